What follows belongs to an exercise in optimizing a design on an open flow for small area and a short achievable clock period; a production flow would make more cautious choices.
Only simulation tests tie the RTL to the original design; equivalence was not proved.
The runs stand in the order in which they began. Some may have run side by side, so a run need not build on the results above it, and the first need not be the original design.
Some runs may be left out. An edit can pass the tests and still lose a function that they never use.

<file path="flow/config.mk">
export PLATFORM = sky130hd
export DESIGN_NAME = nectx
export DESIGN_NICKNAME = nectx
export VERILOG_FILES = /design/flow/design.v
export SDC_FILE = /design/flow/constraint.sdc
export NUM_CORES = 4
export LEC_CHECK = 0
export CAP_MARGIN = 20
export CORE_MARGIN = 2
export CORE_UTILIZATION = 40
export SLEW_MARGIN = 20
</file>
<file path="flow/constraint.sdc">
create_clock -name core_clock -period 40.0 [get_ports {clk}]
set_input_delay 8.0000 -clock core_clock [delete_from_list [all_inputs] [get_ports {clk}]]
set_output_delay 8.0000 -clock core_clock [all_outputs]
set_load 0.01 [all_outputs]
</file>
<file path="flow/design.v">
module nectx (
    input             clk,
    input             rst,
    input      [31:0] top,
    input             host_we,
    input      [2:0]  host_addr,
    input      [31:0] host_wdata,
    output reg [31:0] host_rdata,
    output     [31:0] carrier
);
    localparam [31:0] LEAD_MARK     = 32'd128;
    localparam [31:0] LEAD_SPACE    = 32'd64;
    localparam [31:0] BIT_MARK      = 32'd8;
    localparam [31:0] BIT_0_SPACE   = 32'd8;
    localparam [31:0] BIT_1_SPACE   = 32'd24;
    localparam [31:0] TRAIL_MARK    = 32'd8;
    localparam [31:0] REPEAT_SPACE  = 32'd32;
    localparam [31:0] REPEAT_PERIOD = 32'd1564;
    localparam [6:0]  DUTY_DEFAULT  = 7'd33;
    localparam [3:0] PH_IDLE           = 4'd0;
    localparam [3:0] PH_LEAD_MARK      = 4'd1;
    localparam [3:0] PH_LEAD_SPACE     = 4'd2;
    localparam [3:0] PH_BIT_MARK       = 4'd3;
    localparam [3:0] PH_BIT_SPACE      = 4'd4;
    localparam [3:0] PH_TRAIL_MARK     = 4'd5;
    localparam [3:0] PH_RPT_LEAD_MARK  = 4'd6;
    localparam [3:0] PH_RPT_SPACE      = 4'd7;
    localparam [3:0] PH_RPT_TRAIL_MARK = 4'd8;
    localparam [1:0] RPT_IDLE      = 2'd0;
    localparam [1:0] RPT_REPEATING = 2'd1;
    localparam [1:0] RPT_STOPPING  = 2'd2;
    localparam [1:0] FG_IDLE = 2'd0;
    localparam [1:0] FG_JOIN = 2'd1;
    localparam [1:0] FG_EMIT = 2'd2;
    localparam OWNER_FG = 1'b0;
    localparam OWNER_BG = 1'b1;
    localparam [7:0] OP_DECODE_RAW        = 8'h01;
    localparam [7:0] OP_ENCODE_RAW        = 8'h02;
    localparam [7:0] OP_SEND_BYTES        = 8'h03;
    localparam [7:0] OP_SEND_REPEAT_FRAME = 8'h04;
    localparam [7:0] OP_SEND              = 8'h05;
    localparam [7:0] OP_SEND_RAW          = 8'h06;
    localparam [7:0] OP_STOP_REPEAT       = 8'h07;
    localparam [7:0] OP_CONFIGURE         = 8'h08;
    reg [31:0] cmd_arg_reg;      
    reg [7:0]  cmd_op;
    reg [31:0] cmd_arg;
    reg [31:0] frame;
    reg [31:0] r_duration;
    reg [31:0] r_code;
    reg [24:0] r_decode;
    reg [3:0]  seq_phase;
    reg [4:0]  bit_idx;
    reg [31:0] ivl_cnt;
    reg [31:0] dur_acc;
    reg        seq_owner;
    reg        ill;
    reg        ovr;
    reg        auto_rpt;
    reg [6:0]  duty;
    reg [1:0]  rpt_state;
    reg [31:0] rpt_wait;
    reg [1:0]  fg_stage;
    reg [31:0] carrier_value;
    wire busy = (fg_stage != FG_IDLE);
    assign carrier = carrier_value;
    wire [31:0] status = {16'd0, bit_idx, seq_phase, seq_owner, ovr, ill,
                          (carrier_value != 32'd0), rpt_state, busy};
    always @(*) begin
        case (host_addr)
            3'd0:    host_rdata = cmd_arg_reg;
            3'd1:    host_rdata = {24'd0, cmd_op};
            3'd2:    host_rdata = status;
            3'd3:    host_rdata = r_duration;
            3'd4:    host_rdata = r_code;
            3'd5:    host_rdata = {7'd0, r_decode};
            3'd6:    host_rdata = {25'd0, duty};
            default: host_rdata = 32'd0;
        endcase
    end
    wire [31:0] iss_arg = cmd_arg_reg;
    wire [7:0]  dec_low     = iss_arg[7:0];
    wire [7:0]  dec_high    = iss_arg[15:8];
    wire [7:0]  dec_command = iss_arg[23:16];
    wire [7:0]  dec_inv     = iss_arg[31:24];
    wire        dec_valid   = (dec_command == ~dec_inv);
    wire [15:0] dec_address = (dec_high == ~dec_low) ? {8'd0, dec_low} : {dec_high, dec_low};
    wire [7:0]  enc_low  = iss_arg[7:0];
    wire [7:0]  enc_high = (iss_arg[15:8] == 8'd0) ? ~enc_low : iss_arg[15:8];
    wire [31:0] enc_code = {~iss_arg[23:16], iss_arg[23:16], enc_high, enc_low};
    wire [31:0] n_arg;           
    wire [7:0]  n_op;            
    wire [7:0]  snd_low   = n_arg[7:0];
    wire [7:0]  snd_high  = (n_arg[15:8] == 8'd0) ? ~snd_low : n_arg[15:8];
    wire [31:0] snd_frame = {~n_arg[23:16], n_arg[23:16], snd_high, snd_low};
    wire [15:0] raw_addr  = (n_arg[15:8] == ~n_arg[7:0]) ? {8'd0, n_arg[7:0]} : n_arg[15:0];
    wire [7:0]  raw_low   = raw_addr[7:0];
    wire [7:0]  raw_high  = (raw_addr[15:8] == 8'd0) ? ~raw_low : raw_addr[15:8];
    wire [31:0] raw_frame = {~n_arg[23:16], n_arg[23:16], raw_high, raw_low};
    wire        issue   = host_we && (host_addr == 3'd1) && !busy;
    wire [7:0]  iss_op  = host_wdata[7:0];
    reg iss_legal;
    always @(*) begin
        case (iss_op)
            OP_DECODE_RAW:        iss_legal = 1'b1;
            OP_ENCODE_RAW:        iss_legal = (iss_arg[31:24] == 8'd0);
            OP_SEND_BYTES:        iss_legal = 1'b1;
            OP_SEND_REPEAT_FRAME: iss_legal = (iss_arg == 32'd0);
            OP_SEND:              iss_legal = (iss_arg[31:25] == 7'd0);
            OP_SEND_RAW:          iss_legal = 1'b1;
            OP_STOP_REPEAT:       iss_legal = (iss_arg == 32'd0);
            OP_CONFIGURE:         iss_legal = (iss_arg[31:8] == 24'd0);
            default:              iss_legal = 1'b0;
        endcase
    end
    assign n_arg = issue ? iss_arg : cmd_arg;
    assign n_op  = issue ? iss_op  : cmd_op;
    wire cur_is_mark = (seq_phase == PH_LEAD_MARK) || (seq_phase == PH_BIT_MARK) ||
                       (seq_phase == PH_TRAIL_MARK) || (seq_phase == PH_RPT_LEAD_MARK) ||
                       (seq_phase == PH_RPT_TRAIL_MARK);
    reg  [6:0]  n_duty_cfg;
    wire [7:0]  cfg_duty = iss_arg[7:0];
    always @(*) begin
        n_duty_cfg = duty;
        if (issue && iss_legal && iss_op == OP_CONFIGURE)
            n_duty_cfg = (cfg_duty >= 8'd1 && cfg_duty <= 8'd100) ? cfg_duty[6:0] : DUTY_DEFAULT;
    end
    wire [38:0] on_product = top * n_duty_cfg;
    wire [38:0] on_quot    = on_product / 39'd100;
    wire [31:0] on_value   = on_quot[31:0];
    reg [31:0] n_cmd_arg_reg;
    reg [7:0]  n_cmd_op;
    reg [31:0] n_cmd_arg;
    reg [31:0] n_frame;
    reg [31:0] n_r_duration;
    reg [31:0] n_r_code;
    reg [24:0] n_r_decode;
    reg [3:0]  n_seq_phase;
    reg [4:0]  n_bit_idx;
    reg [31:0] n_ivl_cnt;
    reg [31:0] n_dur_acc;
    reg        n_seq_owner;
    reg        n_ill;
    reg        n_ovr;
    reg        n_auto_rpt;
    reg [6:0]  n_duty;
    reg [1:0]  n_rpt_state;
    reg [31:0] n_rpt_wait;
    reg [1:0]  n_fg_stage;
    reg [31:0] n_carrier_value;
    reg        do_enter;         
    reg        frame_start;      
    reg        fg_frame_end;
    reg        bg_frame_end;
    reg  [3:0] ent_phase;        
    reg  [4:0] ent_idx;          
    reg [31:0] ent_dur;          
    reg        ent_is_mark;
    always @(*) begin
        n_cmd_arg_reg   = cmd_arg_reg;
        n_cmd_op        = cmd_op;
        n_cmd_arg       = cmd_arg;
        n_frame         = frame;
        n_r_duration    = r_duration;
        n_r_code        = r_code;
        n_r_decode      = r_decode;
        n_seq_phase     = seq_phase;
        n_bit_idx       = bit_idx;
        n_ivl_cnt       = ivl_cnt;
        n_dur_acc       = dur_acc;
        n_seq_owner     = seq_owner;
        n_ill           = ill;
        n_ovr           = ovr;
        n_auto_rpt      = auto_rpt;
        n_duty          = n_duty_cfg;
        n_rpt_state     = rpt_state;
        n_rpt_wait      = rpt_wait;
        n_fg_stage      = fg_stage;
        n_carrier_value = carrier_value;
        do_enter     = 1'b0;
        frame_start  = 1'b0;
        ent_phase    = PH_IDLE;
        ent_idx      = 5'd0;
        fg_frame_end = 1'b0;
        bg_frame_end = 1'b0;
        if (host_we) begin
            case (host_addr)
                3'd0: begin
                    if (!busy) n_cmd_arg_reg = host_wdata;
                    else       n_ovr = 1'b1;
                end
                3'd1: begin
                    if (busy) begin
                        n_ovr = 1'b1;
                    end else begin
                        n_cmd_op  = iss_op;
                        n_cmd_arg = iss_arg;
                        if (!iss_legal) begin
                            n_auto_rpt = 1'b0;
                            n_ill      = 1'b1;
                        end else begin
                            n_auto_rpt = (iss_op == OP_SEND) && iss_arg[24];
                            case (iss_op)
                                OP_DECODE_RAW:
                                    n_r_decode = {dec_valid, dec_command, dec_address};
                                OP_ENCODE_RAW:
                                    n_r_code = enc_code;
                                OP_SEND_BYTES, OP_SEND_REPEAT_FRAME, OP_SEND, OP_STOP_REPEAT: begin
                                    n_fg_stage = FG_JOIN;
                                    if (rpt_state == RPT_REPEATING) n_rpt_state = RPT_STOPPING;
                                end
                                OP_SEND_RAW: begin
                                    if (dec_valid) begin
                                        n_fg_stage = FG_JOIN;
                                        if (rpt_state == RPT_REPEATING) n_rpt_state = RPT_STOPPING;
                                    end else begin
                                        n_r_duration = 32'd0;
                                    end
                                end
                                default: ;  
                            endcase
                        end
                    end
                end
                3'd2: begin
                    n_ill = ill & ~host_wdata[4];
                    n_ovr = ovr & ~host_wdata[5];
                end
                default: ;
            endcase
        end
        if (seq_phase != PH_IDLE && ivl_cnt == 32'd0) begin
            if (cur_is_mark) n_carrier_value = 32'd0;
            case (seq_phase)
                PH_LEAD_MARK:  begin do_enter = 1'b1; ent_phase = PH_LEAD_SPACE; ent_idx = 5'd0; end
                PH_LEAD_SPACE: begin do_enter = 1'b1; ent_phase = PH_BIT_MARK;   ent_idx = 5'd0; end
                PH_BIT_MARK:   begin do_enter = 1'b1; ent_phase = PH_BIT_SPACE;  ent_idx = bit_idx; end
                PH_BIT_SPACE: begin
                    do_enter = 1'b1;
                    if (bit_idx != 5'd31) begin ent_phase = PH_BIT_MARK;   ent_idx = bit_idx + 5'd1; end
                    else                  begin ent_phase = PH_TRAIL_MARK; ent_idx = 5'd31;          end
                end
                PH_RPT_LEAD_MARK: begin do_enter = 1'b1; ent_phase = PH_RPT_SPACE;      ent_idx = 5'd0; end
                PH_RPT_SPACE:     begin do_enter = 1'b1; ent_phase = PH_RPT_TRAIL_MARK; ent_idx = 5'd0; end
                default: begin
                    n_seq_phase = PH_IDLE;
                    if (seq_owner == OWNER_FG) fg_frame_end = 1'b1;
                    else                       bg_frame_end = 1'b1;
                end
            endcase
        end
        if (fg_frame_end) begin
            n_r_duration = dur_acc;
            if (n_op == OP_SEND && auto_rpt) begin
                n_rpt_state = RPT_REPEATING;
                n_rpt_wait  = (dur_acc <= REPEAT_PERIOD) ? (REPEAT_PERIOD - dur_acc) : 32'd0;
            end
            n_fg_stage = FG_IDLE;
        end
        if (bg_frame_end)
            n_rpt_wait = (dur_acc <= REPEAT_PERIOD) ? (REPEAT_PERIOD - dur_acc) : 32'd0;
        if (n_rpt_state == RPT_STOPPING &&
            !(n_seq_phase != PH_IDLE && seq_owner == OWNER_BG)) begin
            n_rpt_state = RPT_IDLE;
            n_rpt_wait  = 32'd0;
        end
        if (n_fg_stage == FG_JOIN && n_rpt_state == RPT_IDLE) begin
            case (n_op)
                OP_SEND_BYTES: begin
                    n_frame = n_arg;
                    n_fg_stage = FG_EMIT; n_seq_owner = OWNER_FG;
                    do_enter = 1'b1; frame_start = 1'b1; ent_phase = PH_LEAD_MARK; ent_idx = 5'd0;
                end
                OP_SEND: begin
                    n_frame = snd_frame;
                    n_fg_stage = FG_EMIT; n_seq_owner = OWNER_FG;
                    do_enter = 1'b1; frame_start = 1'b1; ent_phase = PH_LEAD_MARK; ent_idx = 5'd0;
                end
                OP_SEND_RAW: begin
                    n_frame = raw_frame;
                    n_fg_stage = FG_EMIT; n_seq_owner = OWNER_FG;
                    do_enter = 1'b1; frame_start = 1'b1; ent_phase = PH_LEAD_MARK; ent_idx = 5'd0;
                end
                OP_SEND_REPEAT_FRAME: begin
                    n_fg_stage = FG_EMIT; n_seq_owner = OWNER_FG;
                    do_enter = 1'b1; frame_start = 1'b1; ent_phase = PH_RPT_LEAD_MARK; ent_idx = 5'd0;
                end
                default: begin
                    n_fg_stage = FG_IDLE;
                end
            endcase
        end
        if (n_rpt_state == RPT_REPEATING && n_seq_phase == PH_IDLE && !do_enter &&
            n_rpt_wait == 32'd0) begin
            n_seq_owner = OWNER_BG;
            do_enter = 1'b1; frame_start = 1'b1; ent_phase = PH_RPT_LEAD_MARK; ent_idx = 5'd0;
        end
        case (ent_phase)
            PH_LEAD_MARK:      ent_dur = LEAD_MARK;
            PH_LEAD_SPACE:     ent_dur = LEAD_SPACE;
            PH_BIT_MARK:       ent_dur = BIT_MARK;
            PH_BIT_SPACE:      ent_dur = n_frame[ent_idx] ? BIT_1_SPACE : BIT_0_SPACE;
            PH_TRAIL_MARK:     ent_dur = TRAIL_MARK;
            PH_RPT_LEAD_MARK:  ent_dur = LEAD_MARK;
            PH_RPT_SPACE:      ent_dur = REPEAT_SPACE;
            PH_RPT_TRAIL_MARK: ent_dur = TRAIL_MARK;
            default:           ent_dur = 32'd0;
        endcase
        ent_is_mark = (ent_phase == PH_LEAD_MARK) || (ent_phase == PH_BIT_MARK) ||
                      (ent_phase == PH_TRAIL_MARK) || (ent_phase == PH_RPT_LEAD_MARK) ||
                      (ent_phase == PH_RPT_TRAIL_MARK);
        if (do_enter) begin
            n_seq_phase = ent_phase;
            n_bit_idx   = ent_idx;
            n_ivl_cnt   = ent_dur;
            n_dur_acc   = (frame_start ? 32'd0 : dur_acc) + ent_dur;
            if (ent_is_mark) n_carrier_value = on_value;
        end
        if (n_seq_phase != PH_IDLE)
            n_ivl_cnt = n_ivl_cnt - 32'd1;
        if (n_rpt_state == RPT_REPEATING && n_seq_phase == PH_IDLE && n_rpt_wait != 32'd0)
            n_rpt_wait = n_rpt_wait - 32'd1;
    end
    always @(posedge clk) begin
        if (rst) begin
            cmd_arg_reg   <= 32'd0;
            cmd_op        <= 8'd0;
            cmd_arg       <= 32'd0;
            frame         <= 32'd0;
            r_duration    <= 32'd0;
            r_code        <= 32'd0;
            r_decode      <= 25'd0;
            seq_phase     <= PH_IDLE;
            bit_idx       <= 5'd0;
            ivl_cnt       <= 32'd0;
            dur_acc       <= 32'd0;
            seq_owner     <= OWNER_FG;
            ill           <= 1'b0;
            ovr           <= 1'b0;
            auto_rpt      <= 1'b0;
            duty          <= DUTY_DEFAULT;
            rpt_state     <= RPT_IDLE;
            rpt_wait      <= 32'd0;
            fg_stage      <= FG_IDLE;
            carrier_value <= 32'd0;
        end else begin
            cmd_arg_reg   <= n_cmd_arg_reg;
            cmd_op        <= n_cmd_op;
            cmd_arg       <= n_cmd_arg;
            frame         <= n_frame;
            r_duration    <= n_r_duration;
            r_code        <= n_r_code;
            r_decode      <= n_r_decode;
            seq_phase     <= n_seq_phase;
            bit_idx       <= n_bit_idx;
            ivl_cnt       <= n_ivl_cnt;
            dur_acc       <= n_dur_acc;
            seq_owner     <= n_seq_owner;
            ill           <= n_ill;
            ovr           <= n_ovr;
            auto_rpt      <= n_auto_rpt;
            duty          <= n_duty;
            rpt_state     <= n_rpt_state;
            rpt_wait      <= n_rpt_wait;
            fg_stage      <= n_fg_stage;
            carrier_value <= n_carrier_value;
        end
    end
endmodule
</file>
<file path="flow/run.sh">
#!/bin/bash
# synth_recipe.tcl (not shown) runs the flow's synth.tcl, then flattens the netlist and writes it again
# the make line also repeats each setting of config.mk as NAME=value (left out here)
make -C /OpenROAD-flow-scripts/flow DESIGN_CONFIG=/design/flow/config.mk WORK_HOME=/design/flow/orfs CLKGATE_MAP_FILE= SYNTH_SCRIPT=/design/flow/synth_recipe.tcl finish
</file>
==> results.txt, run 1 <==
- Post-synth top area share: 0.2160
- Dominant synthesized flop cell: dfxtp_1
- Syn Area/Cell: 7.643 um2
- Syn Inst Count: 4111
- Post-Syn Area: 0.03142 mm2
- Worst EP arrival: 36250 ps
- Synth area leaders: dfxtp_1 (22%), fa_1 (9.6%), nand2_1 (6.5%)
- Total placed cells including tap cells: 5097
- CTS tree: built
- Antenna violations before repair: 0
- Reg clk slew, reported paths: 60 ps
- GRT Residual Overflow: 0
- Detailed placer's ending HPWL: 74.22 mm
- Remaining DRCs: 0
- Largest net degree at the start of global routing: 190
- Max reg flops: 64
- Root Driver: clkbuf_16
- Placed inst area: 0.03355 mm2
- Final Setup Violations: 0
- Die area: 0.08081 mm2
- Final Cell Area: 0.03500 mm2
- Clock sink count: 339
- Outcome: finished clean
- Area Overhead vs Synth: 11.38%
- Slew of the pin with the lowest slew margin: 1122 ps
- Longest Clk Path Bufs: 3
- Number of buffers created by CTS: 42
- Post-synth EDFFs: 0
- Ports: 134
- Effective utilization at floorplan: 0.4049
- Worst skew pair latency: 600 ps
- Die height: 284.3 um
- Cell Rows: 102
- Post-DRT Antenna Nets: 0
- Hold slack: 452.7 ps
- Most numerous cell in the Yosys netlist: nand2_1
- Setup TNS Final: 0 ps
- GP Congestion: 0.9698
- H-tree level count: 2
- Crit path top cell by count: a21oi_1
- RSZ-0062 raised after global routing: no
- # diodes: 0
- Tcrit/Tclk final: 0.8941
- Via density: 5.834
- CP Data Required Time: 40490 ps
- Max-cap check violation count: 0
- CTS Hold Bufs: 0
- Post-CTS Setup Repair Bufs: 0
- Port bufs: 133
- Syn_nets: 4398
- CP max FO: 33
- Global-route wire length before repair: 160.7 mm
- Worst Setup End Kind: flip-flop
- CP startpoint kind: primary input
- Initial DRC Count: 2376
- Post-synth ARST share: 0
- Min-delay worst type: flip-flop to flip-flop
- Final hold vios: 0
- Slowest stage delay, CP: 720 ps
- Ys Warns: 1
- Drt pass-1 iters: 5
- Finished Layout Cells: 5171
- Crit Path Class: primary input to flip-flop
- Distinct cells, synth: 135
- Synthesized flop and latch total: 339
- Die outline width: 284.3 um
- Drt wl/cell: 19.20 um
- Crit-path slowest cell: a311oi_1
- Cts repair resizes: 0
- Slew Limit Fails: 0
- Share of cells above drive strength 1: 0.07504
- Via count: 30167
- Clk_skew: 37.00 ps
- Final WL: 99.30 mm
- Vias in the first global route: 28850
- Final nets: 4388
- Relative slew margins: 0.2421
- Final min period: 35770 ps
- Post-synthesis sequential area ratio: 0.2160
- Area leader, netlist: dfxtp_1
- Gr usage total: 0.2411
- Core Area: 0.07759 mm2
- Max Clock Freq: 27.96 MHz
- Top post-synthesis cells by count: nand2_1 (547), nor2_1 (448), dfxtp_1 (339)
==> kinds of logic (layout without fill, tap and decap cells) <==
logic type      count (synthesis)  in the layout  synth area share
buf+inv                       378            398           0.04635
flops                         339            339            0.2160
xor+xnor                      177            177           0.05137
simple gates                 1739           1739            0.2637
mux                           137            137           0.04874
fa+ha+maj                     221            221            0.1235
compound gates               1120           1120            0.2504
==> placed cells by master (no fill, tap or decap), types with 36 or more instances in the layout <==
master	netlist	final
xor2_1	62	62
o21ai_1	39	39
xnor2_1	108	106
a31oi_1	45	43
ha_1	67	67
mux2i_1	101	101
nand4_1	45	45
buf_4	1	44
clkbuf_16	0	42
inv_1	144	144
and3_1	36	36
dfxtp_1	339	339
clkdlybuf4s50_1	0	130
nand3_1	110	110
nor2_1	448	447
nor3_1	111	107
a211oi_1	52	52
and2_1	216	216
nor4_1	40	38
a22oi_1	58	58
fa_1	150	150
a21oi_1	333	332
nand2_1	547	547
o21ai_0	142	141
==> worst max-delay path: cells and delay by family <==
kind / cells / cell delay (ps)
fa+ha+maj: 5 / 2500
buf+inv: 4 / 970
simple gates: 25 / 7010
compound gates: 42 / 13120
mux: 7 / 2790
xor+xnor: 6 / 1740
==> metrics by stage <==
step                setup slack [ps]  utilization
floorplan                       8085            -
global placement                3894       0.4324
detailed placement              3995       0.4324
CTS                             4511       0.4508
global route                    2265       0.4510
finish                          4234       0.4510
==> path summary, 6_finish.rpt <==
check	slack, ps	start	cells after the start	end
worst min-delay path	450	r_decode[15]	2	r_decode[15]
worst max register to register	10790	cmd_arg_reg[10]	91	carrier_value[0]
worst min register to register	450	r_decode[15]	2	r_decode[15]
worst max-delay path	4230	host_wdata[1]	89	carrier_value[0]
==> final cells by class <==
cell class                 count  area [um2]
tap                         1040        1301
sequential                   339        6787
timing repair buffer         179        1682
clock buffer                  60        1249
fill                        7941       42600
inverter                     145       544.3
multi-input combinational   3394       23260
clock inverter                14       177.7
==> metal layers <==
layer | track usage | part of all wire | up-vias | wire length (um)
met5 | 0 | 0 | - | 0
met4 | 0.08513 | 0.037 | 0 | 3673
met3 | 0.02464 | 0.047 | 184 | 4663
met2 | 0.4084 | 0.47 | 876 | 47110
met1 | 0.3184 | 0.44 | 14442 | 43860
li1 | - | - | 14665 | -
Power of run 1 is not shown: default switching activity piles up to over one toggle a cycle in this logic, so the estimate is an artifact.
==> run 2, diff against run 1 <==
==> flow/design.v (replaced) <==
module nectx (
    input             clk,
    input             rst,
    input      [31:0] top,
    input             host_we,
    input      [2:0]  host_addr,
    input      [31:0] host_wdata,
    output reg [31:0] host_rdata,
    output     [31:0] carrier
);
    localparam [6:0] DUTY_DEFAULT = 7'd33;
    localparam [3:0] PH_IDLE           = 4'd0;
    localparam [3:0] PH_LEAD_MARK      = 4'd1;
    localparam [3:0] PH_LEAD_SPACE     = 4'd2;
    localparam [3:0] PH_BIT_MARK       = 4'd3;
    localparam [3:0] PH_BIT_SPACE      = 4'd4;
    localparam [3:0] PH_TRAIL_MARK     = 4'd5;
    localparam [3:0] PH_RPT_LEAD_MARK  = 4'd6;
    localparam [3:0] PH_RPT_SPACE      = 4'd7;
    localparam [3:0] PH_RPT_TRAIL_MARK = 4'd8;
    localparam [1:0] RPT_IDLE      = 2'd0;
    localparam [1:0] RPT_REPEATING = 2'd1;
    localparam [1:0] RPT_STOPPING  = 2'd2;
    localparam [7:0] OP_DECODE_RAW        = 8'h01;
    localparam [7:0] OP_ENCODE_RAW        = 8'h02;
    localparam [7:0] OP_SEND_BYTES        = 8'h03;
    localparam [7:0] OP_SEND_REPEAT_FRAME = 8'h04;
    localparam [7:0] OP_SEND              = 8'h05;
    localparam [7:0] OP_SEND_RAW          = 8'h06;
    localparam [7:0] OP_STOP_REPEAT       = 8'h07;
    localparam [7:0] OP_CONFIGURE         = 8'h08;
    localparam integer NA = 14;
    reg [31:0] cmd_arg_reg;      
    reg [7:0]  cmd_op;
    reg [6:0]  r_dur;            
    reg        r_code_v;         
    reg [23:0] r_code;           
    reg [24:0] r_decode;
    reg [3:0]  seq_phase;
    reg [4:0]  bit_idx;
    reg        seq_owner;
    reg        ill;
    reg        ovr;
    reg        busy;
    reg [1:0]  rpt_state;
    reg [6:0]  duty;
    reg [10:0] t;                
    reg [1:0]  units;            
    reg [6:0]  md;               
    reg [32:0] div_a;            
    reg [38:0] w;                
    function [5:0] dstep;        
        input [4:0] r;
        input       b;
        reg   [5:0] x;
        begin
            x = {r, b};
            if (x >= 6'd25) dstep = {1'b1, x[4:0] - 5'd25};
            else            dstep = {1'b0, x[4:0]};
        end
    endfunction
    function [32:0] stage_a;     
        input [31:0] tp;
        reg   [4:0]  r;
        reg   [5:0]  s;
        integer      k;
        begin
            r = {1'b0, tp[31:28]};       
            stage_a = 33'd0;
            for (k = 4; k < NA; k = k + 1) begin
                s = dstep(r, tp[31 - k]);
                stage_a[32 - (k - 4)] = s[5];
                r = s[4:0];
            end
            stage_a[32 - (NA - 4) -: 5] = r;
            stage_a[31 - NA:0]          = tp[31 - NA:0];
        end
    endfunction
    function [38:0] stage_b;     
        input [32:0] da;
        reg   [4:0]  r;
        reg   [5:0]  s;
        integer      k;
        begin
            stage_b = 39'd0;
            stage_b[38 -: NA - 4] = da[32 -: NA - 4];
            r = da[32 - (NA - 4) -: 5];
            for (k = NA; k < 43; k = k + 1) begin
                s = dstep(r, (k < 32) ? da[31 - k] : 1'b0);
                stage_b[42 - k] = s[5];
                r = s[4:0];
            end
        end
    endfunction
    wire [32:0] n_div_a = stage_a(top);
    wire [38:0] n_w     = stage_b(div_a);
    always @(posedge clk) begin
        div_a <= n_div_a;
        w     <= n_w;
    end
    wire [45:0] prod = {7'd0, w & {39{md[0]}}}
                     + {6'd0, w & {39{md[1]}}, 1'b0}
                     + {5'd0, w & {39{md[2]}}, 2'b0}
                     + {4'd0, w & {39{md[3]}}, 3'b0}
                     + {3'd0, w & {39{md[4]}}, 4'b0}
                     + {2'd0, w & {39{md[5]}}, 5'b0}
                     + {1'd0, w & {39{md[6]}}, 6'b0}
                     + {39'd0, md};
    assign carrier = prod[44:13];
    wire mark_nz = |carrier;
    always @(*) begin
        case (host_addr)
            3'd0:    host_rdata = cmd_arg_reg;
            3'd1:    host_rdata = {24'd0, cmd_op};
            3'd2:    host_rdata = {16'd0, bit_idx, seq_phase, seq_owner, ovr, ill,
                                   mark_nz, rpt_state, busy};
            3'd3:    host_rdata = {21'd0, r_dur, |r_dur, 3'd0};
            3'd4:    host_rdata = {r_code_v ? ~r_code[23:16] : 8'd0, r_code};
            3'd5:    host_rdata = {7'd0, r_decode};
            3'd6:    host_rdata = {25'd0, duty};
            default: host_rdata = 32'd0;
        endcase
    end
    wire [31:0] a     = cmd_arg_reg;
    wire [7:0]  op    = host_wdata[7:0];
    wire        wr0   = host_we && (host_addr == 3'd0);
    wire        wr1   = host_we && (host_addr == 3'd1);
    wire        wr2   = host_we && (host_addr == 3'd2);
    wire        issue = wr1 && !busy;
    wire a_z     = (a == 32'd0);
    wire a_hi8z  = (a[31:24] == 8'd0);
    wire a_hi7z  = (a[31:25] == 7'd0);
    wire a_hi24z = (a[31:8] == 24'd0);
    wire dec_valid = (a[23:16] == ~a[31:24]);
    reg legal;
    always @(*) begin
        case (op)
            OP_DECODE_RAW, OP_SEND_BYTES, OP_SEND_RAW: legal = 1'b1;
            OP_ENCODE_RAW:                        legal = a_hi8z;
            OP_SEND_REPEAT_FRAME, OP_STOP_REPEAT: legal = a_z;
            OP_SEND:                              legal = a_hi7z;
            OP_CONFIGURE:                         legal = a_hi24z;
            default:                              legal = 1'b0;
        endcase
    end
    wire join_issue = issue && legal &&
                      (op == OP_SEND_BYTES || op == OP_SEND_REPEAT_FRAME ||
                       op == OP_SEND || op == OP_STOP_REPEAT ||
                       (op == OP_SEND_RAW && dec_valid));
    wire raw_inval  = issue && (op == OP_SEND_RAW) && !dec_valid;
    wire cfg_now    = issue && (op == OP_CONFIGURE) && a_hi24z;
    wire [6:0] cfg_val = (a[7:0] >= 8'd1 && a[7:0] <= 8'd100) ? a[6:0] : DUTY_DEFAULT;
    wire [6:0] n_d     = cfg_now ? cfg_val : duty;       
    wire [7:0] n_op    = issue ? op : cmd_op;
    wire [15:0] dec_addr = (a[15:8] == ~a[7:0]) ? {8'd0, a[7:0]} : a[15:0];
    wire [7:0]  enc_high = (a[15:8] == 8'd0) ? ~a[7:0] : a[15:8];
    wire        is_bytes = ~cmd_op[2];
    wire [7:0]  f_mid    = (!is_bytes && a[15:8] == 8'd0) ? ~a[7:0] : a[15:8];
    wire [7:0]  f_hi     = is_bytes ? a[31:24] : ~a[23:16];
    wire [31:0] frame    = {f_hi, a[23:16], f_mid, a[7:0]};
    wire        fbit     = frame[bit_idx];
    wire active = (seq_phase != PH_IDLE);
    wire bnd    = (t[2:0] == 3'd0);
    reg  ivl_end;
    always @(*) begin
        case (seq_phase)
            PH_LEAD_MARK, PH_RPT_LEAD_MARK: ivl_end = t[7];            
            PH_LEAD_SPACE:                  ivl_end = t[7] & t[6];     
            PH_BIT_MARK, PH_TRAIL_MARK:     ivl_end = bnd;
            PH_BIT_SPACE:                   ivl_end = bnd && (units == 2'd0);
            PH_RPT_SPACE:                   ivl_end = t[5];            
            PH_RPT_TRAIL_MARK:              ivl_end = t[3];            
            default:                        ivl_end = 1'b0;
        endcase
    end
    wire frame_end = ivl_end && (seq_phase == PH_TRAIL_MARK || seq_phase == PH_RPT_TRAIL_MARK);
    wire fg_end    = frame_end && !seq_owner;
    wire bg_busy   = seq_owner && active && !frame_end;
    wire start_rpt = fg_end && (cmd_op == OP_SEND) && a[24];
    reg [1:0] rpt1;
    always @(*) begin
        rpt1 = rpt_state;
        if (join_issue && rpt_state == RPT_REPEATING) rpt1 = RPT_STOPPING;
        if (start_rpt)                                rpt1 = RPT_REPEATING;
        if (rpt1 == RPT_STOPPING && !bg_busy)         rpt1 = RPT_IDLE;
    end
    wire joining   = join_issue || (busy && rpt_state == RPT_STOPPING);
    wire join_done = joining && (rpt1 == RPT_IDLE);
    wire fg_start  = join_done && (n_op != OP_STOP_REPEAT);
    wire fire      = (rpt1 == RPT_REPEATING) && !active && t[10] && t[9] && t[4] && t[3] && t[2];
    reg [3:0] n_phase;
    reg [4:0] n_bit;
    reg [1:0] n_units;
    reg [6:0] n_md;
    reg [10:0] n_t;
    reg       n_owner;
    always @(*) begin
        n_phase = seq_phase;
        n_bit   = bit_idx;
        n_units = units;
        n_md    = md;
        n_t     = t + 11'd1;
        n_owner = seq_owner;
        if (ivl_end) begin
            case (seq_phase)
                PH_LEAD_MARK:     begin n_phase = PH_LEAD_SPACE; n_md = 7'd0; end
                PH_LEAD_SPACE:    begin n_phase = PH_BIT_MARK;   n_md = n_d;  end
                PH_BIT_MARK:      begin n_phase = PH_BIT_SPACE;  n_md = 7'd0;
                                        n_units = fbit ? 2'd2 : 2'd0; end
                PH_BIT_SPACE: begin
                    n_md = n_d;
                    if (bit_idx != 5'd31) begin n_phase = PH_BIT_MARK; n_bit = bit_idx + 5'd1; end
                    else                        n_phase = PH_TRAIL_MARK;
                end
                PH_RPT_LEAD_MARK: begin n_phase = PH_RPT_SPACE;      n_md = 7'd0; end
                PH_RPT_SPACE:     begin n_phase = PH_RPT_TRAIL_MARK; n_md = n_d;  end
                default:          begin n_phase = PH_IDLE;           n_md = 7'd0; end
            endcase
        end else if (seq_phase == PH_BIT_SPACE && bnd) begin
            n_units = units - 2'd1;
        end
        if (fg_start) begin
            n_owner = 1'b0;
            n_phase = (n_op == OP_SEND_REPEAT_FRAME) ? PH_RPT_LEAD_MARK : PH_LEAD_MARK;
            n_bit   = 5'd0;
            n_md    = n_d;
            n_t     = 11'd1;
        end
        if (fire) begin
            n_owner = 1'b1;
            n_phase = PH_RPT_LEAD_MARK;
            n_bit   = 5'd0;
            n_md    = n_d;
            n_t     = 11'd1;
        end
    end
    always @(posedge clk) begin
        t     <= n_t;
        units <= n_units;
    end
    always @(posedge clk) begin
        if (rst) begin
            cmd_arg_reg <= 32'd0;
            cmd_op      <= 8'd0;
            r_dur       <= 7'd0;
            r_code_v    <= 1'b0;
            r_code      <= 24'd0;
            r_decode    <= 25'd0;
            seq_phase   <= PH_IDLE;
            bit_idx     <= 5'd0;
            seq_owner   <= 1'b0;
            ill         <= 1'b0;
            ovr         <= 1'b0;
            busy        <= 1'b0;
            rpt_state   <= RPT_IDLE;
            duty        <= DUTY_DEFAULT;
            md          <= 7'd0;
        end else begin
            if (wr0 && !busy) cmd_arg_reg <= host_wdata;
            if ((wr0 || wr1) && busy) ovr <= 1'b1;
            else if (wr2)             ovr <= ovr & ~host_wdata[5];
            if (issue && !legal) ill <= 1'b1;
            else if (wr2)        ill <= ill & ~host_wdata[4];
            if (issue) cmd_op <= op;
            if (issue && op == OP_DECODE_RAW)
                r_decode <= {dec_valid, a[23:16], dec_addr};
            if (issue && op == OP_ENCODE_RAW && a_hi8z) begin
                r_code_v <= 1'b1;
                r_code   <= {a[23:16], enc_high, a[7:0]};
            end
            if (cfg_now) duty <= cfg_val;
            if (raw_inval)   r_dur <= 7'd0;
            else if (fg_end) r_dur <= t[10:4];
            busy      <= (busy || join_issue) && !fg_end && !(join_done && n_op == OP_STOP_REPEAT);
            rpt_state <= rpt1;
            seq_phase <= n_phase;
            bit_idx   <= n_bit;
            seq_owner <= n_owner;
            md        <= n_md;
        end
    end
endmodule
==> run 2 against run 1 <==
Net effect:
- sequential share of layout area is 2.7 points lower
- synthesized cell count shrank 33%
- cell count is 31% lower
- critical endpoint is now w[4]
- highest routed layer is now met5
- global-route usage fell by 3.2 points
- still clean
- die area is 27% lower
- hold slack worse by 120 ps
==> results.txt, run 2 <==
- Outcome: finished clean
- Placed inst area: 0.02455 mm2 (-27%)
- Via density: 5.555 (-4.8%)
- Tcrit/Tclk final: 0.6969 (-0.1972)
- Synthesized flop and latch total: 211 (-38%)
- Final hold vios: 0 (unchanged)
- H-tree level count: 1 (-1)
- Post-synth EDFFs: 2 (+2)
- CTS Hold Bufs: 0 (unchanged)
- Via count: 19780 (-34%)
- Gr usage total: 0.2094 (-0.03172)
- Adder-cell area share of the yosys netlist: 0.2502 (+0.1267)
- Final min period: 27880 ps (-7889 ps)
- FILL cells: 5532 (-30%)
- Die height: 242.1 um (-15%)
- Max reg flops: 39 (-39%)
- Post-synthesis xor/xnor area fraction: 0.03773 (-0.01364)
- Post-Syn Area: 0.02268 mm2 (-28%)
- Slowest stage delay, CP: 690 ps (-30 ps)
- Die area: 0.05863 mm2 (-27%)
- CP startpoint kind: flip-flop
- Final Cell Area: 0.02542 mm2 (-27%)
- Final nets: 3193 (-27%)
- Finished Layout Cells: 3561 (-31%)
- Syn Inst Count: 2739 (-33%)
- Largest net degree at the start of global routing: 96 (-49%)
- Setup TNS Final: 0 ps (unchanged)
- Drt pass-1 iters: 5 (unchanged)
- Post-CTS Setup Repair Bufs: 0 (unchanged)
- Ys Warns: 1 (unchanged)
- GP Congestion: 0.8689 (-10%)
- Share of cells above drive strength 1: 0.06170 (-0.01334)
- Compound-gate portion of the synthesized area: 0.1693 (-0.08108)
- Clock sink count: 211 (-38%)
- Total placed cells including tap cells: 3512 (-31%)
- Port bufs: 133 (unchanged)
- Effective utilization at floorplan: 0.4031 (-0.001851)
- Drt wl/cell: 17.33 um (-9.7%)
- Die outline width: 242.1 um (-15%)
- Area Overhead vs Synth: 12.07%
- Crit-path slowest cell: and4b_1
- Clk_skew: 16.28 ps (-20.71 ps)
- Distinct cells, synth: 113 (-16%)
- Slew of the pin with the lowest slew margin: 1062 ps (-60.03 ps)
- Hold slack: 329.9 ps (-122.8 ps)
- Cell Rows: 87 (-15%)
- GRT Residual Overflow: 0 (unchanged)
- Min-delay worst type: flip-flop to flip-flop
- Top post-synthesis cells by count: nand2_1 (366), dfxtp_1 (209), nor2_1 (198)
- Syn Area/Cell: 8.282 um2 (+8.4%)
- Final Setup Violations: 0 (unchanged)
- Post-synth ARST share: 0 (unchanged)
- Proportion of synthesized area in mux cells: 0.05339 (+0.004651)
- CP max FO: 19 (-42%)
- CP Data Required Time: 40430 ps (-60 ps)
- Reg clk slew, reported paths: 60 ps (about the same)
- Post-synth top area share: 0.1844 (-0.03155)
- Root Driver: clkbuf_16
- Remaining DRCs: 0 (unchanged)
- Global-route wire length before repair: 103.2 mm (-36%)
- Max Clock Freq: 35.87 MHz (+28%)
- Longest Clk Path Bufs: 3 (unchanged)
- Initial DRC Count: 1316 (-45%)
- Post-DRT Antenna Nets: 0 (unchanged)
- Crit path top cell by count: ha_1
- Final WL: 61.73 mm (-38%)
- Relative slew margins: 0.2919 (+0.04981)
- RSZ-0062 raised after global routing: no
- Vias in the first global route: 20024 (-31%)
- Crit Path Class: flip-flop to flip-flop
- Simple-gate portion of the synthesized area: 0.2448 (-0.01887)
- Most frequent cells in the layout: nand2_1 (366), dfxtp_1 (209), nor2_1 (198)
- Area leader, netlist: dfxtp_1
- Worst Setup End Kind: flip-flop
- Antenna violations before repair: 2 (+2)
- Detailed placer's ending HPWL: 46.17 mm (-38%)
- Synth area leaders: dfxtp_1 (18%), fa_1 (17%), ha_1 (8.2%)
- Max-cap check violation count: 0 (unchanged)
- Most numerous cell in the Yosys netlist: nand2_1
- Worst EP arrival: 28300 ps (-7950 ps)
- Ports: 134 (unchanged)
- Syn_nets: 3148 (-28%)
- Main combinational cell family by area after synthesis: adder cells
- CTS tree: built
- Post-synthesis sequential area ratio: 0.1871 (-0.02890)
- Commonest non-fill, non-tap cell in the layout: nand2_1
- Reg2reg setup slack: 12120 ps (+1330 ps)
- Number of buffers created by CTS: 26 (-38%)
- Worst skew pair latency: 580 ps (-20 ps)
- Core Area: 0.05628 mm2 (-27%)
- Dominant synthesized flop cell: dfxtp_1
- Slew Limit Fails: 0 (unchanged)
- Cts repair resizes: 0 (unchanged)
run 2: changes by cell type after synthesis, sizes merged, moves of 49 or more:
cell	before	now
nand2	548	369
ha	67	148
xnor2	115	66
clkbuf	197	119
nor2	450	198
a21oi	342	168
dfxtp	339	209
nand3	111	47
o21ai	188	71
run 2: path summary, 6_finish.rpt:
check	from	depth (start not counted)	to
setup reg to reg	div_a[17]	114	w[4]
setup / recovery	div_a[17]	114	w[4]
hold reg to reg	div_a[26]	0	w[32]
hold / removal	div_a[26]	0	w[32]
run 2: kinds of logic after synthesis:
| group | Yosys count |
|---|---|
| XOR/XNOR | 96 |
| flip-flops | 211 |
| multiplexers | 102 |
| buffers and inverters | 331 |
| adder cells (fa/ha/maj) | 339 |
| AND/OR/NAND/NOR | 1111 |
| AO/OA/AOI/OAI | 549 |
run 2: final cells by class:
class / count / area (um2) / share of cell area
flip-flops and latches: 211 / 4244 / 0.1669
well taps: 756 / 945.9 / 0.03721
multi-input cells: 2197 / 17150 / 0.6745
clock inverters: 11 / 141.4 / 0.005562
inverters: 194 / 728.2 / 0.02864
diodes: 1 / 2.502 / 0.00009843
clock buffers: 37 / 732.0 / 0.02879
repair buffers: 154 / 1481 / 0.05827
run 2: critical path: cells and delay by family (launching register included):
kind | cells | cell delay [ps]
compound gates | 33 | 8540
xor+xnor | 19 | 5490
fa+ha+maj | 19 | 5130
buf+inv | 15 | 1760
flops | 1 | 380
mux | 1 | 300
simple gates | 27 | 6080
run 2: metal layers:
metal | track usage | vias to the layer above | wire, um
met5 | 0 | - | 27
met4 | 0.04829 | 4 | 1098
met3 | 0.02781 | 78 | 2940
met2 | 0.3655 | 463 | 29740
met1 | 0.2745 | 9665 | 27920
li1 | - | 9570 | -
run 2: through the flow:
| step | utilization | setup slack, ps |
|---|---|---|
| detailed placement | 0.4362 | 12650 |
| CTS | 0.4517 | 12490 |
| global placement | 0.4362 | 13840 |
| floorplan | - | 16900 |
| global route | 0.4517 | 9554 |
| finish | 0.4517 | 12120 |
Power of run 2 is left out for the same reason.
==> run 3, diff against run 2 <==
--- a/flow/design.v
+++ b/flow/design.v
@@ -98,14 +98,26 @@
         div_a <= n_div_a;
         w     <= n_w;
     end
-    wire [45:0] prod = {7'd0, w & {39{md[0]}}}
-                     + {6'd0, w & {39{md[1]}}, 1'b0}
-                     + {5'd0, w & {39{md[2]}}, 2'b0}
-                     + {4'd0, w & {39{md[3]}}, 3'b0}
-                     + {3'd0, w & {39{md[4]}}, 4'b0}
-                     + {2'd0, w & {39{md[5]}}, 5'b0}
-                     + {1'd0, w & {39{md[6]}}, 6'b0}
-                     + {39'd0, md};
+    wire [9:0] md_ext = {2'b00, md, 1'b0};
+    reg  [39:0] bth [0:3];       
+    reg  [3:0]  bneg;
+    reg         b_one, b_two;
+    integer     j;
+    always @(*) begin
+        for (j = 0; j < 4; j = j + 1) begin
+            b_one   = md_ext[2*j+1] ^ md_ext[2*j];
+            b_two   = (md_ext[2*j+2] & ~md_ext[2*j+1] & ~md_ext[2*j]) |
+                      (~md_ext[2*j+2] & md_ext[2*j+1] & md_ext[2*j]);
+            bneg[j] = md_ext[2*j+2];
+            bth[j]  = (({40{b_one}} & {1'b0, w}) | ({40{b_two}} & {w, 1'b0})) ^ {40{bneg[j]}};
+        end
+    end
+    wire [47:0] prod = {6'b0, ~bneg[0], bneg[0], bneg[0], bth[0]}
+                     + {5'b0, 1'b1, ~bneg[1], bth[1], 2'b0}
+                     + {3'b0, 1'b1, ~bneg[2], bth[2], 4'b0}
+                     + {1'b0, 1'b1, ~bneg[3], bth[3], 6'b0}
+                     + {40'b0, 1'b0, bneg[3], 1'b0, bneg[2], 1'b0, bneg[1], 1'b0, bneg[0]}
+                     + {41'b0, md};
     assign carrier = prod[44:13];
     wire mark_nz = |carrier;
     always @(*) begin
--- a/flow/config.mk
+++ b/flow/config.mk
@@ -5,6 +5,7 @@
 export SDC_FILE = /design/flow/constraint.sdc
 export NUM_CORES = 4
 export LEC_CHECK = 0
+export ABC_AREA = 1
 export CAP_MARGIN = 20
 export CORE_MARGIN = 2
 export CORE_UTILIZATION = 40
==> run 3 against run 2 <==
Net effect:
- still clean
- die area is 8.7% lower
- clock skew is 28 ps higher
- global-route usage hardly changed
- hold slack worse by 5.9 ps
- cell area is 6.8% lower
- critical path depth is 57 lower
- first-iteration DRC count is 9.8% lower
- synthesized area is 8.8% lower
- register-to-register slack better by 9600 ps
- fmax is 36% higher
- utilization is 1.1 points higher
- critical path type is now flip-flop to output port
- critical endpoint is now host_rdata[3]
- largest cell class unchanged
==> results.txt, run 3 <==
- Slew of the pin with the lowest slew margin: 1032 ps (-30.58 ps)
- Vias in the first global route: 18873 (-5.7%)
- Ports: 134 (unchanged)
- Reg clk slew, reported paths: 60 ps (about the same)
- FILL cells: 5083 (-8.1%)
- Clock sink count: 211 (unchanged)
- Cell Rows: 83 (-4.6%)
- Worst EP arrival: 12560 ps (-15740 ps)
- Area leader, netlist: dfxtp_1
- Crit-path slowest cell: clkdlybuf4s50_1
- Synth area leaders: dfxtp_1 (20%), ha_1 (9.1%), xor2_1 (8.1%)
- Max-cap check violation count: 0 (unchanged)
- Setup TNS Final: 0 ps (unchanged)
- GP Congestion: 0.9232 (+6.2%)
- Longest Clk Path Bufs: 3 (unchanged)
- CP startpoint kind: flip-flop
- RSZ-0062 raised after global routing: no
- Slowest stage delay, CP: 580 ps (-110 ps)
- Die height: 231.4 um (-4.4%)
- Worst skew pair latency: 600 ps (+20 ps)
- Syn Area/Cell: 7.401 um2 (-11%)
- Ys Warns: 2 (+1)
- Area Overhead vs Synth: 14.57%
- Post-DRT Antenna Nets: 0 (unchanged)
- Largest net degree at the start of global routing: 80 (-17%)
- Post-Syn Area: 0.02069 mm2 (-8.8%)
- Commonest non-fill, non-tap cell in the layout: nand2_1
- Dominant synthesized flop cell: dfxtp_1
- Share of cells above drive strength 1: 0.1094 (+0.04769)
- Post-synth top area share: 0.2023 (+0.01782)
- CTS Hold Bufs: 0 (unchanged)
- Tcrit/Tclk final: 0.5139 (-0.1830)
- Via count: 19086 (-3.5%)
- Min-delay worst type: flip-flop to flip-flop
- Final Setup Violations: 0 (unchanged)
- Synthesized flop and latch total: 211 (unchanged)
- Relative slew margins: 0.3070 (+0.01509)
- Post-synth ARST share: 0 (unchanged)
- Max Clock Freq: 48.65 MHz (+36%)
- Crit path top cell by count: a21oi_1
- Number of buffers created by CTS: 28 (+7.7%)
- CTS tree: built
- Detailed placer's ending HPWL: 42.29 mm (-8.4%)
- Root Driver: clkbuf_16
- Port bufs: 133 (unchanged)
- Top post-synthesis cells by count: nand2_1 (399), inv_1 (384), dfxtp_1 (209)
- Initial DRC Count: 1187 (-9.8%)
- Slew Limit Fails: 0 (unchanged)
- Worst Setup End Kind: output port
- Die outline width: 231.4 um (-4.4%)
- Final WL: 55.85 mm (-9.5%)
- Drt wl/cell: 15.57 um (-10%)
- Gr usage total: 0.2096 (+0.0002509)
- Post-CTS Setup Repair Bufs: 0 (unchanged)
- Post-synthesis sequential area ratio: 0.2052 (+0.01807)
- # diodes: 0 (-1)
- GRT Residual Overflow: 0 (unchanged)
- Final min period: 20560 ps (-7320 ps)
- Post-synth EDFFs: 2 (unchanged)
- Syn Inst Count: 2795 (+2.0%)
- Die area: 0.05355 mm2 (-8.7%)
- Cts repair resizes: 0 (unchanged)
- Max reg flops: 39 (unchanged)
- Syn_nets: 3097 (-1.6%)
- Core Area: 0.05120 mm2 (-9.0%)
- CP Data Required Time: 32000 ps (-8430 ps)
- Final hold vios: 0 (unchanged)
- Crit Path Class: flip-flop to output port
- Global-route wire length before repair: 93.98 mm (-9.0%)
- Final nets: 3187 (-0.19%)
- H-tree level count: 1 (unchanged)
- CP max FO: 43 (+24)
- Distinct cells, synth: 63 (-44%)
- Final Util: 0.4629 (+0.01119)
- Most numerous cell in the Yosys netlist: nand2_1
- Via density: 5.321 (-4.2%)
- Outcome: finished clean
- Remaining DRCs: 0 (unchanged)
- Most frequent cells in the layout: nand2_1 (399), inv_1 (384), dfxtp_1 (206)
- Clk_skew: 44.63 ps (+28.35 ps)
- Drt pass-1 iters: 6 (+1)
- Effective utilization at floorplan: 0.4040 (+0.0009651)
- Antenna violations before repair: 0 (-2)
==> run 3: cell types whose count changed in the layout (fill, tap and decap cells not counted), moves of 59 or more <==
cell and delta:
nor2_1 -94, xor2_1 +162, and2_1 -184, nor3_1 -65
fa_1 -109, o22ai_1 +154, o21ai_0 +93, inv_1 +197
nand3_1 +134, nand2_2 +84, nand2_4 +59
==> run 3: cell families after synthesis <==
family	Yosys count	share of synthesized area
AOI/OAI and AO/OA	594	0.1714
xor gates and xnor gates	234	0.09944
adders and majority gates	232	0.1701
buffers and inverters	515	0.09514
DFF	211	0.2052
muxes	6	0.002903
and+or+nand+nor	1003	0.2559
==> run 3: worst max-delay path, delay by kind of cell (launching register included) <==
family	cells	cell delay, ps
flip-flops	1	310
AO/OA/AOI/OAI	29	5640
buffers and inverters	17	2670
XOR/XNOR	2	340
adder cells (fa/ha/maj)	5	2080
AND/OR/NAND/NOR	4	880
==> run 3: stage by stage <==
step                      cell area, um2  setup slack, ps  hold WS [ps]  std cells
after floorplan                    20690            21840         309.6       2795
after global placement             22710            20270         315.8       3535
after detailed placement           22710            20020         314.4       3535
after CTS                          23700            19360         326.3       3587
after global routing               23700            18360         326.7       3587
final                              23700            19440         324.0       3587
==> run 3: area by class of cell <==
cell class	count	area, um2	area share
Multi-Input combinational cell	2069	14520	0.6126
Sequential cell	211	4248	0.1792
Inverter	420	1597	0.06736
Timing Repair Buffer	155	1496	0.06314
Tap cell	680	850.8	0.03590
Clock buffer	30	728.2	0.03073
Clock inverter	22	262.8	0.01109
==> run 3: per-layer routing <==
layer,vias to the layer above,wire length [um],global-route usage
li1,9584,-,-
met1,8952,25140,0.2751
met2,467,25990,0.3522
met3,83,3230,0.03383
met4,0,1486,0.06371
met5,-,0,0
==> run 3: final timing paths <==
path | from | end | slack, ps | cells after the start
max | md[3] | host_rdata[3] | 19440 | 57
max reg2reg | div_a[17] | w[0] | 21730 | 147
min | div_a[25] | w[31] | 320 | 0
min reg2reg | div_a[25] | w[31] | 320 | 0
Power of run 3 is left out for the same reason.
==> run 4, diff against run 3 <==
--- a/flow/design.v
+++ b/flow/design.v
@@ -112,12 +112,22 @@
             bth[j]  = (({40{b_one}} & {1'b0, w}) | ({40{b_two}} & {w, 1'b0})) ^ {40{bneg[j]}};
         end
     end
-    wire [47:0] prod = {6'b0, ~bneg[0], bneg[0], bneg[0], bth[0]}
-                     + {5'b0, 1'b1, ~bneg[1], bth[1], 2'b0}
-                     + {3'b0, 1'b1, ~bneg[2], bth[2], 4'b0}
-                     + {1'b0, 1'b1, ~bneg[3], bth[3], 6'b0}
-                     + {40'b0, 1'b0, bneg[3], 1'b0, bneg[2], 1'b0, bneg[1], 1'b0, bneg[0]}
-                     + {41'b0, md};
+    wire [47:0] row0 = {6'b0, ~bneg[0], bneg[0], bneg[0], bth[0]};
+    wire [47:0] row1 = {5'b0, 1'b1, ~bneg[1], bth[1], 1'b0, bneg[0]};
+    wire [47:0] row2 = {3'b0, 1'b1, ~bneg[2], bth[2], 1'b0, bneg[1], 2'b0};
+    wire [47:0] row3 = {2'b0, 1'b1, bth[3], 1'b0, bneg[2], 4'b0};
+    wire [47:0] row4 = {41'b0, md};
+    function [95:0] csa;         
+        input [47:0] x, y, z;
+        begin
+            csa[47:0]  = x ^ y ^ z;
+            csa[95:48] = {(x[46:0] & y[46:0]) | (x[46:0] & z[46:0]) | (y[46:0] & z[46:0]), 1'b0};
+        end
+    endfunction
+    wire [95:0] cs1 = csa(row0, row1, row2);
+    wire [95:0] cs2 = csa(cs1[47:0], cs1[95:48], row3);
+    wire [95:0] cs3 = csa(cs2[47:0], cs2[95:48], row4);
+    wire [47:0] prod = cs3[47:0] + cs3[95:48];
     assign carrier = prod[44:13];
     wire mark_nz = |carrier;
     always @(*) begin
==> run 4 against run 3 <==
Net effect:
- die area is 1.2% higher
- clock skew rose by 4.3 ps
- cell count is 3.3% higher
- sequential share of layout area fell by 0.10 points
- critical path type unchanged
- critical endpoint unchanged
- largest cell class unchanged
==> results.txt, run 4 <==
- CP max FO: 37 (-14%)
- Ys Warns: 2 (unchanged)
- Post-synth ARST share: 0 (unchanged)
- Worst EP arrival: 12090 ps (-470 ps)
- Core Area: 0.05151 mm2 (+0.61%)
- Post-synthesis sequential area ratio: 0.2027 (-0.002428)
- Area leader, netlist: dfxtp_1
- Root Driver: clkbuf_16
- Post-CTS Setup Repair Bufs: 0 (unchanged)
- Slew of the pin with the lowest slew margin: 1146 ps (+114.4 ps)
- Drt wl/cell: 14.83 um (-4.8%)
- Max-cap check violation count: 0 (unchanged)
- Die outline width: 232.8 um (+0.59%)
- RSZ-0062 raised after global routing: no
- Syn_nets: 3217 (+3.9%)
- Crit-path slowest cell: clkdlybuf4s50_1
- Largest net degree at the start of global routing: 67 (-16%)
- Final nets: 3306 (+3.7%)
- Outcome: finished clean
- CTS tree: built
- Post-synth top area share: 0.1999 (-0.002394)
- Die area: 0.05418 mm2 (+1.2%)
- Max Clock Freq: 49.77 MHz (+2.3%)
- Clk_skew: 48.90 ps (+4.276 ps)
- Vias in the first global route: 18908 (+0.19%)
- Seq. cell area: 0.004244 mm2 (about the same)
- Ports: 134 (unchanged)
- Antenna violations before repair: 0 (unchanged)
- Worst skew pair latency: 600 ps (about the same)
- GP Congestion: 0.8832 (-4.3%)
- Port bufs: 133 (unchanged)
- Final min period: 20090 ps (-463.0 ps)
- Via count: 19506 (+2.2%)
- Dominant synthesized flop cell: dfxtp_1
- CP startpoint kind: flip-flop
- Slew Limit Fails: 0 (unchanged)
- Most numerous cell in the Yosys netlist: inv_1
- Setup TNS Final: 0 ps (unchanged)
- Max reg flops: 39 (unchanged)
- # diodes: 0 (unchanged)
- Final Setup Violations: 0 (unchanged)
- Worst Setup End Kind: output port
- Commonest non-fill, non-tap cell in the layout: inv_1
- CP Data Required Time: 32000 ps (about the same)
- Syn Area/Cell: 7.179 um2 (-3.0%)
- Cell Rows: 83 (unchanged)
- Syn Inst Count: 2916 (+4.3%)
- Global-route wire length before repair: 92.57 mm (-1.5%)
- Remaining DRCs: 0 (unchanged)
- Tcrit/Tclk final: 0.5023 (-0.01157)
- Most frequent cells in the layout: inv_1 (495), nand2_1 (427), dfxtp_1 (209)
- Area Overhead vs Synth: 13.76%
- Post-DRT Antenna Nets: 0 (unchanged)
- Longest Clk Path Bufs: 3 (unchanged)
- Detailed placer's ending HPWL: 41.53 mm (-1.8%)
- Multi-input gate area: 0.01438 mm2 (-0.97%)
- Clock sink count: 211 (unchanged)
- Post-Syn Area: 0.02093 mm2 (+1.2%)
- Via density: 5.265 (-1.1%)
- Hold slack: 322.1 ps (-1.895 ps)
- Share of cells above drive strength 1: 0.09421 (-0.01518)
- GRT Residual Overflow: 0 (unchanged)
- Synth area leaders: dfxtp_1 (20%), ha_1 (8.9%), inv_1 (8.9%)
- Effective utilization at floorplan: 0.4064 (+0.002366)
- Cts repair resizes: 0 (unchanged)
- R2R cell count: 149 (+1.4%)
- Drt pass-1 iters: 5 (-1)
- Top post-synthesis cells by count: inv_1 (496), nand2_1 (428), dfxtp_1 (209)
- Gr usage total: 0.2025 (-0.007147)
- H-tree level count: 1 (unchanged)
- Final WL: 54.94 mm (-1.6%)
- Die height: 232.8 um (+0.59%)
- Min-delay worst type: flip-flop to flip-flop
- Slowest stage delay, CP: 580 ps (about the same)
- Distinct cells, synth: 58 (-7.9%)
- Final hold vios: 0 (unchanged)
- Post-synth EDFFs: 2 (unchanged)
- Synthesized flop and latch total: 211 (unchanged)
- Crit Path Class: flip-flop to output port
- FILL cells: 5208 (+2.5%)
- Initial DRC Count: 1351 (+14%)
- Reg clk slew, reported paths: 60 ps (about the same)
- Worst hold path depth: 0 (unchanged)
- Relative slew margins: 0.2308 (-0.07618)
- Number of buffers created by CTS: 28 (unchanged)
- Crit path top cell by count: a21oi_1
- CTS Hold Bufs: 0 (unchanged)
[run 4: changes by cell type in the layout (fill, tap and decap cells not counted), moves of 6 or more]
cell | previous run | this run
nor2_1 | 104 | 137
inv_1 | 384 | 495
o21ai_0 | 148 | 139
nand2_4 | 59 | 51
nand2_1 | 399 | 427
nand3_1 | 181 | 175
o211ai_1 | 12 | 22
o221ai_1 | 13 | 6
[run 4: logic make-up (layout without fill, tap and decap cells)]
kind of cell             after synthesis  after routing  synth area share
multiplexers                           3              3          0.001435
flip-flops                           211            211            0.2027
AO/OA/AOI/OAI                        580            580            0.1656
XOR/XNOR                             235            235            0.1001
adder cells (fa/ha/maj)              231            231            0.1675
buffers and inverters                617            726            0.1116
AND/OR/NAND/NOR                     1039           1039            0.2510
[run 4: routing by layer]
layer / vias to the layer above / global-route usage / part of all wire
met1: 9189 / 0.2694 / 0.46
met5: - / 0 / 0
li1: 9815 / - / -
met4: 0 / 0.04857 / 0.018
met3: 71 / 0.02708 / 0.054
met2: 431 / 0.3458 / 0.47
[run 4: final cells by class]
| cell class | count | share of cell area |
|---|---|---|
| Timing Repair Buffer | 151 | 0.06241 |
| Clock buffer | 37 | 0.03252 |
| Sequential cell | 211 | 0.1782 |
| Multi-Input combinational cell | 2088 | 0.6037 |
| Inverter | 525 | 0.08296 |
| Tap cell | 680 | 0.03573 |
| Clock inverter | 13 | 0.004518 |
[run 4: path summary, 6_finish.rpt]
kind                            slack (ps)            end  startpoint
worst max-delay path                 19910  host_rdata[3]       md[0]
worst min-delay path                   320          w[31]   div_a[25]
worst max register to register       21350           w[0]   div_a[17]
worst min register to register         320          w[31]   div_a[25]
[run 4: metrics by stage]
step	worst slack, ps	area, um2	cells	util
floorplan	22380	20930	2916	-
global placement	19870	22900	3654	0.4446
detailed placement	19610	22900	3654	0.4446
CTS	18910	23790	3704	0.4618
global route	18530	23820	3705	0.4623
finish	19910	23820	3705	0.4623
[run 4: critical path, delay by kind of cell (launching register included)]
family | cells | cell delay (ps)
AO/OA/AOI/OAI | 28 | 5350
XOR/XNOR | 2 | 370
adder cells (fa/ha/maj) | 4 | 1800
buffers and inverters | 21 | 2270
flip-flops | 1 | 420
AND/OR/NAND/NOR | 8 | 1280
Power of run 4 is left out for the same reason.
==> run 5, diff against run 4 <==
--- a/flow/config.mk
+++ b/flow/config.mk
@@ -6,7 +6,7 @@
 export NUM_CORES = 4
 export LEC_CHECK = 0
 export ABC_AREA = 1
-export CAP_MARGIN = 20
+export CAP_MARGIN = 0
 export CORE_MARGIN = 2
-export CORE_UTILIZATION = 40
-export SLEW_MARGIN = 20
+export CORE_UTILIZATION = 60
+export SLEW_MARGIN = 0
==> run 5 against run 4 <==
Net effect:
- via count grew 0.73%
- first-iteration DRC count grew 0.52%
- global-route usage grew 9.7 points
- non-clock buffer count shrank 2
- sequential cell count is the same
- register-to-register slack got worse by 90 ps
- fmax shrank 0.36%
- worst setup slack got worse by 73 ps
- die area fell by 33%
- synthesized cell count is the same
- critical path type unchanged
- hold slack gained 11 ps
==> results.txt, run 5 <==
- Crit-path slowest cell: inv_1
- Ports: 134 (unchanged)
- Slew of the pin with the lowest slew margin: 1198 ps (+52.21 ps)
- Die height: 190.8 um (-18%)
- Post-CTS Setup Repair Bufs: 0 (unchanged)
- Crit Path Class: flip-flop to output port
- # diodes: 0 (unchanged)
- Post-synthesis sequential area ratio: 0.2027 (unchanged)
- Crit path top cell by count: inv_1
- Root Driver: clkbuf_16
- Slowest stage delay, CP: 890 ps (+310 ps)
- Syn Area/Cell: 7.179 um2 (unchanged)
- Core Area: 0.03446 mm2 (-33%)
- Outcome: finished clean
- Top post-synthesis cells by count: inv_1 (496), nand2_1 (428), dfxtp_1 (209)
- Drt pass-1 iters: 6 (+1)
- GRT Residual Overflow: 0 (unchanged)
- RSZ-0062 raised after global routing: no
- CP startpoint kind: flip-flop
- Reg-to-reg endpoint: w[0]
- Max-cap check violation count: 0 (unchanged)
- Final Cell Area: 0.02351 mm2 (-1.3%)
- Gr usage total: 0.2993 (+0.09677)
- Relative slew margins: 0.1986 (-0.03222)
- Ys Warns: 2 (unchanged)
- GP Congestion: 0.9209 (+4.3%)
- Setup TNS Final: 0 ps (unchanged)
- Largest net degree at the start of global routing: 68 (+1.5%)
- Syn Inst Count: 2916 (unchanged)
- Antenna violations before repair: 0 (unchanged)
- Total placed cells including tap cells: 3428 (-6.2%)
- Reg2reg setup slack: 21260 ps (-90 ps)
- Distinct cells, synth: 58 (unchanged)
- Most numerous cell in the Yosys netlist: inv_1
- Effective utilization at floorplan: 0.6075 (+0.2011)
- Detailed placer's ending HPWL: 41.01 mm (-1.2%)
- Commonest non-fill, non-tap cell in the layout: inv_1
- Post-synth ARST share: 0 (unchanged)
- H-tree level count: 1 (unchanged)
- Final hold vios: 0 (unchanged)
- R2R cell count: 149 (unchanged)
- Vias in the first global route: 18720 (-0.99%)
- Hold Path Sink: w[35]
- Max Clock Freq: 49.59 MHz (-0.36%)
- Clk_skew: 11.85 ps (-37.05 ps)
- Worst EP arrival: 12170 ps (+80 ps)
- Die outline width: 190.8 um (-18%)
- Final Setup Violations: 0 (unchanged)
- Remaining DRCs: 0 (unchanged)
- Most frequent cells in the layout: inv_1 (496), nand2_1 (428), dfxtp_1 (209)
- Final Util: 0.6823 (+0.2200)
- Worst r2r src: div_a[18]
- Number of buffers created by CTS: 26 (-7.1%)
- Synth area leaders: dfxtp_1 (20%), ha_1 (8.9%), inv_1 (8.9%)
- Worst hold path depth: 0 (unchanged)
- Syn_nets: 3217 (unchanged)
- CP max FO: 38 (+2.7%)
- Port bufs: 133 (unchanged)
- Min-delay src: div_a[29]
- Final WL: 54.52 mm (-0.78%)
- Placed inst area: 0.02262 mm2 (-1.2%)
- Post-Syn Area: 0.02093 mm2 (unchanged)
- Dominant synthesized flop cell: dfxtp_1
- Area Overhead vs Synth: 12.31%
- CP Data Required Time: 32000 ps (about the same)
- Clock sink count: 211 (unchanged)
- Slew Limit Fails: 0 (unchanged)
- Final nets: 3302 (-0.12%)
- Share of cells above drive strength 1: 0.09235 (-0.001861)
- Crit path from: md[3]
- Post-DRT Antenna Nets: 0 (unchanged)
- Cell Rows: 68 (-18%)
- Die area: 0.03640 mm2 (-33%)
- Worst skew pair latency: 550 ps (-50 ps)
- Reg clk slew, reported paths: 60 ps (about the same)
- Area leader, netlist: dfxtp_1
- Global-route wire length before repair: 90.91 mm (-1.8%)
- Finished Layout Cells: 3476 (-6.2%)
- Longest Clk Path Bufs: 3 (unchanged)
- Initial DRC Count: 1358 (+0.52%)
- Post-synth top area share: 0.1999 (unchanged)
- Cts repair resizes: 0 (unchanged)
- Max reg flops: 39 (unchanged)
- Tcrit/Tclk final: 0.5042 (+0.001817)
- Via density: 5.652 (+7.4%)
- CTS tree: built
- Final min period: 20170 ps (+72.70 ps)
- Min-delay worst type: flip-flop to flip-flop
- Drt wl/cell: 15.68 um (+5.8%)
- Worst Setup End Kind: output port
- Post-synth EDFFs: 2 (unchanged)
- Via count: 19648 (+0.73%)
- Synthesized flop and latch total: 211 (unchanged)
- CTS Hold Bufs: 0 (unchanged)
==> run 5: cell counts after synthesis <==
No cell type changed its count.
==> run 5: layout make-up <==
| class | count | area (um2) |
|---|---|---|
| well taps | 455 | 569.3 |
| multi-input cells | 2088 | 14380 |
| inverters | 525 | 1976 |
| clock inverters | 13 | 166.4 |
| flip-flops and latches | 211 | 4244 |
| fillers | 3061 | 10950 |
| clock buffers | 35 | 724.4 |
| repair buffers | 149 | 1451 |
==> run 5: cell families after synthesis <==
| kind of cell | Yosys count | share of synthesized area |
|---|---|---|
| xor gates and xnor gates | 235 | 0.1001 |
| AOI/OAI and AO/OA | 580 | 0.1656 |
| muxes | 3 | 0.001435 |
| buffers and inverters | 617 | 0.1116 |
| and+or+nand+nor | 1039 | 0.2510 |
| DFF | 211 | 0.2027 |
| adders and majority gates | 231 | 0.1675 |
==> run 5: worst max-delay path by stage <==
stage | end | slack, ps | cells after the start
floorplan | host_rdata[3] | 22380 | 63
global route | host_rdata[3] | 18600 | 63
CTS | host_rdata[3] | 19790 | 63
detailed placement | host_rdata[3] | 20400 | 63
global placement | host_rdata[3] | 20770 | 63
finish | host_rdata[3] | 19830 | 63
==> run 5: worst max-delay path: cells and delay by family, from the launching register on <==
| kind | cells | cell delay (ps) |
|---|---|---|
| AO/OA/AOI/OAI | 26 | 4900 |
| buffers and inverters | 21 | 2610 |
| adder cells (fa/ha/maj) | 4 | 1770 |
| AND/OR/NAND/NOR | 10 | 1210 |
| flip-flops | 1 | 650 |
| XOR/XNOR | 2 | 420 |
==> run 5: routing by layer <==
metal,vias up,share of wire,global-route usage
met5,-,0,0
met4,0,0.024,0.07722
met3,87,0.052,0.03460
met2,512,0.48,0.5194
met1,9238,0.44,0.3940
li1,9811,-,-
==> run 5: stage by stage <==
stage | hold WS [ps] | setup slack [ps]
2_1_floorplan | 309.6 | 22380
3_3_place_gp | 320.8 | 20770
3_5_place_dp | 317.9 | 20400
4_1_cts | 338.7 | 19790
5_1_grt | 347.9 | 18600
6_report | 333.4 | 19830
Power of run 5 is left out for the same reason.
==> run 6, diff against run 5 <==
--- a/flow/design.v
+++ b/flow/design.v
@@ -29,7 +29,7 @@
     localparam [7:0] OP_SEND_RAW          = 8'h06;
     localparam [7:0] OP_STOP_REPEAT       = 8'h07;
     localparam [7:0] OP_CONFIGURE         = 8'h08;
-    localparam integer NA = 14;
+    localparam integer NA = 10;
     reg [31:0] cmd_arg_reg;      
     reg [7:0]  cmd_op;
     reg [6:0]  r_dur;            
@@ -49,14 +49,16 @@
     reg [6:0]  md;               
     reg [32:0] div_a;            
     reg [38:0] w;                
-    function [5:0] dstep;        
+    function [5:0] dstep;
         input [4:0] r;
         input       b;
-        reg   [5:0] x;
         begin
-            x = {r, b};
-            if (x >= 6'd25) dstep = {1'b1, x[4:0] - 5'd25};
-            else            dstep = {1'b0, x[4:0]};
+            dstep[5] = (r[4]) | (r[3] & r[2] & r[0]) | (r[3] & r[2] & r[1]) | (r[3] & r[2] & b);
+            dstep[4] = (r[3] & ~r[2]) | (r[4] & r[2] & r[0]) | (r[4] & r[2] & b) | (r[4] & r[2] & r[1]) | (r[3] & ~r[1] & ~r[0] & ~b);
+            dstep[3] = (~r[4] & ~r[3] & r[2]) | (r[4] & ~r[2] & b) | (r[4] & ~r[2] & r[1]) | (r[2] & ~r[1] & ~r[0] & ~b) | (r[4] & ~r[2] & r[0]);
+            dstep[2] = (r[1] & r[0]) | (r[1] & b) | (r[4] & ~r[1] & ~r[0] & ~b) | (~r[4] & ~r[2] & r[1]) | (~r[4] & ~r[3] & r[1]);
+            dstep[1] = (r[0] & b) | (r[4] & ~r[0] & ~b) | (~r[4] & ~r[3] & r[0]) | (r[3] & ~r[2] & r[0]) | (r[3] & r[2] & r[1] & ~r[0] & ~b);
+            dstep[0] = (r[4] & ~b) | (~r[4] & ~r[2] & b) | (~r[4] & ~r[3] & b) | (r[3] & r[2] & r[0] & ~b) | (r[3] & r[2] & r[1] & ~b);
         end
     endfunction
     function [32:0] stage_a;     
@@ -127,7 +129,22 @@
     wire [95:0] cs1 = csa(row0, row1, row2);
     wire [95:0] cs2 = csa(cs1[47:0], cs1[95:48], row3);
     wire [95:0] cs3 = csa(cs2[47:0], cs2[95:48], row4);
-    wire [47:0] prod = cs3[47:0] + cs3[95:48];
+    wire [47:0] sx = cs3[47:0];
+    wire [47:0] sy = cs3[95:48];
+    reg  [47:0] prod;
+    reg  [6:0]  blk0, blk1;
+    reg         cy;
+    integer     bk;
+    always @(*) begin
+        cy = 1'b0;
+        prod = 48'd0;
+        for (bk = 0; bk < 48; bk = bk + 6) begin
+            blk0 = {1'b0, sx[bk +: 6]} + {1'b0, sy[bk +: 6]};
+            blk1 = {1'b0, sx[bk +: 6]} + {1'b0, sy[bk +: 6]} + 7'd1;
+            prod[bk +: 6] = cy ? blk1[5:0] : blk0[5:0];
+            cy = cy ? blk1[6] : blk0[6];
+        end
+    end
     assign carrier = prod[44:13];
     wire mark_nz = |carrier;
     always @(*) begin
--- a/flow/config.mk
+++ b/flow/config.mk
@@ -6,7 +6,7 @@
 export NUM_CORES = 4
 export LEC_CHECK = 0
 export ABC_AREA = 1
-export CAP_MARGIN = 0
+export CAP_MARGIN = 20
 export CORE_MARGIN = 2
-export CORE_UTILIZATION = 60
-export SLEW_MARGIN = 0
+export CORE_UTILIZATION = 40
+export SLEW_MARGIN = 20
==> run 6 against run 5 <==
Net effect:
- cell count grew 18%
- synthesized cell count is 14% higher
- non-clock buffer count did not move
- hold slack got worse by 8.1 ps
- fmax rose by 7.4%
- still clean on timing, DRC and antenna
- sequential share of layout area decreased by 0.99 points
==> results.txt, run 6 <==
- Outcome: finished clean
- Crit-path slowest cell: nand2_1
- Gr busiest metal: met2
- Tcrit/Tclk final: 0.4694 (-0.03473)
- Die outline width: 238.5 um (+25%)
- Worst EP arrival: 10780 ps (-1390 ps)
- Number of buffers created by CTS: 27 (+3.8%)
- Antenna violations before repair: 0 (unchanged)
- Port bufs: 133 (unchanged)
- Distinct cells, synth: 60 (+3.4%)
- Remaining DRCs: 0 (unchanged)
- Crit Path Class: primary input to output port
- Clk_skew: 8.096 ps (-3.759 ps)
- Post-synth top area share: 0.1902 (-0.009674)
- CP Data Required Time: 32000 ps (about the same)
- Gr usage total: 0.2081 (-0.09116)
- Met1 Track Usage GR: 0.2908 (-0.1031)
- Reg clk slew, reported paths: 60 ps (about the same)
- Post-DRT Antenna Nets: 0 (unchanged)
- Relative slew margins: 0.3177 (+0.1191)
- Final min period: 18780 ps (-1389 ps)
- CTS tree: built
- Drt pass-1 iters: 5 (-1)
- Most numerous cell in the Yosys netlist: nand2_1
- Core Area: 0.05413 mm2 (+57%)
- Post-synthesis sequential area ratio: 0.1929 (-0.009813)
- Max Clock Freq: 53.26 MHz (+7.4%)
- Via density: 5.176 (-8.4%)
- CP startpoint kind: primary input
- Initial DRC Count: 1369 (+0.81%)
- Final Setup Violations: 0 (unchanged)
- Max-cap check violation count: 0 (unchanged)
- Final Cell Area: 0.02487 mm2 (+5.8%)
- Post-Syn Area: 0.02200 mm2 (+5.1%)
- Crit path top cell by count: clkdlybuf4s50_1
- Largest net degree at the start of global routing: 78 (+15%)
- CP max FO: 18 (-53%)
- Hold Path Sink: w[35]
- R2R cell count: 124 (-17%)
- Commonest non-fill, non-tap cell in the layout: nand2_1
- Slowest stage delay, CP: 600 ps (-290 ps)
- Final hold vios: 0 (unchanged)
- Slew of the pin with the lowest slew margin: 1022 ps (-175.9 ps)
- Post-synth EDFFs: 2 (unchanged)
- Synth area leaders: dfxtp_1 (19%), nand2_1 (11%), inv_1 (9.1%)
- Reg-to-reg endpoint: w[0]
- Slew Limit Fails: 0 (unchanged)
- Post-CTS Setup Repair Bufs: 0 (unchanged)
- Area leader, netlist: dfxtp_1
- Share of cells above drive strength 1: 0.1140 (+0.02161)
- Worst Setup End Kind: output port
- Syn_nets: 3571 (+11%)
- Die height: 238.5 um (+25%)
- Synthesized flop and latch total: 211 (unchanged)
- Total placed cells including tap cells: 4069 (+19%)
- Worst hold path depth: 0 (unchanged)
- Ports: 134 (unchanged)
- Dominant synthesized flop cell: dfxtp_1
- Min-delay worst type: flip-flop to flip-flop
- CTS Hold Bufs: 0 (unchanged)
- Buf+Inv Stages, Crit Path: 3 (-86%)
- Syn Inst Count: 3315 (+14%)
- Ys Warns: 2 (unchanged)
- # diodes: 0 (unchanged)
- Detailed placer's ending HPWL: 45.19 mm (+10%)
- RSZ-0062 raised after global routing: no
- GP Congestion: 0.9121 (-0.96%)
- Setup TNS Final: 0 ps (unchanged)
- Cts repair resizes: 0 (unchanged)
- Post-synth ARST share: 0 (unchanged)
- Cell Rows: 85 (+25%)
- Finished Layout Cells: 4118 (+18%)
- Max reg flops: 39 (unchanged)
- Cell breakdown of the critical path: clkdlybuf4s50_1, nor2_1, nand2_1, inv_1, a221oi_1, o221ai_1, clkdlybuf4s50_1
- M3 GR Usage: 0.02725 (-0.007345)
- Final nets: 3658 (+11%)
- Area Overhead vs Synth: 13.07%
- Drt wl/cell: 14.41 um (-8.1%)
- Final WL: 59.33 mm (+8.8%)
- H-tree level count: 1 (unchanged)
- Vias in the first global route: 20024 (+7.0%)
- Longest Clk Path Bufs: 3 (unchanged)
- Reg2reg setup slack: 27020 ps (+5760 ps)
- Placed inst area: 0.02399 mm2 (+6.1%)
- Delay-heaviest family, CP: buffers and inverters
- Die area: 0.05689 mm2 (+56%)
- Min-delay src: div_a[29]
- Most frequent cells in the layout: nand2_1 (627), inv_1 (528), nand3_1 (215)
- Effective utilization at floorplan: 0.4064 (-0.2011)
- Root Driver: clkbuf_16
- GRT Residual Overflow: 0 (unchanged)
- Global-route wire length before repair: 99.55 mm (+9.5%)
- Hold slack: 325.4 ps (-8.068 ps)
- Worst r2r src: div_a[21]
- Clock sink count: 211 (unchanged)
- Met2 Resource Use GR: 0.3400 (-0.1793)
- Syn Area/Cell: 6.636 um2 (-7.6%)
- Top post-synthesis cells by count: nand2_1 (628), inv_1 (531), nand3_1 (216)
- Worst skew pair latency: 570 ps (+20 ps)
- Via count: 21316 (+8.5%)
==> run 6: cell count changes after synthesis, sizes merged, moves of 13 or more <==
| cell | delta |
|---|---|
| o211ai | -13 |
| xor2 | -42 |
| nor3 | +13 |
| inv | +74 |
| nand3 | +56 |
| nor2 | +72 |
| ha | -52 |
| nand4 | -24 |
| o21ai | +48 |
| nand2 | +222 |
| a21oi | +30 |
==> run 6: area by class of cell <==
type                            instances  area (um2)
Fill cell                            5599       29260
Multi-Input combinational cell       2413       15160
Sequential cell                       211        4244
Inverter                              600        2270
Timing Repair Buffer                  149        1451
Tap cell                              696       870.8
Clock buffer                           36       749.5
Clock inverter                         13       130.1
==> run 6: per-layer routing <==
| metal | share of wire | up-vias |
|---|---|---|
| met5 | 0 | - |
| met4 | 0.023 | 0 |
| met3 | 0.051 | 74 |
| met2 | 0.45 | 486 |
| met1 | 0.48 | 9700 |
| li1 | - | 11056 |
==> run 6: kinds of logic (layout without fill, tap and decap cells) <==
logic type                 Yosys count  in the layout  synth area share
AOI/OAI and AO/OA                  667            667            0.1814
buffers and inverters              691            798            0.1192
adders and majority gates          186            186            0.1362
and+or+nand+nor                   1374           1374            0.2962
xor gates and xnor gates           184            184           0.07326
muxes                                2              2         0.0009101
DFF                                211            211            0.1929
==> run 6: worst max path at each step <==
stage	startpoint	end	slack [ps]	cells past startpoint
floorplan	host_addr[2]	host_rdata[8]	22720	6
global placement	host_addr[2]	host_rdata[2]	21260	7
detailed placement	host_addr[2]	host_rdata[2]	21270	7
CTS	host_addr[2]	host_rdata[2]	21270	7
global route	host_addr[1]	host_rdata[4]	21070	7
finish	host_addr[1]	host_rdata[0]	21220	7
==> run 6: per-stage QoR <==
| step | setup WS (ps) | utilization |
|---|---|---|
| 6_report | 21220 | 0.4595 |
| 5_1_grt | 21070 | 0.4595 |
| 4_1_cts | 21270 | 0.4594 |
| 3_5_place_dp | 21270 | 0.4432 |
| 3_3_place_gp | 21260 | 0.4432 |
| 2_1_floorplan | 22720 | - |
==> run 6: worst register-to-register path: cells and delay by family, from the launching register on <==
family	cells	cell delay [ps]
flops	1	350
compound gates	11	2040
simple gates	100	9490
buf+inv	13	990
Power of run 6 is left out for the same reason.
==> run 7, diff against run 6 <==
--- a/flow/config.mk
+++ b/flow/config.mk
@@ -8,5 +8,5 @@
 export ABC_AREA = 1
 export CAP_MARGIN = 20
 export CORE_MARGIN = 2
-export CORE_UTILIZATION = 40
+export CORE_UTILIZATION = 88
 export SLEW_MARGIN = 20
==> run 7 against run 6 <==
Net effect:
- the flow now stops in global placement without I/O
- synthesized cell count unchanged
- synthesized area unchanged
==> results.txt, run 7 <==
- Synth area leaders: dfxtp_1 (19%), nand2_1 (11%), inv_1 (9.1%)
- Most numerous cell in the Yosys netlist: nand2_1
- Post-synthesis sequential area ratio: 0.1929 (unchanged)
- Post-synth ARST share: 0 (unchanged)
- Exit stage: global placement without I/O
- Area leader, netlist: dfxtp_1
- Syn_nets: 3571 (unchanged)
- Tool Error: [ERROR GPL-0301] Utilization 102.294 % exceeds 100%.
- Cell Rows: 57 (-33%)
- Synthesized flop and latch total: 211 (unchanged)
- Post-Syn Area: 0.02200 mm2 (unchanged)
- Die height: 162.1 um (-32%)
- Ys Warns: 2 (unchanged)
- Outcome: did not finish
- Syn Inst Count: 3315 (unchanged)
- Dominant synthesized flop cell: dfxtp_1
- Post-synth EDFFs: 2 (unchanged)
- Post-synth top area share: 0.1902 (unchanged)
- Effective utilization at floorplan: 0.8993 (+0.4929)
- Top post-synthesis cells by count: nand2_1 (628), inv_1 (531), nand3_1 (216)
- Syn Area/Cell: 6.636 um2 (unchanged)
- Distinct cells, synth: 60 (unchanged)
- Die outline width: 162.1 um (-32%)
-- run 7: cell counts after synthesis --
No cell type changed its count.
-- run 7: logic make-up after synthesis --
family | share of synthesized area
AOI/OAI and AO/OA | 0.1814
buffers and inverters | 0.1192
muxes | 0.0009101
xor gates and xnor gates | 0.07326
and+or+nand+nor | 0.2962
DFF | 0.1929
adders and majority gates | 0.1362
==> run 8, diff against run 7 <==
--- a/flow/config.mk
+++ b/flow/config.mk
@@ -8,5 +8,5 @@
 export ABC_AREA = 1
 export CAP_MARGIN = 20
 export CORE_MARGIN = 2
-export CORE_UTILIZATION = 88
+export CORE_UTILIZATION = 75
 export SLEW_MARGIN = 20
==> run 8 against run 7 <==
Net effect:
- the run now finishes clean
- synthesized area stayed put
- synthesized cell count stayed put
==> results.txt, run 8 <==
- Outcome: finished clean
- Worst skew pair latency: 550 ps
- GRT Residual Overflow: 0
- Met2 WL post-DR: 31.42 mm
- Vias in the first global route: 23734
- Worst EP arrival: 10740 ps
- Gr usage total: 0.4230
- Die outline width: 175.3 um (+8.1%)
- GP Congestion: 0.9402
- Setup TNS Final: 0 ps
- Post-synth ARST share: 0 (unchanged)
- H-tree level count: 1
- Relative slew margins: 0.3025
- Final WL: 66.20 mm
- Post-Syn Area: 0.02200 mm2 (unchanged)
- Crit-path slowest cell: nand2_1
- Simple-gate portion of the synthesized area: 0.2962 (unchanged)
- Longest Clk Path Bufs: 3
- Die height: 175.3 um (+8.1%)
- Post-DRT Antenna Nets: 0
- Slowest stage delay, CP: 610 ps
- Post-synthesis xor/xnor area fraction: 0.07326 (unchanged)
- Core Area: 0.02878 mm2
- Min-delay worst type: flip-flop to flip-flop
- Number of buffers created by CTS: 24
- Ports: 134
- Delay-heaviest family, CP: buffers and inverters
- Cell breakdown of the critical path: clkdlybuf4s50_1, nor2_1, nand2_1, inv_1, a221oi_1, o221ai_1, clkdlybuf4s50_1
- Effective utilization at floorplan: 0.7644 (-0.1349)
- Met3 wire length: 6.112 mm
- Slew Limit Fails: 0
- Initial DRC Count: 3327
- Commonest non-fill, non-tap cell in the layout: nand2_1
- Cts repair resizes: 0
- Adder-cell area share of the yosys netlist: 0.1362 (unchanged)
- Final hold vios: 0
- Syn Inst Count: 3315 (unchanged)
- Via count: 24062
- Post-synth EDFFs: 2 (unchanged)
- CTS tree: built
- Top post-synthesis cells by count: nand2_1 (628), inv_1 (531), nand3_1 (216)
- Drt pass-1 iters: 9
- Global-route wire length before repair: 109.5 mm
- Largest net degree at the start of global routing: 77
- Syn_nets: 3571 (unchanged)
- Detailed placer's ending HPWL: 48.31 mm
- Area leader, netlist: dfxtp_1
- Final nets: 3655
- Slew of the pin with the lowest slew margin: 1045 ps
- Area Overhead vs Synth: 11.05%
- Root Driver: clkbuf_16
- Proportion of synthesized area in mux cells: 0.0009100 (unchanged)
- DR top layer: met5
- Distinct cells, synth: 60 (unchanged)
- Share of cells above drive strength 1: 0.1135
- # diodes: 0
- Clk_skew: 15.97 ps
- Final min period: 18740 ps
- Remaining DRCs: 0
- Die area: 0.03072 mm2
- Reg clk slew, reported paths: 60 ps
- Ys Warns: 2 (unchanged)
- CTS Hold Bufs: 0
- Antenna violations before repair: 1
- Post-synth top area share: 0.1902 (unchanged)
- Via density: 6.330
- Tcrit/Tclk final: 0.4685
- Cell Rows: 62 (+8.8%)
- Met1 WL: 24.25 mm
- Crit path top cell by count: clkdlybuf4s50_1
- Synthesized flop and latch total: 211 (unchanged)
- Most numerous cell in the Yosys netlist: nand2_1
- Max-cap check violation count: 0
- Post-synthesis sequential area ratio: 0.1929 (unchanged)
- Syn Area/Cell: 6.636 um2 (unchanged)
- Clock sink count: 211
- Dominant synthesized flop cell: dfxtp_1
- Hold slack: 326.3 ps
- RSZ-0062 raised after global routing: no
- CP startpoint kind: primary input
- Most frequent cells in the layout: nand2_1 (627), inv_1 (530), nand3_1 (215)
- Post-CTS Setup Repair Bufs: 0
- Final Setup Violations: 0
- Crit Path Class: primary input to output port
- Main combinational cell family by area after synthesis: simple AND/OR/NAND/NOR gates
- Max Clock Freq: 53.36 MHz
- CP Data Required Time: 32000 ps
- Buf+Inv Stages, Crit Path: 3
- Compound-gate portion of the synthesized area: 0.1814 (unchanged)
- CP max FO: 18
- Max reg flops: 39
- Worst Setup End Kind: output port
- Synth area leaders: dfxtp_1 (19%), nand2_1 (11%), inv_1 (9.1%)
- Port bufs: 133
- Drt wl/cell: 17.42 um
## run 8: cell counts after synthesis
Identical to the previous run, type by type.
## run 8: layer usage
metal	vias to the layer above	track usage
li1	11028	-
met1	10929	0.4893
met2	1621	0.7287
met3	482	0.07229
met4	2	0.2632
met5	-	0
## run 8: worst paths after layout
kind                              startpoint            end  slack [ps]  cells past startpoint
worst max-delay path            host_addr[1]  host_rdata[0]       21260                      7
worst min-delay path               div_a[32]          w[38]         330                      0
worst max register to register     div_a[24]           w[0]       26030                    127
worst min register to register     div_a[32]          w[38]         330                      0
## run 8: cell type report
cell class	instances	area, um2
Multi-Input combinational cell	2413	15150
Timing Repair Buffer	149	1451
Inverter	600	2270
Tap cell	384	480.5
Clock buffer	31	708.2
Sequential cell	211	4244
Fill cell	1711	4350
Clock inverter	13	122.6
## run 8: logic make-up (layout without fill, tap and decap cells)
group | count (synthesis) | in the layout
buf+inv | 691 | 793
simple gates | 1374 | 1374
xor+xnor | 184 | 184
fa+ha+maj | 186 | 186
mux | 2 | 2
flops | 211 | 211
compound gates | 667 | 667
## run 8: metrics by stage
step	setup slack, ps	std cells	instance area (um2)	utilization
after floorplan	22720	3315	22000	-
after global placement	21280	3757	23600	0.8199
after detailed placement	21260	3757	23600	0.8199
after CTS	21230	3801	24430	0.8488
after global routing	21190	3801	24430	0.8488
final	21260	3801	24430	0.8488
Power of run 8 is left out for the same reason.
==> run 9, diff against run 8 <==
==> flow/flow/run.sh (new file) <==
#!/bin/bash
# The standard layout (standard.sh: standard synthesis, floorplan,
# placement, CTS, routing), except that the port buffers are buf_2 cells
# instead of the default clkdlybuf4s50_1 delay cells.
set -euo pipefail
export BUFFER_PORTS_ARGS="-buffer_cell sky130_fd_sc_hd__buf_2"
bash standard.sh finish > standard.log 2>&1
==> flow/standard.sh (new file) <==
#!/bin/bash
# synth_recipe.tcl (not shown) runs the flow's synth.tcl, then flattens the netlist and writes it again
# the make line also repeats each setting of config.mk as NAME=value (left out here)
make -C /OpenROAD-flow-scripts/flow DESIGN_CONFIG=/design/flow/config.mk WORK_HOME=/design/flow/orfs CLKGATE_MAP_FILE= SYNTH_SCRIPT=/design/flow/synth_recipe.tcl "${@:-finish}"
--- a/flow/config.mk
+++ b/flow/config.mk
@@ -8,5 +8,5 @@
 export ABC_AREA = 1
 export CAP_MARGIN = 20
 export CORE_MARGIN = 2
-export CORE_UTILIZATION = 75
+export CORE_UTILIZATION = 40
 export SLEW_MARGIN = 20
removed: flow/run.sh
==> run 9 against run 8 <==
Net effect:
- utilization shrank 40 points
- global-route usage shrank 22 points
- wire length shrank 12%
- clock skew grew 0.87 ps
- synthesized area is the same
- via count shrank 13%
- die area grew 85%
- register-to-register slack gained 940 ps
- largest cell class unchanged
- worst setup slack gained 760 ps
- critical path depth is the same
- still clean on timing, DRC and antenna
- non-clock buffer count grew 1
- count of clock-buffer cells in the layout grew 3
==> results.txt, run 9 <==
- Die height: 238.5 um (+36%)
- Remaining DRCs: 0 (unchanged)
- Pre-CTS WS: 22050 ps (+799.0 ps)
- CP startpoint kind: primary input
- Top post-synthesis cells by count: nand2_1 (628), inv_1 (531), nand3_1 (216)
- CTS Hold Bufs: 0 (unchanged)
- Gr busiest metal: met2
- Min-delay src: div_a[28]
- Ports: 134 (unchanged)
- Dominant synthesized flop cell: dfxtp_1
- Post-CTS Setup Repair Bufs: 0 (unchanged)
- Initial DRC Count: 1219 (-63%)
- Max reg flops: 39 (unchanged)
- Compound-gate portion of the synthesized area: 0.1814 (unchanged)
- Port bufs: 133 (unchanged)
- Cts repair resizes: 0 (unchanged)
- Longest Clk Path Bufs: 3 (unchanged)
- Syn Area/Cell: 6.636 um2 (unchanged)
- Simple-gate portion of the synthesized area: 0.2962 (unchanged)
- Crit path top cell by count: buf_2
- Buf+Inv Stages, Crit Path: 3 (unchanged)
- Reg2reg setup slack: 26970 ps (+940 ps)
- Crit Path Class: primary input to output port
- Clock sink count: 211 (unchanged)
- Outcome: finished clean
- Cell breakdown of the critical path: buf_2, nor2_1, nand2_1, inv_1, a221oi_1, o221ai_1, buf_2
- Synth area leaders: dfxtp_1 (19%), nand2_1 (11%), inv_1 (9.1%)
- Final nets: 3659 (+0.11%)
- Worst hold path depth: 0 (unchanged)
- Distinct cells, synth: 60 (unchanged)
- Via density: 5.108 (-19%)
- # diodes: 0 (unchanged)
- Proportion of synthesized area in mux cells: 0.0009100 (unchanged)
- Post-synth ARST share: 0 (unchanged)
- GRT Residual Overflow: 0 (unchanged)
- Vias in the first global route: 19505 (-18%)
- Syn_nets: 3571 (unchanged)
- GP Congestion: 0.9107 (-3.1%)
- H-tree level count: 1 (unchanged)
- CP Data Required Time: 32000 ps (about the same)
- Total placed cells including tap cells: 4070 (+8.3%)
- Max Clock Freq: 55.62 MHz (+4.2%)
- Drt wl/cell: 14.11 um (-19%)
- Syn Inst Count: 3315 (unchanged)
- RSZ-0062 raised after global routing: no
- Slew of the pin with the lowest slew margin: 1087 ps (+42.00 ps)
- Setup TNS Final: 0 ps (unchanged)
- Gr usage total: 0.2028 (-0.2202)
- Synthesized flop and latch total: 211 (unchanged)
- Slowest stage delay, CP: 590 ps (-20 ps)
- Fin worst setup slack: 22020 ps (+761.4 ps)
- Worst EP arrival: 9980 ps (-760 ps)
- Post-synth top area share: 0.1902 (unchanged)
- Final hold vios: 0 (unchanged)
- Area leader, netlist: dfxtp_1
- Relative slew margins: 0.2747 (-0.02779)
- Antenna violations before repair: 1 (unchanged)
- Worst r2r src: div_a[21]
- Min-delay worst type: flip-flop to flip-flop
- Post-Syn Area: 0.02200 mm2 (unchanged)
- Post-DRT Antenna Nets: 0 (unchanged)
- Drt pass-1 iters: 5 (-4)
- Worst skew pair latency: 580 ps (+30 ps)
- Slew Limit Fails: 0 (unchanged)
- Final min period: 17980 ps (-761.4 ps)
- Largest net degree at the start of global routing: 78 (+1.3%)
- Final WL: 58.05 mm (-12%)
- Post-synth EDFFs: 2 (unchanged)
- Hold Path Sink: w[34]
- R2R cell count: 128 (+0.79%)
- Final Setup Violations: 0 (unchanged)
- CP max FO: 18 (unchanged)
- Via count: 21020 (-13%)
- Post-synthesis xor/xnor area fraction: 0.07326 (unchanged)
- Crit-path slowest cell: nand2_1
- Global-route wire length before repair: 97.22 mm (-11%)
- Die area: 0.05689 mm2 (+85%)
- Area Overhead vs Synth: 10.04%
- Clk_skew: 16.84 ps (+0.8733 ps)
- Finished Layout Cells: 4115 (+8.3%)
- CTS tree: built
- Reg clk slew, reported paths: 50 ps (about the same)
- Adder-cell area share of the yosys netlist: 0.1362 (unchanged)
- Reg-to-reg endpoint: w[0]
- Most numerous cell in the Yosys netlist: nand2_1
- Delay-heaviest family, CP: buffers and inverters
- Ys Warns: 2 (unchanged)
- M3 GR Usage: 0.02991 (-0.04239)
- Hold slack: 324.4 ps (-1.946 ps)
- Die outline width: 238.5 um (+36%)
- Met2 Resource Use GR: 0.3379 (-0.3907)
- Cell Rows: 85 (+37%)
- Tcrit/Tclk final: 0.4495 (-0.01903)
- Main combinational cell family by area after synthesis: simple AND/OR/NAND/NOR gates
- Post-synthesis sequential area ratio: 0.1929 (unchanged)
- Met1 Track Usage GR: 0.2797 (-0.2096)
- Share of cells above drive strength 1: 0.1521 (+0.03854)
- Number of buffers created by CTS: 27 (+13%)
- Max-cap check violation count: 0 (unchanged)
- Detailed placer's ending HPWL: 44.96 mm (-6.9%)
- Commonest non-fill, non-tap cell in the layout: nand2_1
- Core Area: 0.05413 mm2 (+88%)
- Root Driver: clkbuf_16
- Effective utilization at floorplan: 0.4064 (-0.3580)
- Most frequent cells in the layout: nand2_1 (628), inv_1 (529), nand3_1 (215)
- Worst Setup End Kind: output port
-- run 9: cell counts after synthesis --
Identical to the previous run, type by type.
-- run 9: final cells by class --
type                       count  area, um2
sequential                   211       4244
multi-input combinational   2413      15160
timing repair buffer         150      793.3
clock inverter                11      132.6
clock buffer                  34      742.0
tap                          696      870.8
fill                        5618      29930
inverter                     600       2270
-- run 9: cells by family (layout without fill, tap and decap cells) --
kind of cell               count (synthesis)  count (layout)
and+or+nand+nor                         1374            1374
buffers and inverters                    691             795
AOI/OAI and AO/OA                        667             667
DFF                                      211             211
adders and majority gates                186             186
xor gates and xnor gates                 184             184
muxes                                      2               2
-- run 9: per-layer routing --
metal	wire length, um	share of wire
met5	13	0.00022
met4	1009	0.017
met1	27600	0.48
met3	2847	0.049
met2	26580	0.46
-- run 9: per-stage QoR --
step	area, um2	utilization
floorplan	22000	-
global placement	23330	0.4310
detailed placement	23330	0.4310
CTS	24210	0.4472
global route	24210	0.4472
finish	24210	0.4472
-- run 9: worst max path at each step --
stage / start / to / slack, ps / depth (start not counted)
after floorplan: host_addr[2] / host_rdata[8] / 22720 / 6
after detailed placement: host_addr[1] / host_rdata[0] / 22050 / 7
after global routing: md[1] / host_rdata[3] / 21660 / 44
final: host_addr[1] / host_rdata[0] / 22020 / 7
after CTS: host_addr[1] / host_rdata[0] / 22080 / 7
after global placement: host_addr[1] / host_rdata[0] / 22110 / 7
Power of run 9 is left out for the same reason.
==> run 10, diff against run 9 <==
==> flow/flow/run.sh (replaced) <==
#!/bin/bash
# The standard layout (standard.sh: standard synthesis, floorplan,
# placement, CTS, routing), except that the port buffers are buf_2 cells
# instead of the default clkdlybuf4s50_1 delay cells, and the resizer's
# setup repair aims for 23 ns of slack at the 40 ns clock (a 17 ns
# period) instead of 0, so it also sizes up the paths that set the
# achieved period.
set -euo pipefail
export BUFFER_PORTS_ARGS="-buffer_cell sky130_fd_sc_hd__buf_2"
export SETUP_SLACK_MARGIN=23
bash standard.sh finish > standard.log 2>&1
==> run 10 against run 9 <==
Net effect:
- wire length increased by 5.8%
- utilization up 2.1 points
- worst setup slack improved by 630 ps
- still clean on timing, DRC and antenna
==> results.txt, run 10 <==
- Most frequent cells in the layout: nand2_1 (607), inv_1 (520), nand3_1 (214)
- Drt pass-1 iters: 5 (unchanged)
- Via density: 5.220 (+2.2%)
- Gr usage total: 0.2115 (+0.008727)
- Root Driver: clkbuf_16
- GRT Residual Overflow: 0 (unchanged)
- Ports: 134 (unchanged)
- RSZ-0062 raised after global routing: yes
- Area Overhead vs Synth: 15.15%
- Worst Setup End Kind: output port
- Area leader, netlist: dfxtp_1
- Worst r2r src: div_a[21]
- Detailed placer's ending HPWL: 44.90 mm (-0.15%)
- Vias in the first global route: 20197 (+3.5%)
- CTS tree: built
- Delay-heaviest family, CP: buffers and inverters
- R2R cell count: 120 (-6.3%)
- Final Setup Violations: 0 (unchanged)
- Post-synthesis sequential area ratio: 0.1929 (unchanged)
- Buf+Inv Stages, Crit Path: 6 (+3)
- Post-Syn Area: 0.02200 mm2 (unchanged)
- Syn Area/Cell: 6.636 um2 (unchanged)
- Crit Path Class: primary input to output port
- Final min period: 17350 ps (-630.0 ps)
- Fin worst setup slack: 22650 ps (+630.0 ps)
- Most numerous cell in the Yosys netlist: nand2_1
- Share of cells above drive strength 1: 0.1861 (+0.03406)
- Min-delay src: div_a[28]
- Dominant synthesized flop cell: dfxtp_1
- Worst path depth: 9 (+2)
- Top post-synthesis cells by count: nand2_1 (628), inv_1 (531), nand3_1 (216)
- Worst EP arrival: 9350 ps (-630 ps)
- Max-cap check violation count: 0 (unchanged)
- Largest net degree at the start of global routing: 78 (unchanged)
- CP startpoint kind: primary input
- Slew of the pin with the lowest slew margin: 1022 ps (-64.91 ps)
- Core Area: 0.05413 mm2 (unchanged)
- Final WL: 61.41 mm (+5.8%)
- Synthesized flop and latch total: 211 (unchanged)
- Post-synth EDFFs: 2 (unchanged)
- Multi-input gate area: 0.01565 mm2 (+3.3%)
- Commonest non-fill, non-tap cell in the layout: nand2_1
- Relative slew margins: 0.3180 (+0.04332)
- Outcome: finished clean
- Pre-CTS WS: 22100 ps (+42.50 ps)
- Initial DRC Count: 1549 (+27%)
- Final hold vios: 0 (unchanged)
- Syn Inst Count: 3315 (unchanged)
- Post-synth top area share: 0.1902 (unchanged)
- FILL cells: 5509 (-1.9%)
- H-tree level count: 1 (unchanged)
- Ys Warns: 2 (unchanged)
- Worst hold path depth: 0 (unchanged)
- Crit path from: host_addr[2]
- Clock sink count: 211 (unchanged)
- Antenna violations before repair: 0 (-1)
- Slew Limit Fails: 0 (unchanged)
- Global-route wire length before repair: 101.0 mm (+3.9%)
- Synth area leaders: dfxtp_1 (19%), nand2_1 (11%), inv_1 (9.1%)
- CTS Hold Bufs: 0 (unchanged)
- Longest Clk Path Bufs: 3 (unchanged)
- Die area: 0.05689 mm2 (unchanged)
- Drt wl/cell: 14.76 um (+4.6%)
- Worst skew pair latency: 580 ps (about the same)
- Number of buffers created by CTS: 27 (unchanged)
- # diodes: 0 (unchanged)
- Cell Rows: 85 (unchanged)
- Slowest stage delay, CP: 350 ps (-240 ps)
- GP Congestion: 0.9116 (about the same)
- Post-synth ARST share: 0 (unchanged)
- Max reg flops: 39 (unchanged)
- CP max FO: 5 (-13)
- Clk_skew: 16.83 ps (-0.01350 ps)
- Setup TNS Final: 0 ps (unchanged)
- Cell breakdown of the critical path: buf_12, clkinvlp_4, buf_6, nand2_4, buf_12, clkinvlp_4, a221oi_2, o221ai_1, buf_2
- Min-delay worst type: flip-flop to flip-flop
- Final nets: 3700 (+1.1%)
- Max Clock Freq: 57.64 MHz (+3.6%)
- Effective utilization at floorplan: 0.4064 (unchanged)
- Die height: 238.5 um (unchanged)
- Tcrit/Tclk final: 0.4338 (-0.01575)
- CP Data Required Time: 32000 ps (about the same)
- Distinct cells, synth: 60 (unchanged)
- Remaining DRCs: 0 (unchanged)
- Die outline width: 238.5 um (unchanged)
- Post-DRT Antenna Nets: 0 (unchanged)
- Reg clk slew, reported paths: 50 ps (about the same)
- Crit-path slowest cell: a221oi_2
- Via count: 21721 (+3.3%)
- Seq. cell area: 0.004253 mm2 (+0.21%)
- Syn_nets: 3571 (unchanged)
- Port bufs: 133 (unchanged)
-- run 10: final cells by class --
class / count / share of cell area
repair buffers: 190 / 0.05340
clock buffers: 40 / 0.03018
well taps: 696 / 0.03438
multi-input cells: 2414 / 0.6180
clock inverters: 10 / 0.005878
inverters: 600 / 0.09029
flip-flops and latches: 211 / 0.1679
-- run 10: cells by family (layout without fill, tap and decap cells) --
logic type	Yosys count	in the layout	share of synthesized area
buf+inv	691	840	0.1192
fa+ha+maj	186	186	0.1362
mux	2	2	0.0009101
compound gates	667	667	0.1814
flops	211	211	0.1929
simple gates	1374	1375	0.2962
xor+xnor	184	184	0.07326
-- run 10: final timing paths --
| check | to | slack, ps |
|---|---|---|
| worst min-delay path | w[34] | 320 |
| worst max register to register | w[0] | 27050 |
| worst min register to register | w[34] | 320 |
| worst max-delay path | host_rdata[1] | 22650 |
-- run 10: what timing repair did --
item,4_1_cts,5_1_grt
setup endpoints to repair,32,32
resized for setup,91,68
setup buffers,27,9
cloned,4,1
pin swaps,17,17
-- run 10: through the flow --
stage	instance area [um2]	hold WS, ps	std cells	utilization
after global routing	25330	326.3	4161	0.4679
after detailed placement	23340	315.3	4070	0.4312
final	25330	322.8	4161	0.4679
after global placement	23340	311.6	4070	0.4312
after floorplan	22020	309.6	3315	-
after CTS	24910	326.0	4151	0.4601
-- run 10: routing by layer --
layer | vias to the layer above | global-route usage | share of wire
li1 | 11119 | - | -
met1 | 9937 | 0.2880 | 0.46
met3 | 115 | 0.03118 | 0.056
met4 | 0 | 0.05871 | 0.027
met2 | 550 | 0.3483 | 0.45
met5 | - | 0 | 0
-- run 10: worst reg2reg max path, delay by kind of cell, from the launching register on --
| kind | cells | cell delay (ps) |
|---|---|---|
| simple gates | 97 | 9370 |
| compound gates | 11 | 2240 |
| buf+inv | 12 | 830 |
| flops | 1 | 360 |
Power of run 10 is left out for the same reason.
==> run 11, diff against run 10 <==
--- a/flow/design.v
+++ b/flow/design.v
@@ -29,7 +29,6 @@
     localparam [7:0] OP_SEND_RAW          = 8'h06;
     localparam [7:0] OP_STOP_REPEAT       = 8'h07;
     localparam [7:0] OP_CONFIGURE         = 8'h08;
-    localparam integer NA = 10;
     reg [31:0] cmd_arg_reg;      
     reg [7:0]  cmd_op;
     reg [6:0]  r_dur;            
@@ -61,44 +60,29 @@
             dstep[0] = (r[4] & ~b) | (~r[4] & ~r[2] & b) | (~r[4] & ~r[3] & b) | (r[3] & r[2] & r[0] & ~b) | (r[3] & r[2] & r[1] & ~b);
         end
     endfunction
-    function [32:0] stage_a;     
-        input [31:0] tp;
-        reg   [4:0]  r;
-        reg   [5:0]  s;
-        integer      k;
+    localparam integer NB = 20;
+    function [NB + 4:0] dblock;  
+        input [4:0]    r0;
+        input [NB-1:0] bits;
+        reg   [4:0]    r;
+        reg   [5:0]    st;
+        integer        k;
         begin
-            r = {1'b0, tp[31:28]};       
-            stage_a = 33'd0;
-            for (k = 4; k < NA; k = k + 1) begin
-                s = dstep(r, tp[31 - k]);
-                stage_a[32 - (k - 4)] = s[5];
-                r = s[4:0];
+            r = r0;
+            for (k = 0; k < NB; k = k + 1) begin
+                st = dstep(r, bits[NB - 1 - k]);
+                dblock[NB + 4 - k] = st[5];
+                r = st[4:0];
             end
-            stage_a[32 - (NA - 4) -: 5] = r;
-            stage_a[31 - NA:0]          = tp[31 - NA:0];
+            dblock[4:0] = r;
         end
     endfunction
-    function [38:0] stage_b;     
-        input [32:0] da;
-        reg   [4:0]  r;
-        reg   [5:0]  s;
-        integer      k;
-        begin
-            stage_b = 39'd0;
-            stage_b[38 -: NA - 4] = da[32 -: NA - 4];
-            r = da[32 - (NA - 4) -: 5];
-            for (k = NA; k < 43; k = k + 1) begin
-                s = dstep(r, (k < 32) ? da[31 - k] : 1'b0);
-                stage_b[42 - k] = s[5];
-                r = s[4:0];
-            end
-        end
-    endfunction
-    wire [32:0] n_div_a = stage_a(top);
-    wire [38:0] n_w     = stage_b(div_a);
+    wire [4:0]      blk_r   = rst ? {1'b0, top[31:28]} : div_a[12:8];
+    wire [NB-1:0]   blk_in  = rst ? top[27:8] : {div_a[7:0], 12'd0};
+    wire [NB + 4:0] blk_out = dblock(blk_r, blk_in);
     always @(posedge clk) begin
-        div_a <= n_div_a;
-        w     <= n_w;
+        if (rst) div_a <= {blk_out, top[7:0]};
+        w <= {div_a[32:13], blk_out[NB + 4 -: 19]};
     end
     wire [9:0] md_ext = {2'b00, md, 1'b0};
     reg  [39:0] bth [0:3];       
==> flow/flow/run.sh (replaced) <==
#!/bin/bash
# The standard layout (standard.sh: standard synthesis, floorplan,
# placement, CTS, routing), except that the port buffers are buf_2 cells
# instead of the default clkdlybuf4s50_1 delay cells, and the resizer's
# setup repair aims for 22.5 ns of slack at the 40 ns clock (a 17.5 ns
# period) instead of 0, so it also sizes up the paths that set the
# achieved period.
set -euo pipefail
export BUFFER_PORTS_ARGS="-buffer_cell sky130_fd_sc_hd__buf_2"
export SETUP_SLACK_MARGIN=22.5
bash standard.sh finish > standard.log 2>&1
==> run 11 against run 10 <==
Net effect:
- still clean on timing, DRC and antenna
- global-route usage is 0.12 points higher
- die area shrank 6.4%
- sequential share of layout area grew 3.1 points
- first-iteration DRC count is 14% lower
- cell area is 8.8% lower
- wire length fell by 5.3%
- non-clock buffer count is 32 lower
- register-to-register slack gained 3800 ps
- clock skew increased by 17 ps
- synthesized cell count down 10%
- cell count fell by 9.5%
- critical path depth is the same
- critical path type unchanged
- critical endpoint is now host_rdata[6]
==> results.txt, run 11 <==
- Outcome: finished clean
- Initial DRC Count: 1326 (-14%)
- Area leader, netlist: dfxtp_1
- Cell breakdown of the critical path: buf_2, inv_1, nor3_2, buf_4, nand2_1, o21ai_0, a221oi_1, nand2_1, buf_2
- Max reg flops: 39 (unchanged)
- Post-synth ARST share: 0 (unchanged)
- Min-delay src: div_a[15]
- Top post-synthesis cells by count: nand2_1 (613), inv_1 (463), nand3_1 (184)
- Antenna violations before repair: 0 (unchanged)
- Synthesized flop and latch total: 211 (unchanged)
- Slew of the pin with the lowest slew margin: 743.9 ps (-277.9 ps)
- Post-synth top area share: 0.1713 (-0.01890)
- Global-route wire length before repair: 94.70 mm (-6.2%)
- Worst r2r src: div_a[12]
- Commonest non-fill, non-tap cell in the layout: nand2_1
- Max-cap check violation count: 0 (unchanged)
- Via count: 19994 (-8.0%)
- Synth area leaders: dfxtp_1 (17%), nand2_1 (11%), fa_1 (8.7%)
- H-tree level count: 1 (unchanged)
- Final min period: 17430 ps (+76.60 ps)
- Root Driver: clkbuf_16
- Reg-to-reg endpoint: div_a[10]
- Reg2reg setup slack: 30830 ps (+3780 ps)
- Effective utilization at floorplan: 0.4026 (-0.003793)
- Setup TNS Final: 0 ps (unchanged)
- Slew Limit Fails: 0 (unchanged)
- Hold Path Sink: w[21]
- Crit-path slowest cell: buf_4
- Clock sink count: 211 (unchanged)
- Worst path depth: 9 (unchanged)
- Drt pass-1 iters: 5 (unchanged)
- Remaining DRCs: 0 (unchanged)
- Post-synth EDFFs: 35 (+33)
- Tcrit/Tclk final: 0.4357 (+0.001915)
- Longest Clk Path Bufs: 3 (unchanged)
- # diodes: 0 (unchanged)
- CP startpoint kind: primary input
- Area Overhead vs Synth: 12.25%
- Seq. cell area: 0.004583 mm2 (+7.8%)
- Reg clk slew, reported paths: 70 ps (+20 ps)
- Worst hold path depth: 0 (unchanged)
- Post-Syn Area: 0.02057 mm2 (-6.5%)
- Relative slew margins: 0.5040 (+0.1860)
- CP max FO: 25 (+20)
- Syn_nets: 3232 (-9.5%)
- Vias in the first global route: 19130 (-5.3%)
- Worst skew pair latency: 570 ps (about the same)
- Syn Area/Cell: 6.912 um2 (+4.2%)
- Ports: 134 (unchanged)
- CP Data Required Time: 32000 ps (about the same)
- Delay-heaviest family, CP: buffers and inverters
- Port bufs: 133 (unchanged)
- Most frequent cells in the layout: nand2_1 (605), inv_1 (462), nand3_1 (179)
- Post-DRT Antenna Nets: 0 (unchanged)
- Post-synthesis sequential area ratio: 0.2224 (+0.02946)
- Slowest stage delay, CP: 340 ps (about the same)
- Detailed placer's ending HPWL: 44.29 mm (-1.4%)
- Multi-input gate area: 0.01381 mm2 (-12%)
- Final Setup Violations: 0 (unchanged)
- RSZ-0062 raised after global routing: yes
- Crit Path Class: primary input to output port
- Via density: 5.308 (+1.7%)
- Worst Setup End Kind: output port
- Core Area: 0.05109 mm2 (-5.6%)
- Drt wl/cell: 15.43 um (+4.6%)
- R2R cell count: 86 (-28%)
- Die outline width: 230.8 um (-3.2%)
- Worst EP arrival: 9430 ps (+80 ps)
- Min-delay worst type: flip-flop to flip-flop
- Syn Inst Count: 2976 (-10%)
- Clk_skew: 33.65 ps (+16.82 ps)
- GP Congestion: 0.8930 (-2.0%)
- Dominant synthesized flop cell: dfxtp_1
- Die height: 230.8 um (-3.2%)
- Most numerous cell in the Yosys netlist: nand2_1
- FILL cells: 5292 (-3.9%)
- Share of cells above drive strength 1: 0.1503 (-0.03584)
- Final hold vios: 0 (unchanged)
- Distinct cells, synth: 56 (-6.7%)
- Final nets: 3323 (-10%)
- Buf+Inv Stages, Crit Path: 4 (-2)
- Cell Rows: 83 (-2.4%)
- Max Clock Freq: 57.38 MHz (-0.44%)
- Ys Warns: 2 (unchanged)
- CTS tree: built
- GRT Residual Overflow: 0 (unchanged)
- Die area: 0.05325 mm2 (-6.4%)
- Number of buffers created by CTS: 26 (-3.7%)
- Final WL: 58.14 mm (-5.3%)
- Gr usage total: 0.2127 (+0.001200)
- Largest net degree at the start of global routing: 80 (+2.6%)
## run 11: cell count changes in the layout (fill, tap and decap cells not counted), moves of 34 or more
cell     change
nand3_1     -35
inv_1       -58
a21oi_1     -34
nor2_1      -35
nand2_2     -49
## run 11: per-layer routing
| metal | routed length, um | global-route usage | vias to the layer above | part of all wire |
|---|---|---|---|---|
| met5 | 0 | 0 | - | 0 |
| met4 | 1254 | 0.05665 | 0 | 0.022 |
| met3 | 3063 | 0.02396 | 82 | 0.053 |
| met2 | 27250 | 0.3561 | 530 | 0.47 |
| met1 | 26580 | 0.2900 | 9436 | 0.46 |
| li1 | - | - | 9946 | - |
## run 11: stage by stage
stage / instance area (um2) / setup slack, ps / std cells / hold WS, ps / utilization
6_report: 23090 / 22570 / 3767 / 335.1 / 0.4519
5_1_grt: 23090 / 22450 / 3767 / 342.8 / 0.4519
4_1_cts: 22820 / 22520 / 3762 / 331.9 / 0.4465
3_5_place_dp: 21840 / 21920 / 3714 / 326.9 / 0.4274
3_3_place_gp: 21840 / 22010 / 3714 / 325.2 / 0.4274
2_1_floorplan: 20570 / 22990 / 2976 / 323.3 / -
## run 11: worst max path at each step
stage	start	to
after detailed placement	host_addr[1]	host_rdata[8]
after floorplan	host_addr[2]	host_rdata[4]
final	host_addr[2]	host_rdata[6]
after global placement	host_addr[1]	host_rdata[8]
after CTS	md[1]	host_rdata[3]
after global routing	rst	div_a[13]
## run 11: layout make-up
type | instances | share of cell area
Multi-Input combinational cell | 2156 | 0.5983
Sequential cell | 211 | 0.1985
Inverter | 514 | 0.08426
Timing Repair Buffer | 158 | 0.04118
Tap cell | 680 | 0.03685
Clock buffer | 33 | 0.03148
Clock inverter | 15 | 0.009429
## run 11: timing repair
action	in CTS	in global routing
hold buffers	0	0
setup buffers	0	2
endpoints found under the setup margin	32	11
pin swaps	0	9
resized for setup	8	51
gates cloned	0	2
## run 11: kinds of logic (layout without fill, tap and decap cells)
family | after synthesis | in the layout | synth area share
AOI/OAI and AO/OA | 579 | 579 | 0.1673
xor gates and xnor gates | 179 | 179 | 0.07622
adders and majority gates | 186 | 186 | 0.1456
buffers and inverters | 609 | 720 | 0.1145
DFF | 211 | 211 | 0.2224
and+or+nand+nor | 1212 | 1212 | 0.2740
Power of run 11 is left out for the same reason.
==> run 12, diff against run 11 <==
==> flow/design.v: back to that of run 6 <==
==> run 12 against run 11 <==
Net effect:
- synthesized cell count is 11% higher
- global-route usage fell by 0.99 points
- critical endpoint is now host_rdata[0]
- synthesized area rose by 6.9%
- wire length is essentially flat
- clock skew shrank 18 ps
- still clean on timing, DRC and antenna
- cell count increased by 9.3%
- non-clock buffer count down 7
- worst setup slack gained 60 ps
- sequential share of layout area is 2.3 points lower
==> results.txt, run 12 <==
- Outcome: finished clean
- Top post-synthesis cells by count: nand2_1 (628), inv_1 (531), nand3_1 (216)
- Initial DRC Count: 1295 (-2.3%)
- Longest Clk Path Bufs: 3 (unchanged)
- Root Driver: clkbuf_16
- Crit Path Class: primary input to output port
- GRT Residual Overflow: 0 (unchanged)
- Post-synth EDFFs: 2 (-94%)
- Ports: 134 (unchanged)
- Final min period: 17370 ps (-60.40 ps)
- Die height: 238.5 um (+3.4%)
- Met2 Resource Use GR: 0.3380 (-0.01812)
- Core Area: 0.05413 mm2 (+5.9%)
- Final nets: 3660 (+10%)
- Area leader, netlist: dfxtp_1
- Setup TNS Final: 0 ps (unchanged)
- Area Overhead vs Synth: 10.41%
- Most numerous cell in the Yosys netlist: nand2_1
- CTS Hold Bufs: 0 (unchanged)
- Post-synth top area share: 0.1902 (+0.01890)
- Clk_skew: 15.27 ps (-18.38 ps)
- Worst r2r src: div_a[21]
- Detailed placer's ending HPWL: 44.96 mm (+1.5%)
- H-tree level count: 1 (unchanged)
- Met1 Track Usage GR: 0.2797 (-0.01035)
- Max reg flops: 39 (unchanged)
- Max Clock Freq: 57.58 MHz (+0.35%)
- Worst Setup End Kind: output port
- Reg2reg setup slack: 26980 ps (-3850 ps)
- Die area: 0.05689 mm2 (+6.8%)
- Vias in the first global route: 19501 (+1.9%)
- Port bufs: 133 (unchanged)
- Syn Area/Cell: 6.636 um2 (-4.0%)
- Final Util: 0.4487 (-0.003205)
- RSZ-0062 raised after global routing: yes
- Via count: 21092 (+5.5%)
- Worst skew pair latency: 570 ps (about the same)
- Worst EP arrival: 9370 ps (-60 ps)
- FILL cells: 5615 (+6.1%)
- Post-DRT Antenna Nets: 0 (unchanged)
- Post-synthesis sequential area ratio: 0.1929 (-0.02946)
- Relative slew margins: 0.2823 (-0.2218)
- Reg-to-reg endpoint: w[0]
- CP Data Required Time: 32000 ps (about the same)
- Crit path from: host_addr[1]
- CP max FO: 18 (-28%)
- Final Cell Area: 0.02429 mm2 (+5.2%)
- Post-synth ARST share: 0 (unchanged)
- Final hold vios: 0 (unchanged)
- Tcrit/Tclk final: 0.4342 (-0.001510)
- Largest net degree at the start of global routing: 78 (-2.5%)
- M3 GR Usage: 0.02991 (+0.005945)
- Most frequent cells in the layout: nand2_1 (627), inv_1 (528), nand3_1 (215)
- Distinct cells, synth: 60 (+7.1%)
- Min-delay worst type: flip-flop to flip-flop
- Commonest non-fill, non-tap cell in the layout: nand2_1
- R2R cell count: 128 (+49%)
- Dominant synthesized flop cell: dfxtp_1
- Effective utilization at floorplan: 0.4064 (+0.003793)
- Via density: 5.124 (-3.5%)
- Clock sink count: 211 (unchanged)
- Final WL: 58.15 mm (about the same)
- Synthesized flop and latch total: 211 (unchanged)
- Drt wl/cell: 14.13 um (-8.5%)
- Max-cap check violation count: 0 (unchanged)
- GP Congestion: 0.9107 (+2.0%)
- Synth area leaders: dfxtp_1 (19%), nand2_1 (11%), inv_1 (9.1%)
- Global-route wire length before repair: 97.23 mm (+2.7%)
- Crit path capture: host_rdata[0]
- Final Setup Violations: 0 (unchanged)
- Remaining DRCs: 0 (unchanged)
- Gr usage total: 0.2028 (-0.009902)
- # diodes: 0 (unchanged)
- Ys Warns: 2 (unchanged)
- Antenna violations before repair: 1 (+1)
- Placed inst area: 0.02333 mm2 (+6.8%)
- Slew of the pin with the lowest slew margin: 1075 ps (+331.5 ps)
- Drt pass-1 iters: 5 (unchanged)
- Reg clk slew, reported paths: 50 ps (-20 ps)
- CTS tree: built
- Share of cells above drive strength 1: 0.1547 (+0.004371)
- Post-Syn Area: 0.02200 mm2 (+6.9%)
- CP startpoint kind: primary input
- Cell Rows: 85 (+2.4%)
- Die outline width: 238.5 um (+3.4%)
- Slew Limit Fails: 0 (unchanged)
- Syn Inst Count: 3315 (+11%)
- Gr busiest metal: met2
- Number of buffers created by CTS: 27 (+3.8%)
- Syn_nets: 3571 (+10%)
run 12: final cells by class:
type                       count  area (um2)  share of cell area
multi-input combinational   2413       15190              0.6253
tap                          696       870.8             0.03585
sequential                   211        4252              0.1750
timing repair buffer         151       832.0             0.03426
inverter                     600        2273             0.09360
clock buffer                  34       742.0             0.03055
clock inverter                11       132.6            0.005460
run 12: through the flow:
stage	hold slack [ps]	cells	setup WS (ps)
6_report	324.4	4116	22630
5_1_grt	337.2	4116	22460
4_1_cts	326.2	4115	22520
3_5_place_dp	313.2	4070	22050
3_3_place_gp	310.8	4070	22110
2_1_floorplan	309.6	3315	22720
run 12: logic make-up (layout without fill, tap and decap cells):
group,after synthesis,in the layout,share of synthesized area
DFF,211,211,0.1929
and+or+nand+nor,1374,1374,0.2962
buffers and inverters,691,796,0.1192
adders and majority gates,186,186,0.1362
muxes,2,2,0.0009101
AOI/OAI and AO/OA,667,667,0.1814
xor gates and xnor gates,184,184,0.07326
run 12: worst min-delay path by stage:
stage,from,end,slack (ps),cells past startpoint
after floorplan,div_a[27],w[33],310,0
final,div_a[28],w[34],320,0
after CTS,div_a[28],w[34],330,0
after global placement,div_a[29],w[35],310,0
after global routing,div_a[29],w[35],340,0
after detailed placement,div_a[28],w[34],310,0
run 12: timing repair:
item	in CTS	in global routing
pin swaps	0	1
endpoints found under the setup margin	11	6
resized for setup	3	18
setup buffers	0	1
run 12: critical path, cell delays in order:
cell	delay (ps)
buf_2	130
nor2_1	90
nand2_4	240
clkinvlp_4	210
a221oi_1	330
o221ai_1	180
buf_2	170
run 12: layer usage:
| metal | wire (um) | up-vias | share of wire |
|---|---|---|---|
| li1 | - | 11041 | - |
| met1 | 27570 | 9575 | 0.47 |
| met2 | 26700 | 405 | 0.46 |
| met3 | 2852 | 69 | 0.049 |
| met4 | 1013 | 2 | 0.017 |
| met5 | 13 | - | 0.00022 |
Power of run 12 is left out for the same reason.
==> run 13, diff against run 12 <==
--- a/flow/design.v
+++ b/flow/design.v
@@ -29,7 +29,6 @@
     localparam [7:0] OP_SEND_RAW          = 8'h06;
     localparam [7:0] OP_STOP_REPEAT       = 8'h07;
     localparam [7:0] OP_CONFIGURE         = 8'h08;
-    localparam integer NA = 10;
     reg [31:0] cmd_arg_reg;      
     reg [7:0]  cmd_op;
     reg [6:0]  r_dur;            
@@ -61,44 +60,29 @@
             dstep[0] = (r[4] & ~b) | (~r[4] & ~r[2] & b) | (~r[4] & ~r[3] & b) | (r[3] & r[2] & r[0] & ~b) | (r[3] & r[2] & r[1] & ~b);
         end
     endfunction
-    function [32:0] stage_a;     
-        input [31:0] tp;
-        reg   [4:0]  r;
-        reg   [5:0]  s;
-        integer      k;
+    localparam integer NB = 20;
+    function [NB + 4:0] dblock;  
+        input [4:0]    r0;
+        input [NB-1:0] bits;
+        reg   [4:0]    r;
+        reg   [5:0]    st;
+        integer        k;
         begin
-            r = {1'b0, tp[31:28]};       
-            stage_a = 33'd0;
-            for (k = 4; k < NA; k = k + 1) begin
-                s = dstep(r, tp[31 - k]);
-                stage_a[32 - (k - 4)] = s[5];
-                r = s[4:0];
+            r = r0;
+            for (k = 0; k < NB; k = k + 1) begin
+                st = dstep(r, bits[NB - 1 - k]);
+                dblock[NB + 4 - k] = st[5];
+                r = st[4:0];
             end
-            stage_a[32 - (NA - 4) -: 5] = r;
-            stage_a[31 - NA:0]          = tp[31 - NA:0];
+            dblock[4:0] = r;
         end
     endfunction
-    function [38:0] stage_b;     
-        input [32:0] da;
-        reg   [4:0]  r;
-        reg   [5:0]  s;
-        integer      k;
-        begin
-            stage_b = 39'd0;
-            stage_b[38 -: NA - 4] = da[32 -: NA - 4];
-            r = da[32 - (NA - 4) -: 5];
-            for (k = NA; k < 43; k = k + 1) begin
-                s = dstep(r, (k < 32) ? da[31 - k] : 1'b0);
-                stage_b[42 - k] = s[5];
-                r = s[4:0];
-            end
-        end
-    endfunction
-    wire [32:0] n_div_a = stage_a(top);
-    wire [38:0] n_w     = stage_b(div_a);
+    wire [4:0]      blk_r   = rst ? {1'b0, top[31:28]} : div_a[12:8];
+    wire [NB-1:0]   blk_in  = rst ? top[27:8] : {div_a[7:0], 12'd0};
+    wire [NB + 4:0] blk_out = dblock(blk_r, blk_in);
     always @(posedge clk) begin
-        div_a <= n_div_a;
-        w     <= n_w;
+        if (rst) div_a <= {blk_out, top[7:0]};
+        w <= {div_a[32:13], blk_out[NB + 4 -: 19]};
     end
     wire [9:0] md_ext = {2'b00, md, 1'b0};
     reg  [39:0] bth [0:3];       
@@ -132,21 +116,21 @@
     wire [47:0] sx = cs3[47:0];
     wire [47:0] sy = cs3[95:48];
     reg  [47:0] prod;
-    reg  [6:0]  blk0, blk1;
+    reg  [16:0] blk0, blk1;
     reg         cy;
     integer     bk;
     always @(*) begin
         cy = 1'b0;
         prod = 48'd0;
-        for (bk = 0; bk < 48; bk = bk + 6) begin
-            blk0 = {1'b0, sx[bk +: 6]} + {1'b0, sy[bk +: 6]};
-            blk1 = {1'b0, sx[bk +: 6]} + {1'b0, sy[bk +: 6]} + 7'd1;
-            prod[bk +: 6] = cy ? blk1[5:0] : blk0[5:0];
-            cy = cy ? blk1[6] : blk0[6];
+        for (bk = 0; bk < 48; bk = bk + 16) begin
+            blk0 = {1'b0, sx[bk +: 16]} + {1'b0, sy[bk +: 16]};
+            blk1 = {1'b0, sx[bk +: 16]} + {1'b0, sy[bk +: 16]} + 17'd1;
+            prod[bk +: 16] = cy ? blk1[15:0] : blk0[15:0];
+            cy = cy ? blk1[16] : blk0[16];
         end
     end
     assign carrier = prod[44:13];
-    wire mark_nz = |carrier;
+    wire mark_nz = (|md && |w[38:13]) || |prod[19:13];
     always @(*) begin
         case (host_addr)
             3'd0:    host_rdata = cmd_arg_reg;
==> run 13 against run 12 <==
Net effect:
- still clean on timing, DRC and antenna
- via count is 5.1% lower
- fmax down 0.64%
- sequential cell count did not move
- wire length grew 1.8%
- register-to-register slack better by 3900 ps
- worst setup slack got worse by 110 ps
- synthesized area decreased by 7.7%
- count of clock-buffer cells in the layout down 1
- clock skew up 16 ps
- global-route usage up 1.1 points
- die area down 7.6%
- largest cell class unchanged
==> results.txt, run 13 <==
- Outcome: finished clean
- Longest Clk Path Bufs: 3 (unchanged)
- Main combinational cell family by area after synthesis: simple AND/OR/NAND/NOR gates
- GRT Residual Overflow: 0 (unchanged)
- Top post-synthesis cells by count: nand2_1 (615), inv_1 (412), nand3_1 (189)
- Area Overhead vs Synth: 12.89%
- Cell Rows: 82 (-3.5%)
- RSZ-0062 raised after global routing: yes
- Reg clk slew, reported paths: 60 ps (about the same)
- Die height: 229.3 um (-3.9%)
- Drt wl/cell: 15.80 um (+12%)
- Post-DRT Antenna Nets: 0 (unchanged)
- Most frequent cells in the layout: nand2_1 (611), inv_1 (409), nand3_1 (187)
- Synthesized flop and latch total: 211 (unchanged)
- Simple-gate portion of the synthesized area: 0.2758 (-0.02038)
- Antenna violations before repair: 0 (-1)
- # diodes: 0 (unchanged)
- Number of buffers created by CTS: 25 (-7.4%)
- Post-synthesis sequential area ratio: 0.2253 (+0.03238)
- Placed inst area: 0.02158 mm2 (-7.5%)
- Ys Warns: 2 (unchanged)
- Area leader, netlist: dfxtp_1
- Post-synth top area share: 0.1735 (-0.01666)
- Final Setup Violations: 0 (unchanged)
- CP startpoint kind: primary input
- Max reg flops: 39 (unchanged)
- Compound-gate portion of the synthesized area: 0.1671 (-0.01431)
- Reg2reg setup slack: 30840 ps (+3860 ps)
- Syn Inst Count: 2954 (-11%)
- Worst EP arrival: 9480 ps (+110 ps)
- CP Data Required Time: 32000 ps (about the same)
- Setup TNS Final: 0 ps (unchanged)
- Core Area: 0.05017 mm2 (-7.3%)
- Die area: 0.05258 mm2 (-7.6%)
- Post-synth ARST share: 0 (unchanged)
- CTS Hold Bufs: 0 (unchanged)
- Relative slew margins: 0.3379 (+0.05561)
- Syn_nets: 3202 (-10%)
- Global-route wire length before repair: 94.74 mm (-2.6%)
- GP Congestion: 0.8893 (-2.3%)
- Via count: 20012 (-5.1%)
- Distinct cells, synth: 59 (-1.7%)
- Gr usage total: 0.2139 (+0.01105)
- Clock sink count: 211 (unchanged)
- Dominant synthesized flop cell: dfxtp_1
- Slew Limit Fails: 0 (unchanged)
- Share of cells above drive strength 1: 0.1475 (-0.007132)
- Post-synth EDFFs: 35 (+33)
- Worst Setup End Kind: output port
- Worst r2r src: div_a[12]
- Remaining DRCs: 0 (unchanged)
- Effective utilization at floorplan: 0.4047 (-0.001696)
- Root Driver: clkbuf_16
- Adder-cell area share of the yosys netlist: 0.1408 (+0.004591)
- Worst skew pair latency: 560 ps (about the same)
- Post-synthesis xor/xnor area fraction: 0.07937 (+0.006117)
- Drt pass-1 iters: 7 (+2)
- Final Cell Area: 0.02292 mm2 (-5.6%)
- Via density: 5.338 (+4.2%)
- Largest net degree at the start of global routing: 86 (+10%)
- Initial DRC Count: 1270 (-1.9%)
- Tcrit/Tclk final: 0.4370 (+0.002798)
- Ports: 134 (unchanged)
- Final hold vios: 0 (unchanged)
- Crit Path Class: primary input to output port
- Commonest non-fill, non-tap cell in the layout: nand2_1
- Clk_skew: 31.24 ps (+15.97 ps)
- Max-cap check violation count: 0 (unchanged)
- Final WL: 59.22 mm (+1.8%)
- Syn Area/Cell: 6.873 um2 (+3.6%)
- Die outline width: 229.3 um (-3.9%)
- CP max FO: 12 (-6)
- Final min period: 17480 ps (+111.9 ps)
- Fin worst setup slack: 22520 ps (-111.9 ps)
- Min-delay worst type: flip-flop to flip-flop
- Vias in the first global route: 19350 (-0.77%)
- Detailed placer's ending HPWL: 42.73 mm (-5.0%)
- Min-delay src: div_a[15]
- Post-Syn Area: 0.02030 mm2 (-7.7%)
- Most numerous cell in the Yosys netlist: nand2_1
- CTS tree: built
- Slew of the pin with the lowest slew margin: 990.9 ps (-84.59 ps)
- Crit path from: host_addr[2]
- H-tree level count: 1 (unchanged)
- Port bufs: 133 (unchanged)
- Synth area leaders: dfxtp_1 (17%), nand2_1 (11%), fa_1 (8.3%)
- Final nets: 3307 (-9.6%)
- Max Clock Freq: 57.21 MHz (-0.64%)
- Pre-CTS WS: 21920 ps (-135.0 ps)
- Proportion of synthesized area in mux cells: 0.001479 (+0.0005690)
## run 13: cell type report
class | count | area, um2
clock buffer | 33 | 705.7
timing repair inverter | 3 | 30.03
clock inverter | 12 | 98.84
timing repair buffer | 172 | 1115
multi-input combinational | 2164 | 13710
sequential | 211 | 4574
tap | 672 | 840.8
fill | 5092 | 27250
inverter | 482 | 1848
## run 13: cells by family (layout without fill, tap and decap cells)
family | Yosys count | count (layout)
AO/OA/AOI/OAI | 569 | 569
XOR/XNOR | 184 | 184
adder cells (fa/ha/maj) | 178 | 178
buffers and inverters | 580 | 702
flip-flops | 211 | 211
multiplexers | 3 | 3
AND/OR/NAND/NOR | 1229 | 1230
## run 13: metal layers
metal  global-route usage  wire length (um)  vias to the layer above  share of wire
met5                    0                 0                        -              0
met4              0.05154              1003                        0          0.017
met3              0.01967              3550                       74          0.060
met2               0.3592             27200                      605           0.46
met1               0.2960             27470                     9433           0.46
li1                     -                 -                     9900              -
## run 13: what timing repair did
action / CTS / global route
resized for setup: 7 / 48
setup buffers: 3 / 13
pin swaps: 0 / 11
setup endpoints to repair: 25 / 21
cloned: 1 / 8
## run 13: worst paths after layout
kind | end | cells after the start
min | w[21] | 0
max | host_rdata[24] | 7
min reg2reg | w[21] | 0
max reg2reg | div_a[11] | 95
## run 13: worst max-delay path, stage by stage
cell        delay, ps
clkbuf_4          210
clkinvlp_4        210
nor3_4            280
buf_2             380
nand2_1           110
o221ai_1          100
buf_2             170
## run 13: through the flow
step           utilization  std cells  hold slack, ps
3_5_place_dp        0.4300       3679           326.9
6_report            0.4568       3749           336.2
2_1_floorplan            -       2954           323.3
5_1_grt             0.4568       3749           345.0
3_3_place_gp        0.4296       3678           325.1
4_1_cts             0.4475       3728           336.4
Power of run 13 is left out for the same reason.
==> run 14, diff against run 13 <==
==> flow/flow/run.sh (replaced) <==
#!/bin/bash
# The standard layout (standard.sh: standard synthesis, floorplan,
# placement, CTS, routing), except that the port buffers are buf_2 cells
# instead of the default clkdlybuf4s50_1 delay cells, and the resizer's
# setup repair aims for 22.8 ns of slack at the 40 ns clock (a 17.2 ns
# period) instead of 0, so it also sizes up the paths that set the
# achieved period.
set -euo pipefail
export BUFFER_PORTS_ARGS="-buffer_cell sky130_fd_sc_hd__buf_2"
export SETUP_SLACK_MARGIN=22.8
bash standard.sh finish > standard.log 2>&1
==> run 14 against run 13 <==
Net effect:
- still clean on timing, DRC and antenna
- wire length up 2.5%
- cell area up 5.0%
- register-to-register slack worse by 40 ps
- synthesized cell count unchanged
- clock skew down 13 ps
- critical path type unchanged
- critical endpoint is now host_rdata[1]
- largest cell class unchanged
==> results.txt, run 14 <==
- Synth area leaders: dfxtp_1 (17%), nand2_1 (11%), fa_1 (8.3%)
- FILL cells: 4999 (-1.8%)
- Min-delay src: div_a[15]
- Worst r2r src: div_a[10]
- CTS tree: built
- Max reg flops: 39 (unchanged)
- Crit path from: host_addr[2]
- CTS Hold Bufs: 0 (unchanged)
- Via density: 5.378 (+0.75%)
- Placed inst area: 0.02159 mm2 (about the same)
- Syn Inst Count: 2954 (unchanged)
- Ys Warns: 2 (unchanged)
- Total placed cells including tap cells: 3679 (unchanged)
- Worst EP arrival: 9250 ps (-230 ps)
- Post-synth ARST share: 0 (unchanged)
- Area Overhead vs Synth: 18.59%
- Cell Rows: 82 (unchanged)
- Die height: 229.3 um (unchanged)
- RSZ-0062 raised after global routing: yes
- Finished Layout Cells: 3790 (+1.1%)
- Global-route wire length before repair: 94.45 mm (-0.30%)
- Effective utilization at floorplan: 0.4047 (unchanged)
- Post-DRT Antenna Nets: 0 (unchanged)
- GRT Residual Overflow: 0 (unchanged)
- Clk_skew: 17.84 ps (-13.40 ps)
- Share of cells above drive strength 1: 0.1973 (+0.04976)
- Dominant synthesized flop cell: dfxtp_1
- Die outline width: 229.3 um (unchanged)
- Most frequent cells in the layout: nand2_1 (549), inv_1 (405), nand3_1 (175)
- Gr usage total: 0.2132 (-0.0006631)
- Vias in the first global route: 19225 (-0.65%)
- H-tree level count: 1 (unchanged)
- Die area: 0.05258 mm2 (unchanged)
- Outcome: finished clean
- Slew of the pin with the lowest slew margin: 869.6 ps (-121.3 ps)
- Syn Area/Cell: 6.873 um2 (unchanged)
- Longest Clk Path Bufs: 3 (unchanged)
- Drt wl/cell: 16.02 um (+1.4%)
- Largest net degree at the start of global routing: 86 (unchanged)
- Drt pass-1 iters: 7 (unchanged)
- Final WL: 60.72 mm (+2.5%)
- Initial DRC Count: 1514 (+19%)
- Final min period: 17250 ps (-227.5 ps)
- Synthesized flop and latch total: 211 (unchanged)
- Tcrit/Tclk final: 0.4313 (-0.005688)
- Number of buffers created by CTS: 25 (unchanged)
- Post-synth top area share: 0.1735 (unchanged)
- Post-synth EDFFs: 35 (unchanged)
- Final hold vios: 0 (unchanged)
- GP Congestion: 0.8788 (-1.2%)
- Via count: 20382 (+1.8%)
- Final Cell Area: 0.02408 mm2 (+5.0%)
- Area leader, netlist: dfxtp_1
- CP Data Required Time: 32000 ps (about the same)
- Max-cap check violation count: 0 (unchanged)
- Detailed placer's ending HPWL: 42.40 mm (-0.78%)
- Reg clk slew, reported paths: 60 ps (about the same)
- Max Clock Freq: 57.97 MHz (+1.3%)
- CP startpoint kind: primary input
- Final nets: 3346 (+1.2%)
- Syn_nets: 3202 (unchanged)
- Min-delay worst type: flip-flop to flip-flop
- Ports: 134 (unchanged)
- Post-synthesis sequential area ratio: 0.2253 (unchanged)
- Remaining DRCs: 0 (unchanged)
- Relative slew margins: 0.4164 (+0.07849)
- Top post-synthesis cells by count: nand2_1 (615), inv_1 (412), nand3_1 (189)
- Crit Path Class: primary input to output port
- Root Driver: clkbuf_16
- Slew Limit Fails: 0 (unchanged)
- Worst skew pair latency: 560 ps (about the same)
- Worst Setup End Kind: output port
- Final Setup Violations: 0 (unchanged)
- Port bufs: 133 (unchanged)
- Commonest non-fill, non-tap cell in the layout: nand2_1
- Setup TNS Final: 0 ps (unchanged)
- Post-Syn Area: 0.02030 mm2 (unchanged)
- Distinct cells, synth: 59 (unchanged)
- Most numerous cell in the Yosys netlist: nand2_1
- CP max FO: 5 (-7)
- Antenna violations before repair: 1 (+1)
- Clock sink count: 211 (unchanged)
- Core Area: 0.05017 mm2 (unchanged)
## run 14: worst paths after layout
check | cells after the start | endpoint | slack, ps
setup reg to reg | 88 | div_a[9] | 30800
hold reg to reg | 0 | w[21] | 340
setup / recovery | 8 | host_rdata[1] | 22750
hold / removal | 0 | w[21] | 340
## run 14: worst max-delay path, stage by stage
cell,delay (ps)
buf_12,100
clkinvlp_4,180
nor3_4,270
buf_6,190
clkbuf_16,170
a221oi_4,60
o2111ai_2,100
buf_2,170
## run 14: timing repair
action,CTS,global route
gates resized for setup,36,200
setup buffers,21,31
cloned,2,10
setup endpoints to repair,38,46
pin swaps,6,63
## run 14: cell families (layout without fill, tap and decap cells)
| group | count (synthesis) | in the layout | share of synthesized area |
|---|---|---|---|
| buf+inv | 580 | 742 | 0.1102 |
| other cells | 0 | 1 | 0 |
| xor+xnor | 184 | 184 | 0.07937 |
| compound gates | 569 | 569 | 0.1671 |
| simple gates | 1229 | 1230 | 0.2758 |
| fa+ha+maj | 178 | 178 | 0.1408 |
| flops | 211 | 211 | 0.2253 |
| mux | 3 | 3 | 0.001479 |
## run 14: layout make-up
type	count	area, um2	share of cell area
multi-input cells	2164	14300	0.5940
diodes	1	2.502	0.0001039
repair buffers	210	1524	0.06330
repair inverters	4	41.29	0.001715
inverters	482	1859	0.07722
well taps	672	840.8	0.03492
flip-flops and latches	211	4577	0.1901
clock inverters	18	262.8	0.01091
clock buffers	28	666.9	0.02770
## run 14: per-stage QoR
step / utilization / hold WS [ps] / setup WS (ps)
floorplan: - / 323.3 / 22820
detailed placement: 0.4303 / 326.9 / 21890
global route: 0.4799 / 344.1 / 22640
global placement: 0.4297 / 324.0 / 21970
finish: 0.4799 / 336.8 / 22750
CTS: 0.4558 / 335.1 / 22780
## run 14: metal layers
layer,share of wire,track usage
met5,0,0
met4,0.024,0.05864
met3,0.071,0.03262
met2,0.46,0.3507
met1,0.45,0.2903
Power of run 14 is left out for the same reason.
==> run 15, diff against run 14 <==
==> flow/flow/run.sh (replaced) <==
#!/bin/bash
# The standard layout (standard.sh: standard synthesis, floorplan,
# placement, CTS, routing), except that the port buffers are buf_2 cells
# instead of the default clkdlybuf4s50_1 delay cells, and the resizer's
# setup repair aims for 22.5 ns of slack at the 40 ns clock (a 17.5 ns
# period) instead of 0, so it also sizes up the paths that set the
# achieved period.
set -euo pipefail
export BUFFER_PORTS_ARGS="-buffer_cell sky130_fd_sc_hd__buf_2"
export SETUP_SLACK_MARGIN=22.5
bash standard.sh finish > standard.log 2>&1
--- a/flow/config.mk
+++ b/flow/config.mk
@@ -8,5 +8,5 @@
 export ABC_AREA = 1
 export CAP_MARGIN = 20
 export CORE_MARGIN = 2
-export CORE_UTILIZATION = 40
+export CORE_UTILIZATION = 55
 export SLEW_MARGIN = 20
==> run 15 against run 14 <==
Net effect:
- first-iteration DRC count shrank 1.8%
- hold slack is essentially flat
- synthesized area is the same
- worst setup slack lost 210 ps
- die area shrank 27%
- count of clock-buffer cells in the layout grew 8
- utilization grew 14 points
- register-to-register slack gained 20 ps
- global-route usage grew 6.8 points
- critical path type unchanged
==> results.txt, run 15 <==
- Outcome: finished clean
- Initial DRC Count: 1487 (-1.8%)
- Port bufs: 133 (unchanged)
- Final WL: 56.89 mm (-6.3%)
- CTS tree: built
- Via density: 5.636 (+4.8%)
- Crit-path slowest cell: nor3_4
- Commonest non-fill, non-tap cell in the layout: nand2_1
- Via count: 19939 (-2.2%)
- Tcrit/Tclk final: 0.4365 (+0.005245)
- Finished Layout Cells: 3538 (-6.6%)
- Seq. cell area: 0.004576 mm2 (about the same)
- Synthesized flop and latch total: 211 (unchanged)
- Syn_nets: 3202 (unchanged)
- Setup TNS Final: 0 ps (unchanged)
- Syn Area/Cell: 6.873 um2 (unchanged)
- RSZ-0062 raised after global routing: yes
- Top post-synthesis cells by count: nand2_1 (615), inv_1 (412), nand3_1 (189)
- Cell Rows: 70 (-15%)
- Relative slew margins: 0.4478 (+0.03143)
- Core Area: 0.03652 mm2 (-27%)
- Final Util: 0.6188 (+0.1389)
- Met2 Resource Use GR: 0.4527 (+0.1021)
- Die height: 196.1 um (-14%)
- Antenna violations before repair: 0 (-1)
- Cell breakdown of the critical path: buf_2, inv_2, nor3_4, buf_4, nand2_1, o211ai_1, buf_2
- Worst skew pair latency: 560 ps (about the same)
- Post-synthesis sequential area ratio: 0.2253 (unchanged)
- Effective utilization at floorplan: 0.5559 (+0.1512)
- Post-synthesis xor/xnor area fraction: 0.07937 (unchanged)
- Area leader, netlist: dfxtp_1
- Root Driver: clkbuf_16
- Slew Limit Fails: 0 (unchanged)
- Drt wl/cell: 16.08 um (+0.37%)
- Post-synth ARST share: 0 (unchanged)
- Largest net degree at the start of global routing: 86 (unchanged)
- Crit path top cell by count: buf_2
- Post-synth EDFFs: 35 (unchanged)
- Remaining DRCs: 0 (unchanged)
- Max reg flops: 39 (unchanged)
- Final nets: 3301 (-1.3%)
- Post-Syn Area: 0.02030 mm2 (unchanged)
- Number of buffers created by CTS: 25 (unchanged)
- Slowest stage delay, CP: 380 ps (+110 ps)
- Proportion of synthesized area in mux cells: 0.001479 (unchanged)
- Dominant synthesized flop cell: dfxtp_1
- Simple-gate portion of the synthesized area: 0.2758 (unchanged)
- Compound-gate portion of the synthesized area: 0.1671 (unchanged)
- Pre-CTS WS: 22000 ps (+109.9 ps)
- Met1 Track Usage GR: 0.3969 (+0.1066)
- Gr usage total: 0.2810 (+0.06781)
- Multi-input gate area: 0.01371 mm2 (-4.2%)
- # diodes: 0 (-1)
- Adder-cell area share of the yosys netlist: 0.1408 (unchanged)
- Worst EP arrival: 9460 ps (+210 ps)
- Ports: 134 (unchanged)
- Delay-heaviest family, CP: buffers and inverters
- Most numerous cell in the Yosys netlist: nand2_1
- Final Setup Violations: 0 (unchanged)
- Vias in the first global route: 18299 (-4.8%)
- Crit Path Class: primary input to output port
- Post-DRT Antenna Nets: 0 (unchanged)
- Worst Setup End Kind: output port
- FILL cells: 3487 (-30%)
- Post-synth top area share: 0.1735 (unchanged)
- Final hold vios: 0 (unchanged)
- Synth area leaders: dfxtp_1 (17%), nand2_1 (11%), fa_1 (8.3%)
- Slew of the pin with the lowest slew margin: 822.8 ps (-46.82 ps)
- GP Congestion: 0.9046 (+2.9%)
- Reg clk slew, reported paths: 60 ps (about the same)
- CP max FO: 19 (+14)
- Longest Clk Path Bufs: 3 (unchanged)
- M3 GR Usage: 0.04934 (+0.01672)
- Syn Inst Count: 2954 (unchanged)
- Min-delay worst type: flip-flop to flip-flop
- H-tree level count: 1 (unchanged)
- Drt pass-1 iters: 5 (-2)
- Clock sink count: 211 (unchanged)
- Global-route wire length before repair: 89.83 mm (-4.9%)
- Buf+Inv Stages, Crit Path: 4 (-1)
- Die area: 0.03847 mm2 (-27%)
- Share of cells above drive strength 1: 0.1485 (-0.04877)
- Total placed cells including tap cells: 3476 (-5.5%)
- Fin worst setup slack: 22540 ps (-209.8 ps)
- Detailed placer's ending HPWL: 40.97 mm (-3.4%)
- GRT Residual Overflow: 0 (unchanged)
- Main combinational cell family by area after synthesis: simple AND/OR/NAND/NOR gates
- Die outline width: 196.1 um (-14%)
- Ys Warns: 2 (unchanged)
- Final min period: 17460 ps (+209.8 ps)
- CP Data Required Time: 32000 ps (about the same)
- Max-cap check violation count: 0 (unchanged)
- Clk_skew: 25.18 ps (+7.344 ps)
- CP startpoint kind: primary input
- Most frequent cells in the layout: nand2_1 (601), inv_1 (407), nand3_1 (188)
- Max Clock Freq: 57.27 MHz (-1.2%)
- Distinct cells, synth: 59 (unchanged)
- Area Overhead vs Synth: 11.31%
- Gr busiest metal: met2
==> run 15: cell type report <==
cell class / instances / share of cell area
Multi-Input combinational cell: 2163 / 0.6065
Timing Repair inverter: 3 / 0.001329
Clock buffer: 36 / 0.03178
Tap cell: 468 / 0.02591
Timing Repair Buffer: 167 / 0.04761
Sequential cell: 211 / 0.2025
Inverter: 482 / 0.08161
Clock inverter: 8 / 0.002768
==> run 15: layer usage <==
layer	part of all wire	routed length (um)
met1	0.46	26240
met2	0.44	25020
met3	0.079	4515
met4	0.020	1117
met5	0	0
==> run 15: stage by stage <==
step / hold WS [ps] / cell area [um2]
detailed placement: 326.9 / 21310
global placement: 325.2 / 21310
floorplan: 323.3 / 20300
global route: 344.6 / 22600
CTS: 338.1 / 22150
finish: 336.5 / 22600
==> run 15: logic make-up (layout without fill, tap and decap cells) <==
group,Yosys count,count (layout)
compound gates,569,569
xor+xnor,184,184
fa+ha+maj,178,178
buf+inv,580,696
flops,211,211
mux,3,3
simple gates,1229,1229
==> run 15: timing repair <==
action / in CTS / in global routing
hold buffers: 0 / 0
setup endpoints to repair: 20 / 28
gates resized for setup: 5 / 63
pin swaps: 0 / 18
cloned: 1 / 7
setup buffers: 4 / 6
==> run 15: path summary, 6_finish.rpt <==
check	slack (ps)	depth (start not counted)	end	from
min reg2reg	340	0	w[38]	div_a[32]
max reg2reg	30820	88	div_a[9]	div_a[12]
min	340	0	w[38]	div_a[32]
max	22540	7	host_rdata[17]	host_addr[2]
Power of run 15 is left out for the same reason.
==> run 16, diff against run 15 <==
--- a/flow/design.v
+++ b/flow/design.v
@@ -46,7 +46,7 @@
     reg [10:0] t;                
     reg [1:0]  units;            
     reg [6:0]  md;               
-    reg [32:0] div_a;            
+    reg [4:0]  div_r;            
     reg [38:0] w;                
     function [5:0] dstep;
         input [4:0] r;
@@ -77,12 +77,15 @@
             dblock[4:0] = r;
         end
     endfunction
-    wire [4:0]      blk_r   = rst ? {1'b0, top[31:28]} : div_a[12:8];
-    wire [NB-1:0]   blk_in  = rst ? top[27:8] : {div_a[7:0], 12'd0};
+    wire [4:0]      blk_r   = rst ? {1'b0, top[31:28]} : div_r;
+    wire [NB-1:0]   blk_in  = rst ? top[27:8] : {top[7:0], 12'd0};
     wire [NB + 4:0] blk_out = dblock(blk_r, blk_in);
     always @(posedge clk) begin
-        if (rst) div_a <= {blk_out, top[7:0]};
-        w <= {div_a[32:13], blk_out[NB + 4 -: 19]};
+        if (rst) begin
+            div_r     <= blk_out[4:0];
+            w[38:19]  <= blk_out[NB + 4 -: 20];
+        end
+        w[18:0] <= blk_out[NB + 4 -: 19];
     end
     wire [9:0] md_ext = {2'b00, md, 1'b0};
     reg  [39:0] bth [0:3];       
==> run 16 against run 15 <==
Net effect:
- still clean on timing, DRC and antenna
- hold slack gained 83 ps
- die area shrank 1.8%
- worst setup slack lost 61 ps
- sequential cell count shrank 28
- sequential share of layout area shrank 2.1 points
- critical path depth is the same
- first-iteration DRC count grew 8.3%
- cell area shrank 4.0%
==> results.txt, run 16 <==
- GRT Residual Overflow: 0 (unchanged)
- RSZ-0062 raised after global routing: yes
- Min-delay worst type: flip-flop to flip-flop
- Post-synth ARST share: 0 (unchanged)
- Main combinational cell family by area after synthesis: simple AND/OR/NAND/NOR gates
- Effective utilization at floorplan: 0.5588 (+0.002851)
- Max-cap check violation count: 0 (unchanged)
- Core Area: 0.03566 mm2 (-2.4%)
- Setup TNS Final: 0 ps (unchanged)
- R2R cell count: 94 (+6.8%)
- Post-synthesis sequential area ratio: 0.1975 (-0.02785)
- Area Overhead vs Synth: 8.880%
- Worst EP arrival: 9520 ps (+60 ps)
- Reg2reg setup slack: 30980 ps (+160 ps)
- Initial DRC Count: 1610 (+8.3%)
- Slew of the pin with the lowest slew margin: 784.1 ps (-38.62 ps)
- Min-delay src: t[0]
- Via density: 5.701 (+1.2%)
- Post-Syn Area: 0.01992 mm2 (-1.9%)
- Share of cells above drive strength 1: 0.1726 (+0.02409)
- Global-route wire length before repair: 92.75 mm (+3.2%)
- Compound-gate portion of the synthesized area: 0.1686 (+0.001494)
- Dominant synthesized flop cell: dfxtp_1
- Worst r2r src: div_r[4]
- Largest net degree at the start of global routing: 94 (+9.3%)
- Detailed placer's ending HPWL: 41.94 mm (+2.4%)
- Slowest stage delay, CP: 450 ps (+70 ps)
- Final WL: 56.44 mm (-0.79%)
- Via count: 19539 (-2.0%)
- Most numerous cell in the Yosys netlist: nand2_1
- Synth area leaders: dfxtp_1 (16%), nand2_1 (9.3%), fa_1 (8.4%)
- Final Util: 0.6084 (-0.01039)
- Post-synth top area share: 0.1568 (-0.01678)
- Vias in the first global route: 18932 (+3.5%)
- Hold Path Sink: t[0]
- CP Data Required Time: 32000 ps (about the same)
- Tcrit/Tclk final: 0.4380 (+0.001520)
- Outcome: finished clean
- Area leader, netlist: dfxtp_1
- Worst hold path depth: 1 (+1)
- CTS Hold Bufs: 0 (unchanged)
- Final Setup Violations: 0 (unchanged)
- CP max FO: 11 (-8)
- Max Clock Freq: 57.07 MHz (-0.35%)
- Remaining DRCs: 0 (unchanged)
- Post-synthesis xor/xnor area fraction: 0.07825 (-0.001122)
- Post-DRT Antenna Nets: 0 (unchanged)
- Buf+Inv Stages, Crit Path: 3 (-1)
- Worst skew pair latency: 460 ps (-100 ps)
- Number of buffers created by CTS: 17 (-32%)
- Final hold vios: 0 (unchanged)
- Crit path top cell by count: buf_2
- Worst Setup End Kind: output port
- Die height: 194.3 um (-0.92%)
- Commonest non-fill, non-tap cell in the layout: nand2_1
- Clock sink count: 183 (-13%)
- Max reg flops: 39 (unchanged)
- Cell breakdown of the critical path: buf_2, nor2_2, nand2_4, clkinvlp_2, nand2_1, o211ai_1, buf_2
- Reg-to-reg endpoint: div_r[3]
- Hold slack: 419.5 ps (+83.05 ps)
- Syn Inst Count: 2871 (-2.8%)
- Ys Warns: 2 (unchanged)
- Synthesized flop and latch total: 183 (-13%)
- Adder-cell area share of the yosys netlist: 0.1434 (+0.002687)
- Delay-heaviest family, CP: buffers and inverters
- Crit-path slowest cell: clkinvlp_2
- Reg clk slew, reported paths: 80 ps (+20 ps)
- Drt wl/cell: 16.47 um (+2.4%)
- H-tree level count: 4 (+3)
- CTS tree: built
- Most frequent cells in the layout: nand2_1 (493), inv_1 (428), nand3_1 (172)
- Drt pass-1 iters: 20 (+15)
- Crit Path Class: primary input to output port
- Simple-gate portion of the synthesized area: 0.2984 (+0.02260)
- Final min period: 17520 ps (+60.80 ps)
- Syn Area/Cell: 6.939 um2 (+0.96%)
- Slew Limit Fails: 0 (unchanged)
- Die area: 0.03776 mm2 (-1.8%)
- Top post-synthesis cells by count: nand2_1 (496), inv_1 (432), nand3_1 (173)
- Port bufs: 133 (unchanged)
- Clk_skew: 18.68 ps (-6.504 ps)
- Syn_nets: 3119 (-2.6%)
- Root Driver: clkbuf_16
- Die outline width: 194.3 um (-0.92%)
- Post-synth EDFFs: 27 (-23%)
- Ports: 134 (unchanged)
- Antenna violations before repair: 0 (unchanged)
- Final nets: 3201 (-3.0%)
- Longest Clk Path Bufs: 2 (-1)
- CP startpoint kind: primary input
- Cell Rows: 69 (-1.4%)
- Relative slew margins: 0.4737 (+0.02592)
- Proportion of synthesized area in mux cells: 0.001005 (-0.0004742)
- Gr usage total: 0.2959 (+0.01485)
- Distinct cells, synth: 63 (+6.8%)
- # diodes: 0 (unchanged)
- GP Congestion: 0.9520 (+5.2%)
[run 16: cell types whose count changed in the layout (fill, tap and decap cells not counted), moves of 21 or more]
| cell | delta |
|---|---|
| clkinv_1 | -22 |
| nand2_1 | -108 |
| nand2_4 | +35 |
| inv_2 | -26 |
| nand2_2 | +47 |
| o21ai_0 | +23 |
| inv_1 | +21 |
[run 16: cells by family after synthesis]
kind of cell | count (synthesis)
AOI/OAI and AO/OA | 568
xor gates and xnor gates | 178
DFF | 183
adders and majority gates | 178
and+or+nand+nor | 1195
muxes | 2
buffers and inverters | 567
[run 16: worst max-delay path by stage]
stage | from | end | slack [ps] | cells after the start
3_3_place_gp | host_addr[2] | host_rdata[2] | 22140 | 7
3_5_place_dp | host_addr[2] | host_rdata[2] | 22080 | 7
4_1_cts | host_addr[1] | host_rdata[10] | 22510 | 8
6_report | host_addr[1] | host_rdata[19] | 22480 | 7
5_1_grt | host_addr[1] | host_rdata[19] | 22430 | 7
2_1_floorplan | host_addr[2] | host_rdata[10] | 22920 | 5
[run 16: area by class of cell]
class / instances / area (um2)
Clock buffer: 19 / 442.9
Sequential cell: 183 / 3935
Clock inverter: 13 / 135.1
Fill cell: 3480 / 13960
Inverter: 471 / 1849
Multi-Input combinational cell: 2121 / 13830
Tap cell: 461 / 576.8
Timing Repair Buffer: 155 / 888.4
Timing Repair inverter: 4 / 32.53
[run 16: repair_timing]
action                                  in CTS  in global routing
pin swaps                                    0                  2
gates resized for setup                      6                 22
setup buffers                                2                  0
cloned                                       2                  4
endpoints found under the hold margin        0                  0
endpoints found under the setup margin      32                 32
[run 16: through the flow]
step	worst slack (ps)	cell area (um2)	cells
after floorplan	22920	19920	2871
after global placement	22140	20890	3387
after detailed placement	22080	20900	3387
after CTS	22510	21520	3423
after global routing	22430	21690	3427
final	22480	21690	3427
[run 16: layer usage]
layer / wire length (um) / vias to the layer above / GRT usage
met4: 1145 / 0 / 0.08148
met5: 0 / - / 0
met2: 26310 / 676 / 0.5003
li1: - / 9630 / -
met1: 25320 / 9149 / 0.3988
met3: 3670 / 84 / 0.03696
Power of run 16 is left out for the same reason.
==> run 17, diff against run 16 <==
==> flow/flow/run.sh (replaced) <==
#!/bin/bash
# The standard layout (standard.sh: standard synthesis, floorplan,
# placement, CTS, routing), except that the port buffers are buf_2 cells
# instead of the default clkdlybuf4s50_1 delay cells, and the resizer's
# setup repair aims for 22.65 ns of slack at the 40 ns clock (a 17.35 ns
# period) instead of 0, so it also sizes up the paths that set the
# achieved period.
set -euo pipefail
export BUFFER_PORTS_ARGS="-buffer_cell sky130_fd_sc_hd__buf_2"
export SETUP_SLACK_MARGIN=22.65
bash standard.sh finish > standard.log 2>&1
==> run 17 against run 16 <==
Net effect:
- highest routed layer unchanged
- worst setup slack improved by 170 ps
- hold slack worse by 1.0 ps
- still clean on timing, DRC and antenna
- synthesized area is the same
- sequential cell count unchanged
==> results.txt, run 17 <==
- Buf+Inv Stages, Crit Path: 5 (+2)
- Detailed placer's ending HPWL: 41.94 mm (unchanged)
- Top post-synthesis cells by count: nand2_1 (496), inv_1 (432), nand3_1 (173)
- Max Clock Freq: 57.62 MHz (+0.96%)
- Syn Area/Cell: 6.939 um2 (unchanged)
- Area leader, netlist: dfxtp_1
- Met2 Resource Use GR: 0.4983 (-0.001998)
- Cell breakdown of the critical path: buf_4, clkinvlp_4, nor3_4, buf_4, buf_8, nand2_1, o2111ai_1, buf_2
- Relative slew margins: 0.4736 (about the same)
- Remaining DRCs: 0 (unchanged)
- Hold slack: 418.5 ps (-1.018 ps)
- Final hold vios: 0 (unchanged)
- Ports: 134 (unchanged)
- Core Area: 0.03566 mm2 (unchanged)
- Via count: 19641 (+0.52%)
- Die height: 194.3 um (unchanged)
- Post-synth ARST share: 0 (unchanged)
- Initial DRC Count: 1624 (+0.87%)
- CP Data Required Time: 32000 ps (about the same)
- Most numerous cell in the Yosys netlist: nand2_1
- H-tree level count: 4 (unchanged)
- Most frequent cells in the layout: nand2_1 (491), inv_1 (423), nand3_1 (171)
- RSZ-0062 raised after global routing: yes
- Final nets: 3212 (+0.34%)
- Post-Syn Area: 0.01992 mm2 (unchanged)
- Slowest stage delay, CP: 250 ps (-200 ps)
- Gr usage total: 0.2959 (about the same)
- Met1 Track Usage GR: 0.3986 (about the same)
- Synthesized flop and latch total: 183 (unchanged)
- Worst r2r src: div_r[1]
- Commonest non-fill, non-tap cell in the layout: nand2_1
- Area Overhead vs Synth: 10.02%
- Cell Rows: 69 (unchanged)
- Port bufs: 133 (unchanged)
- Via density: 5.713 (+0.20%)
- Effective utilization at floorplan: 0.5588 (unchanged)
- Final Setup Violations: 0 (unchanged)
- Crit Path Class: primary input to output port
- Setup TNS Final: 0 ps (unchanged)
- Synth area leaders: dfxtp_1 (16%), nand2_1 (9.3%), fa_1 (8.4%)
- Final min period: 17350 ps (-167.2 ps)
- Die area: 0.03776 mm2 (unchanged)
- Crit-path slowest cell: clkinvlp_4
- Ys Warns: 2 (unchanged)
- Final Util: 0.6148 (+0.006386)
- Hold Path Sink: t[0]
- Min-delay worst type: flip-flop to flip-flop
- Root Driver: clkbuf_16
- Number of buffers created by CTS: 17 (unchanged)
- Dominant synthesized flop cell: dfxtp_1
- Crit path top cell by count: buf_4
- # diodes: 0 (unchanged)
- Drt wl/cell: 16.59 um (+0.71%)
- Final WL: 57.02 mm (+1.0%)
- Outcome: finished clean
- Reg-to-reg endpoint: div_r[0]
- Tcrit/Tclk final: 0.4338 (-0.004180)
- Drt pass-1 iters: 22 (+10%)
- Gr busiest metal: met2
- Fin worst setup slack: 22650 ps (+167.2 ps)
- Worst hold path depth: 1 (unchanged)
- Post-synth EDFFs: 27 (unchanged)
- Syn_nets: 3119 (unchanged)
- CP startpoint kind: primary input
- R2R cell count: 90 (-4.3%)
- Max-cap check violation count: 0 (unchanged)
- Syn Inst Count: 2871 (unchanged)
- Min-delay src: t[0]
- GP Congestion: 0.9520 (unchanged)
- Reg clk slew, reported paths: 80 ps (about the same)
- Max reg flops: 39 (unchanged)
- Clk_skew: 18.79 ps (+0.1084 ps)
- M3 GR Usage: 0.03870 (+0.001735)
- CTS tree: built
- Die outline width: 194.3 um (unchanged)
- Post-synthesis sequential area ratio: 0.1975 (unchanged)
- Worst EP arrival: 9350 ps (-170 ps)
- Largest net degree at the start of global routing: 94 (unchanged)
- Antenna violations before repair: 0 (unchanged)
- Pre-CTS WS: 22080 ps (unchanged)
- Global-route wire length before repair: 92.68 mm (about the same)
- Longest Clk Path Bufs: 2 (unchanged)
- Worst skew pair latency: 470 ps (about the same)
- Slew of the pin with the lowest slew margin: 784.2 ps (+0.08208 ps)
- Vias in the first global route: 18967 (+0.18%)
- Distinct cells, synth: 63 (unchanged)
- CP max FO: 12 (+1)
- Delay-heaviest family, CP: buffers and inverters
- Post-synth top area share: 0.1568 (unchanged)
- Post-DRT Antenna Nets: 0 (unchanged)
- Clock sink count: 183 (unchanged)
- Slew Limit Fails: 0 (unchanged)
- GRT Residual Overflow: 0 (unchanged)
- Share of cells above drive strength 1: 0.1811 (+0.008432)
- Worst Setup End Kind: output port
- Reg2reg setup slack: 31060 ps (+80 ps)
[run 17: stage by stage]
| step | instances | area [um2] |
|---|---|---|
| after floorplan | 2871 | 19920 |
| after global routing | 3438 | 21920 |
| after CTS | 3423 | 21550 |
| final | 3438 | 21920 |
| after detailed placement | 3387 | 20900 |
| after global placement | 3387 | 20890 |
[run 17: kinds of logic (layout without fill, tap and decap cells)]
family,after synthesis,in the layout,share of synthesized area
simple gates,1195,1196,0.2984
buf+inv,567,672,0.1129
mux,2,2,0.001005
fa+ha+maj,178,178,0.1434
flops,183,183,0.1975
xor+xnor,178,178,0.07825
compound gates,568,568,0.1686
[run 17: timing repair]
item,CTS,global route
gates cloned,2,6
setup buffers,2,9
endpoints found under the setup margin,32,35
hold buffers,0,0
gates resized for setup,12,54
pin swaps,0,8
[run 17: final cells by class]
cell class | count | area, um2
well taps | 461 | 576.8
repair inverters | 4 | 37.54
multi-input cells | 2122 | 13960
flip-flops and latches | 183 | 3935
repair buffers | 165 | 982.2
inverters | 471 | 1853
clock inverters | 13 | 135.1
fillers | 3466 | 13740
clock buffers | 19 | 442.9
[run 17: per-layer routing]
metal	vias to the layer above	part of all wire
met5	-	0
met4	0	0.021
met3	95	0.072
met2	704	0.46
met1	9190	0.44
li1	9652	-
[run 17: how the worst max path moves through the flow]
stage,start,end,cells past startpoint
final,host_addr[2],host_rdata[13],8
after global routing,host_addr[1],host_rdata[9],9
after CTS,host_addr[2],host_rdata[2],7
after detailed placement,host_addr[2],host_rdata[2],7
after global placement,host_addr[2],host_rdata[2],7
after floorplan,host_addr[2],host_rdata[10],5
Power of run 17 is left out for the same reason.
==> run 18, diff against run 17 <==
==> flow/flow/run.sh (replaced) <==
#!/bin/bash
# The standard layout (standard.sh: standard synthesis, floorplan,
# placement, CTS, routing), except that the port buffers are buf_2 cells
# instead of the default clkdlybuf4s50_1 delay cells, and the resizer's
# setup repair aims for 22.5 ns of slack at the 40 ns clock (a 17.5 ns
# period) instead of 0, so it also sizes up the paths that set the
# achieved period.
set -euo pipefail
export BUFFER_PORTS_ARGS="-buffer_cell sky130_fd_sc_hd__buf_2"
export SETUP_SLACK_MARGIN=22.5
bash standard.sh finish > standard.log 2>&1
--- a/flow/config.mk
+++ b/flow/config.mk
@@ -8,5 +8,5 @@
 export ABC_AREA = 1
 export CAP_MARGIN = 20
 export CORE_MARGIN = 2
-export CORE_UTILIZATION = 55
+export CORE_UTILIZATION = 65
 export SLEW_MARGIN = 20
==> run 18 against run 17 <==
Net effect:
- still clean
- count of clock-buffer cells in the layout decreased by 2
- fmax decreased by 0.45%
- synthesized area unchanged
- cell count down 2.2%
- critical path type unchanged
- critical endpoint is now host_rdata[2]
- highest routed layer unchanged
==> results.txt, run 18 <==
- Outcome: finished clean
- Max reg flops: 39 (unchanged)
- Die outline width: 179.1 um (-7.9%)
- Most numerous cell in the Yosys netlist: nand2_1
- R2R cell count: 90 (unchanged)
- Largest net degree at the start of global routing: 94 (unchanged)
- Post-synth ARST share: 0 (unchanged)
- Share of cells above drive strength 1: 0.1703 (-0.01079)
- Area Overhead vs Synth: 7.907%
- Die area: 0.03207 mm2 (-15%)
- Multi-input gate area: 0.01379 mm2 (-1.2%)
- Min-delay worst type: flip-flop to flip-flop
- Clk_skew: 11.95 ps (-6.834 ps)
- Die height: 179.1 um (-7.9%)
- Crit-path slowest cell: a221oi_1
- CP startpoint kind: primary input
- GRT Residual Overflow: 0 (unchanged)
- Slew of the pin with the lowest slew margin: 1062 ps (+277.9 ps)
- GP Congestion: 0.9781 (+2.7%)
- RSZ-0062 raised after global routing: no
- Worst r2r src: div_r[4]
- Post-synthesis sequential area ratio: 0.1975 (unchanged)
- Top post-synthesis cells by count: nand2_1 (496), inv_1 (432), nand3_1 (173)
- Final Cell Area: 0.02150 mm2 (-1.9%)
- Post-Syn Area: 0.01992 mm2 (unchanged)
- Seq. cell area: 0.003935 mm2 (unchanged)
- Cell Rows: 64 (-7.2%)
- Longest Clk Path Bufs: 2 (unchanged)
- # diodes: 0 (unchanged)
- Max Clock Freq: 57.37 MHz (-0.45%)
- Slew Limit Fails: 0 (unchanged)
- Effective utilization at floorplan: 0.6565 (+0.09770)
- Remaining DRCs: 0 (unchanged)
- Area leader, netlist: dfxtp_1
- Post-synth top area share: 0.1568 (unchanged)
- Via density: 5.920 (+3.6%)
- Final min period: 17430 ps (+78.10 ps)
- Setup TNS Final: 0 ps (unchanged)
- Final hold vios: 0 (unchanged)
- Crit path capture: host_rdata[2]
- Synth area leaders: dfxtp_1 (16%), nand2_1 (9.3%), fa_1 (8.4%)
- Worst EP arrival: 9430 ps (+80 ps)
- Tcrit/Tclk final: 0.4358 (+0.001953)
- Detailed placer's ending HPWL: 40.47 mm (-3.5%)
- Drt wl/cell: 16.22 um (-2.2%)
- Global-route wire length before repair: 86.75 mm (-6.4%)
- Dominant synthesized flop cell: dfxtp_1
- Syn_nets: 3119 (unchanged)
- Syn Area/Cell: 6.939 um2 (unchanged)
- Post-DRT Antenna Nets: 0 (unchanged)
- Gr usage total: 0.3336 (+0.03767)
- Ports: 134 (unchanged)
- Post-synth EDFFs: 27 (unchanged)
- H-tree level count: 4 (unchanged)
- Syn Inst Count: 2871 (unchanged)
- Reg2reg setup slack: 31010 ps (-50 ps)
- Reg clk slew, reported paths: 70 ps (about the same)
- Cell breakdown of the critical path: buf_2, nor2_1, nand2_2, clkinvlp_4, buf_4, a221oi_1, o221ai_1, buf_2
- Most frequent cells in the layout: nand2_1 (493), inv_1 (429), nand3_1 (173)
- Drt pass-1 iters: 5 (-77%)
- Final WL: 54.54 mm (-4.4%)
- FILL cells: 2648 (-24%)
- CP Data Required Time: 32000 ps (about the same)
- Root Driver: clkbuf_16
- Clock sink count: 183 (unchanged)
- Reg-to-reg endpoint: div_r[1]
- CP max FO: 6 (-6)
- Ys Warns: 2 (unchanged)
- Crit path from: host_addr[1]
- Commonest non-fill, non-tap cell in the layout: nand2_1
- Distinct cells, synth: 63 (unchanged)
- Final Setup Violations: 0 (unchanged)
- Initial DRC Count: 2103 (+29%)
- Vias in the first global route: 18155 (-4.3%)
- Number of buffers created by CTS: 17 (unchanged)
- Crit path top cell by count: buf_2
- Relative slew margins: 0.2911 (-0.1825)
- Synthesized flop and latch total: 183 (unchanged)
- CTS tree: built
- Via count: 19902 (+1.3%)
- Core Area: 0.03035 mm2 (-15%)
- Antenna violations before repair: 0 (unchanged)
- Max-cap check violation count: 0 (unchanged)
- Crit Path Class: primary input to output port
- Final nets: 3201 (-0.34%)
- Worst skew pair latency: 440 ps (-30 ps)
- Worst Setup End Kind: output port
- Port bufs: 133 (unchanged)
- Placed inst area: 0.02082 mm2 (-0.38%)
- Slowest stage delay, CP: 280 ps (+30 ps)
==> run 18: cell counts after synthesis <==
Identical to the previous run, type by type.
==> run 18: repair_timing <==
action | CTS | global route
setup buffers | 3 | 0
gates cloned | 1 | 3
hold buffers | 0 | 0
hold endpoints to repair | 0 | 0
setup endpoints to repair | 13 | 17
resized for setup | 3 | 16
==> run 18: worst min path at each step <==
stage,startpoint,end,cells past startpoint
floorplan,t[0],t[0],1
global placement,t[0],t[0],1
detailed placement,t[0],t[0],1
CTS,t[0],t[0],1
global route,t[0],t[0],1
finish,t[0],t[0],1
==> run 18: per-layer routing <==
layer,GRT usage,part of all wire
met1,0.4554,0.43
met2,0.5348,0.45
met3,0.06234,0.095
met4,0.1033,0.026
met5,0,0
==> run 18: final cells by class <==
| type | instances | area share |
|---|---|---|
| clock buffers | 17 | 0.01979 |
| clock inverters | 15 | 0.004831 |
| repair inverters | 3 | 0.001280 |
| well taps | 396 | 0.02305 |
| repair buffers | 156 | 0.04086 |
| inverters | 471 | 0.08585 |
| flip-flops and latches | 183 | 0.1830 |
| multi-input cells | 2121 | 0.6413 |
==> run 18: critical path: cells and delay by family <==
family / cells / cell delay, ps
AOI/OAI and AO/OA: 2 / 480
buffers and inverters: 4 / 670
and+or+nand+nor: 2 / 280
==> run 18: stage by stage <==
step	util	std cells	setup slack, ps	hold slack [ps]
3_5_place_dp	0.6859	3323	22340	402.8
4_1_cts	0.7046	3359	22530	419.6
3_3_place_gp	0.6859	3323	22360	398.1
5_1_grt	0.7084	3362	22500	438.7
2_1_floorplan	-	2871	22920	383.7
6_report	0.7084	3362	22570	419.9
==> run 18: cells by family after synthesis <==
family | synth area share
AO/OA/AOI/OAI | 0.1686
XOR/XNOR | 0.07825
adder cells (fa/ha/maj) | 0.1434
buffers and inverters | 0.1129
flip-flops | 0.1975
multiplexers | 0.001005
AND/OR/NAND/NOR | 0.2984
Power of run 18 is left out for the same reason.
==> run 19, diff against run 18 <==
==> flow/flow/run.sh (replaced) <==
#!/bin/bash
# The standard layout (standard.sh: standard synthesis, floorplan,
# placement, CTS, routing), except that the port buffers are buf_1 cells
# instead of the default clkdlybuf4s50_1 delay cells, and the resizer's
# setup repair aims for 22.5 ns of slack at the 40 ns clock (a 17.5 ns
# period) instead of 0, so it also sizes up the paths that set the
# achieved period.
set -euo pipefail
export BUFFER_PORTS_ARGS="-buffer_cell sky130_fd_sc_hd__buf_1"
export SETUP_SLACK_MARGIN=22.5
bash standard.sh finish > standard.log 2>&1
==> run 19 against run 18 <==
Net effect:
- hold slack improved by 1.6 ps
- first-iteration DRC count is 0.29% lower
- critical path depth stayed put
- fmax down 0.28%
- sequential cell count did not move
- clock skew rose by 3.6 ps
- wire length increased by 0.99%
- utilization is essentially flat
- register-to-register slack improved by 20 ps
- via count grew 0.10%
- critical path type unchanged
- critical endpoint is now host_rdata[10]
- highest routed layer unchanged
==> results.txt, run 19 <==
- Final Util: 0.7079 (about the same)
- Crit path from: host_addr[1]
- GP Congestion: 0.9771 (-0.10%)
- RSZ-0062 raised after global routing: yes
- Syn Area/Cell: 6.939 um2 (unchanged)
- Post-DRT Antenna Nets: 0 (unchanged)
- Clock sink count: 183 (unchanged)
- Final WL: 55.08 mm (+0.99%)
- Gr usage total: 0.3383 (+0.004712)
- Dominant synthesized flop cell: dfxtp_1
- R2R cell count: 90 (unchanged)
- CP startpoint kind: primary input
- Worst skew pair latency: 440 ps (about the same)
- Longest Clk Path Bufs: 2 (unchanged)
- Max-cap check violation count: 0 (unchanged)
- Remaining DRCs: 0 (unchanged)
- Crit-path slowest cell: nor3_2
- CTS Hold Bufs: 0 (unchanged)
- Drt pass-1 iters: 6 (+1)
- Clk_skew: 15.54 ps (+3.585 ps)
- CP Data Required Time: 32000 ps (about the same)
- Reg clk slew, reported paths: 70 ps (about the same)
- Detailed placer's ending HPWL: 40.88 mm (+1.0%)
- Reg2reg setup slack: 31030 ps (+20 ps)
- Largest net degree at the start of global routing: 94 (unchanged)
- Syn Inst Count: 2871 (unchanged)
- Port bufs: 133 (unchanged)
- Syn_nets: 3119 (unchanged)
- CTS tree: built
- Via count: 19922 (+0.10%)
- Crit path capture: host_rdata[10]
- Final Setup Violations: 0 (unchanged)
- Min-delay src: t[0]
- H-tree level count: 4 (unchanged)
- Die area: 0.03207 mm2 (unchanged)
- Via density: 5.926 (+0.10%)
- Final min period: 17480 ps (+49.80 ps)
- Most frequent cells in the layout: nand2_1 (494), inv_1 (428), nand3_1 (173)
- Vias in the first global route: 18122 (-0.18%)
- Max Clock Freq: 57.20 MHz (-0.28%)
- Reg-to-reg endpoint: div_r[3]
- Worst Setup End Kind: output port
- Tcrit/Tclk final: 0.4370 (+0.001245)
- Crit Path Class: primary input to output port
- Share of cells above drive strength 1: 0.1285 (-0.04181)
- Area leader, netlist: dfxtp_1
- Global-route wire length before repair: 87.76 mm (+1.2%)
- Synth area leaders: dfxtp_1 (16%), nand2_1 (9.3%), fa_1 (8.4%)
- Finished Layout Cells: 3362 (unchanged)
- Post-synth ARST share: 0 (unchanged)
- Max reg flops: 39 (unchanged)
- Effective utilization at floorplan: 0.6565 (unchanged)
- Final hold vios: 0 (unchanged)
- Distinct cells, synth: 63 (unchanged)
- Initial DRC Count: 2097 (-0.29%)
- Area Overhead vs Synth: 7.838% (about the same)
- Post-synthesis sequential area ratio: 0.1975 (unchanged)
- Ports: 134 (unchanged)
- Ys Warns: 2 (unchanged)
- Min-delay worst type: flip-flop to flip-flop
- Number of buffers created by CTS: 17 (unchanged)
- Post-Syn Area: 0.01992 mm2 (unchanged)
- Final nets: 3201 (unchanged)
- Crit path top cell by count: inv_1
- CP max FO: 5 (-1)
- Multi-input gate area: 0.01382 mm2 (+0.25%)
- Worst r2r src: div_r[0]
- Placed inst area: 0.02064 mm2 (-0.87%)
- Commonest non-fill, non-tap cell in the layout: nand2_1
- Slew Limit Fails: 0 (unchanged)
- Slew of the pin with the lowest slew margin: 878.0 ps (-184.2 ps)
- Slowest stage delay, CP: 400 ps (+120 ps)
- Total placed cells including tap cells: 3321 (-0.060%)
- Synthesized flop and latch total: 183 (unchanged)
- Relative slew margins: 0.4147 (+0.1235)
- Antenna violations before repair: 0 (unchanged)
- Cell Rows: 64 (unchanged)
- Outcome: finished clean
- Drt wl/cell: 16.38 um (+0.99%)
- # diodes: 0 (unchanged)
- Die outline width: 179.1 um (unchanged)
- FILL cells: 2642 (-0.23%)
- Post-synth top area share: 0.1568 (unchanged)
- Top post-synthesis cells by count: nand2_1 (496), inv_1 (432), nand3_1 (173)
- Die height: 179.1 um (unchanged)
- Post-synth EDFFs: 27 (unchanged)
- GRT Residual Overflow: 0 (unchanged)
- Setup TNS Final: 0 ps (unchanged)
- Cell breakdown of the critical path: clkbuf_2, inv_1, nor3_2, inv_1, nor2_1, a221oi_1, o211ai_1, buf_1
- Most numerous cell in the Yosys netlist: nand2_1
- Core Area: 0.03035 mm2 (unchanged)
- Worst EP arrival: 9480 ps (+50 ps)
- Seq. cell area: 0.003935 mm2 (unchanged)
- Final Cell Area: 0.02148 mm2 (about the same)
- Root Driver: clkbuf_16
==> run 19: kinds of logic (layout without fill, tap and decap cells) <==
logic type | after synthesis | count (layout) | share of synthesized area
compound gates | 568 | 568 | 0.1686
xor+xnor | 178 | 178 | 0.07825
mux | 2 | 2 | 0.001005
fa+ha+maj | 178 | 178 | 0.1434
buf+inv | 567 | 662 | 0.1129
simple gates | 1195 | 1195 | 0.2984
flops | 183 | 183 | 0.1975
==> run 19: area by class of cell <==
type	count	share of cell area
inverters	471	0.08590
multi-input cells	2121	0.6434
repair buffers	156	0.03302
flip-flops and latches	183	0.1832
clock buffers	21	0.02295
repair inverters	3	0.001398
clock inverters	11	0.007163
well taps	396	0.02306
==> run 19: critical path, delay by kind of cell <==
kind	cells	cell delay, ps
AND/OR/NAND/NOR	2	590
buffers and inverters	4	720
AO/OA/AOI/OAI	2	180
==> run 19: how the worst min path moves through the flow <==
stage                      end  slack (ps)  cells past startpoint
after global routing      t[0]         430                      1
after detailed placement  t[0]         400                      1
after CTS                 t[0]         420                      1
final                     t[0]         420                      1
after global placement    t[0]         400                      1
after floorplan           t[0]         380                      1
==> run 19: per-stage QoR <==
step                worst slack (ps)  hold WS, ps
CTS                            22460        421.3
global placement               22080        399.9
finish                         22520        421.5
detailed placement             21960        404.5
global route                   22480        430.5
floorplan                      22920        383.7
==> run 19: routing by layer <==
| metal | global-route usage | routed length, um |
|---|---|---|
| met3 | 0.05768 | 4760 |
| met4 | 0.1057 | 1549 |
| met1 | 0.4619 | 23500 |
| met2 | 0.5452 | 25270 |
| met5 | 0.009615 | 0 |
==> run 19: repair_timing <==
action                                  4_1_cts  5_1_grt
pin swaps                                     1        2
endpoints found under the setup margin       32       43
resized for setup                            12       17
setup buffers                                 4        2
cloned                                        1        2
hold endpoints to repair                      0        0
Power of run 19 is left out for the same reason.

## what the ideal ports hide
The results above use ideal ports. As a check the final layouts listed here were re-extracted and re-timed, cells and wires unchanged. Step 1 sets driving cells, clkbuf_16 on the clock port and buf_2 on the other inputs (assumed; they add their load-dependent delay and slew). Step 2 moves the port delays by t, midway between the first and last clock arrival at a register: inputs arrive t later, outputs are due t later. That takes back most of the time a late clock gives input paths. Slacks: ideal / step 1 / step 2; pairs: ideal / step 1.
| run | t, ns | slack for setup (ns) | worst setup path after step 2 | worst data-port slew with drivers (ns) | pins driven straight from the clock port |
|---|---|---|---|---|---|
| run 1 | 0.646 | 4.234 / 4.274 / 3.628 | input to register | 0.09 | 1 |
| run 2 | 0.625 | 12.123 / 12.123 / 12.123 | register to register | 0.10 | 1 |
| run 3 | 0.639 | 19.443 / 19.381 / 20.020 | register to output | 0.07 | 1 |
| run 4 | 0.632 | 19.906 / 19.847 / 20.327 | input to register | 0.06 | 1 |
| run 5 | 0.598 | 19.833 / 19.777 / 20.356 | input to register | 0.06 | 1 |
| run 6 | 0.624 | 21.223 / 21.201 / 21.201 | input to output | 0.06 | 1 |
| run 8 | 0.605 | 21.259 / 21.237 / 21.237 | input to output | 0.04 | 1 |
| run 9 | 0.625 | 22.020 / 22.000 / 22.000 | input to output | 0.05 | 1 |
| run 10 | 0.636 | 22.650 / 22.577 / 22.577 | input to output | 0.07 | 1 |
| run 11 | 0.603 | 22.573 / 22.546 / 22.546 | input to output | 0.09 | 1 |
| run 12 | 0.624 | 22.634 / 22.614 / 22.614 | input to output | 0.05 | 1 |
| run 13 | 0.595 | 22.522 / 22.480 / 22.480 | input to output | 0.23 | 1 |
| run 14 | 0.595 | 22.749 / 22.684 / 22.684 | input to output | 0.20 | 1 |
| run 15 | 0.597 | 22.540 / 22.517 / 22.517 | input to output | 0.23 | 1 |
| run 16 | 0.500 | 22.479 / 22.458 / 22.458 | input to output | 0.34 | 1 |
| run 17 | 0.500 | 22.646 / 22.619 / 22.620 | input to output | 0.34 | 1 |
| run 18 | 0.476 | 22.568 / 22.547 / 22.547 | input to output | 0.30 | 1 |
| run 19 | 0.484 | 22.518 / 22.495 / 22.495 | input to output | 0.07 | 1 |
After both steps setup and hold are still met in every run listed. For run 1, which loses most, drivers alone change the setup slack by +0.040 ns; drivers and shift together by -0.606 ns.
